Source: an optimization exercise on an open RTL-to-GDS flow (aim: small area, a short achievable clock period and few clock cycles). Production flows keep margins and buffers that such runs may drop.
RTL that was checked went through simulation tests only; none was proved equivalent to the original.
Runs are listed by start time; runs that overlapped did not see each other's results, and the first one shown may already differ from the original design.
Some runs may be left out. An edit can pass the tests and still lose a function that they never use.
The RTL of runs 4 to 7 was laid out without a check of its function.
The clock port is modelled as an ideal driver; clocking choices that lean on that would not hold on a real chip.
Power figures rest on the tool's default switching activity, not on a simulated workload.

### design/flow/run.sh
#!/bin/bash
# synth_recipe.tcl (not shown) runs the flow's synth.tcl, then flattens the netlist and writes it again
# the make line also repeats each setting of config.mk as NAME=value (left out here)
make -C /OpenROAD-flow-scripts/flow DESIGN_CONFIG=/design/flow/config.mk WORK_HOME=/design/flow/orfs CLKGATE_MAP_FILE= SYNTH_SCRIPT=/design/flow/synth_recipe.tcl finish
### design/flow/config.mk
export PLATFORM = sky130hd
export DESIGN_NAME = ng_core
export DESIGN_NICKNAME = ng_core
export VERILOG_FILES = /design/flow/design.v
export SDC_FILE = /design/flow/constraint.sdc
export NUM_CORES = 4
export LEC_CHECK = 0
export CAP_MARGIN = 20
export CORE_MARGIN = 2
export CORE_UTILIZATION = 40
export SLEW_MARGIN = 20
### design/flow/constraint.sdc
create_clock -name core_clock -period 27.0 [get_ports {clk}]
set_input_delay 5.4000 -clock core_clock [delete_from_list [all_inputs] [get_ports {clk}]]
set_output_delay 5.4000 -clock core_clock [all_outputs]
set_load 0.01 [all_outputs]
### design/flow/design.v
module ng_core (
    input  wire        clk,
    input  wire        rst,
    input  wire        cmd_valid,
    output wire        cmd_ready,
    input  wire [31:0] cmd_word,
    input  wire [63:0] cmd_operand,
    output wire [63:0] state_q,
    output wire [63:0] result,
    output wire [31:0] status,
    output wire        sample_valid,
    input  wire        sample_ready,
    output wire [7:0]  sample_data
);
  localparam integer BUF_DEPTH = 16;
  localparam integer AW        = 4;
  localparam integer CFG_SHIFT = 2;
  localparam [3:0] OP_NOP = 4'h0, OP_SEED = 4'h1, OP_STEP = 4'h2, OP_FILL = 4'h3,
                   OP_LUTRD = 4'h4, OP_ACC = 4'h5, OP_FILT1 = 4'h6, OP_FILTER = 4'h7,
                   OP_ITER = 4'h8, OP_SBWR = 4'h9, OP_SBRD = 4'hA, OP_OBRD = 4'hB;
  localparam [3:0] E_OK = 4'd0, E_ILLEGAL_OP = 4'd1, E_RESERVED_FIELD = 4'd2,
                   E_BAD_OPERAND = 4'd3, E_RANGE = 4'd4;
  localparam [1:0] PH_IDLE = 2'd0, PH_FILL = 2'd1, PH_FILTER = 2'd2, PH_EMIT = 2'd3;
  function signed [31:0] coeff;
    input [5:0] k;
    begin
      case (k)
      6'd0: coeff = -32'sd30;
      6'd1: coeff = 32'sd7;
      6'd2: coeff = -32'sd17;
      6'd3: coeff = 32'sd20;
      6'd4: coeff = -32'sd4;
      6'd5: coeff = -32'sd28;
      6'd6: coeff = 32'sd9;
      6'd7: coeff = -32'sd15;
      6'd8: coeff = 32'sd22;
      6'd9: coeff = -32'sd2;
      6'd10: coeff = -32'sd26;
      6'd11: coeff = 32'sd11;
      6'd12: coeff = -32'sd13;
      6'd13: coeff = 32'sd24;
      6'd14: coeff = 32'sd0;
      6'd15: coeff = -32'sd24;
      6'd16: coeff = 32'sd13;
      6'd17: coeff = -32'sd11;
      6'd18: coeff = 32'sd26;
      6'd19: coeff = 32'sd2;
      6'd20: coeff = -32'sd22;
      6'd21: coeff = 32'sd15;
      6'd22: coeff = -32'sd9;
      6'd23: coeff = 32'sd28;
      6'd24: coeff = 32'sd4;
      6'd25: coeff = -32'sd20;
      6'd26: coeff = 32'sd17;
      6'd27: coeff = -32'sd7;
      6'd28: coeff = 32'sd30;
      6'd29: coeff = 32'sd6;
      6'd30: coeff = -32'sd18;
      6'd31: coeff = 32'sd19;
      6'd32: coeff = -32'sd5;
      6'd33: coeff = -32'sd29;
      6'd34: coeff = 32'sd8;
      6'd35: coeff = -32'sd16;
      6'd36: coeff = 32'sd21;
      6'd37: coeff = -32'sd3;
      6'd38: coeff = -32'sd27;
      6'd39: coeff = 32'sd10;
      6'd40: coeff = -32'sd14;
      6'd41: coeff = 32'sd23;
      6'd42: coeff = -32'sd1;
      6'd43: coeff = -32'sd25;
      6'd44: coeff = 32'sd12;
      6'd45: coeff = -32'sd12;
      6'd46: coeff = 32'sd25;
      6'd47: coeff = 32'sd1;
      6'd48: coeff = -32'sd23;
      6'd49: coeff = 32'sd14;
      6'd50: coeff = -32'sd10;
      6'd51: coeff = 32'sd27;
      6'd52: coeff = 32'sd3;
      6'd53: coeff = -32'sd21;
      6'd54: coeff = 32'sd16;
      6'd55: coeff = -32'sd8;
      6'd56: coeff = 32'sd29;
      6'd57: coeff = 32'sd5;
      6'd58: coeff = -32'sd19;
      6'd59: coeff = 32'sd18;
      6'd60: coeff = -32'sd6;
      6'd61: coeff = -32'sd30;
      6'd62: coeff = 32'sd7;
      6'd63: coeff = -32'sd17;
      default: coeff = 32'sd0;
      endcase
    end
  endfunction
  function signed [31:0] lut_entry;
    input [2:0] i;
    input [7:0] j;
    integer k;
    reg signed [31:0] sum;
    begin
      sum = 32'sd0;
      for (k = 0; k < 8; k = k + 1) begin
        if (j[k])
          sum = sum + coeff({i, k[2:0]});
        else
          sum = sum - coeff({i, k[2:0]});
      end
      lut_entry = sum;
    end
  endfunction
  function signed [31:0] acc_sum;
    input [63:0] x;
    integer i;
    reg signed [31:0] sum;
    begin
      sum = 32'sd0;
      for (i = 0; i < 8; i = i + 1)
        sum = sum + lut_entry(i[2:0], x[8*i +: 8]);
      acc_sum = sum;
    end
  endfunction
  function [63:0] lfsr_next;
    input [63:0] x;
    begin
      lfsr_next = {x[62:0], x[63] ^ x[62] ^ x[60] ^ x[59]};
    end
  endfunction
  reg [63:0] s_reg;
  reg [63:0] result_reg;
  reg [3:0]  err_reg;
  reg        busy;
  reg [1:0]  phase;
  reg        is_iter;      
  reg [AW:0] cnt_n;        
  reg [AW:0] idx;          
  reg [63:0] sb [0:BUF_DEPTH-1];
  reg [7:0]  ob [0:BUF_DEPTH-1];
  wire [3:0]  op   = cmd_word[3:0];
  wire [7:0]  rsv  = cmd_word[11:4];
  wire [19:0] addr = cmd_word[31:12];
  wire fmt_z  = (op == OP_NOP) || (op == OP_STEP);
  wire fmt_c  = (op == OP_FILL);
  wire fmt_cp = (op == OP_FILTER) || (op == OP_ITER);
  wire fmt_t  = (op == OP_LUTRD);
  wire fmt_a  = (op == OP_SBRD) || (op == OP_OBRD);
  wire fmt_av = (op == OP_SBWR);
  wire [31:0] opd_n = cmd_operand[31:0];
  wire [31:0] opd_p = cmd_operand[63:32];
  reg [3:0] dec_err;
  always @(*) begin
    dec_err = E_OK;
    if (op >= 4'hC)
      dec_err = E_ILLEGAL_OP;
    else if (rsv != 8'd0 || (!(fmt_a || fmt_av) && addr != 20'd0))
      dec_err = E_RESERVED_FIELD;
    else if ((fmt_z && cmd_operand != 64'd0) ||
             (fmt_c && cmd_operand[63:32] != 32'd0) ||
             (fmt_t && cmd_operand[63:11] != 53'd0) ||
             (fmt_a && cmd_operand != 64'd0) ||
             (fmt_cp && opd_p == 32'd0))
      dec_err = E_BAD_OPERAND;
    else if (((fmt_c || fmt_cp) && opd_n > 32'd16) ||
             ((fmt_a || fmt_av) && addr >= 20'd16))
      dec_err = E_RANGE;
  end
  wire [AW-1:0]      idx_a   = idx[AW-1:0];
  wire [63:0]        far_in  = busy ? sb[idx_a] : cmd_operand;
  wire signed [31:0] far_sum = acc_sum(far_in);
  wire signed [31:0] far_shr = far_sum >>> CFG_SHIFT;
  wire [7:0]         far_smp = far_shr[7:0];
  wire [63:0] s_next = lfsr_next(s_reg);
  wire signed [31:0] lut_rd = lut_entry(cmd_operand[10:8], cmd_operand[7:0]);
  wire accept = cmd_valid && cmd_ready;
  wire last   = (idx + 1'b1 == cnt_n);
  assign cmd_ready    = !busy && !rst;
  assign state_q      = s_reg;
  assign result       = result_reg;
  assign status       = {24'd0, err_reg, phase, (s_reg == 64'd0), busy};
  assign sample_valid = busy && (phase == PH_EMIT);
  assign sample_data  = ob[idx_a];
  always @(posedge clk) begin
    if (rst) begin
      s_reg      <= 64'd1;
      result_reg <= 64'd0;
      err_reg    <= E_OK;
      busy       <= 1'b0;
      phase      <= PH_IDLE;
      is_iter    <= 1'b0;
      cnt_n      <= {(AW+1){1'b0}};
      idx        <= {(AW+1){1'b0}};
    end else if (accept) begin
      err_reg <= dec_err;
      idx     <= {(AW+1){1'b0}};
      if (dec_err == E_OK) begin
        case (op)
          OP_SEED:  s_reg <= cmd_operand;
          OP_STEP: begin
            s_reg      <= s_next;
            result_reg <= s_next;
          end
          OP_LUTRD: result_reg <= {{32{lut_rd[31]}}, lut_rd};
          OP_ACC:   result_reg <= {{32{far_sum[31]}}, far_sum};
          OP_FILT1: result_reg <= {{56{far_smp[7]}}, far_smp};
          OP_SBWR:  sb[addr[AW-1:0]] <= cmd_operand;
          OP_SBRD:  result_reg <= sb[addr[AW-1:0]];
          OP_OBRD:  result_reg <= {{56{ob[addr[AW-1:0]][7]}}, ob[addr[AW-1:0]]};
          OP_FILL, OP_FILTER, OP_ITER: begin
            cnt_n   <= opd_n[AW:0];
            is_iter <= (op == OP_ITER);
            if (opd_n != 32'd0) begin
              busy  <= 1'b1;
              phase <= (op == OP_FILTER) ? PH_FILTER : PH_FILL;
            end
          end
          default: ;
        endcase
      end
    end else if (busy) begin
      case (phase)
        PH_FILL: begin
          s_reg    <= s_next;
          sb[idx_a] <= s_next;
          idx      <= idx + 1'b1;
          if (last) begin
            idx <= {(AW+1){1'b0}};
            if (is_iter) phase <= PH_FILTER;
            else begin
              busy  <= 1'b0;
              phase <= PH_IDLE;
            end
          end
        end
        PH_FILTER: begin
          ob[idx_a] <= far_smp;
          idx       <= idx + 1'b1;
          if (last) begin
            idx <= {(AW+1){1'b0}};
            if (is_iter) phase <= PH_EMIT;
            else begin
              busy  <= 1'b0;
              phase <= PH_IDLE;
            end
          end
        end
        PH_EMIT: begin
          if (sample_ready) begin
            idx <= idx + 1'b1;
            if (last) begin
              idx   <= {(AW+1){1'b0}};
              busy  <= 1'b0;
              phase <= PH_IDLE;
            end
          end
        end
        default: begin
          busy  <= 1'b0;
          phase <= PH_IDLE;
        end
      endcase
    end
  end
endmodule
==> impl_results.md, run 1 <==
- Status: complete, no violations
- Critical R2R Capture: result_reg[31]
- Slew Limit Fails: 0
- CTS tree: done
- Clock-pin slew on the worst setup and hold paths: 0.06 ns
- Drt drc: 0
- Clock latency on the worst-skew pair: 0.80 ns
- Placer Congestion: 1.00
- CP Class: in -> reg
- GR peak layer: met2
- Worst relative slew slack: 21.8%
- Slowest CP cell: nand2_2
- Clock buffer depth: 3
- Die area: 317,000 sq um
- Distinct cell type count after synthesis: 102
- Critical Path Stages: 76
- IO buf count: 244
- Synth top area share: 27.7%
- Top FF cell, synth: edfxtp_1
- Number of flops mapped to enable cells by yosys: 1,152
- Most common cell after layout, fill and taps aside: ha_1
- Routed WL per cell: 25.7 um
- Share of cells above drive strength 1: 10.3%
- Initial antenna violation count: 30
- Worst Path Buf+Inv: 4
- First-pass GRT wire length: 614,000 um
- Setup ws final: 3.43 ns
- Worst r2r path cells: 78
- Worst Skew: 0.0968 ns
- Initial Util: 40.1%
- Mux cell area share after synthesis: 13.7%
- Total Negative Setup Slacks: 0 ns
- Chip Width: 563 um
- Row count: 205
- CTS buffer count: 118
- Main area contributors after synthesis: edfxtp_1 28%, ha_1 14%, mux4_2 11%, xnor2_1 5.8%, fa_1 4.5%
- Filler instances: 29,300
- Max stage delay on crit path: 0.72 ns
- Largest net degree at the start of global routing: 89
- Post-synthesis adder-cell area fraction: 18.0%
- Fmax: 42.4 MHz
- I/O pin count: 270
- Flop2flop setup slack: 5.52 ns
- Setup crit start: cmd_operand[41]
- Simple-gate portion of the synthesized area: 9.59%
- Max reg flops: 1,024
- FFs w/ async S/R, synth: 0%
- GR Layer Usage met3: 4.31%
- Final number of hold-violating endpoints: 0
- FF+latch count, synth: 1,301
- Setup repair bufs after CTS: 0
- Fin crit period: 23.57 ns
- Via density: 5.99
- Synth-to-layout area growth: 9.49%
- Crit path max fanout: 33
- Final Cycle Share: 87.3%
- Register area share after synthesis: 30.0%
- Dpl ws: 3.09 ns
- Family with the most delay on the worst path: XOR/XNOR gates
- CP most frequent cell: xnor2_1
- Post-synth top area cell: edfxtp_1
- Core area: 312,000 sq um
- Placed inst area: 133,000 sq um
- Xor and xnor area share after synthesis: 8.29%
- Final net count: 13,900
- Critical Path End: result_reg[31]
- Syn. warnings: 1
- CTS H-tree depth: 3
- Worst hold path class: reg -> reg
- WL final: 422,000 um
- Post_cts resized: 0
- Die height: 563 um
- CP required: 27.63 ns
- Hold slack: 0.456 ns
- Design Area, Final: 137,000 sq um
- Hold_buf cts: 0
- Largest family of logic cells by synthesized area: adder cells
- Global route overflow: 0
- GRT Overall Usage: 25.9%
- RSZ-0062 raised after global routing: no
- Synthesized area per cell: 10.5 sq um
- Post-DP HPWL: 319,000 um
- Met1 Use GR: 34.5%
- ANT nets after route: 0
- Crit path capture type: flip-flop
- Most frequent cells in the layout: 1,356 x ha_1, 1,152 x edfxtp_1, 937 x a21oi_1
- Sink Count: 1,301
- CTS Root Cell: clkbuf_16
- Post-Synthesis Cells: 12,000
- Synth Cell Area: 125,000 sq um
- Compound-gate portion of the synthesized area: 16.6%
- Initial DRT Pass Iterations: 8
- Regs by FF count: sb: 1024 flops, ob: 128 flops
- Crit path launch type: input pin
- Slew at the pin closest to its max-slew limit: 1.16 ns
- Met2 usage: 41.2%
- Via count: 98,200
- Data arrival, critical path: 24.20 ns
- Biggest register: sb
- Max-Cap Viols: 0
- Number of global-route vias before repair: 92,700
- Final setup fails: 0
- Detailed Route Iter0 Violations: 9,891
routing by layer:
layer  wire [um]  up-vias
li1            -    45400
met1      175000    48100
met2      189000     4053
met3       34900      692
met4       22500       14
met5          90        -
final cells by class:
cell class | instances | area, sq um | share of cell area, %
clock buffer | 149 | 3130 | 2.28
inverter | 751 | 2820 | 2.06
clock inverter | 73 | 788 | 0.575
multi-input combinational | 9551 | 83500 | 61.0
sequential | 1301 | 37600 | 27.4
tap | 4140 | 5180 | 3.78
antenna | 12 | 30.0 | 0.0219
timing repair buffer | 431 | 3930 | 2.87
how the worst min path moves through the flow:
stage                         startpoint              to  slack, ns  depth (start not counted)
after floorplan                   idx[4]          idx[4]       0.47                          2
after global placement     result_reg[5]   result_reg[5]       0.44                          2
after detailed placement  result_reg[48]  result_reg[48]       0.44                          1
after CTS                 result_reg[48]  result_reg[48]       0.46                          1
after global routing      result_reg[48]  result_reg[48]       0.48                          1
final                     result_reg[25]  result_reg[25]       0.46                          2
synth_stat cells, types with 37 or more instances:
cell,n
a211oi_1,130
a21boi_0,100
a21o_1,378
a21oi_1,940
a221oi_1,38
a31oi_1,106
and2_1,62
and3_1,88
buf_1,89
buf_4,37
clkbuf_1,240
dfxtp_1,149
edfxtp_1,1152
fa_1,280
ha_1,1356
inv_1,748
mux2_2,101
mux2i_1,194
mux4_2,613
nand2_1,544
nand2b_1,162
nand3_1,183
nand4_1,50
nor2_1,867
nor2b_1,130
nor3_1,209
nor4_1,56
o211ai_1,63
o21a_1,149
o21ai_0,673
o21bai_1,195
o31ai_1,58
or2_2,51
or3_1,66
xnor2_1,822
xor2_1,332
stage by stage:
| stage | utilization (%) | std cells |
|---|---|---|
| detailed placement | 42.7 | 16200 |
| floorplan | - | 12000 |
| finish | 44.0 | 16400 |
| global route | 43.9 | 16400 |
| CTS | 43.9 | 16400 |
| global placement | 42.6 | 16200 |
tightest hold or removal path, stage by stage, from the launching register on:
cell,delay [ns]
dfxtp_1,0.31
nand2_1,0.05
a21oi_1,0.05
cell families after synthesis:
logic type | count (synthesis)
AO/OA/AOI/OAI | 3237
XOR/XNOR | 1166
adder cells (fa/ha/maj) | 1636
buffers and inverters | 1152
flip-flops | 1301
multiplexers | 918
other | 2
AND/OR/NAND/NOR | 2539
Testbench counts, summed over its fixed seeds: cycles 34,447.
Power of run 1 is left out: the tool's default activity adds up to more than one toggle a clock period on the data nets, which glitch-free logic cannot reach.
==> inputs of run 2 (changes only) <==
==> design/flow/design.v (replaced) <==
module ng_core (
    input  wire        clk,
    input  wire        rst,
    input  wire        cmd_valid,
    output wire        cmd_ready,
    input  wire [31:0] cmd_word,
    input  wire [63:0] cmd_operand,
    output wire [63:0] state_q,
    output wire [63:0] result,
    output wire [31:0] status,
    output wire        sample_valid,
    input  wire        sample_ready,
    output wire [7:0]  sample_data
);
  localparam integer BUF_DEPTH = 16;
  localparam [3:0] OP_NOP = 4'h0, OP_SEED = 4'h1, OP_STEP = 4'h2, OP_FILL = 4'h3,
                   OP_LUTRD = 4'h4, OP_ACC = 4'h5, OP_FILT1 = 4'h6, OP_FILTER = 4'h7,
                   OP_ITER = 4'h8, OP_SBWR = 4'h9, OP_SBRD = 4'hA, OP_OBRD = 4'hB;
  localparam [3:0] E_OK = 4'd0, E_ILLEGAL_OP = 4'd1, E_RESERVED_FIELD = 4'd2,
                   E_BAD_OPERAND = 4'd3, E_RANGE = 4'd4;
  localparam [1:0] M_CALC = 2'd0, M_FILL = 2'd1, M_FILTER = 2'd2, M_EMIT = 2'd3;
  reg [63:0] s_reg;
  reg [63:0] result_reg;
  reg [3:0]  err_reg;
  reg        busy;
  reg [1:0]  mode;
  reg [1:0]  calc;         
  reg [3:0]  idx;          
  reg [3:0]  lst;          
  reg [7:0]  smp;          
  reg [63:0] sb [0:BUF_DEPTH-1];
  reg [7:0]  ob [0:BUF_DEPTH-1];
  wire [3:0]  op   = cmd_word[3:0];
  wire [7:0]  rsv  = cmd_word[11:4];
  wire [19:0] addr = cmd_word[31:12];
  wire fmt_z  = (op == OP_NOP) || (op == OP_STEP);
  wire fmt_c  = (op == OP_FILL);
  wire fmt_cp = (op == OP_FILTER) || (op == OP_ITER);
  wire fmt_t  = (op == OP_LUTRD);
  wire fmt_a  = (op == OP_SBRD) || (op == OP_OBRD);
  wire fmt_av = (op == OP_SBWR);
  wire [31:0] opd_n = cmd_operand[31:0];
  wire [31:0] opd_p = cmd_operand[63:32];
  reg [3:0] dec_err;
  always @(*) begin
    dec_err = E_OK;
    if (op >= 4'hC)
      dec_err = E_ILLEGAL_OP;
    else if (rsv != 8'd0 || (!(fmt_a || fmt_av) && addr != 20'd0))
      dec_err = E_RESERVED_FIELD;
    else if ((fmt_z && cmd_operand != 64'd0) ||
             (fmt_c && cmd_operand[63:32] != 32'd0) ||
             (fmt_t && cmd_operand[63:11] != 53'd0) ||
             (fmt_a && cmd_operand != 64'd0) ||
             (fmt_cp && opd_p == 32'd0))
      dec_err = E_BAD_OPERAND;
    else if (((fmt_c || fmt_cp) && opd_n > 32'd16) ||
             ((fmt_a || fmt_av) && addr >= 20'd16))
      dec_err = E_RANGE;
  end
  wire accept = cmd_valid && !busy;
  wire go     = accept && (dec_err == E_OK);
  wire n_nz   = (opd_n[4:0] != 5'd0);    
  wire [63:0] s_next = {s_reg[62:0], s_reg[63] ^ s_reg[62] ^ s_reg[60] ^ s_reg[59]};
  wire [3:0]  sb_ra = busy ? idx : addr[3:0];
  wire [63:0] sb_rd = sb[sb_ra];
  wire [7:0]  ob_rd = ob[addr[3:0]];
  wire in_filter = busy && (mode == M_FILTER);
  wire in_calc   = busy && (mode == M_CALC);
  wire lut_mode  = in_calc && calc[1];
  wire [2:0] lut_i = result_reg[10:8];
  reg [63:0] x;
  integer b;
  always @(*) begin
    if (in_filter)
      x = sb_rd;
    else if (in_calc) begin
      if (lut_mode) begin
        for (b = 0; b < 64; b = b + 1)
          x[b] = (lut_i == b / 8) && result_reg[b % 8];
      end else
        x = result_reg;
    end else
      x = s_next;
  end
  wire        tv_lut = lut_mode;
  wire [2:0]  tv_i   = lut_i;
  reg  [10:0] tv;
  always @(*) begin
    if (!tv_lut) tv = 11'd742;
    else case (tv_i)
      3'd0: tv = 11'd760;
      3'd1: tv = 11'd710;
      3'd2: tv = 11'd660;
      3'd3: tv = 11'd671;
      3'd4: tv = 11'd743;
      3'd5: tv = 11'd693;
      3'd6: tv = 11'd704;
      3'd7: tv = 11'd715;
      default: tv = 11'd0;
    endcase
  end
  wire [10:0] acc_t;
  wire t1, t2, t3, t4, t5, t6, t7, t8, t9, t10, t11, t12, t13, t14, t15, t16;
  wire t17, t18, t19, t20, t21, t22, t23, t24, t25, t26, t27, t28, t29, t30, t31, t32;
  wire t33, t34, t35, t36, t37, t38, t39, t40, t41, t42, t43, t44, t45, t46, t47, t48;
  wire t49, t50, t51, t52, t53, t54, t55, t56, t57, t58, t59, t60, t61, t62, t63, t64;
  wire t65, t66, t67, t68, t69, t70, t71, t72, t73, t74, t75, t76, t77, t78, t79, t80;
  wire t81, t82, t83, t84, t85, t86, t87, t88, t89, t90, t91, t92, t93, t94, t95, t96;
  wire t97, t98, t99, t100, t101, t102, t103, t104, t105, t106, t107, t108, t109, t110, t111, t112;
  wire t113, t114, t115, t116, t117, t118, t119, t120, t121, t122, t123, t124, t125, t126, t127, t128;
  wire t129, t130, t131, t132, t133, t134, t135, t136, t137, t138, t139, t140, t141, t142, t143, t144;
  wire t145, t146, t147, t148, t149, t150, t151, t152, t153, t154, t155, t156, t157, t158, t159, t160;
  wire t161, t162, t163, t164, t165, t166, t167, t168, t169, t170, t171, t172, t173, t174, t175, t176;
  wire t177, t178, t179, t180, t181, t182, t183, t184, t185, t186, t187, t188, t189, t190, t191, t192;
  wire t193, t194, t195, t196, t197, t198, t199, t200, t201, t202, t203, t204, t205, t206, t207, t208;
  wire t209, t210, t211, t212, t213, t214, t215, t216, t217, t218, t219, t220, t221, t222, t223, t224;
  wire t225, t226, t227, t228, t229, t230, t231, t232, t233, t234, t235, t236, t237, t238, t239, t240;
  wire t241, t242, t243, t244, t245, t246, t247, t248, t249, t250, t251, t252, t253, t254, t255, t256;
  wire t257, t258, t259, t260, t261, t262, t263, t264, t265, t266, t267, t268, t269, t270, t271, t272;
  wire t273, t274, t275, t276, t277, t278, t279, t280;
  assign t1 = ~x[1] ^ ~x[2] ^ x[6];
  assign t2 = (~x[1] & ~x[2]) | (~x[1] & x[6]) | (~x[2] & x[6]);
  assign t3 = x[7] ^ ~x[11] ^ ~x[12];
  assign t4 = (x[7] & ~x[11]) | (x[7] & ~x[12]) | (~x[11] & ~x[12]);
  assign t5 = x[16] ^ x[17];
  assign t6 = x[16] & x[17];
  assign t7 = ~x[21] ^ ~x[22] ^ x[26];
  assign t8 = (~x[21] & ~x[22]) | (~x[21] & x[26]) | (~x[22] & x[26]);
  assign t9 = x[27] ^ ~x[31] ^ ~x[32];
  assign t10 = (x[27] & ~x[31]) | (x[27] & ~x[32]) | (~x[31] & ~x[32]);
  assign t11 = ~x[33] ^ x[36] ^ x[37];
  assign t12 = (~x[33] & x[36]) | (~x[33] & x[37]) | (x[36] & x[37]);
  assign t13 = x[38] ^ ~x[41] ^ ~x[42];
  assign t14 = (x[38] & ~x[41]) | (x[38] & ~x[42]) | (~x[41] & ~x[42]);
  assign t15 = ~x[43] ^ x[46];
  assign t16 = ~x[43] & x[46];
  assign t17 = x[0] ^ ~x[8] ^ ~x[9];
  assign t18 = (x[0] & ~x[8]) | (x[0] & ~x[9]) | (~x[8] & ~x[9]);
  assign t19 = ~x[10] ^ x[18] ^ x[19];
  assign t20 = (~x[10] & x[18]) | (~x[10] & x[19]) | (x[18] & x[19]);
  assign t21 = x[20] ^ ~x[28] ^ ~x[29];
  assign t22 = (x[20] & ~x[28]) | (x[20] & ~x[29]) | (~x[28] & ~x[29]);
  assign t23 = ~x[30] ^ x[39];
  assign t24 = ~x[30] & x[39];
  assign t25 = x[3] ^ ~x[4] ^ x[5];
  assign t26 = (x[3] & ~x[4]) | (x[3] & x[5]) | (~x[4] & x[5]);
  assign t27 = ~x[11] ^ x[12] ^ ~x[16];
  assign t28 = (~x[11] & x[12]) | (~x[11] & ~x[16]) | (x[12] & ~x[16]);
  assign t29 = x[17] ^ ~x[23] ^ x[24];
  assign t30 = (x[17] & ~x[23]) | (x[17] & x[24]) | (~x[23] & x[24]);
  assign t31 = ~x[25] ^ x[31] ^ ~x[32];
  assign t32 = (~x[25] & x[31]) | (~x[25] & ~x[32]) | (x[31] & ~x[32]);
  assign t33 = x[33] ^ x[36] ^ ~x[37];
  assign t34 = (x[33] & x[36]) | (x[33] & ~x[37]) | (x[36] & ~x[37]);
  assign t35 = x[1] ^ x[6] ^ ~x[8];
  assign t36 = (x[1] & x[6]) | (x[1] & ~x[8]) | (x[6] & ~x[8]);
  assign t37 = x[10] ^ ~x[13] ^ x[15];
  assign t38 = (x[10] & ~x[13]) | (x[10] & x[15]) | (~x[13] & x[15]);
  assign t39 = ~x[18] ^ x[20] ^ ~x[22];
  assign t40 = (~x[18] & x[20]) | (~x[18] & ~x[22]) | (x[20] & ~x[22]);
  assign t41 = ~x[27] ^ x[29] ^ x[34];
  assign t42 = (~x[27] & x[29]) | (~x[27] & x[34]) | (x[29] & x[34]);
  assign t43 = ~x[2] ^ x[3] ^ ~x[7];
  assign t44 = (~x[2] & x[3]) | (~x[2] & ~x[7]) | (x[3] & ~x[7]);
  assign t45 = x[11] ^ ~x[12] ^ x[16];
  assign t46 = (x[11] & ~x[12]) | (x[11] & x[16]) | (~x[12] & x[16]);
  assign t47 = ~x[17] ^ x[21] ^ ~x[25];
  assign t48 = (~x[17] & x[21]) | (~x[17] & ~x[25]) | (x[21] & ~x[25]);
  assign t49 = x[26] ^ ~x[30] ^ x[31];
  assign t50 = (x[26] & ~x[30]) | (x[26] & x[31]) | (~x[30] & x[31]);
  assign t51 = ~x[35] ^ x[36];
  assign t52 = ~x[35] & x[36];
  assign t53 = ~x[0] ^ ~x[5] ^ x[8];
  assign t54 = (~x[0] & ~x[5]) | (~x[0] & x[8]) | (~x[5] & x[8]);
  assign t55 = ~x[10] ^ x[13] ^ ~x[15];
  assign t56 = (~x[10] & x[13]) | (~x[10] & ~x[15]) | (x[13] & ~x[15]);
  assign t57 = x[18] ^ ~x[20] ^ x[23];
  assign t58 = (x[18] & ~x[20]) | (x[18] & x[23]) | (~x[20] & x[23]);
  assign t59 = x[47] ^ x[48] ^ ~x[51];
  assign t60 = (x[47] & x[48]) | (x[47] & ~x[51]) | (x[48] & ~x[51]);
  assign t61 = ~x[52] ^ ~x[53] ^ x[56];
  assign t62 = (~x[52] & ~x[53]) | (~x[52] & x[56]) | (~x[53] & x[56]);
  assign t63 = x[57] ^ x[58] ^ ~x[62];
  assign t64 = (x[57] & x[58]) | (x[57] & ~x[62]) | (x[58] & ~x[62]);
  assign t65 = x[40] ^ ~x[49] ^ ~x[50];
  assign t66 = (x[40] & ~x[49]) | (x[40] & ~x[50]) | (~x[49] & ~x[50]);
  assign t67 = x[59] ^ x[60] ^ x[61];
  assign t68 = (x[59] & x[60]) | (x[59] & x[61]) | (x[60] & x[61]);
  assign t69 = tv[2] ^ t2 ^ t4;
  assign t70 = (tv[2] & t2) | (tv[2] & t4) | (t2 & t4);
  assign t71 = t6 ^ t8 ^ t10;
  assign t72 = (t6 & t8) | (t6 & t10) | (t8 & t10);
  assign t73 = t12 ^ t14;
  assign t74 = t12 & t14;
  assign t75 = x[38] ^ ~x[44] ^ x[45];
  assign t76 = (x[38] & ~x[44]) | (x[38] & x[45]) | (~x[44] & x[45]);
  assign t77 = ~x[51] ^ x[52] ^ ~x[53];
  assign t78 = (~x[51] & x[52]) | (~x[51] & ~x[53]) | (x[52] & ~x[53]);
  assign t79 = ~x[56] ^ x[57] ^ ~x[58];
  assign t80 = (~x[56] & x[57]) | (~x[56] & ~x[58]) | (x[57] & ~x[58]);
  assign t81 = tv[3] ^ t18 ^ t20;
  assign t82 = (tv[3] & t18) | (tv[3] & t20) | (t18 & t20);
  assign t83 = t22 ^ t24 ^ t25;
  assign t84 = (t22 & t24) | (t22 & t25) | (t24 & t25);
  assign t85 = t27 ^ t29;
  assign t86 = t27 & t29;
  assign t87 = x[39] ^ ~x[41] ^ x[43];
  assign t88 = (x[39] & ~x[41]) | (x[39] & x[43]) | (~x[41] & x[43]);
  assign t89 = ~x[46] ^ x[48] ^ ~x[50];
  assign t90 = (~x[46] & x[48]) | (~x[46] & ~x[50]) | (x[48] & ~x[50]);
  assign t91 = ~x[55] ^ ~x[60] ^ x[62];
  assign t92 = (~x[55] & ~x[60]) | (~x[55] & x[62]) | (~x[60] & x[62]);
  assign t93 = tv[4] ^ t26 ^ t28;
  assign t94 = (tv[4] & t26) | (tv[4] & t28) | (t26 & t28);
  assign t95 = t30 ^ t32 ^ t34;
  assign t96 = (t30 & t32) | (t30 & t34) | (t32 & t34);
  assign t97 = t35 ^ t37 ^ t39;
  assign t98 = (t35 & t37) | (t35 & t39) | (t37 & t39);
  assign t99 = ~x[40] ^ x[44] ^ ~x[45];
  assign t100 = (~x[40] & x[44]) | (~x[40] & ~x[45]) | (x[44] & ~x[45]);
  assign t101 = x[49] ^ ~x[53] ^ x[54];
  assign t102 = (x[49] & ~x[53]) | (x[49] & x[54]) | (~x[53] & x[54]);
  assign t103 = ~x[58] ^ x[59] ^ ~x[63];
  assign t104 = (~x[58] & x[59]) | (~x[58] & ~x[63]) | (x[59] & ~x[63]);
  assign t105 = tv[5] ^ t36 ^ t38;
  assign t106 = (tv[5] & t36) | (tv[5] & t38) | (t36 & t38);
  assign t107 = t40 ^ t42 ^ t43;
  assign t108 = (t40 & t42) | (t40 & t43) | (t42 & t43);
  assign t109 = t45 ^ t47 ^ t49;
  assign t110 = (t45 & t47) | (t45 & t49) | (t47 & t49);
  assign t111 = x[28] ^ ~x[33] ^ ~x[38];
  assign t112 = (x[28] & ~x[33]) | (x[28] & ~x[38]) | (~x[33] & ~x[38]);
  assign t113 = x[41] ^ ~x[43] ^ x[46];
  assign t114 = (x[41] & ~x[43]) | (x[41] & x[46]) | (~x[43] & x[46]);
  assign t115 = ~x[48] ^ x[51] ^ x[56];
  assign t116 = (~x[48] & x[51]) | (~x[48] & x[56]) | (x[51] & x[56]);
  assign t117 = ~x[61] ^ tv[6] ^ t44;
  assign t118 = (~x[61] & tv[6]) | (~x[61] & t44) | (tv[6] & t44);
  assign t119 = t46 ^ t48 ^ t50;
  assign t120 = (t46 & t48) | (t46 & t50) | (t48 & t50);
  assign t121 = t52 ^ t53 ^ t55;
  assign t122 = (t52 & t53) | (t52 & t55) | (t53 & t55);
  assign t123 = ~x[63] ^ tv[1] ^ t1;
  assign t124 = (~x[63] & tv[1]) | (~x[63] & t1) | (tv[1] & t1);
  assign t125 = t3 ^ t5 ^ t7;
  assign t126 = (t3 & t5) | (t3 & t7) | (t5 & t7);
  assign t127 = t16 ^ t17 ^ t19;
  assign t128 = (t16 & t17) | (t16 & t19) | (t17 & t19);
  assign t129 = t21 ^ t23 ^ t60;
  assign t130 = (t21 & t23) | (t21 & t60) | (t23 & t60);
  assign t131 = t62 ^ t64 ^ t65;
  assign t132 = (t62 & t64) | (t62 & t65) | (t64 & t65);
  assign t133 = t31 ^ t33 ^ t66;
  assign t134 = (t31 & t33) | (t31 & t66) | (t33 & t66);
  assign t135 = t68 ^ t70 ^ t72;
  assign t136 = (t68 & t70) | (t68 & t72) | (t70 & t72);
  assign t137 = t74 ^ t75 ^ t77;
  assign t138 = (t74 & t75) | (t74 & t77) | (t75 & t77);
  assign t139 = t79 ^ t81;
  assign t140 = t79 & t81;
  assign t141 = t41 ^ t76 ^ t78;
  assign t142 = (t41 & t76) | (t41 & t78) | (t76 & t78);
  assign t143 = t80 ^ t82 ^ t84;
  assign t144 = (t80 & t82) | (t80 & t84) | (t82 & t84);
  assign t145 = t86 ^ t87 ^ t89;
  assign t146 = (t86 & t87) | (t86 & t89) | (t87 & t89);
  assign t147 = t91 ^ t93 ^ t95;
  assign t148 = (t91 & t93) | (t91 & t95) | (t93 & t95);
  assign t149 = t51 ^ t88 ^ t90;
  assign t150 = (t51 & t88) | (t51 & t90) | (t88 & t90);
  assign t151 = t92 ^ t94 ^ t96;
  assign t152 = (t92 & t94) | (t92 & t96) | (t94 & t96);
  assign t153 = t98 ^ t99 ^ t101;
  assign t154 = (t98 & t99) | (t98 & t101) | (t99 & t101);
  assign t155 = t103 ^ t105 ^ t107;
  assign t156 = (t103 & t105) | (t103 & t107) | (t105 & t107);
  assign t157 = t57 ^ t100 ^ t102;
  assign t158 = (t57 & t100) | (t57 & t102) | (t100 & t102);
  assign t159 = t104 ^ t106 ^ t108;
  assign t160 = (t104 & t106) | (t104 & t108) | (t106 & t108);
  assign t161 = t110 ^ t111 ^ t113;
  assign t162 = (t110 & t111) | (t110 & t113) | (t111 & t113);
  assign t163 = t115 ^ t117 ^ t119;
  assign t164 = (t115 & t117) | (t115 & t119) | (t117 & t119);
  assign t165 = tv[7] ^ t54 ^ t56;
  assign t166 = (tv[7] & t54) | (tv[7] & t56) | (t54 & t56);
  assign t167 = t58 ^ t112 ^ t114;
  assign t168 = (t58 & t112) | (t58 & t114) | (t112 & t114);
  assign t169 = t116 ^ t118;
  assign t170 = t116 & t118;
  assign t171 = t9 ^ t11 ^ t13;
  assign t172 = (t9 & t11) | (t9 & t13) | (t11 & t13);
  assign t173 = t15 ^ t59;
  assign t174 = t15 & t59;
  assign t175 = t67 ^ t69 ^ t71;
  assign t176 = (t67 & t69) | (t67 & t71) | (t69 & t71);
  assign t177 = t73 ^ t124 ^ t126;
  assign t178 = (t73 & t124) | (t73 & t126) | (t124 & t126);
  assign t179 = t127 ^ t129;
  assign t180 = t127 & t129;
  assign t181 = t83 ^ t85 ^ t128;
  assign t182 = (t83 & t85) | (t83 & t128) | (t85 & t128);
  assign t183 = t130 ^ t132 ^ t133;
  assign t184 = (t130 & t132) | (t130 & t133) | (t132 & t133);
  assign t185 = t135 ^ t137 ^ t139;
  assign t186 = (t135 & t137) | (t135 & t139) | (t137 & t139);
  assign t187 = t97 ^ t134 ^ t136;
  assign t188 = (t97 & t134) | (t97 & t136) | (t134 & t136);
  assign t189 = t138 ^ t140 ^ t141;
  assign t190 = (t138 & t140) | (t138 & t141) | (t140 & t141);
  assign t191 = t143 ^ t145 ^ t147;
  assign t192 = (t143 & t145) | (t143 & t147) | (t145 & t147);
  assign t193 = t109 ^ t142 ^ t144;
  assign t194 = (t109 & t142) | (t109 & t144) | (t142 & t144);
  assign t195 = t146 ^ t148 ^ t149;
  assign t196 = (t146 & t148) | (t146 & t149) | (t148 & t149);
  assign t197 = t151 ^ t153 ^ t155;
  assign t198 = (t151 & t153) | (t151 & t155) | (t153 & t155);
  assign t199 = t121 ^ t150 ^ t152;
  assign t200 = (t121 & t150) | (t121 & t152) | (t150 & t152);
  assign t201 = t154 ^ t156 ^ t157;
  assign t202 = (t154 & t156) | (t154 & t157) | (t156 & t157);
  assign t203 = t159 ^ t161 ^ t163;
  assign t204 = (t159 & t161) | (t159 & t163) | (t161 & t163);
  assign t205 = t120 ^ t122 ^ t158;
  assign t206 = (t120 & t122) | (t120 & t158) | (t122 & t158);
  assign t207 = t160 ^ t162 ^ t164;
  assign t208 = (t160 & t162) | (t160 & t164) | (t162 & t164);
  assign t209 = t165 ^ t167 ^ t169;
  assign t210 = (t165 & t167) | (t165 & t169) | (t167 & t169);
  assign t211 = tv[8] ^ t166;
  assign t212 = tv[8] & t166;
  assign t213 = t61 ^ t63 ^ t123;
  assign t214 = (t61 & t63) | (t61 & t123) | (t63 & t123);
  assign t215 = t131 ^ t172 ^ t174;
  assign t216 = (t131 & t172) | (t131 & t174) | (t172 & t174);
  assign t217 = t175 ^ t177;
  assign t218 = t175 & t177;
  assign t219 = t176 ^ t178 ^ t180;
  assign t220 = (t176 & t178) | (t176 & t180) | (t178 & t180);
  assign t221 = t181 ^ t183 ^ t185;
  assign t222 = (t181 & t183) | (t181 & t185) | (t183 & t185);
  assign t223 = t182 ^ t184 ^ t186;
  assign t224 = (t182 & t184) | (t182 & t186) | (t184 & t186);
  assign t225 = t187 ^ t189 ^ t191;
  assign t226 = (t187 & t189) | (t187 & t191) | (t189 & t191);
  assign t227 = t188 ^ t190 ^ t192;
  assign t228 = (t188 & t190) | (t188 & t192) | (t190 & t192);
  assign t229 = t193 ^ t195 ^ t197;
  assign t230 = (t193 & t195) | (t193 & t197) | (t195 & t197);
  assign t231 = t194 ^ t196 ^ t198;
  assign t232 = (t194 & t196) | (t194 & t198) | (t196 & t198);
  assign t233 = t199 ^ t201 ^ t203;
  assign t234 = (t199 & t201) | (t199 & t203) | (t201 & t203);
  assign t235 = t200 ^ t202 ^ t204;
  assign t236 = (t200 & t202) | (t200 & t204) | (t202 & t204);
  assign t237 = t205 ^ t207 ^ t209;
  assign t238 = (t205 & t207) | (t205 & t209) | (t207 & t209);
  assign t239 = t168 ^ t170 ^ t206;
  assign t240 = (t168 & t170) | (t168 & t206) | (t170 & t206);
  assign t241 = t208 ^ t210 ^ t211;
  assign t242 = (t208 & t210) | (t208 & t211) | (t210 & t211);
  assign t243 = t125 ^ t171;
  assign t244 = t125 & t171;
  assign t245 = t179 ^ t214 ^ t215;
  assign t246 = (t179 & t214) | (t179 & t215) | (t214 & t215);
  assign t247 = t216 ^ t218 ^ t219;
  assign t248 = (t216 & t218) | (t216 & t219) | (t218 & t219);
  assign t249 = t220 ^ t222 ^ t223;
  assign t250 = (t220 & t222) | (t220 & t223) | (t222 & t223);
  assign t251 = t224 ^ t226 ^ t227;
  assign t252 = (t224 & t226) | (t224 & t227) | (t226 & t227);
  assign t253 = t228 ^ t230 ^ t231;
  assign t254 = (t228 & t230) | (t228 & t231) | (t230 & t231);
  assign t255 = t232 ^ t234 ^ t235;
  assign t256 = (t232 & t234) | (t232 & t235) | (t234 & t235);
  assign t257 = t236 ^ t238 ^ t239;
  assign t258 = (t236 & t238) | (t236 & t239) | (t238 & t239);
  assign t259 = tv[9] ^ t212 ^ t240;
  assign t260 = (tv[9] & t212) | (tv[9] & t240) | (t212 & t240);
  assign t261 = t173 ^ t213;
  assign t262 = t173 & t213;
  assign t263 = t217 ^ t244 ^ t245;
  assign t264 = (t217 & t244) | (t217 & t245) | (t244 & t245);
  assign t265 = t221 ^ t246 ^ t247;
  assign t266 = (t221 & t246) | (t221 & t247) | (t246 & t247);
  assign t267 = t225 ^ t248 ^ t249;
  assign t268 = (t225 & t248) | (t225 & t249) | (t248 & t249);
  assign t269 = t229 ^ t250 ^ t251;
  assign t270 = (t229 & t250) | (t229 & t251) | (t250 & t251);
  assign t271 = t233 ^ t252 ^ t253;
  assign t272 = (t233 & t252) | (t233 & t253) | (t252 & t253);
  assign t273 = t237 ^ t254 ^ t255;
  assign t274 = (t237 & t254) | (t237 & t255) | (t254 & t255);
  assign t275 = t241 ^ t256 ^ t257;
  assign t276 = (t241 & t256) | (t241 & t257) | (t256 & t257);
  assign t277 = t242 ^ t258 ^ t259;
  assign t278 = (t242 & t258) | (t242 & t259) | (t258 & t259);
  assign t279 = tv[10] ^ t260;
  assign t280 = tv[10] & t260;
  wire [10:0] tra = {t278, t276, t274, t272, t270, t268, t266, t264, t262, t243, tv[0]};
  wire [10:0] trb = {t279, t277, t275, t273, t271, t269, t267, t265, t263, t261, 1'b0};
  assign acc_t = tra + trb;
  wire [7:0] acc_smp = acc_t[9:2];
  wire last = (idx == lst);
  wire take = sample_ready;      
  assign cmd_ready    = !busy && !rst;
  assign state_q      = s_reg;
  assign result       = result_reg;
  assign status       = {24'd0, err_reg, busy ? mode : 2'b00, (s_reg == 64'd0), busy};
  assign sample_valid = busy && (mode == M_EMIT);
  assign sample_data  = smp;
  wire        sb_wr_busy = busy && (mode == M_FILL || (mode == M_EMIT && take));
  wire        ob_wr_busy = busy && (mode == M_FILTER || (mode == M_EMIT && take));
  wire [63:0] sb_wd = busy ? s_reg : cmd_operand;
  wire [7:0]  ob_wd = (mode == M_EMIT) ? smp : acc_smp;
  wire        sbwr  = go && (op == OP_SBWR);
  integer e;
  always @(posedge clk) begin
    for (e = 0; e < BUF_DEPTH; e = e + 1) begin
      if ((sb_wr_busy && idx == e) || (sbwr && addr[3:0] == e))
        sb[e] <= sb_wd;
      if (ob_wr_busy && idx == e)
        ob[e] <= ob_wd;
    end
  end
  always @(posedge clk) begin
    if (!busy || (mode == M_EMIT && take && !last))
      smp <= acc_smp;
    if (rst) begin
      s_reg      <= 64'd1;
      result_reg <= 64'd0;
      err_reg    <= E_OK;
      busy       <= 1'b0;
      mode       <= M_CALC;
      calc       <= 2'd0;
      idx        <= 4'd0;
      lst        <= 4'd0;
    end else if (!busy) begin
      idx <= 4'd0;
      lst <= opd_n[3:0] - 4'd1;
      if (accept) begin
        err_reg <= dec_err;
        if (dec_err == E_OK) begin
          case (op)
            OP_SEED:  s_reg <= cmd_operand;
            OP_STEP: begin
              s_reg      <= s_next;
              result_reg <= s_next;
            end
            OP_LUTRD, OP_ACC, OP_FILT1: begin
              result_reg <= cmd_operand;
              busy       <= 1'b1;
              mode       <= M_CALC;
              calc       <= (op == OP_LUTRD) ? 2'd2 : (op == OP_FILT1) ? 2'd1 : 2'd0;
            end
            OP_SBRD:  result_reg <= sb_rd;
            OP_OBRD:  result_reg <= {{56{ob_rd[7]}}, ob_rd};
            OP_FILL, OP_ITER: begin
              if (n_nz) begin
                s_reg <= s_next;
                busy  <= 1'b1;
                mode  <= (op == OP_ITER) ? M_EMIT : M_FILL;
              end
            end
            OP_FILTER: begin
              if (n_nz) begin
                busy <= 1'b1;
                mode <= M_FILTER;
              end
            end
            default: ;
          endcase
        end
      end
    end else begin
      case (mode)
        M_CALC: begin
          busy <= 1'b0;
          case (calc)
            2'd1:    result_reg <= {{56{acc_smp[7]}}, acc_smp};
            default: result_reg <= {{53{acc_t[10]}}, acc_t};
          endcase
        end
        M_FILL, M_FILTER: begin
          idx <= idx + 4'd1;
          if (mode == M_FILL && !last)
            s_reg <= s_next;
          if (last)
            busy <= 1'b0;
        end
        default: begin  
          if (take) begin
            idx <= idx + 4'd1;
            if (last)
              busy <= 1'b0;
            else
              s_reg <= s_next;
          end
        end
      endcase
    end
  end
endmodule
==> impl_results.md, run 2 <==
- Number of global-route vias before repair: 39,500
- Largest net degree at the start of global routing: 91
- Synth Cell Area: 58,300 sq um
- Initial DRT Pass Iterations: 8
- Clock power frac: 42.4%
- Top FF cell, synth: edfxtp_1
- Filler instances: 12,700
- Post_cts resized: 0
- Most common cell after layout, fill and taps aside: edfxtp_1
- Final setup fails: 0
- Crit path capture type: flip-flop
- Post-synth top area cell: edfxtp_1
- First-pass GRT wire length: 311,000 um
- Synth top area share: 59.7%
- CTS H-tree depth: 4
- CTS tree: done
- Slew Limit Fails: 0
- Main area contributors after synthesis: edfxtp_1 60%, dfxtp_1 5.2%, fa_1 4.1%, a22oi_1 3.0%, mux2i_1 1.8%
- Max-Cap Viols: 0
- I/O pin count: 270
- Register area share after synthesis: 64.9%
- Die area: 149,000 sq um
- Final Cycle Share: 56.7%
- Hold EP: err_reg[1]
- Hold path cells: 2
- RSZ-0062 raised after global routing: no
- Worst relative slew slack: 23.8%
- Drt drc: 0
- Flop pwr share: 51.3%
- Worst Skew: 0.0330 ns
- Hold_sp: err_reg[1]
- Via density: 6.50
- Slowest CP cell: a211oi_4
- Slew at the pin closest to its max-slew limit: 1.14 ns
- WL final: 225,000 um
- Row count: 140
- Pleak: 0.0222 uW
- Register area: 37,900 sq um
- Most frequent cells in the layout: 1,160 x edfxtp_1, 268 x nor2_1, 241 x clkdlybuf4s50_1
- Chip Width: 386 um
- Worst r2r path cells: 31
- CP Class: in -> reg
- GRT Overall Usage: 29.7%
- Regs by FF count: sb: 1024 flops, ob: 128 flops
- Data arrival, critical path: 15.95 ns
- Initial antenna violation count: 6
- Distinct cell type count after synthesis: 96
- CTS Root Cell: clkbuf_16
- Power Total: 4300 uW
- Fmax: 65.4 MHz
- Crit path launch type: input pin
- CP required: 27.65 ns
- Combinational power share: 6.3%
- Share of cells above drive strength 1: 12.1%
- Number of flops mapped to enable cells by yosys: 1,160
- Status: complete, no violations
- IO buf count: 244
- Post-DP HPWL: 142,000 um
- Peak supply drop: 0.0000636 V
- Clock-pin slew on the worst setup and hold paths: 0.06 ns
- Synth cell count leaders: 1,160 x edfxtp_1, 274 x nor2_1, 236 x a22oi_1
- Detailed Route Iter0 Violations: 6,731
- Syn. warnings: 3
- Final net count: 4,668
- Worst hold path class: reg -> reg
- ANT nets after route: 0
- Routed WL per cell: 35.1 um
- Sink Count: 1,311
- Sw frac: 23.3%
- Setup repair bufs after CTS: 0
- Most frequent cell after synthesis: edfxtp_1
- Placer Congestion: 0.977
- Final number of hold-violating endpoints: 0
- Hold_buf cts: 0
- Die height: 386 um
- Initial Util: 40.2%
- Clock latency on the worst-skew pair: 0.78 ns
- Max reg flops: 1,024
- Core area: 145,000 sq um
- Biggest register: sb
- CTS buffer count: 132
- Power Dens Cells: 63.7 nW/um^2
- FF+latch count, synth: 1,311
- Internal power: 3300 uW
- Synthesized area per cell: 13.9 sq um
- Total Negative Setup Slacks: 0 ns
- Crit path max fanout: 40
- Max stage delay on crit path: 0.81 ns
- Fin crit period: 15.30 ns
- Via count: 41,800
- Flop2flop setup slack: 15.98 ns
- Global route overflow: 0
- Net switching power: 999 uW
- Post-Synthesis Cells: 4,208
- Final Util: 46.4%
- Synth-to-layout area growth: 15.6%
- Area of the multi-input gates: 18,700 sq um
- Worst r2r src: busy
- FFs w/ async S/R, synth: 0%
- Clock buffer depth: 3
==> run 2: power by group through the flow <==
stage	registers, uW	clock network [uW]	logic [uW]
finish	2200	1820	270
global route	2200	1920	278
CTS	2200	1840	258
detailed placement	2250	0	257
global placement	2250	0	256
floorplan	2250	0	130
==> run 2: cells by family (layout without fill, tap and decap cells) <==
family / after synthesis / count (layout) / synth area share (%)
adder cells (fa/ha/maj): 161 / 161 / 4.97
XOR/XNOR: 26 / 26 / 0.391
buffers and inverters: 534 / 808 / 3.83
other: 1 / 26 / 0.00643
flip-flops: 1311 / 1311 / 64.9
multiplexers: 201 / 201 / 3.72
AO/OA/AOI/OAI: 1158 / 1158 / 15.4
AND/OR/NAND/NOR: 816 / 816 / 6.74
==> run 2: cell type report <==
cell class / count / share of cell area (%)
diodes: 1 / 0.00371
clock buffers: 169 / 5.28
clock inverters: 63 / 1.02
inverters: 203 / 1.13
multi-input cells: 2387 / 27.8
flip-flops and latches: 1311 / 56.2
well taps: 1917 / 3.56
repair buffers: 373 / 5.07
==> run 2: routing by layer <==
layer / vias up / GRT usage, % / routed length (um)
met3: 540 / 8.44 / 28700
met1: 21200 / 39.8 / 85400
met4: 8 / 13.1 / 10600
met2: 3033 / 44.9 / 100000
li1: 17000 / - / -
met5: - / 0 / 61
==> run 2: stage by stage <==
stage | setup slack [ns] | hold WS [ns] | cells | cell area [sq um]
6_report | 11.70 | 0.460 | 6424 | 67400
4_1_cts | 11.99 | 0.467 | 6423 | 67400
3_5_place_dp | 11.16 | 0.453 | 6191 | 63100
5_1_grt | 11.26 | 0.493 | 6423 | 67400
2_1_floorplan | 13.95 | 0.453 | 4232 | 58400
3_3_place_gp | 11.28 | 0.443 | 6190 | 63100
==> run 2: worst max path at each step <==
stage	cells past startpoint	slack (ns)	endpoint	startpoint
floorplan	34	13.95	flip-flop	cmd_word[15]
global placement	32	11.28	result_reg[63]	cmd_word[14]
detailed placement	32	11.16	result_reg[49]	cmd_word[14]
CTS	32	11.99	result_reg[63]	cmd_word[14]
global route	34	11.26	flip-flop	cmd_word[14]
finish	34	11.70	flip-flop	cmd_word[14]
==> run 2: worst max-delay path, delay by kind of cell <==
| kind | cells | cell delay (ns) |
|---|---|---|
| xor gates and xnor gates | 1 | 0.19 |
| adders and majority gates | 9 | 3.51 |
| muxes | 1 | 0.10 |
| buffers and inverters | 11 | 2.53 |
| AOI/OAI and AO/OA | 9 | 3.56 |
| and+or+nand+nor | 3 | 0.58 |
Testbench counts for the RTL of run 2, summed over its fixed seeds: cycles 13,308.
==> inputs of run 3 (changes only) <==
--- a/design/flow/design.v
+++ b/design/flow/design.v
@@ -20,3 +20,4 @@
                    E_BAD_OPERAND = 4'd3, E_RANGE = 4'd4;
-  localparam [1:0] M_CALC = 2'd0, M_FILL = 2'd1, M_FILTER = 2'd2, M_EMIT = 2'd3;
+  localparam [2:0] M_CALC = 3'd0, M_FILL = 3'd1, M_FILTER = 3'd2, M_EMIT = 3'd3,
+                   M_READ = 3'd4, M_WRITE = 3'd5;
   reg [63:0] s_reg;
@@ -25,4 +26,6 @@
   reg        busy;
-  reg [1:0]  mode;
+  reg [2:0]  mode;
   reg [1:0]  calc;         
+  reg        rd_ob;        
+  reg        pend;         
   reg [3:0]  idx;          
@@ -30,4 +33,6 @@
   reg [7:0]  smp;          
-  reg [63:0] sb [0:BUF_DEPTH-1];
-  reg [7:0]  ob [0:BUF_DEPTH-1];
+  reg [63:0] hreg;         
+  reg [4:0]  sbr;          
+  reg [63:0] sbq [0:16];
+  reg [7:0]  obq [0:16];
   wire [3:0]  op   = cmd_word[3:0];
@@ -61,8 +66,24 @@
   wire accept = cmd_valid && !busy;
-  wire go     = accept && (dec_err == E_OK);
   wire n_nz   = (opd_n[4:0] != 5'd0);    
+  wire n_16   = opd_n[4];
   wire [63:0] s_next = {s_reg[62:0], s_reg[63] ^ s_reg[62] ^ s_reg[60] ^ s_reg[59]};
-  wire [3:0]  sb_ra = busy ? idx : addr[3:0];
-  wire [63:0] sb_rd = sb[sb_ra];
-  wire [7:0]  ob_rd = ob[addr[3:0]];
+  wire [4:0]  sb_dd  = {1'b0, idx} - sbr;
+  wire [4:0]  sb_off = sb_dd[4] ? sb_dd + 5'd17 : sb_dd;
+  wire        sb_ok  = (sb_off[1:0] == 2'd1) && !sb_off[4];
+  reg  [63:0] sb_rd;
+  reg  [7:0]  ob_rd;
+  always @(*) begin
+    case (sb_off[3:2])
+      2'd0: sb_rd = sbq[1];
+      2'd1: sb_rd = ~sbq[5];
+      2'd2: sb_rd = sbq[9];
+      2'd3: sb_rd = ~sbq[13];
+    endcase
+    case (sb_off[3:2])
+      2'd0: ob_rd = obq[1];
+      2'd1: ob_rd = ~obq[5];
+      2'd2: ob_rd = obq[9];
+      2'd3: ob_rd = ~obq[13];
+    endcase
+  end
   wire in_filter = busy && (mode == M_FILTER);
@@ -70,3 +91,3 @@
   wire lut_mode  = in_calc && calc[1];
-  wire [2:0] lut_i = result_reg[10:8];
+  wire [2:0] lut_i = hreg[10:8];
   reg [63:0] x;
@@ -79,5 +100,5 @@
         for (b = 0; b < 64; b = b + 1)
-          x[b] = (lut_i == b / 8) && result_reg[b % 8];
+          x[b] = (lut_i == b / 8) && hreg[b % 8];
       end else
-        x = result_reg;
+        x = hreg;
     end else
@@ -406,3 +427,4 @@
   wire last = (idx == lst);
-  wire take = sample_ready;      
+  wire emit = busy && (mode == M_EMIT);
+  wire take = emit && !pend && sample_ready;
   assign cmd_ready    = !busy && !rst;
@@ -410,22 +432,63 @@
   assign result       = result_reg;
-  assign status       = {24'd0, err_reg, busy ? mode : 2'b00, (s_reg == 64'd0), busy};
-  assign sample_valid = busy && (mode == M_EMIT);
+  assign status       = {24'd0, err_reg, busy ? mode[1:0] : 2'b00, (s_reg == 64'd0), busy};
+  assign sample_valid = emit && !pend;
   assign sample_data  = smp;
-  wire        sb_wr_busy = busy && (mode == M_FILL || (mode == M_EMIT && take));
-  wire        ob_wr_busy = busy && (mode == M_FILTER || (mode == M_EMIT && take));
-  wire [63:0] sb_wd = busy ? s_reg : cmd_operand;
+  wire emit_wr = emit && (take || pend) && sb_ok;    
+  wire sb_we   = busy && sb_ok && (mode == M_FILL || mode == M_WRITE) || emit_wr;
+  wire ob_we   = busy && sb_ok && (mode == M_FILTER) || emit_wr;
+  wire [63:0] sb_wd = (mode == M_WRITE) ? hreg : s_reg;
   wire [7:0]  ob_wd = (mode == M_EMIT) ? smp : acc_smp;
-  wire        sbwr  = go && (op == OP_SBWR);
-  integer e;
   always @(posedge clk) begin
-    for (e = 0; e < BUF_DEPTH; e = e + 1) begin
-      if ((sb_wr_busy && idx == e) || (sbwr && addr[3:0] == e))
-        sb[e] <= sb_wd;
-      if (ob_wr_busy && idx == e)
-        ob[e] <= ob_wd;
-    end
+    if (sb_we && sb_off[3:2] == 2'd0) sbq[0] <= ~sb_wd;
+    else sbq[0] <= ~sbq[1];
+    sbq[1] <= sbq[2];
+    sbq[2] <= sbq[3];
+    sbq[3] <= sbq[4];
+    if (sb_we && sb_off[3:2] == 2'd1) sbq[4] <= sb_wd;
+    else sbq[4] <= ~sbq[5];
+    sbq[5] <= sbq[6];
+    sbq[6] <= sbq[7];
+    sbq[7] <= sbq[8];
+    if (sb_we && sb_off[3:2] == 2'd2) sbq[8] <= ~sb_wd;
+    else sbq[8] <= ~sbq[9];
+    sbq[9] <= sbq[10];
+    sbq[10] <= sbq[11];
+    sbq[11] <= sbq[12];
+    if (sb_we && sb_off[3:2] == 2'd3) sbq[12] <= sb_wd;
+    else sbq[12] <= ~sbq[13];
+    sbq[13] <= sbq[14];
+    sbq[14] <= sbq[15];
+    sbq[15] <= sbq[16];
+    sbq[16] <= sbq[0];
+  end
+  always @(posedge clk) begin
+    if (ob_we && sb_off[3:2] == 2'd0) obq[0] <= ~ob_wd;
+    else obq[0] <= ~obq[1];
+    obq[1] <= obq[2];
+    obq[2] <= obq[3];
+    obq[3] <= obq[4];
+    if (ob_we && sb_off[3:2] == 2'd1) obq[4] <= ob_wd;
+    else obq[4] <= ~obq[5];
+    obq[5] <= obq[6];
+    obq[6] <= obq[7];
+    obq[7] <= obq[8];
+    if (ob_we && sb_off[3:2] == 2'd2) obq[8] <= ~ob_wd;
+    else obq[8] <= ~obq[9];
+    obq[9] <= obq[10];
+    obq[10] <= obq[11];
+    obq[11] <= obq[12];
+    if (ob_we && sb_off[3:2] == 2'd3) obq[12] <= ob_wd;
+    else obq[12] <= ~obq[13];
+    obq[13] <= obq[14];
+    obq[14] <= obq[15];
+    obq[15] <= obq[16];
+    obq[16] <= obq[0];
   end
+  wire rebase = accept && (dec_err == E_OK) && (op == OP_ITER) && n_16;
   always @(posedge clk) begin
-    if (!busy || (mode == M_EMIT && take && !last))
+    if (!busy || (emit_wr && !last))
       smp <= acc_smp;
+    if (!busy)
+      hreg <= cmd_operand;
+    sbr <= rst ? 5'd0 : rebase ? 5'd16 : (sbr == 5'd16) ? 5'd0 : sbr + 5'd1;
     if (rst) begin
@@ -437,2 +500,4 @@
       calc       <= 2'd0;
+      rd_ob      <= 1'b0;
+      pend       <= 1'b0;
       idx        <= 4'd0;
@@ -440,4 +505,5 @@
     end else if (!busy) begin
-      idx <= 4'd0;
-      lst <= opd_n[3:0] - 4'd1;
+      idx  <= 4'd0;
+      lst  <= opd_n[3:0] - 4'd1;
+      pend <= 1'b0;
       if (accept) begin
@@ -452,9 +518,17 @@
             OP_LUTRD, OP_ACC, OP_FILT1: begin
-              result_reg <= cmd_operand;
-              busy       <= 1'b1;
-              mode       <= M_CALC;
-              calc       <= (op == OP_LUTRD) ? 2'd2 : (op == OP_FILT1) ? 2'd1 : 2'd0;
+              busy <= 1'b1;
+              mode <= M_CALC;
+              calc <= (op == OP_LUTRD) ? 2'd2 : (op == OP_FILT1) ? 2'd1 : 2'd0;
+            end
+            OP_SBRD, OP_OBRD: begin
+              idx   <= addr[3:0];
+              rd_ob <= (op == OP_OBRD);
+              busy  <= 1'b1;
+              mode  <= M_READ;
+            end
+            OP_SBWR: begin
+              idx  <= addr[3:0];
+              busy <= 1'b1;
+              mode <= M_WRITE;
             end
-            OP_SBRD:  result_reg <= sb_rd;
-            OP_OBRD:  result_reg <= {{56{ob_rd[7]}}, ob_rd};
             OP_FILL, OP_ITER: begin
@@ -485,11 +559,23 @@
         end
-        M_FILL, M_FILTER: begin
-          idx <= idx + 4'd1;
-          if (mode == M_FILL && !last)
-            s_reg <= s_next;
-          if (last)
+        M_READ: begin
+          if (sb_ok) begin
+            busy       <= 1'b0;
+            result_reg <= rd_ob ? {{56{ob_rd[7]}}, ob_rd} : sb_rd;
+          end
+        end
+        M_WRITE: begin
+          if (sb_ok)
             busy <= 1'b0;
         end
-        default: begin  
-          if (take) begin
+        M_FILL: begin
+          if (sb_ok) begin
+            idx <= idx + 4'd1;
+            if (!last)
+              s_reg <= s_next;
+            else
+              busy <= 1'b0;
+          end
+        end
+        M_FILTER: begin
+          if (sb_ok) begin
             idx <= idx + 4'd1;
@@ -497,5 +583,14 @@
               busy <= 1'b0;
+          end
+        end
+        default: begin  
+          if (emit_wr) begin
+            idx  <= idx + 4'd1;
+            pend <= 1'b0;
+            if (last)
+              busy <= 1'b0;
             else
               s_reg <= s_next;
-          end
+          end else if (take)
+            pend <= 1'b1;
         end
==> impl_results.md, run 3 <==
- Initial DRT Pass Iterations: 5
- CTS tree: done
- Initial Util: 40.3%
- Critical Path End: cmd_ready
- Final Cycle Share: 43.5%
- Post_cts resized: 0
- Sw frac: 22.0%
- Synth cell count leaders: 1,383 x dfxtp_1, 431 x mux2i_1, 314 x inv_1
- ANT nets after route: 0
- Synth Cell Area: 48,300 sq um
- Power Total: 4510 uW
- Synth-to-layout area growth: 18.9%
- Data arrival, critical path: 6.33 ns
- GRT Overall Usage: 21.9%
- WL final: 135,000 um
- Final number of hold-violating endpoints: 0
- Post-synth top area cell: dfxtp_1
- Power Dens Cells: 78.5 nW/um^2
- Pleak: 0.0250 uW
- IO buf count: 244
- Worst relative slew slack: 20.9%
- Critical Path Stages: 3
- Slew Limit Fails: 0
- Crit path max fanout: 39
- First-pass GRT wire length: 199,000 um
- Clock latency on the worst-skew pair: 0.77 ns
- Worst r2r path cells: 32
- Crit path capture type: primary output
- Most common cell after layout, fill and taps aside: dfxtp_1
- CP Cell Sequence: buf_6, nor2_1, clkdlybuf4s50_1
- Fmax: 85.2 MHz
- Number of flops mapped to enable cells by yosys: 72
- Worst hold path class: reg -> reg
- Via density: 5.08
- Share of cells above drive strength 1: 12.6%
- Routed WL per cell: 23.5 um
- Clock buffer depth: 3
- Via count: 29,300
- Chip Width: 351 um
- Clock power frac: 47.1%
- Synthesized area per cell: 12.8 sq um
- CP Class: in -> out
- Global route overflow: 0
- Flop pwr share: 48.4%
- Clock-pin slew on the worst setup and hold paths: 0.06 ns
- CP required: 21.60 ns
- Core area: 120,000 sq um
- Final Util: 47.9%
- Die height: 351 um
- Register area share after synthesis: 61.8%
- Status: complete, no violations
- Post-synthesis adder-cell area fraction: 5.86%
- Largest family of logic cells by synthesized area: multiplexers
- CTS buffer count: 146
- Worst Path Buf+Inv: 2
- CTS H-tree depth: 4
- Max reg flops: 1,088
- Crit path launch type: input pin
- Family with the most delay on the worst path: buffers and inverters
- Worst Skew: 0.0401 ns
- Combinational power share: 4.5%
- I/O pin count: 270
- Dpl ws: 15.25 ns
- Syn. warnings: 3
- Die area: 123,000 sq um
- Internal power: 3510 uW
- Simple-gate portion of the synthesized area: 5.02%
- Register area: 29,900 sq um
- FF+latch count, synth: 1,455
- Main area contributors after synthesis: dfxtp_1 57%, mux2i_1 8.9%, fa_1 4.6%, edfxtp_1 4.5%, mux4_2 3.2%
- Most frequent cell after synthesis: dfxtp_1
- Sink Count: 1,455
- Post-Synthesis Cells: 3,771
- Area of the multi-input gates: 16,300 sq um
- Placer Congestion: 0.908
- Peak supply drop: 0.0000600 V
- RSZ-0062 raised after global routing: no
- Most frequent cells in the layout: 1,382 x dfxtp_1, 431 x mux2i_1, 312 x inv_1
- Top FF cell, synth: dfxtp_1
- Fin crit period: 11.73 ns
- Critical R2R Capture: result_reg[55]
- Compound-gate portion of the synthesized area: 7.73%
- Row count: 127
- Largest net degree at the start of global routing: 80
- Number of global-route vias before repair: 29,300
- Worst r2r src: idx[0]
- Post-DP HPWL: 91,000 um
- Final net count: 4,288
- Biggest register: sbq
- Net switching power: 992 uW
- Synth top area share: 57.4%
- Total Negative Setup Slacks: 0 ns
- Max-Cap Viols: 0
- Setup repair bufs after CTS: 0
- Hold_buf cts: 0
- Regs by FF count: sbq: 1088 flops, obq: 136 flops
- Xor and xnor area share after synthesis: 0.793%
- Setup ws final: 15.27 ns
- Detailed Route Iter0 Violations: 2,500
- Slew at the pin closest to its max-slew limit: 1.19 ns
- Hold slack: 0.294 ns
- Max stage delay on crit path: 0.49 ns
- Initial antenna violation count: 8
- Distinct cell type count after synthesis: 86
- FFs w/ async S/R, synth: 0%
- Setup crit start: rst
- Mux cell area share after synthesis: 13.9%
- Drt drc: 0
- Filler instances: 10,700
- Slowest CP cell: clkdlybuf4s50_1
- Flop2flop setup slack: 15.42 ns
- Final setup fails: 0
- CTS Root Cell: clkbuf_16
[run 3: changes by cell type in the layout (fill, tap and decap cells not counted), moves of 68 or more]
| cell | change |
|---|---|
| inv_1 | +111 |
| edfxtp_1 | -1088 |
| dfxtp_1 | +1232 |
| nor2_1 | -97 |
| a22oi_1 | -228 |
| a221oi_1 | -78 |
| a222oi_1 | -70 |
| mux2i_1 | +327 |
| nand3_1 | -68 |
[run 3: logic make-up after synthesis]
logic type	count (synthesis)
DFF	1455
muxes	572
buffers and inverters	532
and+or+nand+nor	521
AOI/OAI and AO/OA	490
adders and majority gates	161
xor gates and xnor gates	39
other	1
[run 3: metrics by stage]
step / instance area (sq um) / cells
after detailed placement: 52200 / 5495
after CTS: 57400 / 5766
final: 57400 / 5767
after global routing: 57400 / 5766
after global placement: 52200 / 5494
after floorplan: 48400 / 3795
[run 3: cell type report]
| class | instances | area share [%] |
|---|---|---|
| Inverter | 314 | 2.06 |
| Clock inverter | 56 | 1.33 |
| Timing Repair Buffer | 306 | 5.07 |
| Antenna cell | 1 | 0.00436 |
| Sequential cell | 1455 | 52.0 |
| Tap cell | 1612 | 3.51 |
| Clock buffer | 215 | 7.71 |
| Multi-Input combinational cell | 1808 | 28.3 |
[run 3: layer usage]
metal	vias to the layer above	track usage [%]	wire length (um)
met1	14600	30.4	61300
met4	6	7.02	3810
met2	1013	34.4	61300
met5	-	0	34
met3	239	4.45	9010
li1	13400	-	-
[run 3: worst min-delay path by stage]
stage | start | to | slack (ns) | cells past startpoint
floorplan | obq[11][0] | obq[10][0] | 0.31 | 0
global placement | sbq[8][30] | sbq[7][30] | 0.31 | 0
detailed placement | sbq[0][23] | sbq[16][23] | 0.31 | 0
CTS | sbq[10][43] | sbq[9][43] | 0.30 | 0
global route | sbq[10][43] | sbq[9][43] | 0.30 | 0
finish | sbq[10][43] | sbq[9][43] | 0.29 | 0
[run 3: power groups by stage]
stage | logic [uW] | clock network, uW | registers [uW]
floorplan | 129 | 0 | 2220
global placement | 202 | 0 | 2230
detailed placement | 203 | 0 | 2230
CTS | 204 | 2150 | 2180
global route | 212 | 2240 | 2180
finish | 203 | 2120 | 2180
Testbench counts for the RTL of run 3, summed over its fixed seeds: cycles 14,042.
==> inputs of run 4 (changes only) <==
--- a/design/flow/design.v
+++ b/design/flow/design.v
@@ -35,2 +35,3 @@
   reg [4:0]  sbr;          
+  reg [4:0]  sb_off;       
   reg [63:0] sbq [0:16];
@@ -69,4 +70,2 @@
   wire [63:0] s_next = {s_reg[62:0], s_reg[63] ^ s_reg[62] ^ s_reg[60] ^ s_reg[59]};
-  wire [4:0]  sb_dd  = {1'b0, idx} - sbr;
-  wire [4:0]  sb_off = sb_dd[4] ? sb_dd + 5'd17 : sb_dd;
   wire        sb_ok  = (sb_off[1:0] == 2'd1) && !sb_off[4];
@@ -487,2 +486,6 @@
   wire rebase = accept && (dec_err == E_OK) && (op == OP_ITER) && n_16;
+  wire [4:0] sbr_n = rebase ? 5'd16 : (sbr == 5'd16) ? 5'd0 : sbr + 5'd1;
+  wire [3:0] idx_i = (accept && dec_err == E_OK && (fmt_a || fmt_av)) ? addr[3:0] : 4'd0;
+  wire [4:0] off_d = {1'b0, idx_i} - sbr_n;
+  wire adv = busy && (mode == M_FILL || mode == M_FILTER) && sb_ok || emit_wr;
   always @(posedge clk) begin
@@ -492,3 +495,9 @@
       hreg <= cmd_operand;
-    sbr <= rst ? 5'd0 : rebase ? 5'd16 : (sbr == 5'd16) ? 5'd0 : sbr + 5'd1;
+    sbr <= rst ? 5'd0 : sbr_n;
+    if (rst)
+      sb_off <= 5'd0;
+    else if (!busy)
+      sb_off <= off_d[4] ? off_d + 5'd17 : off_d;
+    else if (!adv)
+      sb_off <= (sb_off == 5'd0) ? 5'd16 : sb_off - 5'd1;
     if (rst) begin
==> design/flow/flow/run.sh (new file) <==
#!/bin/bash
# Standard layout, with every port buffered by a buf_2 instead of the resizer's choice.
set -euo pipefail
export BUFFER_PORTS_ARGS="-buffer_cell sky130_fd_sc_hd__buf_2"
bash standard.sh synth > synth.log 2>&1
bash standard.sh > layout.log 2>&1
==> design/flow/standard.sh (new file) <==
#!/bin/bash
# synth_recipe.tcl (not shown) runs the flow's synth.tcl, then flattens the netlist and writes it again
# the make line also repeats each setting of config.mk as NAME=value (left out here)
make -C /OpenROAD-flow-scripts/flow DESIGN_CONFIG=/design/flow/config.mk WORK_HOME=/design/flow/orfs CLKGATE_MAP_FILE= SYNTH_SCRIPT=/design/flow/synth_recipe.tcl "${@:-finish}"
removed: design/flow/run.sh
==> impl_results.md, run 4 <==
- Final number of hold-violating endpoints: 0
- Final Util: 46.7%
- Row count: 127
- Share of cells above drive strength 1: 16.6%
- Total Negative Setup Slacks: 0 ns
- Largest family of logic cells by synthesized area: compound AO/OA/AOI/OAI gates
- Global route overflow: 0
- CP required: 21.60 ns
- Flop pwr share: 49.6%
- Status: complete, no violations
- Routed WL per cell: 22.1 um
- Crit path max fanout: 63
- Synth cell count leaders: 1,388 x dfxtp_1, 459 x nor2_1, 358 x a21oi_1
- Largest net degree at the start of global routing: 75
- WL final: 135,000 um
- FFs w/ async S/R, synth: 0%
- Post-Synthesis Cells: 4,176
- Hold_buf cts: 0
- Top FF cell, synth: dfxtp_1
- Distinct cell type count after synthesis: 81
- Initial antenna violation count: 9
- GRT Overall Usage: 21.7%
- Die area: 123,000 sq um
- Core area: 120,000 sq um
- Pleak: 0.0248 uW
- Post-synth top area cell: dfxtp_1
- Post_cts resized: 0
- Max reg flops: 1,088
- Internal power: 3460 uW
- Worst hold path class: reg -> reg
- Clock-pin slew on the worst setup and hold paths: 0.06 ns
- Synthesized area per cell: 11.6 sq um
- Dpl cells: 5,845
- CTS buffer count: 146
- CTS H-tree depth: 4
- Synth Cell Area: 48,300 sq um
- Compound-gate portion of the synthesized area: 10.6%
- Mux cell area share after synthesis: 8.24%
- Syn. warnings: 3
- Net switching power: 969 uW
- Register area share after synthesis: 62.1%
- Post-synthesis adder-cell area fraction: 5.77%
- Initial DRT Pass Iterations: 5
- Sw frac: 21.9%
- I/O pin count: 270
- ANT nets after route: 0
- Initial Util: 40.3%
- Most frequent cell after synthesis: dfxtp_1
- Peak supply drop: 0.0000587 V
- Combinational power share: 3.4%
- Simple-gate portion of the synthesized area: 7.49%
- Area of the multi-input gates: 16,200 sq um
- Most frequent cells in the layout: 1,384 x dfxtp_1, 458 x nor2_1, 357 x a21oi_1
- RSZ-0062 raised after global routing: no
- Synth top area share: 57.6%
- Fin crit period: 12.32 ns
- CTS tree: done
- Register area: 30,000 sq um
- Synth-to-layout area growth: 16.0%
- Most common cell after layout, fill and taps aside: dfxtp_1
- Number of flops mapped to enable cells by yosys: 72
- Chip Width: 351 um
- Clock buffer depth: 3
- Crit path launch type: input pin
- Filler instances: 10,900
- Fmax: 81.2 MHz
- Final Cycle Share: 45.6%
- Data arrival, critical path: 6.92 ns
- First-pass GRT wire length: 197,000 um
- FF+latch count, synth: 1,460
- Main area contributors after synthesis: dfxtp_1 58%, edfxtp_1 4.5%, fa_1 4.2%, a21oi_1 3.7%, nor2_1 3.6%
- Crit path capture type: primary output
- Clock power frac: 47.0%
- IO buf count: 244
- Final std cells w/o fill: 6,117
- Final net count: 4,635
- Number of global-route vias before repair: 29,800
- Via count: 31,100
- Post-DP HPWL: 90,700 um
- Biggest register: sbq
- Worst relative slew slack: 23.6%
- Power Dens Cells: 79.1 nW/um^2
- Drt drc: 0
- Placer Congestion: 0.924
- Setup repair bufs after CTS: 0
- Via density: 5.08
- Slew Limit Fails: 0
- Worst Skew: 0.0490 ns
- CTS Root Cell: clkbuf_16
- Final setup fails: 0
- Max-Cap Viols: 0
- Hold slack: 0.302 ns
- Detailed Route Iter0 Violations: 2,458
- Clock latency on the worst-skew pair: 0.77 ns
- Xor and xnor area share after synthesis: 0.962%
- CP Class: in -> out
- Die height: 351 um
- Sink Count: 1,460
- Slew at the pin closest to its max-slew limit: 1.14 ns
- Regs by FF count: sbq: 1088 flops, obq: 136 flops
==> run 4: changes by cell type in the layout (fill, tap and decap cells not counted), sizes merged, moves of 18 or more <==
cell / delta
buf: +233
a221oi: -35
mux2i: -270
o22ai: +108
nor2: +285
nand3: +18
clkdlybuf4s50: -243
xnor2: +19
a21oi: +302
o21ai: -73
o21a: +47
a221o: -24
==> run 4: critical path: stages <==
cell and delay (ns):
buf_4 0.13, inv_2 0.04, buf_4 0.69, nand2_1 0.23, inv_1 0.19, buf_2 0.16
==> run 4: final timing paths <==
path | slack (ns) | from | to | cells after the start
setup / recovery | 14.68 | rst | cmd_ready | 6
hold / removal | 0.30 | obq[4][1] | obq[3][1] | 0
setup reg to reg | 17.19 | mode[0] | result_reg[11] | 26
hold reg to reg | 0.30 | obq[4][1] | obq[3][1] | 0
==> run 4: power groups by stage <==
stage | combinational, uW | clock (uW) | sequential (uW)
floorplan | 105 | 0 | 2230
global placement | 152 | 0 | 2250
detailed placement | 151 | 0 | 2250
CTS | 152 | 2120 | 2200
global route | 162 | 2200 | 2200
finish | 152 | 2080 | 2200
==> run 4: stage by stage <==
step,total power [uW],setup slack (ns),instance area [sq um]
2_1_floorplan,2340,15.72,48400
3_3_place_gp,2400,14.70,50900
3_5_place_dp,2400,14.68,50900
4_1_cts,4460,14.67,56000
5_1_grt,4560,14.58,56000
6_report,4430,14.68,56000
==> run 4: kinds of logic after synthesis <==
logic type,count (synthesis)
adders and majority gates,163
and+or+nand+nor,825
AOI/OAI and AO/OA,803
other,1
xor gates and xnor gates,53
buffers and inverters,571
DFF,1460
muxes,300
==> run 4: metal layers <==
layer,global-route usage (%),part of all wire (%)
met5,0,0.030
met4,8.76,3.4
met3,3.52,5.9
met2,35.2,47
met1,28.8,44
==> run 4: cell type report <==
class                   count  area share (%)
repair buffers            296            2.88
clock inverters            61            1.42
clock buffers             209            7.60
flip-flops and latches   1460            53.5
diodes                      2         0.00894
multi-input cells        2169            28.9
well taps                1612            3.60
inverters                 308            2.07
==> inputs of run 5 (changes only) <==
==> design/flow/run.sh (new file) <==
#!/bin/bash
# synth_recipe.tcl (not shown) runs the flow's synth.tcl, then flattens the netlist and writes it again
# the make line also repeats each setting of config.mk as NAME=value (left out here)
make -C /OpenROAD-flow-scripts/flow DESIGN_CONFIG=/design/flow/config.mk WORK_HOME=/design/flow/orfs CLKGATE_MAP_FILE= SYNTH_SCRIPT=/design/flow/synth_recipe.tcl finish
--- a/design/flow/config.mk
+++ b/design/flow/config.mk
@@ -9,3 +9,4 @@
 export CORE_MARGIN = 2
-export CORE_UTILIZATION = 40
+export CORE_UTILIZATION = 60
+export CTS_BUF_LIST = sky130_fd_sc_hd__clkbuf_4 sky130_fd_sc_hd__clkbuf_8
 export SLEW_MARGIN = 20
removed: design/flow/flow/run.sh
removed: design/flow/standard.sh
==> impl_results.md, run 5 <==
- Status: complete, no violations
- Power Dens Cells: 76.5 nW/um^2
- CTS Root Cell: clkbuf_8
- CP required: 21.60 ns
- Hold_buf cts: 0
- Pleak: 0.0246 uW
- First-pass GRT wire length: 190,000 um
- Clock latency on the worst-skew pair: 0.88 ns
- Final Cycle Share: 46.9%
- Placer Congestion: 0.932
- CP Class: in -> out
- CTS tree: done
- Fmax: 79.0 MHz
- Syn. warnings: 3
- Final number of hold-violating endpoints: 0
- Sink Count: 1,460
- CP most frequent cell: buf_4
- Max stage delay on crit path: 0.68 ns
- Distinct cell type count after synthesis: 81
- Hold slack: 0.282 ns
- CP Cell Sequence: buf_4, inv_2, buf_4, nand2_1, inv_1, clkdlybuf4s50_1
- Initial Util: 60.3%
- Crit path capture type: primary output
- Via density: 5.54
- Power Total: 4310 uW
- Slowest CP cell: buf_4
- RSZ-0062 raised after global routing: no
- Synth Cell Area: 48,300 sq um
- Post-DP HPWL: 84,100 um
- CTS H-tree depth: 4
- CTS buffer count: 212
- Chip Width: 288 um
- Main area contributors after synthesis: dfxtp_1 58%, edfxtp_1 4.5%, fa_1 4.2%, a21oi_1 3.7%, nor2_1 3.6%
- Regs by FF count: sbq: 1088 flops, obq: 136 flops
- Synth-to-layout area growth: 16.8%
- Worst Skew: 0.0586 ns
- Routed WL per cell: 22.3 um
- Core area: 80,000 sq um
- Most frequent cell after synthesis: dfxtp_1
- Post_cts resized: 0
- Register area: 30,000 sq um
- WL final: 127,000 um
- Area of the multi-input gates: 16,200 sq um
- ANT nets after route: 0
- Number of flops mapped to enable cells by yosys: 72
- Clock buffer depth: 3
- Setup repair bufs after CTS: 0
- Most frequent cells in the layout: 1,384 x dfxtp_1, 458 x nor2_1, 357 x a21oi_1
- Worst hold path class: reg -> reg
- Worst Path Buf+Inv: 5
- FF+latch count, synth: 1,460
- Filler instances: 6,003
- Slew Limit Fails: 0
- Worst relative slew slack: 17.5%
- Global route overflow: 0
- Max-Cap Viols: 0
- I/O pin count: 270
- Max reg flops: 1,088
- Die height: 288 um
- Final net count: 4,697
- Dpl cells: 5,288
- Final std cells w/o fill: 5,683
- Crit path max fanout: 63
- Clock-pin slew on the worst setup and hold paths: 0.06 ns
- Total Negative Setup Slacks: 0 ns
- Row count: 104
- Fin crit period: 12.66 ns
- Share of cells above drive strength 1: 14.1%
- IO buf count: 244
- Synth top area share: 57.6%
- Synth cell count leaders: 1,388 x dfxtp_1, 459 x nor2_1, 358 x a21oi_1
- Number of global-route vias before repair: 30,900
- Drt drc: 0
- Crit path launch type: input pin
- Most common cell after layout, fill and taps aside: dfxtp_1
- Biggest register: sbq
- Via count: 31,500
- Initial antenna violation count: 2
- Top FF cell, synth: dfxtp_1
- Detailed Route Iter0 Violations: 2,482
- Largest net degree at the start of global routing: 79
- Post-synth top area cell: dfxtp_1
- Register area share after synthesis: 62.1%
- Initial DRT Pass Iterations: 5
- Post-Synthesis Cells: 4,176
- Data arrival, critical path: 7.26 ns
- GRT Overall Usage: 30.7%
- Slew at the pin closest to its max-slew limit: 1.23 ns
- Synthesized area per cell: 11.6 sq um
- Final setup fails: 0
- Die area: 82,700 sq um
- FFs w/ async S/R, synth: 0%
- Peak supply drop: 0.0000633 V
- Family with the most delay on the worst path: buffers and inverters
run 5: cell counts after synthesis:
No cell type changed its count.
run 5: per-layer routing:
| metal | track usage, % | wire (um) | vias up |
|---|---|---|---|
| li1 | - | - | 14700 |
| met1 | 42.0 | 55800 | 15300 |
| met2 | 48.5 | 58200 | 1186 |
| met3 | 5.76 | 8400 | 267 |
| met4 | 12.3 | 4400 | 0 |
| met5 | 0 | 0 | - |
run 5: through the flow:
stage | worst slack, ns | area (sq um) | util (%)
finish | 14.34 | 56400 | 70.4
floorplan | 15.72 | 48400 | -
detailed placement | 14.37 | 51400 | 64.2
global placement | 14.34 | 51400 | 64.2
CTS | 14.36 | 56300 | 70.4
global route | 14.27 | 56400 | 70.4
run 5: kinds of logic after synthesis:
| family | after synthesis | share of synthesized area, % |
|---|---|---|
| mux | 300 | 8.24 |
| simple gates | 825 | 7.49 |
| fa+ha+maj | 163 | 5.77 |
| flops | 1460 | 62.1 |
| other cells | 1 | 0.00777 |
| compound gates | 803 | 10.6 |
| buf+inv | 571 | 4.86 |
| xor+xnor | 53 | 0.962 |
run 5: area by class of cell:
class | instances | area share [%]
flip-flops and latches | 1460 | 53.1
inverters | 308 | 2.06
well taps | 1060 | 2.35
multi-input cells | 2169 | 28.7
diodes | 2 | 0.00888
clock buffers | 336 | 7.50
repair buffers | 292 | 5.00
clock inverters | 56 | 1.27
run 5: path summary, 6_finish.rpt:
check / cells after the start / startpoint / slack (ns) / to
max reg2reg: 24 / sb_off[2] / 17.52 / result_reg[10]
max: 6 / rst / 14.34 / cmd_ready
min reg2reg: 0 / sbq[15][7] / 0.28 / sbq[14][7]
min: 0 / sbq[15][7] / 0.28 / sbq[14][7]
run 5: where the power goes:
part	internal [uW]	leakage (uW)	switching [uW]	total (uW)
registers	2180	0.0121	21.0	2200
clock network	1130	0.00262	830	1960
logic	69.4	0.00997	86.0	155
total	3380	0.0246	937	4310
run 5: worst register-to-register path, cell delays in order (launching register included):
cell and delay, ns:
dfxtp_4 0.61, buf_4 0.69, buf_4 0.69, mux4_2 0.68
a21oi_1 0.62, inv_1 0.11, ha_1 0.35, xor2_1 0.20
fa_1 0.51, fa_1 0.50, inv_1 0.06, fa_1 0.42
fa_1 0.55, inv_1 0.06, fa_1 0.51, fa_1 0.51
ha_1 0.35, o21ai_0 0.13, a31oi_1 0.14, or3_1 0.34
a21oi_1 0.31, o31ai_4 0.10, buf_4 0.32, o22ai_1 0.41
o22ai_1 0.12
==> inputs of run 6 (changes only) <==
==> design/flow/flow/run.sh (new file) <==
#!/bin/bash
# Standard layout, with every port buffered by a buf_2 and timing repair asked
# for 16.5 ns of setup slack (a 10.5 ns period) instead of 0.
set -euo pipefail
export BUFFER_PORTS_ARGS="-buffer_cell sky130_fd_sc_hd__buf_2"
export SETUP_SLACK_MARGIN=16.5
bash standard.sh synth > synth.log 2>&1
bash standard.sh > layout.log 2>&1
==> design/flow/standard.sh (new file) <==
#!/bin/bash
# synth_recipe.tcl (not shown) runs the flow's synth.tcl, then flattens the netlist and writes it again
# the make line also repeats each setting of config.mk as NAME=value (left out here)
make -C /OpenROAD-flow-scripts/flow DESIGN_CONFIG=/design/flow/config.mk WORK_HOME=/design/flow/orfs CLKGATE_MAP_FILE= SYNTH_SCRIPT=/design/flow/synth_recipe.tcl "${@:-finish}"
--- a/design/flow/config.mk
+++ b/design/flow/config.mk
@@ -9,4 +9,3 @@
 export CORE_MARGIN = 2
-export CORE_UTILIZATION = 60
-export CTS_BUF_LIST = sky130_fd_sc_hd__clkbuf_4 sky130_fd_sc_hd__clkbuf_8
+export CORE_UTILIZATION = 40
 export SLEW_MARGIN = 20
removed: design/flow/run.sh
==> impl_results.md, run 6 <==
- Status: complete, no violations
- Register area share after synthesis: 62.1%
- Filler instances: 10,900
- Clock buffer depth: 3
- Number of global-route vias before repair: 29,900
- Synth-to-layout area growth: 16.0%
- Power Dens Cells: 78.3 nW/um^2
- Worst hold path class: reg -> reg
- ANT nets after route: 0
- Worst Skew: 0.0379 ns
- CP Class: in -> out
- Via count: 31,200
- Crit path launch type: input pin
- RSZ-0062 raised after global routing: yes
- CTS H-tree depth: 4
- Clock latency on the worst-skew pair: 0.75 ns
- Post-Synthesis Cells: 4,176
- Fin crit period: 11.29 ns
- Chip Width: 351 um
- CP required: 21.60 ns
- Initial antenna violation count: 8
- Hold_buf cts: 0
- Data arrival, critical path: 5.89 ns
- WL final: 136,000 um
- Synth Cell Area: 48,300 sq um
- Placer Congestion: 0.920
- Share of cells above drive strength 1: 16.6%
- IO buf count: 244
- Routed WL per cell: 22.2 um
- Global route overflow: 0
- Met1 Use GR: 29.7%
- CTS Root Cell: clkbuf_16
- Sink Count: 1,460
- Final setup fails: 0
- I/O pin count: 270
- Pleak: 0.0248 uW
- GR Layer Usage met3: 4.26%
- Fmax: 88.6 MHz
- Met2 usage: 34.2%
- Synthesized area per cell: 11.6 sq um
- Most common cell after layout, fill and taps aside: dfxtp_1
- Syn. warnings: 3
- Main area contributors after synthesis: dfxtp_1 58%, edfxtp_1 4.5%, fa_1 4.2%, a21oi_1 3.7%, nor2_1 3.6%
- Regs by FF count: sbq: 1088 flops, obq: 136 flops
- Die area: 123,000 sq um
- Final net count: 4,639
- Post-DP HPWL: 90,100 um
- Worst relative slew slack: 21.0%
- Slew Limit Fails: 0
- Initial Util: 40.3%
- Distinct cell type count after synthesis: 81
- Drt drc: 0
- FFs w/ async S/R, synth: 0%
- Crit path capture type: primary output
- Max reg flops: 1,088
- Max-Cap Viols: 0
- First-pass GRT wire length: 198,000 um
- Biggest register: sbq
- FF+latch count, synth: 1,460
- Final number of hold-violating endpoints: 0
- Clock-pin slew on the worst setup and hold paths: 0.06 ns
- Top FF cell, synth: dfxtp_1
- CTS tree: done
- Final std cells w/o fill: 6,115
- Most frequent cells in the layout: 1,384 x dfxtp_1, 458 x nor2_1, 357 x a21oi_1
- CTS buffer count: 144
- Largest net degree at the start of global routing: 75
- Detailed Route Iter0 Violations: 2,682
- Peak supply drop: 0.0000494 V
- Row count: 127
- Crit path max fanout: 2
- Synth top area share: 57.6%
- Most frequent cell after synthesis: dfxtp_1
- Core area: 120,000 sq um
- Final Cycle Share: 41.8%
- Post-synth top area cell: dfxtp_1
- Synth cell count leaders: 1,388 x dfxtp_1, 459 x nor2_1, 358 x a21oi_1
- GR peak layer: met2
- Via density: 5.11
- Total Negative Setup Slacks: 0 ns
- Die height: 351 um
- Slew at the pin closest to its max-slew limit: 1.19 ns
- GRT Overall Usage: 21.8%
- Initial DRT Pass Iterations: 5
- Number of flops mapped to enable cells by yosys: 72
- Dpl cells: 5,843
-- run 6: path summary, 6_finish.rpt --
check	depth (start not counted)	from	to	slack [ns]
worst min register to register	0	sbq[4][35]	sbq[3][35]	0.30
worst max register to register	26	busy	result_reg[40]	17.10
worst max-delay path	5	rst	cmd_ready	15.71
worst min-delay path	0	sbq[4][35]	sbq[3][35]	0.30
-- run 6: what timing repair did --
item | in CTS | in global routing
gates cloned | 3 | 0
setup endpoints to repair | 1 | 1
gates resized for setup | 9 | 0
setup buffers | 4 | 1
-- run 6: cell type report --
cell class	instances	area, sq um	share of cell area, %
tap	1612	2020	3.60
clock inverter	54	601	1.07
inverter	308	1180	2.11
timing repair inverter	2	17.5	0.0313
antenna	1	2.50	0.00447
timing repair buffer	300	1710	3.05
clock buffer	209	4320	7.71
multi-input combinational	2169	16200	28.9
sequential	1460	30000	53.5
-- run 6: logic make-up after synthesis --
| group | share of synthesized area, % |
|---|---|
| AO/OA/AOI/OAI | 10.6 |
| multiplexers | 8.24 |
| other | 0.00777 |
| adder cells (fa/ha/maj) | 5.77 |
| buffers and inverters | 4.86 |
| flip-flops | 62.1 |
| XOR/XNOR | 0.962 |
| AND/OR/NAND/NOR | 7.49 |
-- run 6: through the flow --
| step | cell area [sq um] | setup slack [ns] | power (uW) | utilization, % | hold WS, ns |
|---|---|---|---|---|---|
| 2_1_floorplan | 48400 | 15.88 | 2340 | - | 0.310 |
| 3_3_place_gp | 50900 | 15.13 | 2400 | 42.5 | 0.310 |
| 3_5_place_dp | 50900 | 15.10 | 2400 | 42.5 | 0.312 |
| 4_1_cts | 56000 | 15.71 | 4420 | 46.7 | 0.296 |
| 5_1_grt | 56000 | 15.70 | 4520 | 46.7 | 0.307 |
| 6_report | 56000 | 15.71 | 4380 | 46.7 | 0.295 |
-- run 6: worst max-delay path, stage by stage --
cell	delay, ns
buf_16	0.13
inv_16	0.08
nand2_8	0.06
inv_6	0.09
buf_6	0.09
-- run 6: power breakdown --
| group | leakage (uW) | switching [uW] | internal (uW) |
|---|---|---|---|
| sequential | 0.0121 | 18.4 | 2180 |
| clock | 0.00242 | 842 | 1190 |
| combinational | 0.0103 | 91.5 | 63.6 |
-- run 6: routing by layer --
metal / up-vias / routed length [um]
met5: - / 31
li1: 14600 / -
met3: 252 / 9360
met2: 1039 / 61500
met4: 4 / 5020
met1: 15400 / 59700
==> inputs of run 7 (changes only) <==
==> design/flow/run.sh (new file) <==
#!/bin/bash
# synth_recipe.tcl (not shown) runs the flow's synth.tcl, then flattens the netlist and writes it again
# the make line also repeats each setting of config.mk as NAME=value (left out here)
make -C /OpenROAD-flow-scripts/flow DESIGN_CONFIG=/design/flow/config.mk WORK_HOME=/design/flow/orfs CLKGATE_MAP_FILE= SYNTH_SCRIPT=/design/flow/synth_recipe.tcl finish
--- a/design/flow/config.mk
+++ b/design/flow/config.mk
@@ -9,3 +9,5 @@
 export CORE_MARGIN = 2
-export CORE_UTILIZATION = 40
+export CORE_UTILIZATION = 65
+export CTS_CLUSTER_DIAMETER = 80
+export CTS_CLUSTER_SIZE = 30
 export SLEW_MARGIN = 20
removed: design/flow/flow/run.sh
removed: design/flow/standard.sh
==> impl_results.md, run 7 <==
- First-pass GRT wire length: 186,000 um
- CTS buffer count: 57
- Post-synthesis adder-cell area fraction: 5.77%
- Sink Count: 1,460
- Post-synth top area cell: dfxtp_1
- Number of global-route vias before repair: 29,600
- CP Cell Sequence: buf_4, inv_2, buf_4, nand2_1, inv_1, clkdlybuf4s50_1
- Final setup fails: 0
- Chip Width: 276 um
- Placer Congestion: 0.941
- FF+latch count, synth: 1,460
- Mux cell area share after synthesis: 8.24%
- Clock latency on the worst-skew pair: 0.68 ns
- Status: complete, no violations
- Xor and xnor area share after synthesis: 0.962%
- Fmax: 78.4 MHz
- FFs w/ async S/R, synth: 0%
- Largest family of logic cells by synthesized area: compound AO/OA/AOI/OAI gates
- Flop pwr share: 64.3%
- CP most frequent cell: buf_4
- Via count: 30,700
- Share of cells above drive strength 1: 7.58%
- Pleak: 0.0228 uW
- I/O pin count: 270
- Die height: 276 um
- Max reg flops: 1,088
- Power Total: 3420 uW
- Clock-pin slew on the worst setup and hold paths: 0.11 ns
- Crit path max fanout: 63
- Worst Skew: 0.0474 ns
- Slowest CP cell: buf_4
- IO buf count: 244
- Drt drc: 0
- Power Dens Cells: 64.5 nW/um^2
- Routed WL per cell: 23.3 um
- Top FF cell, synth: dfxtp_1
- Crit path launch type: input pin
- GRT Overall Usage: 31.9%
- Detailed Route Iter0 Violations: 2,688
- Number of flops mapped to enable cells by yosys: 72
- DR WL met2: 56,400 um
- Die area: 76,400 sq um
- Core area: 73,200 sq um
- Final std cells w/o fill: 5,274
- WL final: 123,000 um
- Synth Cell Area: 48,300 sq um
- CTS tree: done
- Worst hold path class: reg -> reg
- Hold_buf cts: 0
- Final Cycle Share: 47.3%
- Net switching power: 745 uW
- Initial Util: 65.9%
- Row count: 99
- Distinct cell type count after synthesis: 81
- Peak supply drop: 0.0000660 V
- Max stage delay on crit path: 0.69 ns
- Hold slack: 0.299 ns
- Post-DP HPWL: 81,700 um
- Final number of hold-violating endpoints: 0
- Worst relative slew slack: 13.4%
- Simple-gate portion of the synthesized area: 7.49%
- Most common cell after layout, fill and taps aside: dfxtp_1
- Final net count: 4,538
- Synth-to-layout area growth: 9.72%
- Regs by FF count: sbq: 1088 flops, obq: 136 flops
- Syn. warnings: 3
- Max-Cap Viols: 0
- Post-Synthesis Cells: 4,176
- Sw frac: 21.8%
- RSZ-0062 raised after global routing: no
- Internal power: 2670 uW
- Clock buffer depth: 3
- CP Class: in -> out
- Synth top area share: 57.6%
- Main area contributors after synthesis: dfxtp_1 58%, edfxtp_1 4.5%, fa_1 4.2%, a21oi_1 3.7%, nor2_1 3.6%
- Most frequent cells in the layout: 1,384 x dfxtp_1, 458 x nor2_1, 357 x a21oi_1
- CTS Root Cell: clkbuf_16
- Largest net degree at the start of global routing: 75
- Total Negative Setup Slacks: 0 ns
- Biggest register: sbq
- Clock power frac: 31.1%
- CTS H-tree depth: 2
- Slew at the pin closest to its max-slew limit: 1.29 ns
- Initial DRT Pass Iterations: 6
- Post_cts resized: 0
- Most frequent cell after synthesis: dfxtp_1
- CP required: 21.60 ns
- Final Util: 72.3%
- Data arrival, critical path: 7.36 ns
- Setup repair bufs after CTS: 0
- Fin crit period: 12.76 ns
- Via density: 5.83
- ANT nets after route: 0
- Crit path capture type: primary output
- Slew Limit Fails: 0
- Combinational power share: 4.6%
- Routed wire length on met3: 7890 um
- Register area share after synthesis: 62.1%
- Dpl cells: 5,184
- Initial antenna violation count: 2
- Synthesized area per cell: 11.6 sq um
- Top layer in use: met4
- M1 wire length: 54,800 um
- Global route overflow: 0
- Synth cell count leaders: 1,388 x dfxtp_1, 459 x nor2_1, 358 x a21oi_1
- Compound-gate portion of the synthesized area: 10.6%
## run 7: final timing paths
kind | start | to | slack [ns] | depth (start not counted)
min | sbq[11][34] | sbq[10][34] | 0.30 | 0
max reg2reg | sb_off[2] | result_reg[34] | 17.61 | 23
min reg2reg | sbq[11][34] | sbq[10][34] | 0.30 | 0
max | rst | cmd_ready | 14.24 | 6
## run 7: cell type report
cell class	count	area, sq um
inverter	308	1160
multi-input combinational	2169	16200
fill	5295	20300
clock inverter	12	158
antenna	1	2.50
timing repair buffer	288	2770
sequential	1460	30000
clock buffer	77	1540
tap	959	1200
## run 7: layer usage
layer,GRT usage [%],vias up
met5,0,-
met2,50.8,1133
met1,45.6,15100
met4,10.3,0
li1,-,14300
met3,4.17,198
## run 7: power by group through the flow
stage	clock network [uW]	logic [uW]	registers, uW
2_1_floorplan	0	105	2230
3_3_place_gp	0	155	2240
3_5_place_dp	0	156	2250
4_1_cts	1070	157	2200
5_1_grt	1150	167	2200
6_report	1060	159	2200
## run 7: kinds of logic (layout without fill, tap and decap cells)
kind of cell / after synthesis / count (layout)
AOI/OAI and AO/OA: 803 / 803
xor gates and xnor gates: 53 / 53
adders and majority gates: 163 / 163
buffers and inverters: 571 / 685
DFF: 1460 / 1460
muxes: 300 / 300
other: 1 / 26
and+or+nand+nor: 825 / 825
## run 7: metrics by stage
| stage | area, sq um | worst slack [ns] |
|---|---|---|
| 6_report | 53000 | 14.24 |
| 5_1_grt | 53000 | 14.20 |
| 4_1_cts | 52900 | 14.27 |
| 3_5_place_dp | 51200 | 14.28 |
| 3_3_place_gp | 51200 | 14.26 |
| 2_1_floorplan | 48400 | 15.72 |
## run 7: worst max-delay path, delay by kind of cell
family	cells	cell delay (ns)
buf+inv	5	1.70
simple gates	1	0.22
==> inputs of run 8 (changes only) <==
--- a/design/flow/design.v
+++ b/design/flow/design.v
@@ -486,5 +486,7 @@
   wire rebase = accept && (dec_err == E_OK) && (op == OP_ITER) && n_16;
-  wire [4:0] sbr_n = rebase ? 5'd16 : (sbr == 5'd16) ? 5'd0 : sbr + 5'd1;
-  wire [3:0] idx_i = (accept && dec_err == E_OK && (fmt_a || fmt_av)) ? addr[3:0] : 4'd0;
-  wire [4:0] off_d = {1'b0, idx_i} - sbr_n;
+  wire [4:0] sbr_i = (sbr == 5'd16) ? 5'd0 : sbr + 5'd1;
+  wire [4:0] sbr_n = rebase ? 5'd16 : sbr_i;
+  wire [3:0] idx_i = (fmt_a || fmt_av) ? addr[3:0] : 4'd0;
+  wire [4:0] off_d = {1'b0, idx_i} - sbr_i;
+  wire [4:0] off_m = off_d[4] ? off_d + 5'd17 : off_d;
   wire adv = busy && (mode == M_FILL || mode == M_FILTER) && sb_ok || emit_wr;
@@ -499,3 +501,3 @@
     else if (!busy)
-      sb_off <= off_d[4] ? off_d + 5'd17 : off_d;
+      sb_off <= rebase ? 5'd1 : off_m;
     else if (!adv)
@@ -514,3 +516,3 @@
     end else if (!busy) begin
-      idx  <= 4'd0;
+      idx  <= idx_i;
       lst  <= opd_n[3:0] - 4'd1;
@@ -532,3 +534,2 @@
             OP_SBRD, OP_OBRD: begin
-              idx   <= addr[3:0];
               rd_ob <= (op == OP_OBRD);
@@ -538,3 +539,2 @@
             OP_SBWR: begin
-              idx  <= addr[3:0];
               busy <= 1'b1;
==> design/flow/flow/run.sh (new file) <==
#!/bin/bash
# Standard layout, with every port buffered by a buf_2 and timing repair asked
# for 16.5 ns of setup slack (a 10.5 ns period) instead of 0.
set -euo pipefail
export BUFFER_PORTS_ARGS="-buffer_cell sky130_fd_sc_hd__buf_2"
export SETUP_SLACK_MARGIN=16.5
bash standard.sh synth > synth.log 2>&1
bash standard.sh > layout.log 2>&1
==> design/flow/standard.sh (new file) <==
#!/bin/bash
# synth_recipe.tcl (not shown) runs the flow's synth.tcl, then flattens the netlist and writes it again
# the make line also repeats each setting of config.mk as NAME=value (left out here)
make -C /OpenROAD-flow-scripts/flow DESIGN_CONFIG=/design/flow/config.mk WORK_HOME=/design/flow/orfs CLKGATE_MAP_FILE= SYNTH_SCRIPT=/design/flow/synth_recipe.tcl "${@:-finish}"
--- a/design/flow/config.mk
+++ b/design/flow/config.mk
@@ -10,4 +10,4 @@
 export CORE_UTILIZATION = 65
-export CTS_CLUSTER_DIAMETER = 80
-export CTS_CLUSTER_SIZE = 30
+export CTS_CLUSTER_DIAMETER = 70
+export CTS_CLUSTER_SIZE = 24
 export SLEW_MARGIN = 20
removed: design/flow/run.sh
==> impl_results.md, run 8 <==
- CP Cell Sequence: buf_16, nor2_4, buf_6
- Worst relative slew slack: 23.6%
- Number of flops mapped to enable cells by yosys: 72
- Post-DP HPWL: 83,200 um
- I/O pin count: 270
- Routed WL per cell: 23.8 um
- Status: complete, no violations
- Top FF cell, synth: dfxtp_1
- Fin crit period: 11.08 ns
- Final Cycle Share: 41.0%
- Synth top area share: 57.1%
- CP required: 21.60 ns
- Dpl cells: 5,199
- Distinct cell type count after synthesis: 83
- Synthesized area per cell: 11.6 sq um
- Initial antenna violation count: 7
- Largest net degree at the start of global routing: 86
- Fmax: 90.2 MHz
- Core area: 74,300 sq um
- Drt drc: 0
- Flop2flop setup slack: 17.07 ns
- Worst Skew: 0.0276 ns
- Clock latency on the worst-skew pair: 0.65 ns
- Initial Util: 65.5%
- Worst r2r path cells: 22
- Synth-to-layout area growth: 7.84%
- Critical R2R Capture: result_reg[55]
- Slew Limit Fails: 0
- Crit path capture type: primary output
- Synth cell count leaders: 1,388 x dfxtp_1, 410 x a21oi_1, 377 x nor2_1
- Crit path max fanout: 3
- Die height: 278 um
- CTS buffer count: 72
- Final std cells w/o fill: 5,318
- Power Dens Cells: 68.0 nW/um^2
- Placer Congestion: 0.931
- CP Class: in -> out
- Crit path launch type: input pin
- Global route overflow: 0
- Row count: 100
- CTS tree: done
- RSZ-0062 raised after global routing: yes
- Hold slack: 0.314 ns
- Max stage delay on crit path: 0.11 ns
- Total Negative Setup Slacks: 0 ns
- Via density: 5.88
- Met1 Use GR: 46.3%
- Worst hold path class: reg -> reg
- Die area: 77,100 sq um
- Clock-pin slew on the worst setup and hold paths: 0.10 ns
- Final number of hold-violating endpoints: 0
- Chip Width: 278 um
- Data arrival, critical path: 5.68 ns
- Regs by FF count: sbq: 1088 flops, obq: 136 flops
- Hold path cells: 0
- GR peak layer: met2
- Worst r2r src: sb_off[3]
- Number of global-route vias before repair: 29,900
- Max reg flops: 1,088
- Detailed Route Iter0 Violations: 2,861
- FFs w/ async S/R, synth: 0%
- CTS Root Cell: clkbuf_16
- WL final: 127,000 um
- FF+latch count, synth: 1,460
- Family with the most delay on the worst path: buffers and inverters
- GR Layer Usage met3: 4.47%
- Met2 usage: 50.7%
- Slew at the pin closest to its max-slew limit: 1.14 ns
- Final net count: 4,558
- Syn. warnings: 3
- Hold_buf cts: 0
- Hold EP: sbq[2][0]
- GRT Overall Usage: 32.4%
- Hold_sp: sbq[3][0]
- Critical Path Stages: 3
- Register area share after synthesis: 61.5%
- Peak supply drop: 0.0000628 V
- Final setup fails: 0
- Synth Cell Area: 48,700 sq um
- IO buf count: 244
- Sink Count: 1,460
- Slowest CP cell: buf_16
- Pleak: 0.0232 uW
- Post-synth top area cell: dfxtp_1
- CTS H-tree depth: 3
- Most frequent cell after synthesis: dfxtp_1
- Main area contributors after synthesis: dfxtp_1 57%, edfxtp_1 4.4%, a21oi_1 4.2%, fa_1 4.2%, mux2i_1 3.4%
- Initial DRT Pass Iterations: 6
- Post-Synthesis Cells: 4,195
- Worst Path Buf+Inv: 2
- Most frequent cells in the layout: 1,384 x dfxtp_1, 408 x a21oi_1, 375 x nor2_1
- First-pass GRT wire length: 187,000 um
- ANT nets after route: 0
- Clock buffer depth: 3
- Most common cell after layout, fill and taps aside: dfxtp_1
- Biggest register: sbq
- Via count: 31,300
- Max-Cap Viols: 0
- Share of cells above drive strength 1: 14.3%
[run 8: timing repair]
item	in CTS	in global routing
endpoints found under the setup margin	1	1
resized for setup	4	0
setup buffers	1	0
gates cloned	2	0
[run 8: per-layer routing]
metal	wire length [um]	vias to the layer above
met3	8860	251
met2	57100	1274
met4	4810	4
met1	55800	15400
li1	-	14400
met5	32	-
[run 8: worst max path at each step]
stage          from   endpoint  slack, ns
2_1_floorplan   rst  cmd_ready      15.69
3_3_place_gp    rst  cmd_ready      15.61
3_5_place_dp    rst  cmd_ready      15.62
4_1_cts         rst  cmd_ready      15.92
5_1_grt         rst  cmd_ready      15.91
6_report        rst  cmd_ready      15.92
[run 8: worst reg2reg max path, delay by kind of cell (launching register included)]
family                   cells  cell delay [ns]
adder cells (fa/ha/maj)      8             3.82
multiplexers                 1             0.68
buffers and inverters        5             2.00
XOR/XNOR                     1             0.30
flip-flops                   1             0.62
AO/OA/AOI/OAI                6             2.25
AND/OR/NAND/NOR              1             0.18
[run 8: logic make-up (layout without fill, tap and decap cells)]
kind of cell / after synthesis / in the layout / synth area share [%]
compound gates: 806 / 806 / 10.9
xor+xnor: 61 / 61 / 1.10
fa+ha+maj: 161 / 161 / 5.64
buf+inv: 580 / 705 / 5.11
flops: 1460 / 1460 / 61.5
mux: 301 / 301 / 8.19
other cells: 1 / 30 / 0.00770
simple gates: 825 / 825 / 7.58
[run 8: metrics by stage]
step	setup WS, ns	power (uW)	util (%)	area, sq um
5_1_grt	15.91	3670	70.6	52500
4_1_cts	15.92	3580	70.6	52500
6_report	15.92	3570	70.6	52500
2_1_floorplan	15.69	2360	-	48800
3_3_place_gp	15.61	2440	67.7	50300
3_5_place_dp	15.62	2440	67.7	50300
[run 8: cell type report]
cell class | count | area [sq um]
Fill cell | 5563 | 21800
Sequential cell | 1460 | 30000
Timing Repair Buffer | 290 | 1660
Clock inverter | 11 | 106
Clock buffer | 100 | 1950
Tap cell | 969 | 1210
Antenna cell | 5 | 12.5
Inverter | 304 | 1140
Multi-Input combinational cell | 2179 | 16500
[run 8: where the power goes]
part | internal (uW) | switching, uW
Clock | 514 | 662
Combinational | 77.9 | 120
Sequential | 2180 | 17.9
Total | 2770 | 800
Testbench counts for the RTL of run 8, summed over its fixed seeds: cycles 14,042.
==> inputs of run 9 (changes only) <==
--- a/design/flow/design.v
+++ b/design/flow/design.v
@@ -36,2 +36,3 @@
   reg [4:0]  sb_off;       
+  reg [15:0] clean;        
   reg [63:0] sbq [0:16];
@@ -487,7 +488,33 @@
   wire [4:0] sbr_i = (sbr == 5'd16) ? 5'd0 : sbr + 5'd1;
+  function [3:0] first_one;
+    input [15:0] m;
+    integer i;
+    begin
+      first_one = 4'd0;
+      for (i = 15; i >= 0; i = i - 1)
+        if (m[i]) first_one = i;
+    end
+  endfunction
+  reg [15:0] lt_n;         
+  reg [15:0] le_l;         
+  integer j;
+  always @(*) begin
+    for (j = 0; j < 16; j = j + 1) begin
+      lt_n[j] = (opd_n[4:0] > j);
+      le_l[j] = (lst >= j);
+    end
+  end
+  wire [15:0] dirty  = ~clean;
+  wire        f_any  = |(dirty & lt_n);
+  wire [15:0] f_rest = dirty & le_l & ~(16'd1 << idx);
+  wire        f_more = |f_rest;
+  wire [3:0]  f_next = first_one(f_rest);
+  wire [4:0]  off_fd = {1'b0, f_next} - sbr_i;
+  wire [4:0]  off_f  = off_fd[4] ? off_fd + 5'd17 : off_fd;
   wire [4:0] sbr_n = rebase ? 5'd16 : sbr_i;
-  wire [3:0] idx_i = (fmt_a || fmt_av) ? addr[3:0] : 4'd0;
+  wire [3:0] idx_i = (fmt_a || fmt_av) ? addr[3:0] : (op == OP_FILTER) ? first_one(dirty) : 4'd0;
   wire [4:0] off_d = {1'b0, idx_i} - sbr_i;
   wire [4:0] off_m = off_d[4] ? off_d + 5'd17 : off_d;
-  wire adv = busy && (mode == M_FILL || mode == M_FILTER) && sb_ok || emit_wr;
+  wire adv = busy && (mode == M_FILL) && sb_ok || emit_wr;
+  wire f_step = busy && (mode == M_FILTER) && sb_ok;
   always @(posedge clk) begin
@@ -502,4 +529,10 @@
       sb_off <= rebase ? 5'd1 : off_m;
+    else if (f_step)
+      sb_off <= off_f;
     else if (!adv)
       sb_off <= (sb_off == 5'd0) ? 5'd16 : sb_off - 5'd1;
+    if (rst)
+      clean <= 16'd0;
+    else if (sb_we || ob_we)
+      clean[idx] <= ob_we;
     if (rst) begin
@@ -550,3 +583,3 @@
             OP_FILTER: begin
-              if (n_nz) begin
+              if (f_any) begin
                 busy <= 1'b1;
@@ -589,4 +622,4 @@
           if (sb_ok) begin
-            idx <= idx + 4'd1;
-            if (last)
+            idx <= f_next;
+            if (!f_more)
               busy <= 1'b0;
==> impl_results.md, run 9 <==
- Die area: 81,800 sq um
- Clock-pin slew on the worst setup and hold paths: 0.10 ns
- Initial DRT Pass Iterations: 6
- Power Dens Cells: 66.1 nW/um^2
- # diodes: 0
- Peak supply drop: 0.0000683 V
- Worst Skew: 0.0303 ns
- Worst relative slew slack: 23.7%
- Drt drc: 0
- Clock latency on the worst-skew pair: 0.66 ns
- Synth-to-layout area growth: 8.06%
- Initial Util: 65.5%
- Hold EP: sbq[13][30]
- Synthesized area per cell: 11.1 sq um
- CP Class: in -> out
- Largest net degree at the start of global routing: 99
- Final number of hold-violating endpoints: 0
- Distinct cell type count after synthesis: 89
- Clock buffer depth: 3
- Post-DP HPWL: 93,800 um
- Post-Synthesis Cells: 4,663
- Synth Cell Area: 51,700 sq um
- Fmax: 89.9 MHz
- WL final: 139,000 um
- Placer Congestion: 0.977
- Status: complete, no violations
- Synth cell count leaders: 1,404 x dfxtp_1, 564 x nor2_1, 382 x a21oi_1
- Number of flops mapped to enable cells by yosys: 72
- Flop2flop setup slack: 16.95 ns
- Most frequent cells in the layout: 1,400 x dfxtp_1, 563 x nor2_1, 379 x a21oi_1
- Dpl cells: 5,731
- FFs w/ async S/R, synth: 0%
- Final net count: 5,034
- Final Util: 70.8%
- Biggest register: sbq
- Total Negative Setup Slacks: 0 ns
- Hold_sp: sbq[14][30]
- CTS Root Cell: clkbuf_16
- Critical R2R Capture: result_reg[52]
- Worst hold path class: reg -> reg
- Regs by FF count: sbq: 1088 flops, obq: 136 flops
- Fin crit period: 11.13 ns
- Via density: 5.90
- Final setup fails: 0
- Final std cells w/o fill: 5,857
- CTS H-tree depth: 3
- Global route overflow: 0
- Hold path cells: 0
- Final Cycle Share: 41.2%
- Power Total: 3690 uW
- Routed WL per cell: 23.8 um
- GRT Overall Usage: 33.7%
- Row count: 103
- Sink Count: 1,476
- Core area: 78,900 sq um
- CTS tree: done
- Most frequent cell after synthesis: dfxtp_1
- Syn. warnings: 3
- Post-synth top area cell: dfxtp_1
- Crit path capture type: primary output
- RSZ-0062 raised after global routing: yes
- ANT nets after route: 0
- Chip Width: 286 um
- Max-Cap Viols: 0
- CTS buffer count: 74
- Via count: 34,600
- Worst r2r src: busy
- Slew Limit Fails: 0
- Data arrival, critical path: 5.73 ns
- CP required: 21.60 ns
- Filler instances: 5,893
- Initial antenna violation count: 4
- Die height: 286 um
- Slew at the pin closest to its max-slew limit: 1.13 ns
- Worst r2r path cells: 27
- I/O pin count: 270
- Main area contributors after synthesis: dfxtp_1 54%, fa_1 4.2%, edfxtp_1 4.2%, mux2i_1 4.2%, nor2_1 4.1%
- Max reg flops: 1,088
- IO buf count: 244
- Detailed Route Iter0 Violations: 3,264
- Register area share after synthesis: 58.6%
- First-pass GRT wire length: 207,000 um
- FF+latch count, synth: 1,476
- Most common cell after layout, fill and taps aside: dfxtp_1
- Number of global-route vias before repair: 33,200
- Crit path launch type: input pin
- Crit path max fanout: 3
- Pleak: 0.0254 uW
- Synth top area share: 54.4%
- Top FF cell, synth: dfxtp_1
- Share of cells above drive strength 1: 13.3%
run 9: cell count changes after synthesis, moves of 31 or more:
cell and change:
mux2_2 +48, a211oi_2 -61, o21ai_0 -31, clkbuf_1 +46, nor2b_1 +62, nor2_1 +187
mux2i_1 +53, o221ai_1 -51, o211ai_1 +61
run 9: repair_timing:
action,CTS,global route
pin swaps,1,0
gates resized for setup,2,3
cloned,2,1
hold buffers,0,0
setup buffers,1,0
setup endpoints to repair,1,10
run 9: worst max-delay path by stage:
stage                     from         to  slack (ns)  cells past startpoint
after floorplan            rst  cmd_ready       15.53                      5
after global placement     rst  cmd_ready       15.66                      3
after detailed placement   rst  cmd_ready       15.64                      3
after CTS                  rst  cmd_ready       15.86                      3
after global routing       rst  cmd_ready       15.86                      3
final                      rst  cmd_ready       15.87                      3
run 9: cell type report:
cell class                 count  area, sq um  share of cell area, %
clock inverter                13          174                  0.311
tap                         1050         1310                   2.35
sequential                  1476        30300                   54.2
inverter                     329         1240                   2.22
clock buffer                 108         2000                   3.58
timing repair buffer         294         1670                   3.00
multi-input combinational   2587        19200                   34.3
run 9: kinds of logic (layout without fill, tap and decap cells):
family / after synthesis / after routing / synth area share (%)
and+or+nand+nor: 1108 / 1108 / 9.64
other: 1 / 25 / 0.00726
DFF: 1476 / 1476 / 58.6
AOI/OAI and AO/OA: 801 / 801 / 9.84
adders and majority gates: 179 / 179 / 5.88
muxes: 420 / 421 / 10.3
buffers and inverters: 625 / 744 / 4.88
xor gates and xnor gates: 53 / 53 / 0.898
run 9: per-layer routing:
metal	vias to the layer above	GRT usage, %	share of wire (%)
met5	-	0	0.087
met4	10	13.5	4.2
met3	348	5.61	7.9
met2	1460	53.2	45
met1	16800	46.6	42
li1	15900	-	-
run 9: power breakdown:
group | internal, uW | total, uW | switching [uW]
clock network | 531 | 1220 | 690
logic | 99.6 | 242 | 142
registers | 2200 | 2230 | 26.3
run 9: stage by stage:
stage	setup slack [ns]	hold slack (ns)	cell area, sq um
6_report	15.87	0.308	55800
5_1_grt	15.86	0.296	55800
4_1_cts	15.86	0.307	55800
3_5_place_dp	15.64	0.312	53600
3_3_place_gp	15.66	0.310	53500
2_1_floorplan	15.53	0.310	51800
run 9: worst max-delay path, cell delays in order:
cell       delay (ns)
clkbuf_16        0.14
nor2_4           0.08
buf_6            0.10
Testbench counts for the RTL of run 9, summed over its fixed seeds: cycles 13,424.
==> inputs of run 10 (changes only) <==
==> design/flow/flow/run.sh (replaced) <==
#!/bin/bash
# Standard layout, with every port buffered by a buf_1 and timing repair asked
# for 16.5 ns of setup slack (a 10.5 ns period) instead of 0.
set -euo pipefail
export BUFFER_PORTS_ARGS="-buffer_cell sky130_fd_sc_hd__buf_1"
export SETUP_SLACK_MARGIN=16.5
bash standard.sh synth > synth.log 2>&1
bash standard.sh > layout.log 2>&1
--- a/design/flow/config.mk
+++ b/design/flow/config.mk
@@ -7,2 +7,3 @@
 export LEC_CHECK = 0
+export ABC_AREA = 1
 export CAP_MARGIN = 20
==> impl_results.md, run 10 <==
- Post-DP HPWL: 100,000 um
- Most common cell after layout, fill and taps aside: dfxtp_1
- Share of cells above drive strength 1: 4.10%
- CP required: 21.60 ns
- Detailed Route Iter0 Violations: 4,408
- Post-synth top area cell: dfxtp_1
- Initial antenna violation count: 1
- Hold_buf cts: 0
- GRT Overall Usage: 36.4%
- Final setup fails: 0
- First-pass GRT wire length: 212,000 um
- Die area: 78,400 sq um
- Final net count: 5,466
- Met1 Use GR: 53.4%
- Pleak: 0.0225 uW
- Initial DRT Pass Iterations: 6
- Max-Cap Viols: 0
- Via count: 36,500
- ANT nets after route: 0
- Crit path launch type: input pin
- Via density: 5.89
- Global route overflow: 0
- Critical R2R Capture: result_reg[37]
- Fmax: 88.7 MHz
- Hold_sp: sbq[3][16]
- Register area share after synthesis: 61.1%
- Filler instances: 5,761
- Post-Synthesis Cells: 5,066
- Main area contributors after synthesis: dfxtp_1 57%, o21ai_0 5.9%, nand2_1 5.0%, fa_1 4.4%, a21oi_1 4.4%
- Top FF cell, synth: dfxtp_1
- Data arrival, critical path: 5.87 ns
- CTS H-tree depth: 3
- GR Layer Usage met3: 10.0%
- Final Util: 70.5%
- Crit path capture type: primary output
- Synth top area share: 56.8%
- Worst hold path class: reg -> reg
- Power Dens Cells: 71.8 nW/um^2
- I/O pin count: 270
- CTS buffer count: 75
- Power Total: 3830 uW
- CP Class: in -> out
- Final number of hold-violating endpoints: 0
- Drt drc: 0
- Worst relative slew slack: 13.5%
- Slew Limit Fails: 0
- Synthesized area per cell: 9.77 sq um
- FFs w/ async S/R, synth: 0%
- Crit path max fanout: 2
- Initial Util: 65.4%
- Biggest register: sbq
- Clock buffer depth: 3
- Chip Width: 280 um
- Peak supply drop: 0.0000646 V
- Slew at the pin closest to its max-slew limit: 1.28 ns
- Row count: 101
- Status: complete, no violations
- Die height: 280 um
- Worst r2r src: busy
- Number of global-route vias before repair: 33,800
- Max reg flops: 1,088
- Total Negative Setup Slacks: 0 ns
- CTS tree: done
- Worst r2r path cells: 34
- Hold path cells: 0
- CTS Root Cell: clkbuf_16
- RSZ-0062 raised after global routing: yes
- Fin crit period: 11.27 ns
- Flop2flop setup slack: 17.55 ns
- WL final: 145,000 um
- Synth Cell Area: 49,500 sq um
- Core area: 75,700 sq um
- Largest net degree at the start of global routing: 123
- Hold EP: sbq[2][16]
- Distinct cell type count after synthesis: 56
- Clock latency on the worst-skew pair: 0.69 ns
- Number of flops mapped to enable cells by yosys: 72
- Most frequent cell after synthesis: dfxtp_1
- Synth cell count leaders: 1,404 x dfxtp_1, 661 x nand2_1, 588 x o21ai_0
- Sink Count: 1,476
- Clock-pin slew on the worst setup and hold paths: 0.09 ns
- FF+latch count, synth: 1,476
- Most frequent cells in the layout: 1,402 x dfxtp_1, 654 x nand2_1, 579 x o21ai_0
- Regs by FF count: sbq: 1088 flops, obq: 136 flops
- Routed WL per cell: 23.4 um
- IO buf count: 244
- Synth-to-layout area growth: 7.73%
- Placer Congestion: 0.987
- Syn. warnings: 3
- Met2 usage: 51.0%
- Worst Skew: 0.0414 ns
- Final Cycle Share: 41.7%
- GR peak layer: met1
run 10: what timing repair did:
item,in CTS,in global routing
resized for setup,8,0
pin swaps,1,0
setup endpoints to repair,1,1
setup buffers,3,0
gates cloned,2,0
run 10: area by class of cell:
cell class / instances / area, sq um / share of cell area (%)
tap: 978 / 1220 / 2.29
multi-input combinational: 2810 / 16200 / 30.3
timing repair buffer: 296 / 1400 / 2.63
inverter: 535 / 2020 / 3.78
antenna: 2 / 5.00 / 0.00938
clock inverter: 16 / 264 / 0.495
sequential: 1476 / 30300 / 56.8
clock buffer: 87 / 1980 / 3.72
run 10: critical path, stage by stage:
cell and delay [ns]:
clkbuf_16 0.12, buf_12 0.13, nor2_4 0.10, buf_6 0.12
run 10: per-layer routing:
metal,wire length (um),share of wire [%],vias up
met1,61600,43,17100
met5,0,0,-
li1,-,-,16800
met2,58800,41,2166
met3,18200,13,363
met4,6190,4.3,0
run 10: worst max path at each step:
stage	startpoint	endpoint	cells past startpoint
after detailed placement	rst	cmd_ready	4
after global placement	rst	cmd_ready	4
after global routing	rst	cmd_ready	4
after floorplan	rst	cmd_ready	2
after CTS	rst	cmd_ready	4
final	rst	cmd_ready	4
run 10: kinds of logic (layout without fill, tap and decap cells):
family                     count (synthesis)  count (layout)  share of synthesized area, %
AOI/OAI and AO/OA                       1329            1329                          14.8
xor gates and xnor gates                  38              38                         0.672
adders and majority gates                172             172                          6.00
buffers and inverters                    804             934                          6.57
DFF                                     1476            1476                          61.1
muxes                                     42              42                         0.852
other                                      1              27                       0.00758
and+or+nand+nor                         1204            1204                          9.93
run 10: stage by stage:
stage          hold slack, ns  cell area (sq um)  cells  setup WS, ns
2_1_floorplan           0.310              49600   5090         15.92
6_report                0.316              53300   6200         15.73
4_1_cts                 0.305              53300   6196         15.73
5_1_grt                 0.321              53300   6198         15.72
3_3_place_gp            0.310              50900   6088         15.23
3_5_place_dp            0.312              50900   6088         15.21
run 10: power breakdown:
part | switching, uW | internal [uW] | total, uW
sequential | 7.33 | 2200 | 2210
clock | 705 | 542 | 1250
combinational | 285 | 85.9 | 371
==> inputs of run 11 (changes only) <==
--- a/design/flow/design.v
+++ b/design/flow/design.v
@@ -36,3 +36,3 @@
   reg [4:0]  sb_off;       
-  reg [15:0] clean;        
+  reg [4:0]  cln;          
   reg [63:0] sbq [0:16];
@@ -488,33 +488,8 @@
   wire [4:0] sbr_i = (sbr == 5'd16) ? 5'd0 : sbr + 5'd1;
-  function [3:0] first_one;
-    input [15:0] m;
-    integer i;
-    begin
-      first_one = 4'd0;
-      for (i = 15; i >= 0; i = i - 1)
-        if (m[i]) first_one = i;
-    end
-  endfunction
-  reg [15:0] lt_n;         
-  reg [15:0] le_l;         
-  integer j;
-  always @(*) begin
-    for (j = 0; j < 16; j = j + 1) begin
-      lt_n[j] = (opd_n[4:0] > j);
-      le_l[j] = (lst >= j);
-    end
-  end
-  wire [15:0] dirty  = ~clean;
-  wire        f_any  = |(dirty & lt_n);
-  wire [15:0] f_rest = dirty & le_l & ~(16'd1 << idx);
-  wire        f_more = |f_rest;
-  wire [3:0]  f_next = first_one(f_rest);
-  wire [4:0]  off_fd = {1'b0, f_next} - sbr_i;
-  wire [4:0]  off_f  = off_fd[4] ? off_fd + 5'd17 : off_fd;
+  wire f_any = (opd_n[4:0] > cln);
   wire [4:0] sbr_n = rebase ? 5'd16 : sbr_i;
-  wire [3:0] idx_i = (fmt_a || fmt_av) ? addr[3:0] : (op == OP_FILTER) ? first_one(dirty) : 4'd0;
+  wire [3:0] idx_i = (fmt_a || fmt_av) ? addr[3:0] : (op == OP_FILTER) ? cln[3:0] : 4'd0;
   wire [4:0] off_d = {1'b0, idx_i} - sbr_i;
   wire [4:0] off_m = off_d[4] ? off_d + 5'd17 : off_d;
-  wire adv = busy && (mode == M_FILL) && sb_ok || emit_wr;
-  wire f_step = busy && (mode == M_FILTER) && sb_ok;
+  wire adv = busy && (mode == M_FILL || mode == M_FILTER) && sb_ok || emit_wr;
   always @(posedge clk) begin
@@ -529,4 +504,2 @@
       sb_off <= rebase ? 5'd1 : off_m;
-    else if (f_step)
-      sb_off <= off_f;
     else if (!adv)
@@ -534,5 +507,11 @@
     if (rst)
-      clean <= 16'd0;
-    else if (sb_we || ob_we)
-      clean[idx] <= ob_we;
+      cln <= 5'd0;
+    else if (accept && dec_err == E_OK) begin
+      if ((op == OP_FILTER || op == OP_ITER) && f_any)
+        cln <= opd_n[4:0];
+      else if (op == OP_FILL && n_nz)
+        cln <= 5'd0;
+      else if (op == OP_SBWR && {1'b0, addr[3:0]} < cln)
+        cln <= {1'b0, addr[3:0]};
+    end
     if (rst) begin
@@ -622,4 +601,4 @@
           if (sb_ok) begin
-            idx <= f_next;
-            if (!f_more)
+            idx <= idx + 4'd1;
+            if (last)
               busy <= 1'b0;
==> impl_results.md, run 11 <==
- Status: complete, no violations
- Data arrival, critical path: 5.82 ns
- Worst relative slew slack: 13.5%
- Largest net degree at the start of global routing: 97
- Global route overflow: 0
- Peak supply drop: 0.0000520 V
- CTS Root Cell: clkbuf_16
- Core area: 74,600 sq um
- Main area contributors after synthesis: dfxtp_1 57%, nand2_1 6.5%, a21oi_1 5.4%, edfxtp_1 4.4%, inv_1 4.4%
- Via density: 5.69
- Flop2flop setup slack: 17.30 ns
- Clock-pin slew on the worst setup and hold paths: 0.09 ns
- Detailed Route Iter0 Violations: 4,234
- Initial DRT Pass Iterations: 6
- Design Area, Final: 52,800 sq um
- Worst Path Buf+Inv: 3
- Routed WL per cell: 21.9 um
- Synth Cell Area: 49,000 sq um
- CP Class: in -> out
- Final std cells w/o fill: 6,293
- Regs by FF count: sbq: 1088 flops, obq: 136 flops
- Crit path launch type: input pin
- Die area: 77,600 sq um
- Most common cell after layout, fill and taps aside: dfxtp_1
- Power Dens Cells: 71.0 nW/um^2
- Family with the most delay on the worst path: buffers and inverters
- Most frequent cells in the layout: 1,391 x dfxtp_1, 833 x nand2_1, 574 x inv_1
- Max-Cap Viols: 0
- Slowest CP cell: buf_16
- Slew Limit Fails: 0
- ANT nets after route: 0
- Worst r2r src: mode[0]
- Register area share after synthesis: 61.3%
- Clock latency on the worst-skew pair: 0.67 ns
- Fin crit period: 11.22 ns
- Post-DP HPWL: 94,500 um
- CTS buffer count: 77
- CP Cell Sequence: buf_12, buf_16, nor2_4, buf_6
- CTS H-tree depth: 3
- Sink Count: 1,465
- Synthesized area per cell: 9.47 sq um
- Die height: 279 um
- Initial antenna violation count: 6
- Final net count: 5,555
- Post-Synthesis Cells: 5,174
- Fmax: 89.2 MHz
- Initial Util: 65.7%
- Pleak: 0.0230 uW
- Placer Congestion: 0.966
- RSZ-0062 raised after global routing: yes
- Synth top area share: 56.9%
- Share of cells above drive strength 1: 3.95%
- First-pass GRT wire length: 203,000 um
- Syn. warnings: 3
- Via count: 35,800
- Setup crit start: rst
- WL final: 138,000 um
- Biggest register: sbq
- Post-synth top area cell: dfxtp_1
- Hold_sp: sbq[4][12]
- Final number of hold-violating endpoints: 0
- Row count: 100
- Worst hold path class: reg -> reg
- CP required: 21.60 ns
- IO buf count: 244
- Clock buffer depth: 3
- Final Cycle Share: 41.5%
- Hold_buf cts: 0
- I/O pin count: 270
- CTS tree: done
- FFs w/ async S/R, synth: 0%
- Number of flops mapped to enable cells by yosys: 72
- Synth-to-layout area growth: 7.72%
- Placed inst area: 50,300 sq um
- Top FF cell, synth: dfxtp_1
- Crit path capture type: primary output
- Chip Width: 279 um
- Max stage delay on crit path: 0.12 ns
- FF+latch count, synth: 1,465
- Total Negative Setup Slacks: 0 ns
- GRT Overall Usage: 34.8%
- Most frequent cell after synthesis: dfxtp_1
- Crit path max fanout: 2
- Synth cell count leaders: 1,393 x dfxtp_1, 842 x nand2_1, 575 x inv_1
- Max reg flops: 1,088
- Worst Skew: 0.0378 ns
- Dpl cells: 6,181
- Distinct cell type count after synthesis: 56
- Drt drc: 0
- Final Util: 70.8%
- Hold slack: 0.315 ns
- Final setup fails: 0
- Number of global-route vias before repair: 32,900
- Slew at the pin closest to its max-slew limit: 1.28 ns
==> run 11: cell types whose count changed after synthesis, moves of 19 or more <==
cell,before,now
o221ai_1,32,51
a21oi_1,432,530
a211oi_1,34,2
nor2_1,340,469
mux2i_1,41,4
o21ai_1,56,12
o21ai_0,588,375
nand3_1,78,123
nand2_1,661,842
inv_1,510,575
nor4_1,36,15
==> run 11: stage by stage <==
| step | total power [uW] | setup WS [ns] |
|---|---|---|
| floorplan | 2390 | 16.11 |
| global placement | 2510 | 15.21 |
| detailed placement | 2520 | 15.21 |
| CTS | 3740 | 15.75 |
| global route | 3850 | 15.76 |
| finish | 3750 | 15.78 |
==> run 11: path summary, 6_finish.rpt <==
path                                        to  depth (start not counted)
worst max register to register  result_reg[60]                         33
worst min-delay path                sbq[3][12]                          0
worst max-delay path                 cmd_ready                          4
worst min register to register      sbq[3][12]                          0
==> run 11: cell families (layout without fill, tap and decap cells) <==
group,count (synthesis),after routing,share of synthesized area [%]
compound gates,1115,1115,12.6
xor+xnor,46,46,0.822
fa+ha+maj,160,160,5.63
buf+inv,866,986,7.20
flops,1465,1465,61.3
mux,6,6,0.128
other cells,1,31,0.00765
simple gates,1515,1515,12.3
==> run 11: worst reg2reg max path: cells and delay by family, from the launching register on <==
family | cells | cell delay, ns
AOI/OAI and AO/OA | 4 | 0.70
adders and majority gates | 8 | 3.84
and+or+nand+nor | 14 | 2.43
DFF | 1 | 0.45
buffers and inverters | 7 | 2.16
==> run 11: final cells by class <==
type	count	area (sq um)
Sequential cell	1465	30100
Fill cell	5721	21800
Multi-Input combinational cell	2867	15600
Inverter	595	2240
Clock buffer	80	1960
Timing Repair Buffer	290	1360
Tap cell	969	1210
Clock inverter	21	369
Antenna cell	6	15.0
==> run 11: power by group <==
| part | switching, uW | internal, uW | total (uW) | leakage, uW |
|---|---|---|---|---|
| registers | 6.80 | 2180 | 2190 | 0.0121 |
| logic | 231 | 64.2 | 295 | 0.00979 |
| clock network | 703 | 556 | 1260 | 0.00112 |
==> run 11: metal layers <==
metal,track usage (%),up-vias,part of all wire [%]
li1,-,16700,-
met4,11.6,2,3.7
met1,53.4,16900,45
met5,0,-,0.0094
met3,6.64,291,10
met2,49.5,1913,41
==> run 11: timing repair <==
item / in CTS / in global routing
pin swaps: 1 / 1
setup buffers: 2 / 0
cloned: 2 / 0
endpoints found under the setup margin: 1 / 1
resized for setup: 10 / 0
Testbench counts for the RTL of run 11, summed over its fixed seeds: cycles 13,424.
==> inputs of run 12 (changes only) <==
==> design/flow/flow/run.sh (replaced) <==
#!/bin/bash
# Standard layout, with every port buffered by a buf_1, timing repair asked for
# 16.5 ns of setup slack (a 10.5 ns period) instead of 0, and after CTS the
# cmd_ready gate reading rst straight from rst's port buffer (flow/eco_ready.tcl).
set -euo pipefail
export BUFFER_PORTS_ARGS="-buffer_cell sky130_fd_sc_hd__buf_1"
export SETUP_SLACK_MARGIN=16.5
export POST_CTS_TCL="$PWD/flow/eco_ready.tcl"
bash standard.sh synth > synth.log 2>&1
bash standard.sh > layout.log 2>&1
==> design/flow/flow/eco_ready.tcl (new file) <==
# Sourced by ORFS at the end of its CTS step (POST_CTS_TCL). The path from rst to
# cmd_ready is the design's critical path; if timing repair left buffers between
# rst's port buffer and the gate that drives cmd_ready's port buffer, read rst for
# that gate straight from the port buffer instead (the logic is unchanged).
set block [ord::get_db_block]
proc eco_driver {net} {
  foreach it [$net getITerms] { if {[$it isOutputSignal]} { return $it } }
  return ""
}
proc eco_is_buf {inst} {
  set m [[$inst getMaster] getName]
  return [regexp {__(buf|clkbuf)_[0-9]+$} $m]
}
set rnet [[$block findBTerm rst] getNet]
set pbuf ""
foreach it [$rnet getITerms] { if {[$it isInputSignal]} { set pbuf [$it getInst] } }
set pnet ""
if {$pbuf ne "" && [eco_is_buf $pbuf]} {
  foreach it [$pbuf getITerms] { if {[$it isOutputSignal]} { set pnet [$it getNet] } }
}
set onet [[$block findBTerm cmd_ready] getNet]
set od [eco_driver $onet]
set gate ""
if {$od ne "" && [eco_is_buf [$od getInst]]} {
  foreach it [[$od getInst] getITerms] {
    if {[$it isInputSignal]} { set gd [eco_driver [$it getNet]]; if {$gd ne ""} { set gate [$gd getInst] } }
  }
}
if {$pnet ne "" && $gate ne ""} {
  foreach it [$gate getITerms] {
    if {![$it isInputSignal]} continue
    set n [$it getNet]
    set hops 0
    set d [eco_driver $n]
    while {$d ne "" && [eco_is_buf [$d getInst]] && $hops < 8} {
      set src ""
      foreach jt [[$d getInst] getITerms] { if {[$jt isInputSignal]} { set src [$jt getNet] } }
      if {$src eq ""} break
      if {[$src getName] eq [$pnet getName]} {
        puts "eco_ready: [[$gate getMaster] getName] [$gate getName]/[[$it getMTerm] getName] from [$n getName] to [$pnet getName]"
        $it disconnect
        $it connect $pnet
        break
      }
      set d [eco_driver $src]
      incr hops
    }
  }
}
estimate_parasitics -placement
==> impl_results.md, run 12 <==
- Simple-gate portion of the synthesized area: 12.3%
- Max-Cap Viols: 0
- Setup crit start: rst
- Worst Skew: 0.0324 ns
- Syn. warnings: 3
- Clock latency on the worst-skew pair: 0.67 ns
- Fin crit period: 11.11 ns
- Post-DP HPWL: 94,500 um
- Mux cell area share after synthesis: 0.128%
- Crit path capture type: primary output
- Initial antenna violation count: 6
- Synth-to-layout area growth: 7.73%
- Hold_sp: sbq[4][12]
- Synthesized area per cell: 9.47 sq um
- First-pass GRT wire length: 203,000 um
- Post-Synthesis Cells: 5,174
- Failing Checks: antenna rules
- Flop2flop setup slack: 17.28 ns
- Biggest register: sbq
- CP Cell Sequence: buf_12, nor2_4, buf_6
- Final setup fails: 0
- CP Class: in -> out
- Post-synth top area cell: dfxtp_1
- Power Dens Cells: 70.9 nW/um^2
- Total Negative Setup Slacks: 0 ns
- Worst relative slew slack: 12.7%
- Top FF cell, synth: dfxtp_1
- Peak supply drop: 0.0000522 V
- Hold slack: 0.312 ns
- Final net count: 5,555
- WL final: 138,000 um
- FF+latch count, synth: 1,465
- Filler instances: 5,724
- Initial DRT Pass Iterations: 6
- Detailed Route Iter0 Violations: 4,144
- Die area: 77,600 sq um
- Drt drc: 0
- RSZ-0062 raised after global routing: yes
- Max stage delay on crit path: 0.11 ns
- Final Cycle Share: 41.1%
- Worst r2r src: mode[0]
- Regs by FF count: sbq: 1088 flops, obq: 136 flops
- Pleak: 0.0230 uW
- Post-synthesis adder-cell area fraction: 5.63%
- Crit path launch type: input pin
- Xor and xnor area share after synthesis: 0.822%
- Area of the multi-input gates: 15,600 sq um
- Sink Count: 1,465
- Fmax: 90.0 MHz
- ANT nets after route: 1
- I/O pin count: 270
- Largest net degree at the start of global routing: 97
- Synth Cell Area: 49,000 sq um
- Most frequent cells in the layout: 1,391 x dfxtp_1, 833 x nand2_1, 574 x inv_1
- Synth top area share: 56.9%
- Via density: 5.68
- Core area: 74,600 sq um
- GRT Overall Usage: 34.8%
- Crit path max fanout: 3
- Main area contributors after synthesis: dfxtp_1 57%, nand2_1 6.5%, a21oi_1 5.4%, edfxtp_1 4.4%, inv_1 4.4%
- Distinct cell type count after synthesis: 56
- Via count: 35,800
- Routed WL per cell: 21.8 um
- Share of cells above drive strength 1: 3.95%
- Die height: 279 um
- Compound-gate portion of the synthesized area: 12.6%
- Initial Util: 65.7%
- Placer Congestion: 0.966
- FFs w/ async S/R, synth: 0%
- Max reg flops: 1,088
- Data arrival, critical path: 5.71 ns
- CTS tree: done
- Number of flops mapped to enable cells by yosys: 72
- Number of global-route vias before repair: 32,900
- Most common cell after layout, fill and taps aside: dfxtp_1
- Slew Limit Fails: 0
- Status: complete, but fails checks
- Final number of hold-violating endpoints: 0
- Register area: 30,100 sq um
- Most frequent cell after synthesis: dfxtp_1
- Register area share after synthesis: 61.3%
- Slew at the pin closest to its max-slew limit: 1.30 ns
- IO buf count: 244
- CP required: 21.60 ns
- Chip Width: 279 um
- Slowest CP cell: buf_12
- Row count: 100
- Synth cell count leaders: 1,393 x dfxtp_1, 842 x nand2_1, 575 x inv_1
- Clock-pin slew on the worst setup and hold paths: 0.09 ns
- Largest family of logic cells by synthesized area: compound AO/OA/AOI/OAI gates
- Worst hold path class: reg -> reg
- Global route overflow: 0
==> run 12: cell counts after synthesis <==
Identical to the previous run, type by type.
==> run 12: report_power, final <==
group / internal [uW] / switching [uW]
registers: 2180 / 6.75
logic: 64.2 / 230
clock network: 556 / 704
==> run 12: critical path: cells and delay by family <==
family,cells,cell delay (ns)
buf+inv,2,0.22
simple gates,1,0.08
==> run 12: metrics by stage <==
| stage | util, % | setup slack (ns) | power (uW) | instances | cell area (sq um) |
|---|---|---|---|---|---|
| after floorplan | - | 16.11 | 2390 | 5198 | 49100 |
| after global placement | 67.5 | 15.21 | 2510 | 6181 | 50300 |
| after detailed placement | 67.5 | 15.21 | 2520 | 6181 | 50300 |
| after global routing | 70.8 | 15.88 | 3850 | 6287 | 52800 |
| final | 70.8 | 15.89 | 3740 | 6295 | 52800 |
==> run 12: worst paths after layout <==
check             depth (start not counted)        endpoint
setup / recovery                          3       cmd_ready
hold / removal                            0      sbq[3][12]
setup reg to reg                         33  result_reg[36]
hold reg to reg                           0      sbq[3][12]
==> run 12: layout make-up <==
type	count	share of cell area, %
Antenna cell	8	0.0379
Inverter	595	4.24
Multi-Input combinational cell	2867	29.5
Tap cell	969	2.30
Clock buffer	80	3.71
Clock inverter	21	0.699
Timing Repair Buffer	290	2.57
Sequential cell	1465	56.9
==> run 12: cell families after synthesis <==
family / count (synthesis)
other: 1
xor gates and xnor gates: 46
buffers and inverters: 866
and+or+nand+nor: 1515
adders and majority gates: 160
muxes: 6
DFF: 1465
AOI/OAI and AO/OA: 1115
==> run 12: routing by layer <==
layer | up-vias | GRT usage (%) | wire length (um)
met4 | 2 | 11.6 | 4910
met3 | 277 | 6.64 | 14700
met2 | 1981 | 49.5 | 56300
li1 | 16700 | - | -
met1 | 16800 | 53.4 | 61600
met5 | - | 0 | 13
==> inputs of run 13 (changes only) <==
--- a/design/flow/config.mk
+++ b/design/flow/config.mk
@@ -11,4 +11,4 @@
 export CORE_UTILIZATION = 65
-export CTS_CLUSTER_DIAMETER = 70
-export CTS_CLUSTER_SIZE = 24
+export CTS_CLUSTER_DIAMETER = 75
+export CTS_CLUSTER_SIZE = 28
 export SLEW_MARGIN = 20
==> impl_results.md, run 13 <==
- ANT nets after route: 0
- Top FF cell, synth: dfxtp_1
- Placer Congestion: 0.966
- FFs w/ async S/R, synth: 0%
- Register area: 30,100 sq um
- Register area share after synthesis: 61.3%
- Largest family of logic cells by synthesized area: compound AO/OA/AOI/OAI gates
- Most common cell after layout, fill and taps aside: dfxtp_1
- Final net count: 5,545
- Largest net degree at the start of global routing: 97
- Most frequent cells in the layout: 1,391 x dfxtp_1, 833 x nand2_1, 574 x inv_1
- Routed WL per cell: 21.8 um
- Sink Count: 1,465
- Main area contributors after synthesis: dfxtp_1 57%, nand2_1 6.5%, a21oi_1 5.4%, edfxtp_1 4.4%, inv_1 4.4%
- Clock-pin slew on the worst setup and hold paths: 0.10 ns
- Post-synthesis adder-cell area fraction: 5.63%
- Slew at the pin closest to its max-slew limit: 1.39 ns
- Post-Synthesis Cells: 5,174
- GRT Overall Usage: 34.6%
- Power Total: 3670 uW
- Dpl cells: 6,181
- Status: complete, no violations
- Mux cell area share after synthesis: 0.128%
- Max reg flops: 1,088
- Synth top area share: 56.9%
- FF+latch count, synth: 1,465
- Power Dens Cells: 69.9 nW/um^2
- Core area: 74,600 sq um
- Final setup fails: 0
- Die area: 77,600 sq um
- Fmax: 90.0 MHz
- RSZ-0062 raised after global routing: yes
- Clock latency on the worst-skew pair: 0.67 ns
- CP Class: in -> out
- Slew Limit Fails: 0
- Biggest register: sbq
- Post-synth top area cell: dfxtp_1
- Crit path capture type: primary output
- Number of global-route vias before repair: 32,800
- Synth-to-layout area growth: 7.10%
- Synthesized area per cell: 9.47 sq um
- Die height: 279 um
- Compound-gate portion of the synthesized area: 12.6%
- Filler instances: 5,762
- Design Area, Final: 52,500 sq um
- Xor and xnor area share after synthesis: 0.822%
- Number of flops mapped to enable cells by yosys: 72
- Synth Cell Area: 49,000 sq um
- Initial Util: 65.7%
- Simple-gate portion of the synthesized area: 12.3%
- Initial DRT Pass Iterations: 5
- CP required: 21.60 ns
- Drt drc: 0
- Total Negative Setup Slacks: 0 ns
- Placed inst area: 50,300 sq um
- Final number of hold-violating endpoints: 0
- Final Util: 70.4%
- Area of the multi-input gates: 15,600 sq um
- Final Cycle Share: 41.1%
- Max-Cap Viols: 0
- Global route overflow: 0
- Initial antenna violation count: 9
- Chip Width: 279 um
- Worst hold path class: reg -> reg
- IO buf count: 244
- Fin crit period: 11.11 ns
- Synth cell count leaders: 1,393 x dfxtp_1, 842 x nand2_1, 575 x inv_1
- Via count: 35,600
- Worst Skew: 0.0427 ns
- WL final: 137,000 um
- Most frequent cell after synthesis: dfxtp_1
- Peak supply drop: 0.0000522 V
- Post-DP HPWL: 94,500 um
- Worst relative slew slack: 6.34%
- Share of cells above drive strength 1: 3.79%
- Distinct cell type count after synthesis: 56
- CTS tree: done
- Detailed Route Iter0 Violations: 4,020
- Data arrival, critical path: 5.71 ns
- I/O pin count: 270
- Crit path max fanout: 3
- First-pass GRT wire length: 202,000 um
- Row count: 100
- Via density: 5.67
- Regs by FF count: sbq: 1088 flops, obq: 136 flops
- Crit path launch type: input pin
- Final std cells w/o fill: 6,277
- Pleak: 0.0228 uW
- Syn. warnings: 3
[run 13: cell types whose count changed in the layout (fill, tap and decap cells not counted), sizes merged]
cell / change
bufinv: -1
clkbuf: -9
clkinv: -7
clkinvlp: -1
diode: -7
inv: +7
[run 13: final cells by class]
cell class / count / share of cell area [%]
Tap cell: 969 / 2.31
Clock inverter: 19 / 0.515
Multi-Input combinational cell: 2867 / 29.7
Inverter: 595 / 4.27
Timing Repair Buffer: 289 / 2.57
Antenna cell: 1 / 0.00477
Sequential cell: 1465 / 57.3
Clock buffer: 72 / 3.37
[run 13: metrics by stage]
stage               hold slack [ns]  setup WS, ns
floorplan                     0.310         16.11
global placement              0.310         15.21
detailed placement            0.312         15.21
global route                  0.326         15.88
finish                        0.321         15.89
[run 13: cells by family (layout without fill, tap and decap cells)]
group           Yosys count  after routing
mux                       6              6
buf+inv                 866            975
simple gates           1515           1515
fa+ha+maj               160            160
xor+xnor                 46             46
compound gates         1115           1115
other cells               1             26
flops                  1465           1465
[run 13: routing by layer]
| metal | track usage [%] | vias to the layer above | part of all wire (%) |
|---|---|---|---|
| li1 | - | 16700 | - |
| met1 | 52.6 | 16700 | 45 |
| met2 | 48.9 | 1849 | 40 |
| met3 | 7.26 | 297 | 11 |
| met4 | 12.4 | 6 | 4.0 |
| met5 | 0 | - | 0.030 |
[run 13: path summary, 6_finish.rpt]
check / start / to / slack, ns / cells past startpoint
worst max-delay path: rst / cmd_ready / 15.89 / 3
worst min-delay path: sbq[10][62] / sbq[9][62] / 0.32 / 0
worst max register to register: mode[0] / result_reg[34] / 17.27 / 33
worst min register to register: sbq[10][62] / sbq[9][62] / 0.32 / 0
[run 13: report_power, final]
group / total (uW) / switching [uW] / leakage [uW] / internal, uW
Clock: 1180 / 688 / 0.00100 / 497
Sequential: 2190 / 6.76 / 0.0121 / 2190
Combinational: 294 / 231 / 0.00978 / 63.7
Total: 3670 / 925 / 0.0228 / 2750
[run 13: worst max-delay path: stages]
cell    delay (ns)
buf_12        0.11
nor2_4        0.08
buf_6         0.11
==> inputs of run 14 (changes only) <==
==> design/flow/flow/run.sh (replaced) <==
#!/bin/bash
# Standard layout, with every port buffered by a buf_1, timing repair asked for
# 16.5 ns of setup slack (a 10.5 ns period) instead of 0, after CTS the
# cmd_ready gate reading rst straight from rst's port buffer (flow/eco_ready.tcl),
# and up to 10 rounds of antenna repair after global and detailed routing.
set -euo pipefail
export BUFFER_PORTS_ARGS="-buffer_cell sky130_fd_sc_hd__buf_1"
export SETUP_SLACK_MARGIN=16.5
export POST_CTS_TCL="$PWD/flow/eco_ready.tcl"
export MAX_REPAIR_ANTENNAS_ITER_GRT=10
export MAX_REPAIR_ANTENNAS_ITER_DRT=10
bash standard.sh synth > synth.log 2>&1
bash standard.sh > layout.log 2>&1
--- a/design/flow/config.mk
+++ b/design/flow/config.mk
@@ -10,3 +10,3 @@
 export CORE_MARGIN = 2
-export CORE_UTILIZATION = 65
+export CORE_UTILIZATION = 60
 export CTS_CLUSTER_DIAMETER = 75
==> impl_results.md, run 14 <==
- Status: complete, no violations
- Final number of hold-violating endpoints: 0
- Die height: 290 um
- Slew at the pin closest to its max-slew limit: 1.31 ns
- Die area: 84,000 sq um
- Max-Cap Viols: 0
- CTS tree: done
- CP required: 21.60 ns
- RSZ-0062 raised after global routing: yes
- Data arrival, critical path: 5.71 ns
- Crit path launch type: input pin
- Dpl cells: 6,270
- WL final: 138,000 um
- Most frequent cell after synthesis: dfxtp_1
- Post-Synthesis Cells: 5,174
- Largest net degree at the start of global routing: 102
- Sink Count: 1,465
- Top FF cell, synth: dfxtp_1
- Drt drc: 0
- Biggest register: sbq
- FFs w/ async S/R, synth: 0%
- Via count: 35,300
- Filler instances: 6,876
- Global route overflow: 0
- Worst hold path class: reg -> reg
- Placer Congestion: 0.974
- Number of flops mapped to enable cells by yosys: 72
- Most frequent cells in the layout: 1,391 x dfxtp_1, 832 x nand2_1, 574 x inv_1
- Final std cells w/o fill: 6,364
- Worst relative slew slack: 12.4%
- Final Cycle Share: 41.1%
- Core area: 80,700 sq um
- Most common cell after layout, fill and taps aside: dfxtp_1
- FF+latch count, synth: 1,465
- Via density: 5.55
- Pleak: 0.0228 uW
- GRT Overall Usage: 32.3%
- Total Negative Setup Slacks: 0 ns
- Crit path capture type: primary output
- Peak supply drop: 0.0000609 V
- Register area share after synthesis: 61.3%
- Main area contributors after synthesis: dfxtp_1 57%, nand2_1 6.5%, a21oi_1 5.4%, edfxtp_1 4.4%, inv_1 4.4%
- Routed WL per cell: 21.7 um
- Slew Limit Fails: 0
- Distinct cell type count after synthesis: 56
- Synth cell count leaders: 1,393 x dfxtp_1, 842 x nand2_1, 575 x inv_1
- Share of cells above drive strength 1: 3.72%
- Detailed Route Iter0 Violations: 3,849
- Power Dens Cells: 69.9 nW/um^2
- Initial antenna violation count: 4
- Fin crit period: 11.11 ns
- Final setup fails: 0
- Final net count: 5,541
- Synth top area share: 56.9%
- Row count: 104
- ANT nets after route: 0
- I/O pin count: 270
- CP Class: in -> out
- Clock-pin slew on the worst setup and hold paths: 0.10 ns
- Max reg flops: 1,088
- Crit path max fanout: 2
- Synth-to-layout area growth: 7.18%
- IO buf count: 244
- Synth Cell Area: 49,000 sq um
- First-pass GRT wire length: 201,000 um
- Chip Width: 290 um
- Synthesized area per cell: 9.47 sq um
- Post-synth top area cell: dfxtp_1
- Initial DRT Pass Iterations: 6
- Syn. warnings: 3
- Worst Skew: 0.0348 ns
- Post-DP HPWL: 96,100 um
- Fmax: 90.0 MHz
- Initial Util: 60.7%
- Number of global-route vias before repair: 32,000
- Regs by FF count: sbq: 1088 flops, obq: 136 flops
- Clock latency on the worst-skew pair: 0.67 ns
[run 14: path summary, 6_finish.rpt]
kind / from / slack (ns) / end / cells past startpoint
worst max-delay path: rst / 15.89 / cmd_ready / 3
worst min-delay path: sbq[6][8] / 0.31 / sbq[5][8] / 0
worst max register to register: mode[0] / 17.61 / result_reg[32] / 33
worst min register to register: sbq[6][8] / 0.31 / sbq[5][8] / 0
[run 14: stage by stage]
step           hold slack [ns]  worst slack [ns]  cell area [sq um]  total power, uW  util (%)
2_1_floorplan            0.310             16.11              49100             2390         -
3_3_place_gp             0.310             15.81              50400             2520      62.5
3_5_place_dp             0.312             15.81              50400             2520      62.5
5_1_grt                  0.324             15.88              52500             3790      65.1
6_report                 0.312             15.89              52500             3670      65.1
[run 14: cell families (layout without fill, tap and decap cells)]
logic type                 Yosys count  after routing  synth area share (%)
AOI/OAI and AO/OA                 1115           1115                  12.6
xor gates and xnor gates            46             46                 0.822
adders and majority gates          160            160                  5.63
buffers and inverters              866            970                  7.20
DFF                               1465           1465                  61.3
muxes                                6              6                 0.128
other                                1             27               0.00765
and+or+nand+nor                   1515           1515                  12.3
[run 14: power by group]
part           internal, uW  switching (uW)
sequential             2190            6.56
combinational          61.4             234
clock                   491             693
[run 14: final cells by class]
class	instances	area [sq um]	share of cell area [%]
tap	1060	1330	2.53
inverter	595	2240	4.26
sequential	1465	30100	57.2
clock buffer	70	1730	3.29
timing repair buffer	285	1240	2.37
antenna	2	5.00	0.00953
clock inverter	20	337	0.641
multi-input combinational	2867	15600	29.7
[run 14: layer usage]
layer  vias up  track usage, %  part of all wire (%)
met2      1778            44.6                    40
met4         0            10.1                   3.3
met3       253            6.94                    10
met5         -               0                     0
met1     16600            50.3                    46
li1      16700               -                     -
[run 14: worst max-delay path: stages]
cell and delay (ns):
buf_8 0.10, nor2_4 0.09, buf_6 0.11

-- port drivers added, routing unchanged --
The results above use ideal ports. As a check the final layouts listed here were re-extracted and re-timed, cells and wires unchanged.
Step 1 sets driving cells, clkbuf_16 on the clock port and buf_2 on the other inputs (assumed; they add their load-dependent delay and slew).
Step 2 also shifts input and output timing later by t, the mid clock arrival at the registers, as if the neighbouring blocks saw the same clock.
Three values: no drivers, after step 1, after step 2; two values: the first two.
run	t, ns	setup WS [ns]	latest minus earliest clock arrival (ns)	worst register clock-pin slew, ns
run 1	0.816	3.430 / 3.474 / 2.658	0.100 / 0.100	0.11 / 0.11
run 2	0.843	11.704 / 11.760 / 10.916	0.033 / 0.033	0.07 / 0.07
run 3	0.826	15.266 / 15.227 / 15.227	0.042 / 0.042	0.06 / 0.06
run 4	0.818	14.679 / 14.657 / 14.657	0.050 / 0.049	0.07 / 0.07
run 5	0.915	14.336 / 14.315 / 14.315	0.061 / 0.061	0.07 / 0.07
run 6	0.812	15.713 / 15.479 / 15.479	0.043 / 0.043	0.07 / 0.07
run 7	0.730	14.240 / 14.212 / 14.212	0.047 / 0.047	0.12 / 0.12
run 8	0.705	15.917 / 15.743 / 15.743	0.028 / 0.028	0.10 / 0.10
run 9	0.714	15.870 / 15.732 / 15.732	0.031 / 0.031	0.10 / 0.10
run 10	0.740	15.731 / 15.688 / 15.688	0.043 / 0.043	0.10 / 0.10
run 11	0.722	15.784 / 15.734 / 15.734	0.038 / 0.038	0.10 / 0.10
run 12	0.722	15.894 / 15.844 / 15.844	0.033 / 0.033	0.10 / 0.10
run 13	0.716	15.894 / 15.845 / 15.845	0.043 / 0.043	0.11 / 0.11
run 14	0.726	15.891 / 15.853 / 15.853	0.036 / 0.035	0.11 / 0.11
For run 2, which loses most, drivers alone change the setup slack by +0.056 ns; drivers and shift together by -0.788 ns.
